Source: an optimization exercise on an open RTL-to-GDS flow (aim: small area). Production flows keep margins and buffers that such runs may drop.
Where RTL was checked, it was by simulation tests only, not by an equivalence proof against the original.
Runs are listed by start time; runs that overlapped did not see each other's results, and the first one shown may already differ from the original design.
Some runs may be left out. An edit can pass the tests and still lose a function that they never use.
For runs 8, 9 and 17, only the layout was checked, not whether the RTL still works.
In runs 12 to 26 the design's own scripts or RTL, not TritonCTS, make the clock network.
The clock input has no modelled driver; a real chip could not lean on it and would need a root buffer or a full tree.
No activity file was given, so power comes from the tool's default toggle rates.

`constraint.sdc`:
```
create_clock -name core_clock -period 10.0 [get_ports {clk}]
set_input_delay 2.0000 -clock core_clock [delete_from_list [all_inputs] [get_ports {clk}]]
set_output_delay 2.0000 -clock core_clock [all_outputs]
set_load 0.01 [all_outputs]
```
`config.mk`:
```
export PLATFORM = sky130hd
export DESIGN_NAME = twi_engine
export DESIGN_NICKNAME = twi_engine
export VERILOG_FILES = /design/flow/design.v
export SDC_FILE = /design/flow/constraint.sdc
export NUM_CORES = 4
export LEC_CHECK = 0
export CAP_MARGIN = 20
export CORE_MARGIN = 2
export CORE_UTILIZATION = 40
export PLACE_DENSITY = 0.6
export SLEW_MARGIN = 20
```
`design.v`:
```
module twi_bit_engine (
    input  wire       clk,
    input  wire       rst,
    input  wire [7:0] br,
    input  wire       go,
    input  wire [1:0] op,        
    input  wire [7:0] wdata,
    input  wire       rd_ack,    
    output wire       busy,
    output reg        done,
    output reg  [7:0] rdata,
    output reg        ack,       
    output reg        scl_oe,
    output reg        sda_oe,
    input  wire       sda_i
);
    localparam OP_START = 2'd0;
    localparam OP_WRITE = 2'd1;
    localparam OP_READ  = 2'd2;
    localparam OP_STOP  = 2'd3;
    localparam S_IDLE  = 2'd0;
    localparam S_START = 2'd1;
    localparam S_FRAME = 2'd2;
    localparam S_STOP  = 2'd3;
    reg [1:0] state;
    reg [8:0] cnt;
    reg [1:0] half;
    reg [3:0] bitn;
    reg [7:0] shreg;
    reg       reading;
    reg       ack_out;
    reg [1:0] sda_sync;
    wire [8:0] hlen     = {1'b0, br} + 9'd8;
    wire       half_end = (cnt == hlen - 9'd1);
    wire       sda_in   = sda_sync[1];
    assign busy = (state != S_IDLE);
    always @(posedge clk) begin
        if (rst)
            sda_sync <= 2'b11;
        else
            sda_sync <= {sda_sync[0], sda_i};
    end
    always @(posedge clk) begin
        if (rst) begin
            state   <= S_IDLE;
            cnt     <= 9'd0;
            half    <= 2'd0;
            bitn    <= 4'd0;
            shreg   <= 8'd0;
            reading <= 1'b0;
            ack_out <= 1'b0;
            done    <= 1'b0;
            rdata   <= 8'd0;
            ack     <= 1'b0;
            scl_oe  <= 1'b0;
            sda_oe  <= 1'b0;
        end else begin
            done <= 1'b0;
            case (state)
                S_IDLE: begin
                    if (go) begin
                        cnt     <= 9'd0;
                        half    <= 2'd0;
                        bitn    <= 4'd0;
                        shreg   <= wdata;
                        reading <= (op == OP_READ);
                        ack_out <= rd_ack;
                        case (op)
                            OP_START: state <= S_START;
                            OP_WRITE: state <= S_FRAME;
                            OP_READ:  state <= S_FRAME;
                            default:  state <= S_STOP;
                        endcase
                    end
                end
                S_START: begin
                    if (half == 2'd0 && cnt == 9'd4)
                        sda_oe <= 1'b0;
                    if (half_end) begin
                        cnt  <= 9'd0;
                        half <= half + 2'd1;
                        case (half)
                            2'd0: scl_oe <= 1'b0;
                            2'd1: sda_oe <= 1'b1;
                            2'd2: scl_oe <= 1'b1;
                            default: begin
                                state <= S_IDLE;
                                done  <= 1'b1;
                            end
                        endcase
                    end else begin
                        cnt <= cnt + 9'd1;
                    end
                end
                S_FRAME: begin
                    if (half == 2'd0 && cnt == 9'd4) begin
                        if (bitn == 4'd8)
                            sda_oe <= reading ? ack_out : 1'b0;
                        else
                            sda_oe <= reading ? 1'b0 : ~shreg[7];
                    end
                    if (half_end) begin
                        cnt <= 9'd0;
                        if (half == 2'd0) begin
                            half   <= 2'd1;
                            scl_oe <= 1'b0;
                        end else begin
                            half   <= 2'd0;
                            scl_oe <= 1'b1;
                            if (bitn == 4'd8) begin
                                ack   <= ~sda_in;
                                rdata <= shreg;
                                state <= S_IDLE;
                                done  <= 1'b1;
                            end else begin
                                shreg <= {shreg[6:0], sda_in};
                                bitn  <= bitn + 4'd1;
                            end
                        end
                    end else begin
                        cnt <= cnt + 9'd1;
                    end
                end
                S_STOP: begin
                    if (half == 2'd0 && cnt == 9'd4)
                        sda_oe <= 1'b1;
                    if (half_end) begin
                        cnt  <= 9'd0;
                        half <= half + 2'd1;
                        case (half)
                            2'd0: scl_oe <= 1'b0;
                            2'd1: sda_oe <= 1'b0;
                            default: begin
                                state <= S_IDLE;
                                done  <= 1'b1;
                            end
                        endcase
                    end else begin
                        cnt <= cnt + 9'd1;
                    end
                end
            endcase
        end
    end
endmodule
module twi_divider #(
    parameter [15:0] F_CLK_KHZ = 16'd16000
) (
    input  wire        clk,
    input  wire        rst,
    input  wire        start,
    input  wire [15:0] khz,
    output reg         done,
    output wire [7:0]  br
);
    reg        running;
    reg [4:0]  iter;
    reg [15:0] divisor;
    reg [15:0] dividend;
    reg [15:0] quotient;
    reg [16:0] rem;
    wire [16:0] rem_shift = {rem[15:0], dividend[15]};
    wire [16:0] rem_sub   = rem_shift - {1'b0, divisor};
    wire [15:0] q_minus16 = quotient - 16'd16;
    assign br = q_minus16[8:1];
    always @(posedge clk) begin
        if (rst) begin
            running  <= 1'b0;
            done     <= 1'b0;
            iter     <= 5'd0;
            divisor  <= 16'd0;
            dividend <= 16'd0;
            quotient <= 16'd0;
            rem      <= 17'd0;
        end else begin
            done <= 1'b0;
            if (start) begin
                running  <= 1'b1;
                iter     <= 5'd0;
                divisor  <= khz;
                dividend <= F_CLK_KHZ;
                quotient <= 16'd0;
                rem      <= 17'd0;
            end else if (running) begin
                dividend <= {dividend[14:0], 1'b0};
                if (!rem_sub[16]) begin
                    rem      <= rem_sub;
                    quotient <= {quotient[14:0], 1'b1};
                end else begin
                    rem      <= rem_shift;
                    quotient <= {quotient[14:0], 1'b0};
                end
                iter <= iter + 5'd1;
                if (iter == 5'd15) begin
                    running <= 1'b0;
                    done    <= 1'b1;
                end
            end
        end
    end
endmodule
module twi_engine (
    input  wire       clk,
    input  wire       rst,
    input  wire       cmd_valid,
    input  wire [7:0] cmd_data,
    output wire       cmd_ready,
    output reg        rsp_valid,
    output reg  [7:0] rsp_data,
    input  wire       rsp_ready,
    output wire       scl_oe,
    output wire       sda_oe,
    input  wire       sda_i
);
    localparam [7:0] OPC_TWINIT   = 8'h00;
    localparam [7:0] OPC_START    = 8'h01;
    localparam [7:0] OPC_WRITE    = 8'h02;
    localparam [7:0] OPC_READ     = 8'h03;
    localparam [7:0] OPC_STOP     = 8'h04;
    localparam [7:0] OPC_WRREG    = 8'h10;
    localparam [7:0] OPC_RDREG    = 8'h11;
    localparam [7:0] OPC_EERD     = 8'h20;
    localparam [7:0] OPC_EEWR     = 8'h21;
    localparam [7:0] OPC_EEGETCUR = 8'h22;
    localparam [7:0] OPC_EESETCUR = 8'h23;
    localparam [7:0] OPC_TOBCD    = 8'h38;
    localparam [7:0] OPC_FROMBCD  = 8'h39;
    localparam [7:0] ST_START       = 8'h08;
    localparam [7:0] ST_RSTART      = 8'h10;
    localparam [7:0] ST_MT_SLA_ACK  = 8'h18;
    localparam [7:0] ST_MT_SLA_NACK = 8'h20;
    localparam [7:0] ST_MT_DATA_ACK = 8'h28;
    localparam [7:0] ST_MT_DATA_NACK= 8'h30;
    localparam [7:0] ST_MR_SLA_ACK  = 8'h40;
    localparam [7:0] ST_MR_SLA_NACK = 8'h48;
    localparam [1:0] PH_IDLE = 2'd0;
    localparam [1:0] PH_ADDR = 2'd1;
    localparam [1:0] PH_MT   = 2'd2;
    localparam [1:0] PH_MR   = 2'd3;
    localparam [2:0] M_START = 3'd0;
    localparam [2:0] M_WRITE = 3'd1;
    localparam [2:0] M_READ  = 3'd2;
    localparam [2:0] M_STOP  = 3'd3;
    localparam [2:0] M_EMIT  = 3'd4;
    localparam [2:0] M_DIV   = 3'd5;
    localparam [2:0] M_END   = 3'd6;
    localparam [2:0] B_ARG1 = 3'd0;
    localparam [2:0] B_ARG2 = 3'd1;
    localparam [2:0] B_ARG3 = 3'd2;
    localparam [2:0] B_ARG4 = 3'd3;
    localparam [2:0] B_SLAW = 3'd4;
    localparam [2:0] B_SLAR = 3'd5;
    localparam [2:0] B_ZERO = 3'd6;
    localparam [2:0] B_ONE  = 3'd7;
    localparam [1:0] R_NONE = 2'd0;
    localparam [1:0] R_LO   = 2'd1;
    localparam [1:0] R_HI   = 2'd2;
    localparam [1:0] R_BCD  = 2'd3;
    localparam [2:0] C_OPC   = 3'd0;
    localparam [2:0] C_ARG   = 3'd1;
    localparam [2:0] C_ISSUE = 3'd2;
    localparam [2:0] C_WAIT  = 3'd3;
    localparam [2:0] C_RSP   = 3'd4;
    reg [2:0] cstate;
    reg [7:0] opc;
    reg [7:0] arg1, arg2, arg3, arg4;
    reg [2:0] argi;
    reg [2:0] nargs;
    reg [4:0] step;
    reg [1:0] ph;
    reg [7:0] br;
    reg [7:0] res_lo;
    reg [7:0] res_hi;
    reg       write_is_addr;
    function [2:0] num_args;
        input [7:0] o;
        begin
            case (o)
                OPC_TWINIT:   num_args = 3'd2;
                OPC_START:    num_args = 3'd0;
                OPC_WRITE:    num_args = 3'd1;
                OPC_READ:     num_args = 3'd1;
                OPC_STOP:     num_args = 3'd0;
                OPC_WRREG:    num_args = 3'd3;
                OPC_RDREG:    num_args = 3'd2;
                OPC_EERD:     num_args = 3'd3;
                OPC_EEWR:     num_args = 3'd4;
                OPC_EEGETCUR: num_args = 3'd1;
                OPC_EESETCUR: num_args = 3'd3;
                OPC_TOBCD:    num_args = 3'd1;
                OPC_FROMBCD:  num_args = 3'd1;
                default:      num_args = 3'd0;
            endcase
        end
    endfunction
    reg [2:0] m_kind;
    reg [2:0] m_byte;
    reg       m_ack;
    reg [1:0] m_res;
    always @(*) begin
        m_kind = M_END;
        m_byte = B_ARG1;
        m_ack  = 1'b0;
        m_res  = R_NONE;
        case (opc)
            OPC_TWINIT: begin
                case (step)
                    5'd0: m_kind = M_DIV;
                    default: m_kind = M_END;
                endcase
            end
            OPC_START: begin
                case (step)
                    5'd0: begin m_kind = M_START; m_res = R_LO; end
                    5'd1: begin m_kind = M_EMIT;  m_res = R_LO; end
                    default: m_kind = M_END;
                endcase
            end
            OPC_WRITE: begin
                case (step)
                    5'd0: begin m_kind = M_WRITE; m_byte = B_ARG1; m_res = R_LO; end
                    5'd1: begin m_kind = M_EMIT;  m_res = R_LO; end
                    default: m_kind = M_END;
                endcase
            end
            OPC_READ: begin
                case (step)
                    5'd0: begin m_kind = M_READ; m_ack = arg1[0]; m_res = R_LO; end
                    5'd1: begin m_kind = M_EMIT; m_res = R_LO; end
                    default: m_kind = M_END;
                endcase
            end
            OPC_STOP: begin
                case (step)
                    5'd0: m_kind = M_STOP;
                    default: m_kind = M_END;
                endcase
            end
            OPC_WRREG: begin
                case (step)
                    5'd0: m_kind = M_START;
                    5'd1: begin m_kind = M_WRITE; m_byte = B_SLAW; end
                    5'd2: begin m_kind = M_WRITE; m_byte = B_ARG2; end
                    5'd3: begin m_kind = M_WRITE; m_byte = B_ARG3; end
                    5'd4: m_kind = M_STOP;
                    default: m_kind = M_END;
                endcase
            end
            OPC_RDREG: begin
                case (step)
                    5'd0: m_kind = M_START;
                    5'd1: begin m_kind = M_WRITE; m_byte = B_SLAW; end
                    5'd2: begin m_kind = M_WRITE; m_byte = B_ARG2; end
                    5'd3: m_kind = M_START;
                    5'd4: begin m_kind = M_WRITE; m_byte = B_SLAR; end
                    5'd5: begin m_kind = M_READ;  m_res = R_LO; end
                    5'd6: m_kind = M_STOP;
                    5'd7: begin m_kind = M_EMIT;  m_res = R_LO; end
                    default: m_kind = M_END;
                endcase
            end
            OPC_EERD: begin
                case (step)
                    5'd0: m_kind = M_START;
                    5'd1: begin m_kind = M_WRITE; m_byte = B_SLAW; end
                    5'd2: begin m_kind = M_WRITE; m_byte = B_ARG2; end
                    5'd3: begin m_kind = M_WRITE; m_byte = B_ARG3; end
                    5'd4: m_kind = M_START;
                    5'd5: begin m_kind = M_WRITE; m_byte = B_SLAR; end
                    5'd6: begin m_kind = M_READ;  m_res = R_LO; end
                    5'd7: m_kind = M_STOP;
                    5'd8: begin m_kind = M_EMIT;  m_res = R_LO; end
                    default: m_kind = M_END;
                endcase
            end
            OPC_EEWR: begin
                case (step)
                    5'd0: m_kind = M_START;
                    5'd1: begin m_kind = M_WRITE; m_byte = B_SLAW; end
                    5'd2: begin m_kind = M_WRITE; m_byte = B_ARG2; end
                    5'd3: begin m_kind = M_WRITE; m_byte = B_ARG3; end
                    5'd4: begin m_kind = M_WRITE; m_byte = B_ARG4; end
                    5'd5: m_kind = M_STOP;
                    default: m_kind = M_END;
                endcase
            end
            OPC_EEGETCUR: begin
                case (step)
                    5'd0:  m_kind = M_START;
                    5'd1:  begin m_kind = M_WRITE; m_byte = B_SLAW; end
                    5'd2:  begin m_kind = M_WRITE; m_byte = B_ZERO; end
                    5'd3:  begin m_kind = M_WRITE; m_byte = B_ZERO; end
                    5'd4:  m_kind = M_START;
                    5'd5:  begin m_kind = M_WRITE; m_byte = B_SLAR; end
                    5'd6:  begin m_kind = M_READ;  m_res = R_HI; end
                    5'd7:  m_kind = M_STOP;
                    5'd8:  m_kind = M_START;
                    5'd9:  begin m_kind = M_WRITE; m_byte = B_SLAW; end
                    5'd10: begin m_kind = M_WRITE; m_byte = B_ZERO; end
                    5'd11: begin m_kind = M_WRITE; m_byte = B_ONE; end
                    5'd12: m_kind = M_START;
                    5'd13: begin m_kind = M_WRITE; m_byte = B_SLAR; end
                    5'd14: begin m_kind = M_READ;  m_res = R_LO; end
                    5'd15: m_kind = M_STOP;
                    5'd16: begin m_kind = M_EMIT;  m_res = R_HI; end
                    5'd17: begin m_kind = M_EMIT;  m_res = R_LO; end
                    default: m_kind = M_END;
                endcase
            end
            OPC_EESETCUR: begin
                case (step)
                    5'd0:  m_kind = M_START;
                    5'd1:  begin m_kind = M_WRITE; m_byte = B_SLAW; end
                    5'd2:  begin m_kind = M_WRITE; m_byte = B_ZERO; end
                    5'd3:  begin m_kind = M_WRITE; m_byte = B_ZERO; end
                    5'd4:  begin m_kind = M_WRITE; m_byte = B_ARG2; end
                    5'd5:  m_kind = M_STOP;
                    5'd6:  m_kind = M_START;
                    5'd7:  begin m_kind = M_WRITE; m_byte = B_SLAW; end
                    5'd8:  begin m_kind = M_WRITE; m_byte = B_ZERO; end
                    5'd9:  begin m_kind = M_WRITE; m_byte = B_ONE; end
                    5'd10: begin m_kind = M_WRITE; m_byte = B_ARG3; end
                    5'd11: m_kind = M_STOP;
                    default: m_kind = M_END;
                endcase
            end
            OPC_TOBCD, OPC_FROMBCD: begin
                case (step)
                    5'd0: begin m_kind = M_EMIT; m_res = R_BCD; end
                    default: m_kind = M_END;
                endcase
            end
            default: m_kind = M_END;
        endcase
    end
    reg [7:0] wr_byte;
    always @(*) begin
        case (m_byte)
            B_ARG1:  wr_byte = arg1;
            B_ARG2:  wr_byte = arg2;
            B_ARG3:  wr_byte = arg3;
            B_ARG4:  wr_byte = arg4;
            B_SLAW:  wr_byte = {arg1[6:0], 1'b0};
            B_SLAR:  wr_byte = {arg1[6:0], 1'b1};
            B_ZERO:  wr_byte = 8'h00;
            default: wr_byte = 8'h01;
        endcase
    end
    wire [7:0] bcd_tens  = arg1 / 8'd10;
    wire [7:0] bcd_units = arg1 % 8'd10;
    wire [7:0] to_bcd    = {bcd_tens[3:0], 4'd0} + bcd_units;
    wire [7:0] from_bcd  = arg1[7:4] * 8'd10 + {4'd0, arg1[3:0]};
    wire [7:0] bcd_res   = (opc == OPC_TOBCD) ? to_bcd : from_bcd;
    wire       bit_busy;
    wire       bit_done;
    wire [7:0] bit_rdata;
    wire       bit_ack;
    reg        bit_go;
    reg  [1:0] bit_op;
    twi_bit_engine u_bit (
        .clk    (clk),
        .rst    (rst),
        .br     (br),
        .go     (bit_go),
        .op     (bit_op),
        .wdata  (wr_byte),
        .rd_ack (m_ack),
        .busy   (bit_busy),
        .done   (bit_done),
        .rdata  (bit_rdata),
        .ack    (bit_ack),
        .scl_oe (scl_oe),
        .sda_oe (sda_oe),
        .sda_i  (sda_i)
    );
    reg        div_start;
    wire       div_done;
    wire [7:0] div_br;
    twi_divider u_div (
        .clk   (clk),
        .rst   (rst),
        .start (div_start),
        .khz   ({arg1, arg2}),
        .done  (div_done),
        .br    (div_br)
    );
    assign cmd_ready = (cstate == C_OPC) || (cstate == C_ARG);
    wire is_bus_op = (m_kind == M_START) || (m_kind == M_WRITE) ||
                     (m_kind == M_READ)  || (m_kind == M_STOP);
    always @(*) begin
        bit_go    = 1'b0;
        bit_op    = 2'd0;
        div_start = 1'b0;
        if (cstate == C_ISSUE && !bit_busy) begin
            case (m_kind)
                M_START: begin bit_go = 1'b1; bit_op = 2'd0; end
                M_WRITE: begin bit_go = 1'b1; bit_op = 2'd1; end
                M_READ:  begin bit_go = 1'b1; bit_op = 2'd2; end
                M_STOP:  begin bit_go = 1'b1; bit_op = 2'd3; end
                M_DIV:   div_start = 1'b1;
                default: ;
            endcase
        end
    end
    reg [7:0] status;
    always @(*) begin
        if (m_kind == M_START)
            status = (ph == PH_IDLE) ? ST_START : ST_RSTART;
        else if (write_is_addr) begin
            if (wr_byte[0])
                status = bit_ack ? ST_MR_SLA_ACK : ST_MR_SLA_NACK;
            else
                status = bit_ack ? ST_MT_SLA_ACK : ST_MT_SLA_NACK;
        end else
            status = bit_ack ? ST_MT_DATA_ACK : ST_MT_DATA_NACK;
    end
    always @(posedge clk) begin
        if (rst) begin
            cstate        <= C_OPC;
            opc           <= 8'd0;
            arg1          <= 8'd0;
            arg2          <= 8'd0;
            arg3          <= 8'd0;
            arg4          <= 8'd0;
            argi          <= 3'd0;
            nargs         <= 3'd0;
            step          <= 5'd0;
            ph            <= PH_IDLE;
            br            <= 8'd0;
            res_lo        <= 8'd0;
            res_hi        <= 8'd0;
            write_is_addr <= 1'b0;
            rsp_valid     <= 1'b0;
            rsp_data      <= 8'd0;
        end else begin
            case (cstate)
                C_OPC: begin
                    if (cmd_valid) begin
                        opc   <= cmd_data;
                        nargs <= num_args(cmd_data);
                        argi  <= 3'd0;
                        step  <= 5'd0;
                        if (num_args(cmd_data) == 3'd0)
                            cstate <= C_ISSUE;
                        else
                            cstate <= C_ARG;
                    end
                end
                C_ARG: begin
                    if (cmd_valid) begin
                        case (argi)
                            3'd0: arg1 <= cmd_data;
                            3'd1: arg2 <= cmd_data;
                            3'd2: arg3 <= cmd_data;
                            default: arg4 <= cmd_data;
                        endcase
                        argi <= argi + 3'd1;
                        if (argi + 3'd1 == nargs)
                            cstate <= C_ISSUE;
                    end
                end
                C_ISSUE: begin
                    case (m_kind)
                        M_END: cstate <= C_OPC;
                        M_EMIT: begin
                            rsp_valid <= 1'b1;
                            case (m_res)
                                R_HI:    rsp_data <= res_hi;
                                R_BCD:   rsp_data <= bcd_res;
                                default: rsp_data <= res_lo;
                            endcase
                            cstate <= C_RSP;
                        end
                        M_STOP: begin
                            if (!bit_busy) begin
                                ph   <= PH_IDLE;
                                step <= step + 5'd1;
                            end
                        end
                        default: begin
                            if (!bit_busy) begin
                                write_is_addr <= (ph == PH_ADDR);
                                cstate        <= C_WAIT;
                            end
                        end
                    endcase
                end
                C_WAIT: begin
                    if (m_kind == M_DIV) begin
                        if (div_done) begin
                            br     <= div_br;
                            step   <= step + 5'd1;
                            cstate <= C_ISSUE;
                        end
                    end else if (bit_done) begin
                        case (m_kind)
                            M_START: begin
                                if (m_res == R_LO) res_lo <= status;
                                ph <= PH_ADDR;
                            end
                            M_WRITE: begin
                                if (m_res == R_LO) res_lo <= status;
                                if (write_is_addr)
                                    ph <= wr_byte[0] ? PH_MR : PH_MT;
                            end
                            default: begin  
                                if (m_res == R_HI)
                                    res_hi <= bit_rdata;
                                else
                                    res_lo <= bit_rdata;
                            end
                        endcase
                        step   <= step + 5'd1;
                        cstate <= C_ISSUE;
                    end
                end
                default: begin  
                    if (rsp_ready) begin
                        rsp_valid <= 1'b0;
                        step      <= step + 5'd1;
                        cstate    <= C_ISSUE;
                    end
                end
            endcase
        end
    end
endmodule
```
`run.sh`:
```
#!/bin/bash
# synth_recipe.tcl (not shown) runs the flow's synth.tcl, then flattens the netlist and writes it again
# the make line also repeats each setting of config.mk as NAME=value (left out here)
make -C /OpenROAD-flow-scripts/flow DESIGN_CONFIG=/design/flow/config.mk WORK_HOME=/design/flow/orfs CLKGATE_MAP_FILE= SYNTH_SCRIPT=/design/flow/synth_recipe.tcl finish
```
==> results of run 1 <==
## how the worst max path moves through the flow
stage / start / to / slack, ns / depth (start not counted)
6_report: arg1[4] / rsp_data[7] / 4.90 / 17
4_1_cts: arg1[4] / rsp_data[7] / 4.97 / 17
5_1_grt: arg1[6] / rsp_data[7] / 4.46 / 19
2_1_floorplan: arg1[6] / rsp_data[7] / 5.61 / 18
3_5_place_dp: arg1[4] / rsp_data[7] / 4.95 / 17
3_3_place_gp: arg1[4] / rsp_data[7] / 5.07 / 17
## final cells by class
class | count | share of cell area [%]
inverters | 65 | 1.76
repair buffers | 36 | 2.37
multi-input cells | 1168 | 55.2
clock buffers | 32 | 4.99
flip-flops and latches | 215 | 31.1
clock inverters | 14 | 0.975
well taps | 396 | 3.57
## cells by family after synthesis
group                      Yosys count  share of synthesized area, %
buffers and inverters              154                          4.88
muxes                              107                          9.18
and+or+nand+nor                    576                          22.8
adders and majority gates           64                          6.62
AOI/OAI and AO/OA                  372                          18.8
xor gates and xnor gates            49                          3.42
DFF                                215                          34.3
## power by group
group | leakage [uW] | switching, uW | internal (uW)
Clock | 0.000405 | 374 | 541
Combinational | 0.00308 | 766 | 545
Sequential | 0.00174 | 116 | 928
## per-stage QoR
stage	setup slack [ns]	hold WS, ns	power (uW)	cells
finish	4.90	0.421	3270	1926
global route	4.46	0.461	3490	1926
CTS	4.97	0.426	3290	1926
detailed placement	4.95	0.402	2360	1880
global placement	5.07	0.409	2350	1879
floorplan	5.61	0.389	2050	1537
## cell usage in the layout (no fill, tap or decap), types with 14 or more instances in the layout
cell             Yosys  layout
dfxtp_1            215     214
nor2_1             195     194
a21oi_1            143     143
nand2_1            126     126
mux2i_1             97      97
o21ai_0             70      69
inv_1               64      64
ha_1                60      60
nand3_1             53      53
nor3_1              43      42
a211oi_1            27      27
xnor2_1             28      27
clkbuf_16            0      25
clkdlybuf4s50_1      0      23
nor2b_1             21      21
nand2b_1            21      21
xor2_1              21      21
and3_1              17      17
nand4_1             16      16
a22oi_1             14      14
## layer usage
metal / part of all wire, % / global-route usage, %
met1: 48 / 27.4
met2: 45 / 31.3
met3: 4.8 / 2.66
met4: 1.9 / 5.07
met5: 0 / 0
==> flow_metrics.env, run 1 <==
export IMPL_status="complete, no violations"
export IMPL_cp_data_required_time_ns=10.40
export IMPL_powerDensity_mw_per_mm2=236
export IMPL_crit_slowest_cell="dfxtp_1"
export IMPL_seq_area_mm2=0.00431
export IMPL_cts_buffers=25
export IMPL_period_share_pct=51.0
export IMPL_core_area_mm2=0.0307
export IMPL_finalSetupViolations=0
export IMPL_multi_input_area_mm2=0.00766
export IMPL_skew_ns=0.0267
export IMPL_synth_area_per_cell_um2=8.16
export IMPL_antenna_found_initial=0
export IMPL_synth_top_area_share_pct=34.3
export IMPL_die_height_um=181
export IMPL_max_freq_ghz=0.196
export IMPL_path_buf_inv=0
export IMPL_worstSetupPathType="flop to flop"
export IMPL_clkTransAtPathRegs_ns=0.06
export IMPL_ys_async_sr_fraction_pct=0
export IMPL_cp_arrival_ns=5.50
export IMPL_power_leakage_uw=0.00522
export IMPL_post_cts_buffers=0
export IMPL_synthTopCellsByArea="dfxtp_1 (34%), mux2i_1 (7.7%), ha_1 (6.0%)"
export IMPL_cts_num_sinks=215
export IMPL_die_w_um=181
export IMPL_drv_cap=0
export IMPL_ys_flop_type="dfxtp_1"
export IMPL_vias=10800
export IMPL_yosysTopAreaCell="dfxtp_1"
export IMPL_synth_seq_cells=215
export IMPL_hold_class="flop to flop"
export IMPL_worstHoldStart="u_bit.sda_sync[0]"
export IMPL_postLayoutCoreUtil_pct=45.1
export IMPL_tightest_slew_ns=1.09
export IMPL_hold_viol=0
export IMPL_worstHoldEndpoint="u_bit.sda_sync[1]"
export IMPL_diodes=0
export IMPL_gp_congestion=0.857
export IMPL_syn_inst=1537
export IMPL_yosysWarnings=3
export IMPL_clock_root_buffer="clkbuf_16"
export IMPL_syn2layout_area_growth_pct=10.5
export IMPL_cp_end_kind="flop"
export IMPL_timing_critical_path_slowest_cell_delay_ns=0.79
export IMPL_clk_path_buf_depth=3
export IMPL_cts_tree="done"
export IMPL_grt_max_degree=64
export IMPL_rsz0062_at_grt="false"
export IMPL_reg2reg_slack_ns=4.90
export IMPL_ios=25
export IMPL_gr_total_overflow=0
export IMPL_ys_types=89
export IMPL_stdcell_area_mm2=0.0139
export IMPL_dpl_hpwl_um=23000
export IMPL_relSlewSlack_pct=27.1
export IMPL_nets=1588
export IMPL_track_usage_pct=19.4
export IMPL_synth_most_common_cell="dfxtp_1"
export IMPL_period_needed_ns=5.10
export IMPL_wirelength_um=32200
export IMPL_vias_per_cell=5.61
export IMPL_drc=0
export IMPL_htree_levels=1
export IMPL_ir_worst_vdd_v=0.000176
export IMPL_setup_tns_ns=0
export IMPL_crit_top_cell="a21oi_1"
export IMPL_whs_path_depth=1
export IMPL_crit_family="compound AO/OA/AOI/OAI gates"
export IMPL_io_buffer_count=24
export IMPL_placed_cell_area_mm2=0.0130
export IMPL_grt_pass1_wl_um=53200
export IMPL_clock_latency_ns=0.54
export IMPL_synthTopCellsByCount="dfxtp_1 (215), nor2_1 (195), a21oi_1 (143), nand2_1 (126), mux2i_1 (97)"
export IMPL_postCtsResizedCells=0
export IMPL_post_synth_instance_area_mm2=0.0125
export IMPL_cts_hold_buffers=0
export IMPL_r2r_start="arg1[4]"
export IMPL_dr_pass1_iters=5
export IMPL_path_cells="or4b_2, a211oi_1, or4_1, a21oi_1, a21oi_1, mux2i_1, nand3_1, o21ai_0, ha_1, a21o_1, a21oi_1, xnor2_1, a211oi_1, a211oi_1, nor3_1, a21oi_1, nor2_1"
export IMPL_grt_pass1_vias=10200
export IMPL_yosysSeqAreaShare_pct=34.3
export IMPL_avgRoutedWirePerCell_um=16.7
export IMPL_drtIter0Drc=773
export IMPL_slew_viol_final=0
export IMPL_cp_max_fo=22
export IMPL_dieArea_mm2=0.0328
export IMPL_ant_nets=0
export IMPL_reg2reg_to="rsp_data[7]"
export IMPL_final_layout_size_suffix_gt1_share_pct=6.99
export IMPL_initial_core_util_pct=40.8
export IMPL_start_kind="flop"
export IMPL_ff2ff_path_depth=17
export IMPL_fillers=3127
export IMPL_rows=64
export IMPL_synth_edf_count=0
==> run 2: changes to the inputs <==
==> design.v (replaced) <==
module twi_engine (
    input  wire       clk,
    input  wire       rst,
    input  wire       cmd_valid,
    input  wire [7:0] cmd_data,
    output wire       cmd_ready,
    output wire       rsp_valid,
    output reg  [7:0] rsp_data,
    input  wire       rsp_ready,
    output reg        scl_oe,
    output reg        sda_oe,
    input  wire       sda_i
);
    localparam [3:0] O_TWINIT   = 4'b0000;
    localparam [3:0] O_START    = 4'b0001;
    localparam [3:0] O_WRITE    = 4'b0010;
    localparam [3:0] O_READ     = 4'b0011;
    localparam [3:0] O_STOP     = 4'b0110;
    localparam [3:0] O_WRREG    = 4'b0100;
    localparam [3:0] O_RDREG    = 4'b0101;
    localparam [3:0] O_EERD     = 4'b1000;
    localparam [3:0] O_EEWR     = 4'b1001;
    localparam [3:0] O_EEGETCUR = 4'b1010;
    localparam [3:0] O_EESETCUR = 4'b1011;
    localparam [3:0] O_TOBCD    = 4'b1100;
    localparam [3:0] O_FROMBCD  = 4'b1101;
    localparam [3:0] F_END  = 4'b0000;
    localparam [3:0] F_DIV  = 4'b0001;
    localparam [3:0] F_ELO  = 4'b0010;    
    localparam [3:0] F_EHI  = 4'b0011;    
    localparam [3:0] F_S1   = 4'b0100;    
    localparam [3:0] F_S2   = 4'b0101;    
    localparam [3:0] F_P    = 4'b0110;    
    localparam [3:0] F_WD   = 4'b1000;    
    localparam [3:0] F_RD   = 4'b1001;    
    localparam [3:0] F_W0   = 4'b1010;    
    localparam [3:0] F_WR   = 4'b1011;    
    localparam [3:0] F_SLAW = 4'b1100;    
    localparam [3:0] F_SLAR = 4'b1101;    
    localparam [2:0] C_OPC   = 3'b100;
    localparam [2:0] C_ARG   = 3'b101;
    localparam [2:0] C_ISSUE = 3'b000;
    localparam [2:0] C_WAIT  = 3'b001;
    localparam [2:0] C_RSP   = 3'b010;
    localparam [1:0] PH_IDLE = 2'd0;
    localparam [1:0] PH_ADDR = 2'd1;
    localparam [1:0] PH_MT   = 2'd2;
    localparam [1:0] PH_MR   = 2'd3;
    localparam [2:0] B_IDLE  = 3'd0;
    localparam [2:0] B_START = 3'd1;
    localparam [2:0] B_FRAME = 3'd2;
    localparam [2:0] B_STOP  = 3'd3;
    localparam [2:0] B_DIV   = 3'd4;
    reg [2:0]  cstate;
    reg [3:0]  opc;
    reg [1:0]  argi;
    reg [3:0]  fph;       
    reg        round;     
    reg [1:0]  ph;
    reg        flag;      
    reg [7:0]  a1;
    reg [23:0] dq;
    reg [2:0]  bst;
    reg [8:0]  cnt;
    reg [4:0]  hc;        
    reg [8:0]  hlen;      
    reg [9:0]  rem;
    reg [1:0]  sync;
    reg        ack;
    assign cmd_ready = cstate[2];
    assign rsp_valid = cstate[1];
    wire [3:0] cmd_code = {cmd_data[5], cmd_data[4] | cmd_data[2],
                           cmd_data[1] | cmd_data[2], cmd_data[0]};
    function [1:0] last_arg;    
        input [3:0] o;
        begin
            case (o)
                O_TWINIT:   last_arg = 2'd1;
                O_WRREG:    last_arg = 2'd2;
                O_RDREG:    last_arg = 2'd1;
                O_EERD:     last_arg = 2'd2;
                O_EEWR:     last_arg = 2'd3;
                O_EESETCUR: last_arg = 2'd2;
                default:    last_arg = 2'd0;
            endcase
        end
    endfunction
    wire f_man = (opc[3:2] == 2'b00) || (opc == O_STOP);       
    wire f_rd  = (opc == O_RDREG) || (opc == O_EERD) || (opc == O_EEGETCUR);
    wire f_two = (opc == O_EEGETCUR) || (opc == O_EESETCUR);
    wire f_td  = (opc == O_EESETCUR);
    function [3:0] init_phase;
        input [3:0] o;
        begin
            case (o)
                O_TWINIT:             init_phase = F_DIV;
                O_WRITE:              init_phase = F_WD;
                O_READ:               init_phase = F_RD;
                O_STOP:               init_phase = F_P;
                O_TOBCD, O_FROMBCD:   init_phase = F_ELO;
                default:              init_phase = F_S1;
            endcase
        end
    endfunction
    wire [1:0] argi_dec = argi - 2'd1;
    reg  [3:0] nph;
    always @(*) begin
        case (fph)
            F_S1:   nph = f_man ? F_ELO : F_SLAW;
            F_SLAW: nph = f_two ? F_W0 : F_WD;
            F_W0:   nph = F_WR;
            F_WR:   nph = f_td ? F_WD : (f_rd ? F_S2 : F_P);
            F_WD:   nph = f_man ? F_ELO :
                          (!f_two && argi_dec != 2'd1) ? F_WD :
                          (f_rd ? F_S2 : F_P);
            F_S2:   nph = F_SLAR;
            F_SLAR: nph = F_RD;
            F_RD:   nph = f_man ? F_ELO : F_P;
            F_P:    nph = (f_two && !round) ? F_S1 :
                          f_rd ? (f_two ? F_EHI : F_ELO) : F_END;
            F_EHI:  nph = F_ELO;
            default: nph = F_END;    
        endcase
    end
    wire mk_frame = fph[3];
    wire reading  = (fph == F_RD);
    wire mk_wd    = (fph == F_WD);
    wire mk_start = (fph == F_S1) || (fph == F_S2);
    wire mk_stop  = (fph == F_P);
    wire mk_div   = (fph == F_DIV);
    wire mk_emit  = (fph == F_ELO) || (fph == F_EHI);
    wire mk_end   = (fph == F_END);
    wire ack_out  = (opc == O_READ) & a1[0];
    wire [3:0] bitn     = hc[4:1];
    wire       half_end = (cnt == hlen);
    wire       at4      = (cnt == 9'd5);
    wire       sda_in   = sync[1];
    wire       bidle    = (bst == B_IDLE);
    reg fbit;
    always @(*) begin
        case (fph)
            F_SLAW:  fbit = (bitn[2:0] == 3'd7) ? 1'b0 : a1[3'd6 - bitn[2:0]];
            F_SLAR:  fbit = (bitn[2:0] == 3'd7) ? 1'b1 : a1[3'd6 - bitn[2:0]];
            F_WR:    fbit = (bitn[2:0] == 3'd7) & round;
            F_W0:    fbit = 1'b0;
            default: fbit = dq[23];
        endcase
    end
    wire go = (cstate == C_ISSUE) && bidle && !mk_end && !mk_emit;
    wire [9:0]  divisor = {a1[1:0], dq[23:16]};
    reg         dbit;
    always @(*) begin
        case (cnt[4:0])
            5'd3, 5'd4, 5'd5, 5'd6, 5'd7, 5'd9: dbit = 1'b1;
            default: dbit = 1'b0;
        endcase
    end
    wire [9:0]  rem_in    = (cnt[4:0] == 5'd1) ? 10'd0 : rem;
    wire [10:0] rem_shift = {rem_in, dbit};
    wire [11:0] rem_sub   = {1'b0, rem_shift} - {2'b0, divisor};
    wire        qbit      = ~rem_sub[11];
    always @(posedge clk) begin
        rem  <= qbit ? rem_sub[9:0] : rem_shift[9:0];
        sync <= {sync[0], sda_i};
    end
    always @(posedge clk) begin
        if (rst) begin
            bst    <= B_IDLE;
            scl_oe <= 1'b0;
            sda_oe <= 1'b0;
        end else begin
            case (bst)
                B_IDLE: begin
                    if (go) begin
                        cnt <= 9'd1;
                        hc  <= 5'd0;
                        if (mk_start)     bst <= B_START;
                        else if (mk_stop) bst <= B_STOP;
                        else if (mk_div)  bst <= B_DIV;
                        else              bst <= B_FRAME;
                    end
                end
                B_DIV: begin
                    cnt <= cnt + 9'd1;
                    if (cnt[4])
                        bst <= B_IDLE;
                    else
                        hlen <= {hlen[7:0], qbit};
                end
                B_START: begin
                    if (hc == 5'd0 && at4)
                        sda_oe <= 1'b0;
                    if (half_end) begin
                        cnt <= 9'd1;
                        hc  <= hc + 5'd1;
                        case (hc[1:0])
                            2'd0: scl_oe <= 1'b0;
                            2'd1: sda_oe <= 1'b1;
                            2'd2: scl_oe <= 1'b1;
                            default: bst <= B_IDLE;
                        endcase
                    end else begin
                        cnt <= cnt + 9'd1;
                    end
                end
                B_FRAME: begin
                    if (!hc[0] && at4) begin
                        if (bitn[3])
                            sda_oe <= reading ? ack_out : 1'b0;
                        else
                            sda_oe <= reading ? 1'b0 : ~fbit;
                    end
                    if (half_end) begin
                        cnt <= 9'd1;
                        if (!hc[0]) begin
                            hc     <= hc + 5'd1;
                            scl_oe <= 1'b0;
                        end else begin
                            scl_oe <= 1'b1;
                            if (bitn[3]) begin
                                ack <= ~sda_in;
                                bst <= B_IDLE;
                            end else begin
                                hc <= hc + 5'd1;
                                if (reading || mk_wd)
                                    dq <= {dq[22:0], sda_in};
                            end
                        end
                    end else begin
                        cnt <= cnt + 9'd1;
                    end
                end
                B_STOP: begin
                    if (hc == 5'd0 && at4)
                        sda_oe <= 1'b1;
                    if (half_end) begin
                        cnt <= 9'd1;
                        hc  <= hc + 5'd1;
                        case (hc[1:0])
                            2'd0: scl_oe <= 1'b0;
                            2'd1: sda_oe <= 1'b0;
                            default: bst <= B_IDLE;
                        endcase
                    end else begin
                        cnt <= cnt + 9'd1;
                    end
                end
                default: bst <= B_IDLE;
            endcase
            if (cstate == C_ARG && cmd_valid) begin
                case (argi)
                    2'd0: begin
                        a1 <= cmd_data;
                        if (opc == O_WRITE) dq[23:16] <= cmd_data;
                    end
                    2'd1: dq[23:16] <= cmd_data;
                    2'd2: dq[15:8]  <= cmd_data;
                    default: dq[7:0] <= cmd_data;
                endcase
            end
        end
    end
    always @(posedge clk) begin
        if (rst) begin
            cstate <= C_OPC;
            ph     <= PH_IDLE;
        end else begin
            case (cstate)
                C_OPC: begin
                    if (cmd_valid) begin
                        opc   <= cmd_code;
                        argi  <= 2'd0;
                        fph   <= init_phase(cmd_code);
                        round <= 1'b0;
                        if (cmd_code == O_START || cmd_code == O_STOP)
                            cstate <= C_ISSUE;
                        else
                            cstate <= C_ARG;
                    end
                end
                C_ARG: begin
                    if (cmd_valid) begin
                        argi <= argi + 2'd1;
                        if (argi == last_arg(opc))
                            cstate <= C_ISSUE;
                    end
                end
                C_ISSUE: begin
                    if (mk_end)
                        cstate <= C_OPC;
                    else if (mk_emit)
                        cstate <= C_RSP;
                    else if (mk_stop) begin
                        if (bidle) begin
                            ph  <= PH_IDLE;
                            fph <= nph;
                            if (f_two) round <= 1'b1;
                        end
                    end else if (bidle) begin
                        flag   <= mk_start ? (ph != PH_IDLE) : (ph == PH_ADDR);
                        cstate <= C_WAIT;
                    end
                end
                C_WAIT: begin
                    if (bidle) begin
                        if (mk_start)
                            ph <= PH_ADDR;
                        else if (flag && mk_frame && !reading)
                            ph <= (fph == F_SLAR || (mk_wd && a1[0]))
                                  ? PH_MR : PH_MT;
                        if (mk_wd) argi <= argi_dec;
                        fph    <= nph;
                        cstate <= C_ISSUE;
                    end
                end
                default: begin  
                    if (rsp_ready) begin
                        fph    <= nph;
                        cstate <= C_ISSUE;
                    end
                end
            endcase
        end
    end
    wire [7:0] bcd_tens  = a1 / 8'd10;
    wire [7:0] bcd_units = a1 % 8'd10;
    wire [7:0] to_bcd    = {bcd_tens[3:0], 4'd0} + bcd_units;
    wire [7:0] from_bcd  = a1[7:4] * 8'd10 + {4'd0, a1[3:0]};
    always @(*) begin
        case (opc)
            O_START: rsp_data = flag ? 8'h10 : 8'h08;
            O_WRITE: begin
                if (flag)
                    rsp_data = a1[0] ? (ack ? 8'h40 : 8'h48)
                                     : (ack ? 8'h18 : 8'h20);
                else
                    rsp_data = ack ? 8'h28 : 8'h30;
            end
            O_TOBCD:    rsp_data = to_bcd;
            O_FROMBCD:  rsp_data = from_bcd;
            O_EEGETCUR: rsp_data = fph[0] ? dq[15:8] : dq[7:0];
            default:    rsp_data = dq[7:0];
        endcase
    end
endmodule
==> run 2 against run 1 <==
  * Core utilization down 0.93 points
  * Register-to-register slack better by 1.5 ns
  * Global-route usage is 0.62 points lower
  * Synthesized cell count is 50% lower
  * Non-clock buffer count decreased by 9
  * Count of clock-buffer cells in the layout shrank 22
  * Fmax shrank 8.5%
  * Sequential share of layout area is 1.8 points higher
  * Clock power fell by 63%
==> flow_metrics.env, run 2 <==
export IMPL_reg2reg_slack_ns=6.40
export IMPL_synthTopCellsByCount="nor2_1 (79), edfxtp_1 (68), a21oi_1 (59), nand2_1 (58), o21ai_0 (39)"
export IMPL_period_needed_ns=5.57
export IMPL_cts_buffers=9
export IMPL_crit_slowest_cell="edfxtp_1"
export IMPL_pre_cts_ws_ns=4.82
export IMPL_syn_inst=770
export IMPL_die_w_um=136
export IMPL_crit_top_cell="ha_1"
export IMPL_whs_ns=0.338
export IMPL_dpl_hpwl_um=12700
export IMPL_tightest_slew_ns=0.914
export IMPL_finalSetupViolations=0
export IMPL_grt_max_degree=29
export IMPL_start_kind="flop"
export IMPL_post_synth_instance_area_mm2=0.00695
export IMPL_hold_viol=0
export IMPL_relSlewSlack_pct=39.1
export IMPL_vias=5774
export IMPL_synth_top_area_share_pct=29.4
export IMPL_vias_per_cell=5.79
export IMPL_initial_core_util_pct=40.6
export IMPL_nets=821
export IMPL_cp_arrival_ns=3.57
export IMPL_period_share_pct=55.7
export IMPL_yosysSeqAreaShare_pct=35.7
export IMPL_cts_num_sinks=90
export IMPL_track_usage_pct=18.8
export IMPL_reg_largest_list="dq: 24 flops, rem: 10 flops"
export IMPL_yosysTopAreaCell="edfxtp_1"
export IMPL_cts_hold_buffers=0
export IMPL_gr_total_overflow=0
export IMPL_worstSetupPathType="flop to output pin"
export IMPL_cp_end_kind="output pin"
export IMPL_combPwrFrac_pct=28.6
export IMPL_hold_class="flop to flop"
export IMPL_postLayoutCoreUtil_pct=44.1
export IMPL_antenna_found_initial=0
export IMPL_ios=25
export IMPL_io_buffer_count=24
export IMPL_grt_pass1_vias=5386
export IMPL_max_freq_ghz=0.179
export IMPL_drc=0
export IMPL_power_leakage_uw=0.00268
export IMPL_dr_pass1_iters=5
export IMPL_seq_area_mm2=0.00248
export IMPL_clock_root_buffer="clkbuf_16"
export IMPL_seqPwrFrac_pct=42.1
export IMPL_synth_most_common_cell="nor2_1"
export IMPL_top_register="dq"
export IMPL_drv_cap=0
export IMPL_slew_viol_final=0
export IMPL_cp_data_required_time_ns=8.00
export IMPL_r2r_start="cnt[1]"
export IMPL_gp_congestion=0.898
export IMPL_p_switching_uw=358
export IMPL_ys_flop_type="edfxtp_1"
export IMPL_internal_power_uw=800
export IMPL_skew_ns=0.0103
export IMPL_avgRoutedWirePerCell_um=17.0
export IMPL_core_area_mm2=0.0171
export IMPL_largest_register_ffs=24
export IMPL_grt_pass1_wl_um=27700
export IMPL_final_layout_size_suffix_gt1_share_pct=6.21
export IMPL_status="complete, no violations"
export IMPL_path_buf_inv=1
export IMPL_ant_nets=0
export IMPL_worstHoldStart="sync[0]"
export IMPL_setup_tns_ns=0
export IMPL_stdcell_area_mm2=0.00756
export IMPL_timing_critical_path_slowest_cell_delay_ns=0.90
export IMPL_powerDensity_mw_per_mm2=153
export IMPL_rsz0062_at_grt="false"
export IMPL_ir_worst_vdd_v=0.0000928
export IMPL_final_common_cell="nor2_1"
export IMPL_multi_input_area_mm2=0.00411
export IMPL_switching_share_pct=30.9
export IMPL_startpoint="a1[7]"
export IMPL_wirelength_um=16900
export IMPL_placed_cell_area_mm2=0.00726
export IMPL_dieArea_mm2=0.0184
export IMPL_rows=48
export IMPL_cp_max_fo=26
export IMPL_cts_tree="done"
export IMPL_clock_latency_ns=0.35
export IMPL_fin_ws_ns=4.43
export IMPL_yosysWarnings=1
export IMPL_fillers=1671
export IMPL_crit_family="adder cells"
export IMPL_drtIter0Drc=420
export IMPL_ys_types=78
export IMPL_htree_levels=3
export IMPL_diodes=0
export IMPL_ff2ff_path_depth=14
export IMPL_path_cells="ha_1, ha_1, fa_1, nand3_1, o21ai_0, a22oi_1, a31oi_1, clkdlybuf4s50_1"
export IMPL_ys_async_sr_fraction_pct=0
export IMPL_clock_power_share_pct=29.3
export IMPL_clkTransAtPathRegs_ns=0.07
export IMPL_die_height_um=136
export IMPL_synth_area_per_cell_um2=9.02
export IMPL_whs_path_depth=0
export IMPL_postCtsResizedCells=0
export IMPL_final_cell_mix="nor2_1 (79), edfxtp_1 (68), a21oi_1 (59)"
export IMPL_syn2layout_area_growth_pct=8.75
export IMPL_synthTopCellsByArea="edfxtp_1 (29%), ha_1 (6.5%), dfxtp_1 (6.3%)"
export IMPL_synth_seq_cells=90
export IMPL_post_cts_buffers=0
export IMPL_synth_edf_count=68
export IMPL_worstHoldEndpoint="sync[1]"
export IMPL_reg2reg_to="rem[3]"
export IMPL_clk_path_buf_depth=2
run 2: cell types whose count changed after synthesis, sizes merged, moves of 35 or more:
cell    delta
clkbuf    -50
mux2i     -64
dfxtp    -193
nand2     -68
a21oi     -85
nand3     -35
nor2     -117
edfxtp    +68
run 2: stage by stage:
step | instances | power [uW]
after floorplan | 773 | 747
after global placement | 982 | 814
after detailed placement | 982 | 825
after CTS | 998 | 1170
after global routing | 998 | 1230
final | 998 | 1160
run 2: worst max-delay path by stage:
| stage | endpoint | depth (start not counted) | slack, ns |
|---|---|---|---|
| after floorplan | rsp_data[5] | 9 | 5.74 |
| after global placement | rsp_data[7] | 8 | 4.92 |
| after detailed placement | rsp_data[7] | 8 | 4.82 |
| after CTS | rsp_data[7] | 8 | 4.44 |
| after global routing | rsp_data[7] | 8 | 4.22 |
| final | rsp_data[7] | 8 | 4.43 |
run 2: routing by layer:
metal	track usage, %	vias up	wire (um)
met5	0	-	0
met4	5.15	0	279
met3	2.84	28	798
met2	30.8	166	8100
met1	26.0	2782	7770
li1	-	2798	-
run 2: kinds of logic (layout without fill, tap and decap cells):
kind of cell	after synthesis	after routing	synth area share, %
xor gates and xnor gates	40	40	5.42
and+or+nand+nor	293	293	21.5
adders and majority gates	40	40	7.64
other	1	4	0.0540
buffers and inverters	76	76	5.24
muxes	48	48	7.51
DFF	90	90	35.7
AOI/OAI and AO/OA	182	182	16.9
run 2: layout make-up:
cell class / count / share of cell area [%]
multi-input combinational: 607 / 54.4
sequential: 90 / 32.9
tap: 225 / 3.73
timing repair buffer: 27 / 3.48
clock buffer: 10 / 3.03
inverter: 33 / 1.64
clock inverter: 6 / 0.845
run 2: power by group through the flow:
stage | Clock [uW] | Combinational, uW | Sequential, uW
after global placement | 0 | 321 | 493
after global routing | 366 | 373 | 492
final | 340 | 332 | 487
after CTS | 349 | 332 | 487
after floorplan | 0 | 276 | 471
after detailed placement | 0 | 330 | 495
==> run 3: changes to the inputs <==
==> design.v (replaced) <==
module twi_engine (
    input  wire       clk,
    input  wire       rst,
    input  wire       cmd_valid,
    input  wire [7:0] cmd_data,
    output wire       cmd_ready,
    output wire       rsp_valid,
    output reg  [7:0] rsp_data,
    input  wire       rsp_ready,
    output reg        scl_oe,
    output reg        sda_oe,
    input  wire       sda_i
);
    localparam [3:0] O_TWINIT   = 4'b0000;
    localparam [3:0] O_START    = 4'b0001;
    localparam [3:0] O_WRITE    = 4'b0010;
    localparam [3:0] O_READ     = 4'b0011;
    localparam [3:0] O_STOP     = 4'b0110;
    localparam [3:0] O_WRREG    = 4'b0100;
    localparam [3:0] O_RDREG    = 4'b0101;
    localparam [3:0] O_EERD     = 4'b1000;
    localparam [3:0] O_EEWR     = 4'b1001;
    localparam [3:0] O_EEGETCUR = 4'b1010;
    localparam [3:0] O_EESETCUR = 4'b1011;
    localparam [3:0] O_TOBCD    = 4'b1100;
    localparam [3:0] O_FROMBCD  = 4'b1101;
    localparam [3:0] F_END  = 4'b0000;
    localparam [3:0] F_DIV  = 4'b0001;    
    localparam [3:0] F_ELO  = 4'b0010;    
    localparam [3:0] F_EHI  = 4'b0011;    
    localparam [3:0] F_S1   = 4'b0100;    
    localparam [3:0] F_S2   = 4'b0101;    
    localparam [3:0] F_P    = 4'b0110;    
    localparam [3:0] F_WD   = 4'b1000;    
    localparam [3:0] F_RD   = 4'b1001;    
    localparam [3:0] F_W0   = 4'b1010;    
    localparam [3:0] F_WR   = 4'b1011;    
    localparam [3:0] F_SLAW = 4'b1100;    
    localparam [3:0] F_SLAR = 4'b1101;    
    localparam [2:0] C_OPC   = 3'b100;
    localparam [2:0] C_ARG   = 3'b101;
    localparam [2:0] C_ISSUE = 3'b000;
    localparam [2:0] C_WAIT  = 3'b001;
    localparam [2:0] C_RSP   = 3'b010;
    localparam [1:0] PH_IDLE = 2'd0;
    localparam [1:0] PH_ADDR = 2'd1;
    localparam [1:0] PH_MT   = 2'd2;
    localparam [1:0] PH_MR   = 2'd3;
    localparam [2:0] B_IDLE  = 3'd0;
    localparam [2:0] B_START = 3'd1;
    localparam [2:0] B_FRAME = 3'd2;
    localparam [2:0] B_STOP  = 3'd3;
    localparam [2:0] B_DIV   = 3'd4;
    function [15:0] radd;    
        input [15:0] a;
        input [15:0] b;
        input        cin;
        integer i;
        reg c;
        begin
            c = cin;
            for (i = 0; i < 16; i = i + 1) begin
                radd[i] = a[i] ^ b[i] ^ c;
                c = (a[i] & b[i]) | (c & (a[i] ^ b[i]));
            end
        end
    endfunction
    function [15:0] rinc;    
        input [15:0] a;
        integer i;
        reg c;
        begin
            c = 1'b1;
            for (i = 0; i < 16; i = i + 1) begin
                rinc[i] = a[i] ^ c;
                c = a[i] & c;
            end
        end
    endfunction
    function rge;            
        input [15:0] a;
        input [15:0] k;
        integer i;
        reg g;
        begin
            g = 1'b1;
            for (i = 0; i < 16; i = i + 1)
                g = k[i] ? (a[i] & g) : (a[i] | g);
            rge = g;
        end
    endfunction
    reg [2:0]  cstate;
    reg [3:0]  opc;
    reg [1:0]  argi;
    reg [3:0]  fph;       
    reg        round;     
    reg [1:0]  ph;
    reg        flag;      
    reg [7:0]  a1;
    reg [23:0] dq;
    reg [2:0]  bst;
    reg [4:0]  hc;        
    reg [9:0]  khz;       
    reg [12:0] acc;       
    reg [2:0]  cyc;       
    reg [1:0]  sync;
    reg        ack;
    assign cmd_ready = cstate[2];
    assign rsp_valid = cstate[1];
    wire [3:0] cmd_code = {cmd_data[5], cmd_data[4] | cmd_data[2],
                           cmd_data[1] | cmd_data[2], cmd_data[0]};
    reg [1:0] last_arg;
    always @(*) begin
        last_arg = 2'd0;
        if (opc == O_TWINIT || opc == O_RDREG)
            last_arg = 2'd1;
        if (opc == O_WRREG || opc == O_EERD || opc == O_EESETCUR)
            last_arg = 2'd2;
        if (opc == O_EEWR)
            last_arg = 2'd3;
    end
    wire f_man = (opc[3:2] == 2'b00) || (opc == O_STOP);       
    wire f_rd  = (opc == O_RDREG) || (opc == O_EERD) || (opc == O_EEGETCUR);
    wire f_two = (opc == O_EEGETCUR) || (opc == O_EESETCUR);
    wire f_td  = (opc == O_EESETCUR);
    reg [3:0] init_ph;
    always @(*) begin
        init_ph = F_S1;
        if (cmd_code == O_TWINIT)  init_ph = F_DIV;
        if (cmd_code == O_WRITE)   init_ph = F_WD;
        if (cmd_code == O_READ)    init_ph = F_RD;
        if (cmd_code == O_STOP)    init_ph = F_P;
        if (cmd_code[3:2] == 2'b11) init_ph = F_ELO;
    end
    wire [1:0] argi_dec = {argi[1] ^ ~argi[0], ~argi[0]};
    wire [1:0] argi_inc = {argi[1] ^ argi[0], ~argi[0]};
    reg  [3:0] nph;
    always @(*) begin
        nph = F_END;
        if (fph == F_S1)   nph = f_man ? F_ELO : F_SLAW;
        if (fph == F_SLAW) nph = f_two ? F_W0 : F_WD;
        if (fph == F_W0)   nph = F_WR;
        if (fph == F_WR)   nph = f_td ? F_WD : (f_rd ? F_S2 : F_P);
        if (fph == F_WD)   nph = f_man ? F_ELO :
                                 (!f_two && argi_dec != 2'd1) ? F_WD :
                                 (f_rd ? F_S2 : F_P);
        if (fph == F_S2)   nph = F_SLAR;
        if (fph == F_SLAR) nph = F_RD;
        if (fph == F_RD)   nph = f_man ? F_ELO : F_P;
        if (fph == F_P)    nph = (f_two && !round) ? F_S1 :
                                 f_rd ? (f_two ? F_EHI : F_ELO) : F_END;
        if (fph == F_EHI)  nph = F_ELO;
    end
    wire mk_frame = fph[3];
    wire reading  = (fph == F_RD);
    wire mk_wd    = (fph == F_WD);
    wire mk_start = (fph == F_S1) || (fph == F_S2);
    wire mk_stop  = (fph == F_P);
    wire mk_div   = (fph == F_DIV);
    wire mk_emit  = (fph == F_ELO) || (fph == F_EHI);
    wire mk_end   = (fph == F_END);
    wire ack_out  = (opc == O_READ) & a1[0];
    wire [3:0]  bitn     = hc[4:1];
    wire [15:0] acc_sum  = radd({3'd0, acc}, {6'd0, khz}, 1'b0);
    wire        half_end = rge(acc_sum, 16'd8001);
    wire        at4      = (cyc == 3'd5);
    wire        sda_in   = sync[1];
    wire        bidle    = (bst == B_IDLE);
    wire [4:0]  hc_inc   = rinc({11'd0, hc});
    wire [2:0]  cyc_inc  = rinc({13'd0, cyc});
    reg fbit;
    always @(*) begin
        fbit = dq[23];
        if (fph == F_SLAW || fph == F_SLAR)
            fbit = (bitn[2:0] == 3'd7) ? fph[0] : a1[3'd6 - bitn[2:0]];
        if (fph == F_WR)
            fbit = (bitn[2:0] == 3'd7) & round;
        if (fph == F_W0)
            fbit = 1'b0;
    end
    wire go = (cstate == C_ISSUE) && bidle && !mk_end && !mk_emit;
    always @(posedge clk) begin
        sync <= {sync[0], sda_i};
        if (go || half_end) begin
            acc <= {3'd0, khz};
            cyc <= 3'd1;
        end else begin
            acc <= acc_sum[12:0];
            if (cyc != 3'd7) cyc <= cyc_inc;
        end
    end
    always @(posedge clk) begin
        if (rst) begin
            bst    <= B_IDLE;
            scl_oe <= 1'b0;
            sda_oe <= 1'b0;
        end else begin
            case (bst)
                B_IDLE: begin
                    if (go) begin
                        if (mk_start)     bst <= B_START;
                        else if (mk_stop) bst <= B_STOP;
                        else if (mk_div)  bst <= B_DIV;
                        else              bst <= B_FRAME;
                    end
                end
                B_DIV: begin
                    if (hc[3:0] == 4'd15)
                        bst <= B_IDLE;
                end
                B_START: begin
                    if (hc == 5'd0 && at4)
                        sda_oe <= 1'b0;
                    if (half_end) begin
                        case (hc[1:0])
                            2'd0: scl_oe <= 1'b0;
                            2'd1: sda_oe <= 1'b1;
                            2'd2: scl_oe <= 1'b1;
                            default: bst <= B_IDLE;
                        endcase
                    end
                end
                B_FRAME: begin
                    if (!hc[0] && at4) begin
                        if (bitn[3])
                            sda_oe <= reading & ack_out;
                        else
                            sda_oe <= ~reading & ~fbit;
                    end
                    if (half_end) begin
                        scl_oe <= hc[0];
                        if (hc[0] && bitn[3])
                            bst <= B_IDLE;
                    end
                end
                B_STOP: begin
                    if (hc == 5'd0 && at4)
                        sda_oe <= 1'b1;
                    if (half_end) begin
                        case (hc[1:0])
                            2'd0: scl_oe <= 1'b0;
                            2'd1: sda_oe <= 1'b0;
                            default: bst <= B_IDLE;
                        endcase
                    end
                end
                default: bst <= B_IDLE;
            endcase
        end
    end
    always @(posedge clk) begin
        if (bidle) begin
            hc <= 5'd0;
        end else if (bst == B_DIV) begin
            hc <= hc_inc;
            if (hc[3:0] == 4'd15)
                khz <= {a1[1:0], dq[23:16]};
        end else if (half_end) begin
            hc <= hc_inc;
            if (bst == B_FRAME && hc[0]) begin
                if (bitn[3])
                    ack <= ~sda_in;
                else if (reading || mk_wd)
                    dq <= {dq[22:0], sda_in};
            end
        end
        if (cstate == C_ARG && cmd_valid) begin
            if (argi == 2'd0) a1 <= cmd_data;
            if (!argi[1])     dq[23:16] <= cmd_data;
            if (argi == 2'd2) dq[15:8]  <= cmd_data;
            if (argi == 2'd3) dq[7:0]   <= cmd_data;
        end
    end
    always @(posedge clk) begin
        if (rst) begin
            cstate <= C_OPC;
            ph     <= PH_IDLE;
        end else begin
            case (cstate)
                C_OPC: begin
                    if (cmd_valid) begin
                        if (cmd_code == O_START || cmd_code == O_STOP)
                            cstate <= C_ISSUE;
                        else
                            cstate <= C_ARG;
                    end
                end
                C_ARG: begin
                    if (cmd_valid && argi == last_arg)
                        cstate <= C_ISSUE;
                end
                C_ISSUE: begin
                    if (mk_end)
                        cstate <= C_OPC;
                    else if (mk_emit)
                        cstate <= C_RSP;
                    else if (bidle) begin
                        if (mk_stop)
                            ph <= PH_IDLE;    
                        else
                            cstate <= C_WAIT;
                    end
                end
                C_WAIT: begin
                    if (bidle) begin
                        if (mk_start)
                            ph <= PH_ADDR;
                        else if (flag && mk_frame && !reading)
                            ph <= (fph == F_SLAR || (mk_wd && a1[0]))
                                  ? PH_MR : PH_MT;
                        cstate <= C_ISSUE;
                    end
                end
                default: begin  
                    if (rsp_ready)
                        cstate <= C_ISSUE;
                end
            endcase
        end
    end
    always @(posedge clk) begin
        case (cstate)
            C_OPC: begin
                opc   <= cmd_code;
                argi  <= 2'd0;
                fph   <= init_ph;
                round <= 1'b0;
            end
            C_ARG: begin
                if (cmd_valid) argi <= argi_inc;
            end
            C_ISSUE: begin
                if (!mk_end && !mk_emit && bidle) begin
                    if (mk_stop) begin
                        fph <= nph;
                        if (f_two) round <= 1'b1;
                    end else begin
                        flag <= mk_start ? (ph != PH_IDLE) : (ph == PH_ADDR);
                    end
                end
            end
            C_WAIT: begin
                if (bidle) begin
                    if (mk_wd) argi <= argi_dec;
                    fph <= nph;
                end
            end
            C_RSP: begin
                if (rsp_ready) fph <= nph;
            end
            default: ;
        endcase
    end
    wire [6:0] v = a1[6:0];
    wire ge10 = rge({9'd0, v}, 16'd10);
    wire ge20 = rge({9'd0, v}, 16'd20);
    wire ge30 = rge({9'd0, v}, 16'd30);
    wire ge40 = rge({9'd0, v}, 16'd40);
    wire ge50 = rge({9'd0, v}, 16'd50);
    wire ge60 = rge({9'd0, v}, 16'd60);
    wire ge70 = rge({9'd0, v}, 16'd70);
    wire ge80 = rge({9'd0, v}, 16'd80);
    wire ge90 = rge({9'd0, v}, 16'd90);
    wire [3:0] tens = {ge80,
                       ge40 & ~ge80,
                       (ge20 & ~ge40) | (ge60 & ~ge80),
                       (ge10 & ~ge20) | (ge30 & ~ge40) | (ge50 & ~ge60) |
                       (ge70 & ~ge80) | ge90};
    wire [2:0] u3     = radd({13'd0, a1[3:1]},
                             radd({13'd0, tens[2:0]}, {13'd0, tens[1:0], 1'b0}, 1'b0),
                             1'b0);
    wire [7:0] to_bcd = {tens, u3, a1[0]};
    wire [4:0] f1       = radd({12'd0, a1[7:4]}, {13'd0, a1[3:1]}, 1'b0);
    wire [4:0] f2       = radd({12'd0, a1[7:4]}, {13'd0, f1[4:2]}, 1'b0);
    wire [7:0] from_bcd = {f2, f1[1:0], a1[0]};
    always @(*) begin
        case (opc)
            O_START: rsp_data = flag ? 8'h10 : 8'h08;
            O_WRITE: begin
                if (flag)
                    rsp_data = a1[0] ? (ack ? 8'h40 : 8'h48)
                                     : (ack ? 8'h18 : 8'h20);
                else
                    rsp_data = ack ? 8'h28 : 8'h30;
            end
            O_TOBCD:   rsp_data = to_bcd;
            O_FROMBCD: rsp_data = from_bcd;
            default:   rsp_data = fph[0] ? dq[15:8] : dq[7:0];
        endcase
    end
endmodule
--- a/config.mk
+++ b/config.mk
@@ -6,4 +6,5 @@
 export NUM_CORES = 4
 export LEC_CHECK = 0
+export ABC_AREA = 1
 export CAP_MARGIN = 20
 export CORE_MARGIN = 2
==> run 3 against run 2 <==
  * Non-clock buffer count down 2
  * Flip-flop and latch count is 2 lower
  * Register-to-register slack worse by 2.3 ns
  * Cell count decreased by 8.1%
  * Largest cell class unchanged
==> flow_metrics.env, run 3 <==
export IMPL_io_buffer_count=24
export IMPL_final_common_cell="nand2_1"
export IMPL_clk_path_buf_depth=2
export IMPL_cp_max_fo=31
export IMPL_nets=787
export IMPL_relSlewSlack_pct=45.8
export IMPL_ir_worst_vdd_v=0.000181
export IMPL_pre_cts_ws_ns=4.11
export IMPL_gr_total_overflow=0
export IMPL_start_kind="flop"
export IMPL_placed_cell_area_mm2=0.00583
export IMPL_powerDensity_mw_per_mm2=295
export IMPL_grt_max_degree=32
export IMPL_power_leakage_uw=0.00271
export IMPL_period_needed_ns=5.94
export IMPL_vias_per_cell=5.20
export IMPL_syn_inst=712
export IMPL_cp_end_kind="flop"
export IMPL_synth_area_per_cell_um2=7.65
export IMPL_clock_power_share_pct=20.6
export IMPL_timing_critical_path_slowest_cell_delay_ns=0.46
export IMPL_crit_family="adder cells"
export IMPL_setup_tns_ns=0
export IMPL_grt_pass1_wl_um=22400
export IMPL_drv_cap=0
export IMPL_ys_async_sr_fraction_pct=0
export IMPL_synth_edf_count=31
export IMPL_grt_pass1_vias=4521
export IMPL_combPwrFrac_pct=44.7
export IMPL_gp_congestion=0.885
export IMPL_yosysTopAreaCell="dfxtp_1"
export IMPL_ys_types=55
export IMPL_rsz0062_at_grt="false"
export IMPL_ios=25
export IMPL_tightest_slew_ns=0.809
export IMPL_reg_largest_list="dq: 24 flops, acc: 13 flops, khz: 10 flops"
export IMPL_synth_top_area_share_pct=21.0
export IMPL_post_cts_buffers=0
export IMPL_dr_pass1_iters=4
export IMPL_period_share_pct=59.4
export IMPL_ant_nets=0
export IMPL_drc=0
export IMPL_dieArea_mm2=0.0146
export IMPL_top_register="dq"
export IMPL_worstSetupPathType="flop to flop"
export IMPL_ys_flop_type="dfxtp_1"
export IMPL_final_cell_mix="nand2_1 (155), inv_1 (95), nor2_1 (66)"
export IMPL_finalSetupViolations=0
export IMPL_synth_most_common_cell="nand2_1"
export IMPL_die_w_um=121
export IMPL_track_usage_pct=19.6
export IMPL_clkTransAtPathRegs_ns=0.07
export IMPL_final_layout_size_suffix_gt1_share_pct=9.58
export IMPL_postCtsResizedCells=0
export IMPL_clock_latency_ns=0.35
export IMPL_rows=42
export IMPL_syn2layout_area_growth_pct=13.1
export IMPL_clock_root_buffer="clkbuf_16"
export IMPL_cp_data_required_time_ns=10.25
export IMPL_post_synth_instance_area_mm2=0.00545
export IMPL_switching_share_pct=41.8
export IMPL_max_freq_ghz=0.168
export IMPL_synthTopCellsByCount="nand2_1 (155), inv_1 (95), nor2_1 (66), dfxtp_1 (57)"
export IMPL_vias=4767
export IMPL_stdcell_area_mm2=0.00616
export IMPL_yosysWarnings=1
export IMPL_initial_core_util_pct=41.0
export IMPL_cts_num_sinks=88
export IMPL_fin_ws_ns=4.06
export IMPL_wirelength_um=13600
export IMPL_cp_arrival_ns=6.19
export IMPL_avgRoutedWirePerCell_um=14.9
export IMPL_whs_ns=0.332
export IMPL_diodes=0
export IMPL_core_area_mm2=0.0133
export IMPL_status="complete, no violations"
export IMPL_yosysSeqAreaShare_pct=38.0
export IMPL_p_switching_uw=760
export IMPL_synth_seq_cells=88
export IMPL_drtIter0Drc=298
export IMPL_htree_levels=3
export IMPL_hold_class="flop to flop"
export IMPL_p_total_uw=1820
export IMPL_slew_viol_final=0
export IMPL_cts_tree="done"
export IMPL_path_buf_inv=4
export IMPL_seqPwrFrac_pct=34.7
export IMPL_synthTopCellsByArea="dfxtp_1 (21%), edfxtp_1 (17%), nand2_1 (11%)"
export IMPL_hold_viol=0
export IMPL_largest_register_ffs=24
export IMPL_dpl_hpwl_um=10700
export IMPL_antenna_found_initial=0
export IMPL_cts_buffers=9
export IMPL_crit_slowest_cell="nand2_2"
export IMPL_cts_hold_buffers=0
export IMPL_crit_top_cell="fa_1"
export IMPL_die_height_um=121
export IMPL_skew_ns=0.00809
export IMPL_internal_power_uw=1060
## run 3: cell count changes after synthesis, sizes merged, moves of 24 or more
cell,previous run,this run
dfxtp,22,57
edfxtp,68,31
mux2i,33,1
o21ai,44,68
nand2,58,164
a21oi,61,37
inv,32,111
nand2b,31,0
## run 3: path summary, 6_finish.rpt
check | startpoint | to | slack, ns | cells after the start
worst max-delay path | khz[0] | dq[5] | 4.06 | 25
worst min-delay path | sync[0] | sync[1] | 0.33 | 0
worst max register to register | khz[0] | dq[5] | 4.06 | 25
worst min register to register | sync[0] | sync[1] | 0.33 | 0
## run 3: kinds of logic after synthesis
kind of cell | count (synthesis) | share of synthesized area (%)
simple gates | 303 | 24.3
compound gates | 152 | 16.7
mux | 1 | 0.184
fa+ha+maj | 38 | 10.7
buf+inv | 125 | 9.35
xor+xnor | 5 | 0.804
flops | 88 | 38.0
## run 3: per-stage QoR
stage | util (%) | std cells
finish | 46.3 | 917
global route | 46.3 | 917
CTS | 46.3 | 917
detailed placement | 43.9 | 901
global placement | 43.9 | 901
floorplan | - | 712
## run 3: layout make-up
cell class	count	area, um^2
tap	176	220
clock buffer	9	225
timing repair buffer	25	248
fill	1313	7130
inverter	113	429
sequential	88	2070
clock inverter	7	101
multi-input combinational	499	2870
## run 3: worst register-to-register path, stage by stage, from the launching register on
cell and delay, ns:
edfxtp_1 0.40, ha_1 0.22, fa_1 0.39, fa_1 0.40, fa_1 0.39, fa_1 0.39
fa_1 0.37, inv_1 0.08, fa_1 0.18, fa_1 0.19, fa_1 0.18, inv_1 0.05
fa_1 0.36, ha_1 0.20, ha_1 0.18, ha_1 0.29, nand2_1 0.07, nor3_1 0.04
nand2_1 0.07, nand2_2 0.10, nand2_2 0.46, clkinv_2 0.40, o21ai_0 0.26, a21oi_1 0.06
nor2_1 0.09, inv_1 0.04
## run 3: power groups by stage
stage | Clock, uW | Sequential [uW] | Combinational (uW)
after floorplan | 0 | 594 | 613
after global placement | 0 | 632 | 791
after detailed placement | 0 | 637 | 812
after CTS | 382 | 630 | 817
after global routing | 395 | 649 | 934
final | 375 | 631 | 814
## run 3: per-layer routing
layer | part of all wire [%] | global-route usage [%] | wire, um | up-vias
li1 | - | - | - | 2404
met1 | 47 | 26.1 | 6410 | 2236
met2 | 47 | 31.7 | 6420 | 107
met3 | 4.1 | 3.92 | 553 | 20
met4 | 1.9 | 6.69 | 255 | 0
met5 | 0 | 0 | 0 | -
==> run 4: changes to the inputs <==
--- a/config.mk
+++ b/config.mk
@@ -10,4 +10,5 @@
 export CORE_MARGIN = 2
 export CORE_UTILIZATION = 40
+export CTS_BUF_LIST = sky130_fd_sc_hd__clkbuf_8
 export PLACE_DENSITY = 0.6
 export SLEW_MARGIN = 20
==> run 4 against run 3 <==
  * Clock skew rose by 0.0040 ns
  * Worst hold slack improved by 0.0053 ns
  * Register-to-register slack improved by 0.03 ns
  * Critical path type is now flop to output pin
==> flow_metrics.env, run 4 <==
export IMPL_hold_viol=0
export IMPL_die_w_um=121
export IMPL_final_cell_mix="nand2_1 (155), inv_1 (95), nor2_1 (66)"
export IMPL_power_leakage_uw=0.00266
export IMPL_drv_cap=0
export IMPL_clkTransAtPathRegs_ns=0.08
export IMPL_cp_end_kind="output pin"
export IMPL_synth_edf_count=31
export IMPL_cp_max_fo=6
export IMPL_worstHoldEndpoint="sync[1]"
export IMPL_reg_largest_list="dq: 24 flops, acc: 13 flops, khz: 10 flops"
export IMPL_post_synth_instance_area_mm2=0.00545
export IMPL_diodes=0
export IMPL_post_cts_buffers=0
export IMPL_final_common_cell="nand2_1"
export IMPL_drtIter0Drc=282
export IMPL_status="complete, no violations"
export IMPL_grt_pass1_wl_um=22200
export IMPL_finalSetupViolations=0
export IMPL_vias=4740
export IMPL_r2r_start="khz[0]"
export IMPL_cts_tree="done"
export IMPL_cts_num_sinks=88
export IMPL_powerDensity_mw_per_mm2=286
export IMPL_period_needed_ns=5.92
export IMPL_ys_flop_type="dfxtp_1"
export IMPL_gp_congestion=0.885
export IMPL_postCtsResizedCells=0
export IMPL_final_layout_size_suffix_gt1_share_pct=9.58
export IMPL_nets=787
export IMPL_clk_path_buf_depth=2
export IMPL_initial_core_util_pct=41.0
export IMPL_dr_pass1_iters=4
export IMPL_synth_most_common_cell="nand2_1"
export IMPL_io_buffer_count=24
export IMPL_worstSetupPathType="flop to output pin"
export IMPL_syn_inst=712
export IMPL_max_freq_ghz=0.169
export IMPL_gr_total_overflow=0
export IMPL_synthTopCellsByCount="nand2_1 (155), inv_1 (95), nor2_1 (66), dfxtp_1 (57)"
export IMPL_cp_data_required_time_ns=8.00
export IMPL_dieArea_mm2=0.0146
export IMPL_cts_hold_buffers=0
export IMPL_yosysSeqAreaShare_pct=38.0
export IMPL_stdcell_area_mm2=0.00606
export IMPL_largest_register_ffs=24
export IMPL_ir_worst_vdd_v=0.000166
export IMPL_start_kind="flop"
export IMPL_setup_tns_ns=0
export IMPL_htree_levels=3
export IMPL_cp_arrival_ns=3.92
export IMPL_multi_input_area_mm2=0.00287
export IMPL_reg2reg_slack_ns=4.09
export IMPL_rows=42
export IMPL_grt_max_degree=32
export IMPL_yosysWarnings=1
export IMPL_placed_cell_area_mm2=0.00583
export IMPL_worstHoldStart="sync[0]"
export IMPL_slew_viol_final=0
export IMPL_clock_root_buffer="clkbuf_8"
export IMPL_fillers=1337
export IMPL_hold_class="flop to flop"
export IMPL_die_height_um=121
export IMPL_ant_nets=0
export IMPL_cts_buffers=9
export IMPL_whs_path_depth=0
export IMPL_synth_seq_cells=88
export IMPL_seq_area_mm2=0.00207
export IMPL_drc=0
export IMPL_relSlewSlack_pct=46.0
export IMPL_grt_pass1_vias=4516
export IMPL_clock_latency_ns=0.38
export IMPL_skew_ns=0.0121
export IMPL_ff2ff_path_depth=25
export IMPL_synthTopCellsByArea="dfxtp_1 (21%), edfxtp_1 (17%), nand2_1 (11%)"
export IMPL_synth_top_area_share_pct=21.0
export IMPL_antenna_found_initial=0
export IMPL_synth_area_per_cell_um2=7.65
export IMPL_dpl_hpwl_um=10700
export IMPL_reg2reg_to="dq[5]"
export IMPL_vias_per_cell=5.17
export IMPL_ys_types=55
export IMPL_wirelength_um=13600
export IMPL_period_share_pct=59.2
export IMPL_p_total_uw=1730
export IMPL_yosysTopAreaCell="dfxtp_1"
export IMPL_tightest_slew_ns=0.808
export IMPL_core_area_mm2=0.0133
export IMPL_ios=25
export IMPL_track_usage_pct=19.5
export IMPL_avgRoutedWirePerCell_um=14.8
export IMPL_syn2layout_area_growth_pct=11.3
export IMPL_top_register="dq"
export IMPL_rsz0062_at_grt="false"
export IMPL_ys_async_sr_fraction_pct=0
==> run 4: cell count changes in the layout (fill, tap and decap cells not counted) <==
| cell | change |
|---|---|
| clkbuf_16 | -9 |
| clkbuf_8 | +9 |
==> run 4: critical path, stage by stage (launching register included) <==
cell             delay, ns
edfxtp_1              0.53
nand2_1               0.13
fa_1                  0.39
inv_1                 0.08
fa_1                  0.41
ha_1                  0.20
fa_1                  0.38
fa_1                  0.37
ha_1                  0.28
nand2_1               0.05
o2111ai_1             0.11
clkdlybuf4s50_1       0.61
==> run 4: layer usage <==
layer	global-route usage (%)	share of wire [%]	wire length (um)
met1	26.0	47	6400
met5	0	0	0
met2	31.5	47	6410
met4	6.98	1.8	243
met3	3.82	3.8	519
==> run 4: report_power, final <==
part	switching (uW)	internal, uW	leakage [uW]
registers	114	516	0.000764
logic	493	321	0.00179
clock network	142	144	0.000112
==> run 4: worst max-delay path by stage <==
stage / start / end / slack [ns] / cells past startpoint
after floorplan: khz[0] / hc[4] / 4.98 / 24
after global placement: khz[0] / dq[5] / 4.27 / 25
after detailed placement: khz[0] / dq[5] / 4.11 / 25
after CTS: a1[1] / rsp_data[6] / 4.05 / 11
after global routing: khz[0] / dq[6] / 3.66 / 25
final: a1[1] / rsp_data[6] / 4.08 / 11
==> run 4: area by class of cell <==
class | instances | share of cell area (%)
Clock buffer | 9 | 2.04
Clock inverter | 7 | 1.67
Inverter | 113 | 7.08
Multi-Input combinational cell | 499 | 47.3
Sequential cell | 88 | 34.2
Tap cell | 176 | 3.63
Timing Repair Buffer | 25 | 4.09
==> run 4: per-stage QoR <==
stage / utilization, % / std cells / hold WS (ns) / setup WS, ns
after global placement: 43.9 / 901 / 0.316 / 4.27
final: 45.6 / 917 / 0.338 / 4.08
after floorplan: - / 712 / 0.310 / 4.98
after global routing: 45.6 / 917 / 0.351 / 3.66
after CTS: 45.6 / 917 / 0.342 / 4.05
after detailed placement: 43.9 / 901 / 0.322 / 4.11
==> run 4: kinds of logic after synthesis <==
logic type               after synthesis  share of synthesized area (%)
AO/OA/AOI/OAI                        152                           16.7
XOR/XNOR                               5                          0.804
adder cells (fa/ha/maj)               38                           10.7
buffers and inverters                125                           9.35
flip-flops                            88                           38.0
multiplexers                           1                          0.184
AND/OR/NAND/NOR                      303                           24.3
==> run 5: changes to the inputs <==
--- a/design.v
+++ b/design.v
@@ -43,8 +43,4 @@
     localparam [2:0] C_WAIT  = 3'b001;
     localparam [2:0] C_RSP   = 3'b010;
-    localparam [1:0] PH_IDLE = 2'd0;
-    localparam [1:0] PH_ADDR = 2'd1;
-    localparam [1:0] PH_MT   = 2'd2;
-    localparam [1:0] PH_MR   = 2'd3;
     localparam [2:0] B_IDLE  = 3'd0;
     localparam [2:0] B_START = 3'd1;
@@ -95,5 +91,6 @@
     reg [3:0]  fph;       
     reg        round;     
-    reg [1:0]  ph;
+    reg        topen;     
+    reg        taddr;     
     reg        flag;      
     reg [7:0]  a1;
@@ -275,5 +272,5 @@
         if (rst) begin
             cstate <= C_OPC;
-            ph     <= PH_IDLE;
+            topen  <= 1'b0;
         end else begin
             case (cstate)
@@ -297,5 +294,5 @@
                     else if (bidle) begin
                         if (mk_stop)
-                            ph <= PH_IDLE;    
+                            topen <= 1'b0;    
                         else
                             cstate <= C_WAIT;
@@ -305,8 +302,5 @@
                     if (bidle) begin
                         if (mk_start)
-                            ph <= PH_ADDR;
-                        else if (flag && mk_frame && !reading)
-                            ph <= (fph == F_SLAR || (mk_wd && a1[0]))
-                                  ? PH_MR : PH_MT;
+                            topen <= 1'b1;
                         cstate <= C_ISSUE;
                     end
@@ -336,5 +330,5 @@
                         if (f_two) round <= 1'b1;
                     end else begin
-                        flag <= mk_start ? (ph != PH_IDLE) : (ph == PH_ADDR);
+                        flag <= mk_start ? topen : taddr;
                     end
                 end
@@ -342,4 +336,5 @@
             C_WAIT: begin
                 if (bidle) begin
+                    taddr <= mk_start;
                     if (mk_wd) argi <= argi_dec;
                     fph <= nph;
==> run 5 against run 4 <==
  * Core utilization fell by 0.33 points
  * Design area down 1.1%
  * Register-to-register slack worse by 0.23 ns
  * Fmax shrank 3.5%
  * Worst hold slack lost 0.0049 ns
  * Clock power decreased by 14%
  * Synthesized cell count up 1.5%
  * Total power down 5.3%
  * Critical endpoint is now dq[12]
  * Largest cell class unchanged
==> flow_metrics.env, run 5 <==
export IMPL_status="complete, no violations"
export IMPL_vias=4737
export IMPL_clkTransAtPathRegs_ns=0.09
export IMPL_cp_max_fo=21
export IMPL_post_cts_buffers=0
export IMPL_internal_power_uw=929
export IMPL_grt_pass1_wl_um=22300
export IMPL_synth_area_per_cell_um2=7.48
export IMPL_final_common_cell="nand2_1"
export IMPL_antenna_found_initial=0
export IMPL_track_usage_pct=19.5
export IMPL_cts_hold_buffers=0
export IMPL_synth_most_common_cell="nand2_1"
export IMPL_die_height_um=120
export IMPL_ios=25
export IMPL_clock_power_share_pct=15.0
export IMPL_cp_end_kind="flop"
export IMPL_gr_total_overflow=0
export IMPL_drc=0
export IMPL_cts_num_sinks=88
export IMPL_final_cells=928
export IMPL_top_register="dq"
export IMPL_avgRoutedWirePerCell_um=14.4
export IMPL_grt_pass1_vias=4618
export IMPL_clock_latency_ns=0.38
export IMPL_clock_root_buffer="clkbuf_8"
export IMPL_syn2layout_area_growth_pct=10.8
export IMPL_synth_edf_count=32
export IMPL_yosysWarnings=1
export IMPL_period_share_pct=61.4
export IMPL_core_area_mm2=0.0132
export IMPL_dieArea_mm2=0.0145
export IMPL_nets=798
export IMPL_final_cell_mix="nand2_1 (172), inv_1 (111), nor2_1 (78)"
export IMPL_tightest_slew_ns=0.948
export IMPL_finalSetupViolations=0
export IMPL_postCtsResizedCells=0
export IMPL_cts_tree="done"
export IMPL_hold_viol=0
export IMPL_powerDensity_mw_per_mm2=273
export IMPL_gp_congestion=0.864
export IMPL_yosysSeqAreaShare_pct=38.5
export IMPL_io_buffer_count=24
export IMPL_clk_path_buf_depth=2
export IMPL_synth_seq_cells=88
export IMPL_rsz0062_at_grt="false"
export IMPL_grt_max_degree=28
export IMPL_seqPwrFrac_pct=37.4
export IMPL_post_synth_instance_area_mm2=0.00541
export IMPL_vias_per_cell=5.10
export IMPL_setup_tns_ns=0
export IMPL_syn_inst=723
export IMPL_htree_levels=3
export IMPL_dr_pass1_iters=5
export IMPL_relSlewSlack_pct=36.6
export IMPL_synthTopCellsByCount="nand2_1 (172), inv_1 (110), nor2_1 (78), o21ai_0 (62), dfxtp_1 (56)"
export IMPL_cp_data_required_time_ns=10.25
export IMPL_p_switching_uw=709
export IMPL_cp_arrival_ns=6.38
export IMPL_ant_nets=0
export IMPL_worstSetupPathType="flop to flop"
export IMPL_drtIter0Drc=294
export IMPL_reg_largest_list="dq: 24 flops, acc: 13 flops, khz: 10 flops"
export IMPL_skew_ns=0.00983
export IMPL_ir_worst_vdd_v=0.000164
export IMPL_switching_share_pct=43.3
export IMPL_die_w_um=120
export IMPL_ys_async_sr_fraction_pct=0
export IMPL_synth_top_area_share_pct=20.7
export IMPL_slew_viol_final=0
export IMPL_period_needed_ns=6.14
export IMPL_drv_cap=0
export IMPL_diodes=0
export IMPL_power_leakage_uw=0.00262
export IMPL_ys_flop_type="dfxtp_1"
export IMPL_wirelength_um=13300
export IMPL_placed_cells=912
export IMPL_dpl_hpwl_um=10300
export IMPL_max_freq_ghz=0.163
export IMPL_largest_register_ffs=24
export IMPL_rows=42
export IMPL_final_layout_size_suffix_gt1_share_pct=5.19
export IMPL_yosysTopAreaCell="dfxtp_1"
export IMPL_hold_class="flop to flop"
export IMPL_combPwrFrac_pct=47.5
export IMPL_initial_core_util_pct=40.9
export IMPL_synthTopCellsByArea="dfxtp_1 (21%), edfxtp_1 (18%), nand2_1 (12%)"
export IMPL_cts_buffers=9
export IMPL_start_kind="flop"
export IMPL_ys_types=44
==> run 5: cell count changes in the layout (fill, tap and decap cells not counted), sizes merged, moves of 4 or more <==
| cell | previous run | this run |
|---|---|---|
| o21ai | 68 | 64 |
| o211ai | 11 | 20 |
| o22ai | 12 | 0 |
| nor3 | 8 | 17 |
| nand2 | 164 | 177 |
| a21oi | 37 | 31 |
| nor2 | 79 | 83 |
| inv | 114 | 120 |
| nand3 | 38 | 30 |
| nor4 | 1 | 5 |
==> run 5: metrics by stage <==
step / cell area, um^2 / util [%] / hold WS (ns) / power (uW) / setup slack (ns)
floorplan: 5410 / - / 0.310 / 1170 / 4.83
global placement: 5810 / 43.8 / 0.312 / 1370 / 4.06
detailed placement: 5810 / 43.8 / 0.313 / 1400 / 3.87
CTS: 5990 / 45.2 / 0.335 / 1650 / 3.87
global route: 5990 / 45.2 / 0.344 / 1800 / 3.38
finish: 5990 / 45.2 / 0.333 / 1640 / 3.86
==> run 5: metal layers <==
layer  global-route usage (%)  share of wire (%)  routed length (um)
met3                     5.24                5.8                 775
met4                     5.31                1.7                 226
met2                     32.1                 47                6230
met1                     25.3                 46                6090
met5                        0                  0                   0
==> run 5: cell type report <==
class,instances,area [um^2]
fill,1372,7250
multi-input combinational,506,2820
sequential,88,2080
inverter,118,443
timing repair buffer,24,240
tap,176,220
clock buffer,9,124
clock inverter,7,62.6
==> run 5: worst max-delay path, cell delays in order, from the launching register on <==
cell,delay (ns)
edfxtp_1,0.40
ha_1,0.22
fa_1,0.39
fa_1,0.39
fa_1,0.38
fa_1,0.39
fa_1,0.37
inv_1,0.09
fa_1,0.18
fa_1,0.18
fa_1,0.16
inv_1,0.05
fa_1,0.36
ha_1,0.19
ha_1,0.18
ha_1,0.28
nand2_1,0.05
nor3_1,0.16
nand2_1,0.07
nand2_1,0.15
nand4_1,0.76
o211ai_1,0.45
o21ai_0,0.15
==> run 5: power groups by stage <==
stage | sequential (uW) | clock [uW] | combinational [uW]
floorplan | 582 | 0 | 583
global placement | 617 | 0 | 752
detailed placement | 621 | 0 | 778
CTS | 614 | 255 | 782
global route | 633 | 269 | 900
finish | 613 | 246 | 778
==> run 5: kinds of logic (layout without fill, tap and decap cells) <==
family	Yosys count	count (layout)	synth area share, %
and+or+nand+nor	326	326	25.8
AOI/OAI and AO/OA	136	136	14.6
buffers and inverters	129	158	9.39
DFF	88	88	38.5
adders and majority gates	38	38	10.7
xor gates and xnor gates	5	5	0.810
muxes	1	1	0.185
==> run 5: worst paths after layout <==
check / startpoint / to / slack, ns / cells after the start
hold / removal: sync[0] / sync[1] / 0.33 / 0
setup reg to reg: khz[0] / dq[12] / 3.86 / 22
hold reg to reg: sync[0] / sync[1] / 0.33 / 0
setup / recovery: khz[0] / dq[12] / 3.86 / 22
==> run 6: changes to the inputs <==
==> flow/run.sh (new file) <==
#!/bin/bash
cp standard.sh standard.sh.txt 2>/dev/null
export BUFFER_PORTS_ARGS="-buffer_cell sky130_fd_sc_hd__buf_1"
bash standard.sh > standard.log 2>&1
==> standard.sh (new file) <==
#!/bin/bash
# synth_recipe.tcl (not shown) runs the flow's synth.tcl, then flattens the netlist and writes it again
# the make line also repeats each setting of config.mk as NAME=value (left out here)
make -C /OpenROAD-flow-scripts/flow DESIGN_CONFIG=/design/flow/config.mk WORK_HOME=/design/flow/orfs CLKGATE_MAP_FILE= SYNTH_SCRIPT=/design/flow/synth_recipe.tcl "${@:-finish}"
removed: run.sh
==> run 6 against run 5 <==
  * Total power is 0.42% higher
  * Critical path depth stayed put
  * Clock power is 17% higher
  * Critical path type unchanged
  * Largest power group unchanged
==> flow_metrics.env, run 6 <==
export IMPL_vias_per_cell=5.15
export IMPL_cts_buffers=9
export IMPL_grt_pass1_vias=4641
export IMPL_skew_ns=0.0141
export IMPL_synthTopCellsByCount="nand2_1 (172), inv_1 (110), nor2_1 (78), o21ai_0 (62), dfxtp_1 (56)"
export IMPL_clock_latency_ns=0.37
export IMPL_diodes=0
export IMPL_status="complete, no violations"
export IMPL_ys_types=44
export IMPL_ir_worst_vdd_v=0.000129
export IMPL_synthSimpleGateAreaFrac_pct=25.8
export IMPL_io_buffer_count=24
export IMPL_relSlewSlack_pct=38.4
export IMPL_max_freq_ghz=0.160
export IMPL_stdcell_area_mm2=0.00588
export IMPL_gp_congestion=0.873
export IMPL_synth_area_per_cell_um2=7.48
export IMPL_drc=0
export IMPL_cp_end_kind="flop"
export IMPL_final_common_cell="nand2_1"
export IMPL_crit_family="adder cells"
export IMPL_cts_hold_buffers=0
export IMPL_post_cts_buffers=0
export IMPL_nets=798
export IMPL_die_height_um=120
export IMPL_synth_top_area_share_pct=20.7
export IMPL_gr_total_overflow=0
export IMPL_cp_max_fo=21
export IMPL_cts_num_sinks=88
export IMPL_dieArea_mm2=0.0145
export IMPL_cts_tree="done"
export IMPL_yosysSeqAreaShare_pct=38.5
export IMPL_vias=4777
export IMPL_die_w_um=120
export IMPL_slew_viol_final=0
export IMPL_synth_compound_area_share_pct=14.6
export IMPL_dr_pass1_iters=5
export IMPL_powerDensity_mw_per_mm2=280
export IMPL_initial_core_util_pct=40.9
export IMPL_wirelength_um=13200
export IMPL_start_kind="flop"
export IMPL_post_synth_instance_area_mm2=0.00541
export IMPL_cp_data_required_time_ns=10.25
export IMPL_p_total_uw=1640
export IMPL_rows=42
export IMPL_postCtsResizedCells=0
export IMPL_ys_flop_type="dfxtp_1"
export IMPL_drtIter0Drc=350
export IMPL_hold_class="flop to flop"
export IMPL_period_needed_ns=6.25
export IMPL_synth_xor_area_share_pct=0.809
export IMPL_syn2layout_area_growth_pct=8.74
export IMPL_path_buf_inv=2
export IMPL_clkTransAtPathRegs_ns=0.10
export IMPL_dpl_hpwl_um=10300
export IMPL_crit_slowest_cell="nand4_1"
export IMPL_drv_cap=0
export IMPL_yosysTopAreaCell="dfxtp_1"
export IMPL_antenna_found_initial=0
export IMPL_synth_adder_area_share_pct=10.7
export IMPL_crit_top_cell="fa_1"
export IMPL_rsz0062_at_grt="false"
export IMPL_htree_levels=3
export IMPL_largest_register_ffs=24
export IMPL_ys_async_sr_fraction_pct=0
export IMPL_ant_nets=0
export IMPL_synthMuxAreaShare_pct=0.185
export IMPL_yosysWarnings=1
export IMPL_path_cells="ha_1, fa_1, fa_1, fa_1, fa_1, fa_1, inv_1, fa_1, fa_1, fa_1, inv_1, fa_1, ha_1, ha_1, ha_1, nand2_1, nor3_1, nand2_1, nand2_1, nand4_1, o211ai_1, o21ai_0"
export IMPL_synth_edf_count=32
export IMPL_hold_viol=0
export IMPL_final_cell_mix="nand2_1 (172), inv_1 (110), nor2_1 (78)"
export IMPL_power_leakage_uw=0.00257
export IMPL_finalSetupViolations=0
export IMPL_synth_comb_area_leader="simple AND/OR/NAND/NOR gates"
export IMPL_ios=25
export IMPL_clk_path_buf_depth=2
export IMPL_synthTopCellsByArea="dfxtp_1 (21%), edfxtp_1 (18%), nand2_1 (12%)"
export IMPL_final_layout_size_suffix_gt1_share_pct=5.45
export IMPL_timing_critical_path_slowest_cell_delay_ns=0.74
export IMPL_top_register="dq"
export IMPL_tightest_slew_ns=0.922
export IMPL_core_area_mm2=0.0132
export IMPL_worstSetupPathType="flop to flop"
export IMPL_grt_pass1_wl_um=22100
export IMPL_period_share_pct=62.5
export IMPL_synth_seq_cells=88
export IMPL_setup_tns_ns=0
export IMPL_cp_arrival_ns=6.50
export IMPL_placed_cell_area_mm2=0.00566
export IMPL_grt_max_degree=28
export IMPL_synth_most_common_cell="nand2_1"
export IMPL_reg_largest_list="dq: 24 flops, acc: 13 flops, khz: 10 flops"
export IMPL_syn_inst=723
export IMPL_clock_root_buffer="clkbuf_8"
export IMPL_track_usage_pct=19.2
export IMPL_avgRoutedWirePerCell_um=14.2
-- run 6: where the power goes --
group | total, uW | switching (uW) | internal, uW
clock | 287 | 138 | 149
combinational | 746 | 478 | 267
sequential | 613 | 99.7 | 513
-- run 6: worst register-to-register path, cell delays in order (launching register included) --
cell and delay [ns]:
edfxtp_1 0.40, ha_1 0.23, fa_1 0.39, fa_1 0.40
fa_1 0.41, fa_1 0.41, fa_1 0.38, inv_1 0.08
fa_1 0.18, fa_1 0.19, fa_1 0.17, inv_1 0.05
fa_1 0.36, ha_1 0.19, ha_1 0.18, ha_1 0.29
nand2_1 0.05, nor3_1 0.18, nand2_1 0.07, nand2_1 0.16
nand4_1 0.74, o211ai_1 0.49, o21ai_0 0.13
-- run 6: final timing paths --
check | from | end | slack [ns] | cells after the start
setup / recovery | khz[0] | dq[12] | 3.75 | 22
hold / removal | sync[0] | sync[1] | 0.34 | 0
hold reg to reg | sync[0] | sync[1] | 0.34 | 0
setup reg to reg | khz[0] | dq[12] | 3.75 | 22
-- run 6: final cells by class --
cell class	count	area (um^2)
inverters	118	443
flip-flops and latches	88	2080
well taps	176	220
repair buffers	24	90.1
clock buffers	10	138
clock inverters	6	90.1
multi-input cells	506	2820
fillers	1376	7360
-- run 6: through the flow --
stage                     setup WS, ns  util, %  hold WS, ns  std cells
after floorplan                   4.83        -        0.310        723
after global placement            4.06     42.7        0.317        912
after detailed placement          3.82     42.7        0.324        912
after CTS                         3.78     44.4        0.347        928
after global routing              3.35     44.4        0.359        928
final                             3.75     44.4        0.343        928
-- run 6: cell families (layout without fill, tap and decap cells) --
| family | Yosys count | after routing |
|---|---|---|
| AOI/OAI and AO/OA | 136 | 136 |
| xor gates and xnor gates | 5 | 5 |
| adders and majority gates | 38 | 38 |
| buffers and inverters | 129 | 158 |
| DFF | 88 | 88 |
| muxes | 1 | 1 |
| and+or+nand+nor | 326 | 326 |
-- run 6: layer usage --
metal	up-vias	part of all wire, %	wire (um)	global-route usage (%)
li1	2415	-	-	-
met1	2225	47	6170	25.5
met2	123	47	6190	31.9
met3	14	5.0	655	2.74
met4	0	1.3	175	7.19
met5	-	0	0	0
==> run 7: changes to the inputs <==
==> flow/run.sh (replaced) <==
#!/bin/bash
set -e
here=$(pwd)
rm -rf "$here/scripts"
cp -r "$FLOW_HOME/scripts" "$here/scripts"
cp "$here/flow/abc_area.script" "$here/scripts/abc_area.script"
export SCRIPTS_DIR="$here/scripts"
export BUFFER_PORTS_ARGS="-buffer_cell sky130_fd_sc_hd__buf_1"
bash standard.sh > standard.log 2>&1
==> flow/abc_area.script (new file) <==
strash
balance
rewrite
refactor
balance
rewrite -z
refactor -z
rewrite -z
balance
dch -f
map -a
strash
dch -f
map -a
==> run 7 against run 6 <==
  * Sequential share of layout area grew 2.0 points
  * Register-to-register slack worse by 0.39 ns
  * Core utilization is 0.25 points higher
  * Worst setup slack got worse by 0.39 ns
  * Area after synthesis shrank 6.7%
  * Clock power decreased by 5%
  * Non-clock buffer count is the same
  * Flip-flop and latch count is the same
  * Count of clock-buffer cells in the layout shrank 1
  * Combinational power decreased by 11%
  * Cell count fell by 11%
  * Critical path depth is 1 higher
  * Critical endpoint is now dq[9]
  * Largest power group unchanged
==> flow_metrics.env, run 7 <==
export IMPL_clock_latency_ns=0.37
export IMPL_fillers=1226
export IMPL_dieArea_mm2=0.0135
export IMPL_die_height_um=116
export IMPL_wirelength_um=12200
export IMPL_clk_path_buf_depth=2
export IMPL_gp_congestion=0.893
export IMPL_rows=41
export IMPL_clock_root_buffer="clkbuf_8"
export IMPL_ys_async_sr_fraction_pct=0
export IMPL_whs_ns=0.335
export IMPL_setup_tns_ns=0
export IMPL_period_needed_ns=6.64
export IMPL_cp_data_required_time_ns=10.22
export IMPL_status="complete, no violations"
export IMPL_placed_cells=813
export IMPL_cts_tree="done"
export IMPL_crit_top_cell="fa_1"
export IMPL_post_cts_buffers=0
export IMPL_synth_edf_count=32
export IMPL_nets=703
export IMPL_final_common_cell="clkinv_1"
export IMPL_antenna_found_initial=0
export IMPL_post_synth_instance_area_mm2=0.00505
export IMPL_synthTopCellsByCount="clkinv_1 (99), nor2_1 (98), nand2_1 (76), o21ai_0 (58), dfxtp_1 (56)"
export IMPL_reg_largest_list="dq: 24 flops, acc: 13 flops, khz: 10 flops"
export IMPL_syn_inst=617
export IMPL_ys_types=39
export IMPL_relSlewSlack_pct=43.7
export IMPL_cp_max_fo=30
export IMPL_synth_most_common_cell="clkinv_1"
export IMPL_postCtsResizedCells=0
export IMPL_ir_worst_vdd_v=0.000130
export IMPL_initial_core_util_pct=40.5
export IMPL_clkTransAtPathRegs_ns=0.09
export IMPL_largest_register_ffs=24
export IMPL_yosysWarnings=1
export IMPL_gr_total_overflow=0
export IMPL_synth_seq_cells=88
export IMPL_synth_area_per_cell_um2=8.18
export IMPL_synth_comb_area_leader="compound AO/OA/AOI/OAI gates"
export IMPL_track_usage_pct=19.5
export IMPL_hold_viol=0
export IMPL_fin_ws_ns=3.36
export IMPL_grt_max_degree=31
export IMPL_drtIter0Drc=290
export IMPL_rsz0062_at_grt="false"
export IMPL_die_w_um=116
export IMPL_final_cells=829
export IMPL_hold_class="flop to flop"
export IMPL_drc=0
export IMPL_grt_pass1_vias=4127
export IMPL_cts_buffers=9
export IMPL_skew_ns=0.00910
export IMPL_seq_area_mm2=0.00208
export IMPL_start_kind="flop"
export IMPL_avgRoutedWirePerCell_um=14.7
export IMPL_cts_num_sinks=88
export IMPL_pre_cts_ws_ns=3.35
export IMPL_htree_levels=3
export IMPL_io_buffer_count=24
export IMPL_cts_hold_buffers=0
export IMPL_dpl_hpwl_um=9580
export IMPL_synth_adder_area_share_pct=11.5
export IMPL_timing_critical_path_slowest_cell_delay_ns=0.98
export IMPL_path_cells="ha_1, fa_1, fa_1, fa_1, fa_1, fa_1, clkinv_1, fa_1, fa_1, fa_1, clkinv_1, fa_1, ha_1, ha_1, ha_1, clkinv_1, a2111oi_0, nand3_1, nand2_1, nand3_1, or4_2, mux2i_1, o21ai_0"
export IMPL_multi_input_area_mm2=0.00259
export IMPL_synthTopCellsByArea="dfxtp_1 (22%), edfxtp_1 (19%), clkinv_1 (7.4%)"
export IMPL_final_cell_mix="clkinv_1 (99), nor2_1 (98), nand2_1 (76)"
export IMPL_cp_end_kind="flop"
export IMPL_worstSetupPathType="flop to flop"
export IMPL_yosysTopAreaCell="dfxtp_1"
export IMPL_ant_nets=0
export IMPL_vias=4356
export IMPL_synth_compound_area_share_pct=18.2
export IMPL_synthMuxAreaShare_pct=3.99
export IMPL_diodes=0
export IMPL_ios=25
export IMPL_synth_xor_area_share_pct=0.868
export IMPL_period_share_pct=66.4
export IMPL_syn2layout_area_growth_pct=10.4
export IMPL_crit_slowest_cell="or4_2"
export IMPL_powerDensity_mw_per_mm2=278
export IMPL_power_leakage_uw=0.00214
export IMPL_dr_pass1_iters=5
export IMPL_ys_flop_type="dfxtp_1"
export IMPL_slew_viol_final=0
export IMPL_cp_arrival_ns=6.86
export IMPL_grt_pass1_wl_um=20200
export IMPL_top_register="dq"
export IMPL_max_freq_ghz=0.151
export IMPL_synth_top_area_share_pct=22.2
export IMPL_tightest_slew_ns=0.842
export IMPL_yosysSeqAreaShare_pct=41.3
export IMPL_final_layout_size_suffix_gt1_share_pct=3.20
export IMPL_drv_cap=0
export IMPL_synthSimpleGateAreaFrac_pct=16.8
export IMPL_finalSetupViolations=0
export IMPL_core_area_mm2=0.0125
export IMPL_vias_per_cell=5.25
==> run 7: cell count changes after synthesis, sizes merged, moves of 6 or more <==
cell and delta:
o21a -7, a21oi +21, o21ai -6, nand2 -101, o211ai -14, buf -8, inv -118, nand3 -20
mux2i +18, clkinv +99, nand4 -9, nor2 +15
==> run 7: routing by layer <==
layer / up-vias / share of wire, % / GRT usage (%)
met3: 19 / 4.2 / 4.36
met5: - / 0 / 0
met2: 97 / 47 / 31.1
li1: 2194 / - / -
met1: 2046 / 47 / 26.0
met4: 0 / 2.1 / 7.30
==> run 7: cell families after synthesis <==
| logic type | count (synthesis) |
|---|---|
| compound gates | 157 |
| xor+xnor | 5 |
| fa+ha+maj | 38 |
| buf+inv | 99 |
| flops | 88 |
| mux | 20 |
| simple gates | 210 |
==> run 7: per-stage QoR <==
stage | power [uW] | instance area [um^2] | util [%]
finish | 1550 | 5570 | 44.7
CTS | 1560 | 5570 | 44.7
detailed placement | 1280 | 5350 | 42.9
global route | 1690 | 5570 | 44.7
floorplan | 1090 | 5050 | -
global placement | 1260 | 5350 | 42.9
==> run 7: final cells by class <==
| cell class | count | share of cell area, % |
|---|---|---|
| well taps | 172 | 3.86 |
| clock buffers | 9 | 2.22 |
| repair buffers | 24 | 1.62 |
| inverters | 99 | 6.67 |
| multi-input cells | 430 | 46.6 |
| flip-flops and latches | 88 | 37.4 |
| clock inverters | 7 | 1.69 |
==> run 7: worst paths after layout <==
kind,from,end,slack [ns],cells after the start
max reg2reg,khz[0],dq[9],3.36,23
min,sync[0],sync[1],0.34,0
max,khz[0],dq[9],3.36,23
min reg2reg,sync[0],sync[1],0.34,0
==> run 7: report_power, final <==
part           internal, uW  total (uW)  switching [uW]  leakage, uW
sequential              509         610             100     0.000768
clock                   141         272             131     0.000111
combinational           243         667             424      0.00126
==> run 7: critical path, delay by kind of cell, from the launching register on <==
family,cells,cell delay (ns)
AOI/OAI and AO/OA,2,0.46
adders and majority gates,13,3.68
buffers and inverters,3,0.21
DFF,1,0.42
muxes,1,0.30
and+or+nand+nor,4,1.39
==> run 8: changes to the inputs <==
--- a/design.v
+++ b/design.v
@@ -43,9 +43,4 @@
     localparam [2:0] C_WAIT  = 3'b001;
     localparam [2:0] C_RSP   = 3'b010;
-    localparam [2:0] B_IDLE  = 3'd0;
-    localparam [2:0] B_START = 3'd1;
-    localparam [2:0] B_FRAME = 3'd2;
-    localparam [2:0] B_STOP  = 3'd3;
-    localparam [2:0] B_DIV   = 3'd4;
     function [15:0] radd;    
         input [15:0] a;
@@ -90,5 +85,4 @@
     reg [1:0]  argi;
     reg [3:0]  fph;       
-    reg        round;     
     reg        topen;     
     reg        taddr;     
@@ -96,5 +90,6 @@
     reg [7:0]  a1;
     reg [23:0] dq;
-    reg [2:0]  bst;
+    reg        bbusy;     
+    reg        bstop;     
     reg [4:0]  hc;        
     reg [9:0]  khz;       
@@ -130,4 +125,5 @@
         if (cmd_code[3:2] == 2'b11) init_ph = F_ELO;
     end
+    wire       round    = ~argi[0];
     wire [1:0] argi_dec = {argi[1] ^ ~argi[0], ~argi[0]};
     wire [1:0] argi_inc = {argi[1] ^ argi[0], ~argi[0]};
@@ -163,5 +159,9 @@
     wire        at4      = (cyc == 3'd5);
     wire        sda_in   = sync[1];
-    wire        bidle    = (bst == B_IDLE);
+    wire        bidle    = ~bbusy;
+    wire        b_stop   = bbusy & bstop;
+    wire        b_start  = bbusy & ~bstop & mk_start;
+    wire        b_frame  = bbusy & ~bstop & mk_frame;
+    wire        b_div    = bbusy & ~bstop & mk_div;
     wire [4:0]  hc_inc   = rinc({11'd0, hc});
     wire [2:0]  cyc_inc  = rinc({13'd0, cyc});
@@ -188,60 +188,49 @@
     end
     always @(posedge clk) begin
+        if (go) bstop <= mk_stop;
         if (rst) begin
-            bst    <= B_IDLE;
+            bbusy  <= 1'b0;
             scl_oe <= 1'b0;
             sda_oe <= 1'b0;
         end else begin
-            case (bst)
-                B_IDLE: begin
-                    if (go) begin
-                        if (mk_start)     bst <= B_START;
-                        else if (mk_stop) bst <= B_STOP;
-                        else if (mk_div)  bst <= B_DIV;
-                        else              bst <= B_FRAME;
-                    end
-                end
-                B_DIV: begin
-                    if (hc[3:0] == 4'd15)
-                        bst <= B_IDLE;
-                end
-                B_START: begin
-                    if (hc == 5'd0 && at4)
-                        sda_oe <= 1'b0;
-                    if (half_end) begin
-                        case (hc[1:0])
-                            2'd0: scl_oe <= 1'b0;
-                            2'd1: sda_oe <= 1'b1;
-                            2'd2: scl_oe <= 1'b1;
-                            default: bst <= B_IDLE;
-                        endcase
-                    end
+            if (go) bbusy <= 1'b1;
+            if (b_div && hc[3:0] == 4'd15)
+                bbusy <= 1'b0;
+            if (b_start) begin
+                if (hc == 5'd0 && at4)
+                    sda_oe <= 1'b0;
+                if (half_end) begin
+                    case (hc[1:0])
+                        2'd0: scl_oe <= 1'b0;
+                        2'd1: sda_oe <= 1'b1;
+                        2'd2: scl_oe <= 1'b1;
+                        default: bbusy <= 1'b0;
+                    endcase
                 end
-                B_FRAME: begin
-                    if (!hc[0] && at4) begin
-                        if (bitn[3])
-                            sda_oe <= reading & ack_out;
-                        else
-                            sda_oe <= ~reading & ~fbit;
-                    end
-                    if (half_end) begin
-                        scl_oe <= hc[0];
-                        if (hc[0] && bitn[3])
-                            bst <= B_IDLE;
-                    end
+            end
+            if (b_frame) begin
+                if (!hc[0] && at4) begin
+                    if (bitn[3])
+                        sda_oe <= reading & ack_out;
+                    else
+                        sda_oe <= ~reading & ~fbit;
+                end
+                if (half_end) begin
+                    scl_oe <= hc[0];
+                    if (hc[0] && bitn[3])
+                        bbusy <= 1'b0;
                 end
-                B_STOP: begin
-                    if (hc == 5'd0 && at4)
-                        sda_oe <= 1'b1;
-                    if (half_end) begin
-                        case (hc[1:0])
-                            2'd0: scl_oe <= 1'b0;
-                            2'd1: sda_oe <= 1'b0;
-                            default: bst <= B_IDLE;
-                        endcase
-                    end
+            end
+            if (b_stop) begin
+                if (hc == 5'd0 && at4)
+                    sda_oe <= 1'b1;
+                if (half_end) begin
+                    case (hc[1:0])
+                        2'd0: scl_oe <= 1'b0;
+                        2'd1: sda_oe <= 1'b0;
+                        default: bbusy <= 1'b0;
+                    endcase
                 end
-                default: bst <= B_IDLE;
-            endcase
+            end
         end
     end
@@ -249,5 +238,5 @@
         if (bidle) begin
             hc <= 5'd0;
-        end else if (bst == B_DIV) begin
+        end else if (b_div) begin
             hc <= hc_inc;
             if (hc[3:0] == 4'd15)
@@ -255,5 +244,5 @@
         end else if (half_end) begin
             hc <= hc_inc;
-            if (bst == B_FRAME && hc[0]) begin
+            if (b_frame && hc[0]) begin
                 if (bitn[3])
                     ack <= ~sda_in;
@@ -319,5 +308,4 @@
                 argi  <= 2'd0;
                 fph   <= init_ph;
-                round <= 1'b0;
             end
             C_ARG: begin
@@ -328,5 +316,5 @@
                     if (mk_stop) begin
                         fph <= nph;
-                        if (f_two) round <= 1'b1;
+                        if (f_two) argi <= argi_dec;
                     end else begin
                         flag <= mk_start ? topen : taddr;
@@ -337,5 +325,5 @@
                 if (bidle) begin
                     taddr <= mk_start;
-                    if (mk_wd) argi <= argi_dec;
+                    if (mk_wd && !f_two) argi <= argi_dec;
                     fph <= nph;
                 end
--- a/flow/run.sh
+++ b/flow/run.sh
@@ -1,3 +1,6 @@
 #!/bin/bash
+# The standard layout with these changes to how it is made:
+#  * the port buffers are the smallest buffer cell.
+#  * clock tree synthesis adds no dummy loads.
 set -e
 here=$(pwd)
@@ -7,3 +10,4 @@
 export SCRIPTS_DIR="$here/scripts"
 export BUFFER_PORTS_ARGS="-buffer_cell sky130_fd_sc_hd__buf_1"
+export CTS_ARGS="-sink_clustering_enable -repair_clock_nets -buf_list sky130_fd_sc_hd__clkbuf_8 -dont_use_dummy_load"
 bash standard.sh > standard.log 2>&1
==> run 8 against run 7 <==
  * Flip-flop and latch count fell by 2
  * Routed wire length rose by 0.60%
  * Count of clock-buffer cells in the layout unchanged
  * Combinational power decreased by 3.7%
  * Cell count shrank 5.8%
  * Global-route usage decreased by 0.25 points
  * Worst hold slack worse by 0.0035 ns
  * Area after synthesis fell by 2.4%
  * Fmax increased by 12%
==> flow_metrics.env, run 8 <==
export IMPL_status="complete, no violations"
export IMPL_reg_largest_list="dq: 24 flops, acc: 13 flops, khz: 10 flops"
export IMPL_clock_root_buffer="clkbuf_8"
export IMPL_startpoint="khz[0]"
export IMPL_synthMuxAreaShare_pct=3.66
export IMPL_synth_adder_area_share_pct=11.5
export IMPL_rows=40
export IMPL_clock_latency_ns=0.37
export IMPL_switching_share_pct=43.4
export IMPL_max_freq_ghz=0.169
export IMPL_ys_types=33
export IMPL_synth_edf_count=32
export IMPL_clock_power_share_pct=13.4
export IMPL_grt_pass1_wl_um=19600
export IMPL_ys_flop_type="dfxtp_1"
export IMPL_clk_path_buf_depth=2
export IMPL_dr_pass1_iters=5
export IMPL_relSlewSlack_pct=41.7
export IMPL_synthTopCellsByCount="nor2_1 (100), clkinv_1 (97), a21oi_1 (67), nand2_1 (63), dfxtp_1 (54)"
export IMPL_cp_max_fo=30
export IMPL_dieArea_mm2=0.0132
export IMPL_seqPwrFrac_pct=41.8
export IMPL_worstSetupPathType="flop to flop"
export IMPL_setup_tns_ns=0
export IMPL_combPwrFrac_pct=44.7
export IMPL_synth_seq_cells=86
export IMPL_vias_per_cell=5.46
export IMPL_cts_tree="done"
export IMPL_power_leakage_uw=0.00209
export IMPL_hold_viol=0
export IMPL_htree_levels=3
export IMPL_gr_total_overflow=0
export IMPL_synth_top_area_share_pct=22.0
export IMPL_yosysWarnings=1
export IMPL_placed_cell_area_mm2=0.00523
export IMPL_synthTopCellsByArea="dfxtp_1 (22%), edfxtp_1 (20%), nor2_1 (7.6%)"
export IMPL_post_cts_buffers=0
export IMPL_cts_num_sinks=86
export IMPL_cts_buffers=9
export IMPL_track_usage_pct=19.2
export IMPL_largest_register_ffs=24
export IMPL_tightest_slew_ns=0.853
export IMPL_io_buffer_count=24
export IMPL_antenna_found_initial=0
export IMPL_period_share_pct=59.2
export IMPL_reg2reg_slack_ns=4.08
export IMPL_die_w_um=115
export IMPL_cp_end_kind="flop"
export IMPL_synth_compound_area_share_pct=17.3
export IMPL_wirelength_um=12300
export IMPL_r2r_start="khz[0]"
export IMPL_dpl_hpwl_um=9590
export IMPL_cp_data_required_time_ns=10.24
export IMPL_p_switching_uw=622
export IMPL_hold_class="flop to flop"
export IMPL_finalSetupViolations=0
export IMPL_syn_inst=598
export IMPL_initial_core_util_pct=41.0
export IMPL_cts_hold_buffers=0
export IMPL_avgRoutedWirePerCell_um=15.7
export IMPL_internal_power_uw=813
export IMPL_post_synth_instance_area_mm2=0.00492
export IMPL_syn2layout_area_growth_pct=8.66
export IMPL_period_needed_ns=5.92
export IMPL_final_layout_size_suffix_gt1_share_pct=3.00
export IMPL_synth_xor_area_share_pct=1.24
export IMPL_reg2reg_to="dq[9]"
export IMPL_grt_pass1_vias=3923
export IMPL_cp_arrival_ns=6.16
export IMPL_diodes=0
export IMPL_synth_comb_area_leader="simple AND/OR/NAND/NOR gates"
export IMPL_top_register="dq"
export IMPL_start_kind="flop"
export IMPL_skew_ns=0.0308
export IMPL_ff2ff_path_depth=25
export IMPL_stdcell_area_mm2=0.00535
export IMPL_powerDensity_mw_per_mm2=268
export IMPL_vias=4265
export IMPL_synth_most_common_cell="nor2_1"
export IMPL_setup_worst_path_end="dq[9]"
export IMPL_clkTransAtPathRegs_ns=0.09
export IMPL_ios=25
export IMPL_drc=0
export IMPL_die_height_um=115
export IMPL_yosysSeqAreaShare_pct=41.5
export IMPL_ys_async_sr_fraction_pct=0
export IMPL_final_common_cell="nor2_1"
export IMPL_rsz0062_at_grt="false"
export IMPL_gp_congestion=0.951
export IMPL_grt_max_degree=31
export IMPL_synth_area_per_cell_um2=8.24
export IMPL_drtIter0Drc=282
export IMPL_synthSimpleGateAreaFrac_pct=17.4
export IMPL_yosysTopAreaCell="dfxtp_1"
export IMPL_core_area_mm2=0.0120
export IMPL_nets=686
export IMPL_ant_nets=0
export IMPL_final_cell_mix="nor2_1 (100), clkinv_1 (97), a21oi_1 (67)"
export IMPL_postCtsResizedCells=0
export IMPL_drv_cap=0
export IMPL_slew_viol_final=0
export IMPL_ir_worst_vdd_v=0.000116
run 8: cell types whose count changed in the layout (fill, tap and decap cells not counted), moves of 3 or more:
cell	previous run	this run
o21ai_0	58	32
a21oi_1	52	67
nand2_1	76	63
nor4_1	2	7
buf_4	0	3
o221ai_1	2	5
run 8: logic make-up after synthesis:
group / Yosys count
flip-flops: 86
multiplexers: 18
XOR/XNOR: 7
adder cells (fa/ha/maj): 37
buffers and inverters: 97
AND/OR/NAND/NOR: 208
AO/OA/AOI/OAI: 145
run 8: area by class of cell:
type                       instances  area [um^2]
fill                            1207         6660
multi-input combinational        415         2520
sequential                        86         2040
inverter                          97          364
tap                              147          184
clock buffer                       9          124
timing repair buffer              27          113
run 8: per-layer routing:
layer  up-vias  global-route usage [%]  wire [um]
met5         -                       0          0
met4         0                    6.35        173
met3        16                    3.37        589
met2       117                    31.8       5850
met1      2001                    25.7       5660
li1       2131                       -          -
run 8: through the flow:
| stage | hold slack (ns) | total power [uW] | setup WS, ns | utilization [%] | std cells |
|---|---|---|---|---|---|
| after global routing | 0.334 | 1560 | 3.70 | 44.6 | 781 |
| after detailed placement | 0.318 | 1250 | 4.08 | 43.5 | 772 |
| after global placement | 0.318 | 1230 | 4.29 | 43.5 | 772 |
| final | 0.332 | 1440 | 4.08 | 44.6 | 781 |
| after floorplan | 0.310 | 1050 | 3.80 | - | 598 |
| after CTS | 0.333 | 1450 | 4.06 | 44.6 | 781 |
run 8: worst max-delay path, stage by stage, from the launching register on:
cell      delay (ns)
edfxtp_1        0.42
ha_1            0.23
fa_1            0.38
fa_1            0.40
fa_1            0.40
fa_1            0.40
fa_1            0.38
clkinv_1        0.07
fa_1            0.19
fa_1            0.20
fa_1            0.17
clkinv_1        0.08
fa_1            0.37
ha_1            0.19
ha_1            0.17
ha_1            0.27
clkinv_1        0.07
nor3_1          0.15
nand3_1         0.10
nand2_1         0.15
clkinv_1        0.16
nor3_1          0.16
nand3_1         0.09
buf_4           0.26
o211ai_1        0.20
o21ai_0         0.10
run 8: worst min path at each step:
stage / from / to / slack [ns] / cells past startpoint
finish: sync[0] / sync[1] / 0.33 / 0
detailed placement: sync[0] / sync[1] / 0.32 / 0
global placement: sync[0] / sync[1] / 0.32 / 0
global route: sync[0] / sync[1] / 0.33 / 0
CTS: sync[0] / sync[1] / 0.33 / 0
floorplan: sync[0] / sync[1] / 0.31 / 0
run 8: power groups by stage:
stage,logic (uW),clock network [uW],registers [uW]
6_report,642,193,600
5_1_grt,731,212,618
4_1_cts,646,199,601
3_5_place_dp,642,0,609
3_3_place_gp,623,0,605
2_1_floorplan,477,0,575
==> run 9: changes to the inputs <==
--- a/flow/run.sh
+++ b/flow/run.sh
@@ -10,4 +10,4 @@
 export SCRIPTS_DIR="$here/scripts"
 export BUFFER_PORTS_ARGS="-buffer_cell sky130_fd_sc_hd__buf_1"
-export CTS_ARGS="-sink_clustering_enable -repair_clock_nets -buf_list sky130_fd_sc_hd__clkbuf_8 -dont_use_dummy_load"
+export CTS_ARGS="-sink_clustering_enable -repair_clock_nets -buf_list sky130_fd_sc_hd__clkbuf_8 -dont_use_dummy_load -sink_clustering_size 30"
 bash standard.sh > standard.log 2>&1
==> run 9 against run 8 <==
  * Sequential power barely moved
  * Synthesized cell count unchanged
  * Die area unchanged
  * Largest cell class unchanged
==> flow_metrics.env, run 9 <==
export IMPL_synth_top_area_share_pct=22.0
export IMPL_postCtsResizedCells=0
export IMPL_core_area_mm2=0.0120
export IMPL_synthTopCellsByArea="dfxtp_1 (22%), edfxtp_1 (20%), nor2_1 (7.6%)"
export IMPL_cts_buffers=9
export IMPL_clk_path_buf_depth=2
export IMPL_yosysWarnings=1
export IMPL_dr_pass1_iters=5
export IMPL_synth_adder_area_share_pct=11.5
export IMPL_path_buf_inv=5
export IMPL_top_register="dq"
export IMPL_nets=686
export IMPL_worstHoldEndpoint="sync[1]"
export IMPL_ys_flop_type="dfxtp_1"
export IMPL_worstSetupPathType="flop to flop"
export IMPL_pre_cts_ws_ns=4.08
export IMPL_grt_pass1_wl_um=19600
export IMPL_synth_most_common_cell="nor2_1"
export IMPL_die_w_um=115
export IMPL_p_total_uw=1440
export IMPL_drtIter0Drc=282
export IMPL_syn2layout_area_growth_pct=8.66
export IMPL_power_leakage_uw=0.00209
export IMPL_rsz0062_at_grt="false"
export IMPL_wirelength_um=12300
export IMPL_gr_total_overflow=0
export IMPL_hold_class="flop to flop"
export IMPL_yosysSeqAreaShare_pct=41.5
export IMPL_hold_viol=0
export IMPL_drc=0
export IMPL_final_cells=781
export IMPL_diodes=0
export IMPL_antenna_found_initial=0
export IMPL_fin_ws_ns=4.08
export IMPL_tightest_slew_ns=0.853
export IMPL_ys_async_sr_fraction_pct=0
export IMPL_slew_viol_final=0
export IMPL_period_share_pct=59.2
export IMPL_largest_register_ffs=24
export IMPL_synth_edf_count=32
export IMPL_final_cell_mix="nor2_1 (100), clkinv_1 (97), a21oi_1 (67)"
export IMPL_gp_congestion=0.951
export IMPL_ff2ff_path_depth=25
export IMPL_clock_latency_ns=0.37
export IMPL_htree_levels=3
export IMPL_final_common_cell="nor2_1"
export IMPL_avgRoutedWirePerCell_um=15.7
export IMPL_worstHoldStart="sync[0]"
export IMPL_ir_worst_vdd_v=0.000116
export IMPL_dieArea_mm2=0.0132
export IMPL_cp_arrival_ns=6.16
export IMPL_reg2reg_slack_ns=4.08
export IMPL_cts_num_sinks=86
export IMPL_status="complete, no violations"
export IMPL_synthTopCellsByCount="nor2_1 (100), clkinv_1 (97), a21oi_1 (67), nand2_1 (63), dfxtp_1 (54)"
export IMPL_max_freq_ghz=0.169
export IMPL_syn_inst=598
export IMPL_ios=25
export IMPL_initial_core_util_pct=41.0
export IMPL_post_synth_instance_area_mm2=0.00492
export IMPL_period_needed_ns=5.92
export IMPL_timing_critical_path_slowest_cell_delay_ns=0.42
export IMPL_skew_ns=0.0308
export IMPL_crit_slowest_cell="edfxtp_1"
export IMPL_drv_cap=0
export IMPL_setup_tns_ns=0
export IMPL_grt_max_degree=31
export IMPL_synthSimpleGateAreaFrac_pct=17.4
export IMPL_placed_cells=772
export IMPL_rows=40
export IMPL_ys_types=33
export IMPL_die_height_um=115
export IMPL_post_cts_buffers=0
export IMPL_synth_comb_area_leader="simple AND/OR/NAND/NOR gates"
export IMPL_final_layout_size_suffix_gt1_share_pct=3.00
export IMPL_vias_per_cell=5.46
export IMPL_finalSetupViolations=0
export IMPL_clock_root_buffer="clkbuf_8"
export IMPL_yosysTopAreaCell="dfxtp_1"
export IMPL_grt_pass1_vias=3923
export IMPL_relSlewSlack_pct=41.7
export IMPL_cp_data_required_time_ns=10.24
export IMPL_cp_max_fo=30
export IMPL_crit_family="adder cells"
export IMPL_io_buffer_count=24
export IMPL_clkTransAtPathRegs_ns=0.09
export IMPL_vias=4265
export IMPL_synth_area_per_cell_um2=8.24
export IMPL_whs_ns=0.332
export IMPL_r2r_start="khz[0]"
export IMPL_cts_hold_buffers=0
export IMPL_synth_xor_area_share_pct=1.24
export IMPL_synthMuxAreaShare_pct=3.66
export IMPL_synth_seq_cells=86
export IMPL_reg2reg_to="dq[9]"
export IMPL_powerDensity_mw_per_mm2=268
export IMPL_synth_compound_area_share_pct=17.3
export IMPL_cts_tree="done"
export IMPL_whs_path_depth=0
export IMPL_dpl_hpwl_um=9590
export IMPL_track_usage_pct=19.2
export IMPL_reg_largest_list="dq: 24 flops, acc: 13 flops, khz: 10 flops"
export IMPL_crit_top_cell="fa_1"
export IMPL_ant_nets=0
export IMPL_start_kind="flop"
export IMPL_cp_end_kind="flop"
run 9: cell counts in the layout (fill, tap and decap cells not counted):
Identical to the previous run, type by type.
run 9: metrics by stage:
| step | instance area, um^2 | util, % |
|---|---|---|
| 6_report | 5350 | 44.6 |
| 5_1_grt | 5350 | 44.6 |
| 4_1_cts | 5350 | 44.6 |
| 3_5_place_dp | 5230 | 43.5 |
| 3_3_place_gp | 5230 | 43.5 |
| 2_1_floorplan | 4920 | - |
run 9: per-layer routing:
metal / up-vias / share of wire (%) / GRT usage (%)
met5: - / 0 / 0
met4: 0 / 1.4 / 6.35
met3: 16 / 4.8 / 3.37
met2: 117 / 48 / 31.8
met1: 2001 / 46 / 25.7
li1: 2131 / - / -
run 9: worst max path at each step:
stage | to | slack, ns | from | cells past startpoint
after floorplan | dq[9] | 3.80 | khz[0] | 24
final | dq[9] | 4.08 | khz[0] | 25
after detailed placement | dq[9] | 4.08 | khz[0] | 25
after CTS | dq[9] | 4.06 | khz[0] | 25
after global placement | dq[9] | 4.29 | khz[0] | 25
after global routing | dq[9] | 3.70 | khz[0] | 25
run 9: area by class of cell:
type	instances	area, um^2
Fill cell	1207	6660
Sequential cell	86	2040
Inverter	97	364
Timing Repair Buffer	27	113
Clock buffer	9	124
Tap cell	147	184
Multi-Input combinational cell	415	2520
run 9: report_power, final:
part | total (uW) | switching, uW | internal [uW]
Sequential | 600 | 100 | 500
Clock | 193 | 112 | 80.6
Combinational | 642 | 410 | 232
Total | 1440 | 622 | 813
run 9: cell families after synthesis:
family,count (synthesis)
and+or+nand+nor,208
AOI/OAI and AO/OA,145
buffers and inverters,97
DFF,86
adders and majority gates,37
muxes,18
xor gates and xnor gates,7
==> run 10: changes to the inputs <==
--- a/design.v
+++ b/design.v
@@ -85,7 +85,6 @@
     reg [1:0]  argi;
     reg [3:0]  fph;       
-    reg        topen;     
-    reg        taddr;     
-    reg        flag;      
+    reg        topen;
+    reg        taddr;
     reg [7:0]  a1;
     reg [23:0] dq;
@@ -97,5 +96,4 @@
     reg [2:0]  cyc;       
     reg [1:0]  sync;
-    reg        ack;
     assign cmd_ready = cstate[2];
     assign rsp_valid = cstate[1];
@@ -244,10 +242,7 @@
         end else if (half_end) begin
             hc <= hc_inc;
-            if (b_frame && hc[0]) begin
-                if (bitn[3])
-                    ack <= ~sda_in;
-                else if (reading || mk_wd)
-                    dq <= {dq[22:0], sda_in};
-            end
+            if (b_frame && hc[0] && (reading || mk_wd) &&
+                (!bitn[3] || (mk_wd && opc == O_WRITE)))
+                dq <= {dq[22:0], sda_in};
         end
         if (cstate == C_ARG && cmd_valid) begin
@@ -289,13 +284,13 @@
                 end
                 C_WAIT: begin
-                    if (bidle) begin
-                        if (mk_start)
-                            topen <= 1'b1;
+                    if (bidle)
                         cstate <= C_ISSUE;
-                    end
                 end
                 default: begin  
-                    if (rsp_ready)
+                    if (rsp_ready) begin
+                        if (opc == O_START)
+                            topen <= 1'b1;
                         cstate <= C_ISSUE;
+                    end
                 end
             endcase
@@ -317,6 +312,4 @@
                         fph <= nph;
                         if (f_two) argi <= argi_dec;
-                    end else begin
-                        flag <= mk_start ? topen : taddr;
                     end
                 end
@@ -324,5 +317,5 @@
             C_WAIT: begin
                 if (bidle) begin
-                    taddr <= mk_start;
+                    if (mk_start) taddr <= 1'b1;
                     if (mk_wd && !f_two) argi <= argi_dec;
                     fph <= nph;
@@ -330,5 +323,8 @@
             end
             C_RSP: begin
-                if (rsp_ready) fph <= nph;
+                if (rsp_ready) begin
+                    fph <= nph;
+                    if (opc == O_WRITE) taddr <= 1'b0;
+                end
             end
             default: ;
@@ -354,16 +350,15 @@
                              1'b0);
     wire [7:0] to_bcd = {tens, u3, a1[0]};
-    wire [4:0] f1       = radd({12'd0, a1[7:4]}, {13'd0, a1[3:1]}, 1'b0);
-    wire [4:0] f2       = radd({12'd0, a1[7:4]}, {13'd0, f1[4:2]}, 1'b0);
-    wire [7:0] from_bcd = {f2, f1[1:0], a1[0]};
+    wire [7:0] f1       = radd({9'd0, a1[7:4], 3'd0}, {11'd0, a1[7:4], 1'b0}, 1'b0);
+    wire [7:0] from_bcd = radd({8'd0, f1}, {12'd0, a1[3:0]}, 1'b0);
     always @(*) begin
         case (opc)
-            O_START: rsp_data = flag ? 8'h10 : 8'h08;
+            O_START: rsp_data = topen ? 8'h10 : 8'h08;
             O_WRITE: begin
-                if (flag)
-                    rsp_data = a1[0] ? (ack ? 8'h40 : 8'h48)
-                                     : (ack ? 8'h18 : 8'h20);
+                if (taddr)
+                    rsp_data = a1[0] ? (dq[0] ? 8'h48 : 8'h40)
+                                     : (dq[0] ? 8'h20 : 8'h18);
                 else
-                    rsp_data = ack ? 8'h28 : 8'h30;
+                    rsp_data = dq[0] ? 8'h30 : 8'h28;
             end
             O_TOBCD:   rsp_data = to_bcd;
--- a/flow/run.sh
+++ b/flow/run.sh
@@ -10,4 +10,4 @@
 export SCRIPTS_DIR="$here/scripts"
 export BUFFER_PORTS_ARGS="-buffer_cell sky130_fd_sc_hd__buf_1"
-export CTS_ARGS="-sink_clustering_enable -repair_clock_nets -buf_list sky130_fd_sc_hd__clkbuf_8 -dont_use_dummy_load -sink_clustering_size 30"
+export CTS_ARGS="-sink_clustering_enable -repair_clock_nets -buf_list sky130_fd_sc_hd__clkbuf_8 -dont_use_dummy_load"
 bash standard.sh > standard.log 2>&1
==> run 10 against run 9 <==
  * Total power shrank 0.86%
  * Via count increased by 1.2%
  * First-iteration DRC count is 11% higher
  * Count of clock-buffer cells in the layout stayed put
  * Clock skew is 0.010 ns lower
  * Global-route usage is 0.91 points higher
  * Sequential power shrank 2%
  * Critical path depth fell by 2
  * Worst hold slack gained 0.0019 ns
  * Register-to-register slack lost 0.44 ns
  * Design area shrank 2.3%
  * Critical endpoint is now dq[8]
  * Highest routed layer unchanged
==> flow_metrics.env, run 10 <==
export IMPL_ios=25
export IMPL_grt_pass1_wl_um=20300
export IMPL_wirelength_um=12200
export IMPL_ys_async_sr_fraction_pct=0
export IMPL_syn2layout_area_growth_pct=8.40
export IMPL_worstHoldStart="sync[0]"
export IMPL_slew_viol_final=0
export IMPL_rows=40
export IMPL_htree_levels=3
export IMPL_tightest_slew_ns=0.967
export IMPL_placed_cell_area_mm2=0.00510
export IMPL_syn_inst=597
export IMPL_synth_most_common_cell="clkinv_1"
export IMPL_skew_ns=0.0205
export IMPL_cp_arrival_ns=6.59
export IMPL_gp_congestion=0.970
export IMPL_post_synth_instance_area_mm2=0.00482
export IMPL_cp_max_fo=25
export IMPL_crit_slowest_cell="clkinv_1"
export IMPL_track_usage_pct=20.2
export IMPL_clock_root_buffer="clkbuf_8"
export IMPL_die_w_um=114
export IMPL_cp_data_required_time_ns=10.23
export IMPL_timing_critical_path_slowest_cell_delay_ns=0.75
export IMPL_stdcell_area_mm2=0.00523
export IMPL_synth_seq_cells=84
export IMPL_yosysSeqAreaShare_pct=41.1
export IMPL_ys_flop_type="dfxtp_1"
export IMPL_io_buffer_count=24
export IMPL_dr_pass1_iters=5
export IMPL_diodes=0
export IMPL_cts_tree="done"
export IMPL_critical_path_depth=23
export IMPL_synthTopCellsByCount="clkinv_1 (109), nor2_1 (106), o21ai_0 (57), dfxtp_1 (54), nand2_1 (48)"
export IMPL_path_cells="ha_1, fa_1, fa_1, fa_1, fa_1, fa_1, clkinv_1, fa_1, fa_1, fa_1, clkinv_1, fa_1, ha_1, ha_1, ha_1, clkinv_1, nor4_1, nand3_1, nand2_1, nand2_1, clkinv_1, nor2_1, o22ai_1"
export IMPL_synth_top_area_share_pct=22.4
export IMPL_max_freq_ghz=0.157
export IMPL_vias_per_cell=5.55
export IMPL_cts_hold_buffers=0
export IMPL_powerDensity_mw_per_mm2=272
export IMPL_ys_types=35
export IMPL_postCtsResizedCells=0
export IMPL_path_buf_inv=4
export IMPL_reg_largest_list="dq: 24 flops, acc: 13 flops, khz: 10 flops"
export IMPL_yosysTopAreaCell="dfxtp_1"
export IMPL_hold_viol=0
export IMPL_final_layout_size_suffix_gt1_share_pct=2.22
export IMPL_cp_end_kind="flop"
export IMPL_whs_path_depth=0
export IMPL_drc=0
export IMPL_setup_tns_ns=0
export IMPL_worstSetupPathType="flop to flop"
export IMPL_clock_latency_ns=0.38
export IMPL_final_common_cell="clkinv_1"
export IMPL_crit_top_cell="fa_1"
export IMPL_period_needed_ns=6.36
export IMPL_synthSimpleGateAreaFrac_pct=16.7
export IMPL_ff2ff_path_depth=23
export IMPL_yosysWarnings=1
export IMPL_synthMuxAreaShare_pct=0
export IMPL_core_area_mm2=0.0119
export IMPL_r2r_start="khz[0]"
export IMPL_post_cts_buffers=0
export IMPL_grt_pass1_vias=4167
export IMPL_synth_compound_area_share_pct=20.5
export IMPL_dieArea_mm2=0.0130
export IMPL_largest_register_ffs=24
export IMPL_start_kind="flop"
export IMPL_antenna_found_initial=0
export IMPL_ir_worst_vdd_v=0.000123
export IMPL_initial_core_util_pct=40.5
export IMPL_synth_area_per_cell_um2=8.08
export IMPL_cts_buffers=9
export IMPL_synth_edf_count=30
export IMPL_crit_family="adder cells"
export IMPL_clk_path_buf_depth=2
export IMPL_period_share_pct=63.6
export IMPL_reg2reg_slack_ns=3.64
export IMPL_synth_comb_area_leader="compound AO/OA/AOI/OAI gates"
export IMPL_synth_adder_area_share_pct=12.0
export IMPL_pre_cts_ws_ns=3.70
export IMPL_ant_nets=0
export IMPL_startpoint="khz[0]"
export IMPL_vias=4315
export IMPL_drtIter0Drc=312
export IMPL_dpl_hpwl_um=9590
export IMPL_synthTopCellsByArea="dfxtp_1 (22%), edfxtp_1 (19%), clkinv_1 (8.5%)"
export IMPL_final_cell_mix="clkinv_1 (109), nor2_1 (106), o21ai_0 (57)"
export IMPL_status="complete, no violations"
export IMPL_gr_total_overflow=0
export IMPL_grt_max_degree=26
export IMPL_rsz0062_at_grt="false"
export IMPL_relSlewSlack_pct=35.3
export IMPL_finalSetupViolations=0
export IMPL_avgRoutedWirePerCell_um=15.7
export IMPL_die_height_um=114
export IMPL_hold_class="flop to flop"
export IMPL_drv_cap=0
export IMPL_fin_ws_ns=3.64
export IMPL_power_leakage_uw=0.00190
export IMPL_clkTransAtPathRegs_ns=0.09
export IMPL_synth_xor_area_share_pct=1.27
export IMPL_top_register="dq"
export IMPL_cts_num_sinks=84
export IMPL_nets=684
-- run 10: worst register-to-register path, delay by kind of cell, from the launching register on --
| family | cells | cell delay (ns) |
|---|---|---|
| flip-flops | 1 | 0.41 |
| buffers and inverters | 4 | 0.95 |
| AO/OA/AOI/OAI | 1 | 0.09 |
| AND/OR/NAND/NOR | 5 | 1.08 |
| adder cells (fa/ha/maj) | 13 | 3.67 |
-- run 10: logic make-up after synthesis --
group / Yosys count
AOI/OAI and AO/OA: 164
xor gates and xnor gates: 7
adders and majority gates: 38
buffers and inverters: 109
DFF: 84
and+or+nand+nor: 195
-- run 10: layout make-up --
class                      count  area, um^2
fill                        1207        6680
multi-input combinational    404        2430
sequential                    84        1980
inverter                     109         409
tap                          147         184
clock buffer                   9         124
timing repair buffer          25        97.6
-- run 10: metrics by stage --
step	power (uW)	util (%)	hold WS (ns)	cells
floorplan	1050	-	0.310	597
global placement	1220	42.9	0.317	769
detailed placement	1240	42.9	0.323	769
CTS	1430	43.9	0.339	778
global route	1560	43.9	0.341	778
finish	1420	43.9	0.334	778
-- run 10: final timing paths --
check,end
max reg2reg,dq[8]
max,dq[8]
min,sync[1]
min reg2reg,sync[1]
-- run 10: report_power, final --
group	switching [uW]	internal (uW)	leakage, uW
Sequential	101	489	0.000729
Combinational	408	238	0.00110
Clock	108	80.4	0.0000647
Total	616	807	0.00190
-- run 10: layer usage --
metal	global-route usage [%]	share of wire (%)
met1	26.7	47
met2	32.3	47
met3	4.68	4.5
met4	7.40	2.4
met5	0	0
==> run 11: changes to the inputs <==
--- a/flow/run.sh
+++ b/flow/run.sh
@@ -11,3 +11,3 @@
 export BUFFER_PORTS_ARGS="-buffer_cell sky130_fd_sc_hd__buf_1"
 export CTS_ARGS="-sink_clustering_enable -repair_clock_nets -buf_list sky130_fd_sc_hd__clkbuf_8 -dont_use_dummy_load"
-bash standard.sh > standard.log 2>&1
+bash standard.sh ADDER_MAP_FILE= finish > standard.log 2>&1
==> run 11 against run 10 <==
  * Critical path type unchanged
  * Still clean
  * Sequential power barely moved
  * Core utilization rose by 0.48 points
  * Critical path depth rose by 3
==> flow_metrics.env, run 11 <==
export IMPL_postCtsResizedCells=0
export IMPL_relSlewSlack_pct=44.1
export IMPL_final_layout_size_suffix_gt1_share_pct=2.31
export IMPL_max_freq_ghz=0.187
export IMPL_startpoint="khz[0]"
export IMPL_track_usage_pct=20.9
export IMPL_clk_path_buf_depth=2
export IMPL_cts_hold_buffers=0
export IMPL_cts_tree="done"
export IMPL_cts_buffers=9
export IMPL_die_w_um=112
export IMPL_clock_latency_ns=0.37
export IMPL_synth_area_per_cell_um2=7.07
export IMPL_grt_pass1_wl_um=21000
export IMPL_setup_worst_path_end="dq[5]"
export IMPL_synth_edf_count=30
export IMPL_htree_levels=3
export IMPL_core_area_mm2=0.0114
export IMPL_drtIter0Drc=431
export IMPL_cp_end_kind="flop"
export IMPL_gr_total_overflow=0
export IMPL_dpl_hpwl_um=9760
export IMPL_period_needed_ns=5.36
export IMPL_status="complete, no violations"
export IMPL_grt_pass1_vias=4204
export IMPL_ant_nets=0
export IMPL_worstSetupPathType="flop to flop"
export IMPL_final_common_cell="nor2_1"
export IMPL_vias_per_cell=5.50
export IMPL_yosysTopAreaCell="dfxtp_1"
export IMPL_dieArea_mm2=0.0126
export IMPL_fillers=1222
export IMPL_diodes=0
export IMPL_hold_viol=0
export IMPL_synthTopCellsByArea="dfxtp_1 (23%), edfxtp_1 (19%), nor2_1 (12%)"
export IMPL_synth_most_common_cell="nor2_1"
export IMPL_p_total_uw=1380
export IMPL_cp_data_required_time_ns=10.21
export IMPL_period_share_pct=53.6
export IMPL_cp_max_fo=25
export IMPL_hold_class="flop to flop"
export IMPL_cts_num_sinks=84
export IMPL_yosysSeqAreaShare_pct=42.4
export IMPL_io_buffer_count=24
export IMPL_antenna_found_initial=0
export IMPL_finalSetupViolations=0
export IMPL_ff2ff_path_depth=26
export IMPL_reg2reg_to="dq[5]"
export IMPL_seq_area_mm2=0.00198
export IMPL_ys_flop_type="dfxtp_1"
export IMPL_crit_family="simple AND/OR/NAND/NOR gates"
export IMPL_powerDensity_mw_per_mm2=273
export IMPL_ios=25
export IMPL_skew_ns=0.0320
export IMPL_path_buf_inv=5
export IMPL_grt_max_degree=26
export IMPL_fin_ws_ns=4.64
export IMPL_syn_inst=661
export IMPL_gp_congestion=0.894
export IMPL_start_kind="flop"
export IMPL_largest_register_ffs=24
export IMPL_wirelength_um=12500
export IMPL_die_height_um=112
export IMPL_rsz0062_at_grt="false"
export IMPL_dr_pass1_iters=5
export IMPL_vias=4603
export IMPL_synth_seq_cells=84
export IMPL_clkTransAtPathRegs_ns=0.08
export IMPL_top_register="dq"
export IMPL_syn2layout_area_growth_pct=8.46
export IMPL_synth_top_area_share_pct=23.1
export IMPL_final_cell_mix="nor2_1 (143), clkinv_1 (97), nand2_1 (91)"
export IMPL_drv_cap=0
export IMPL_nets=709
export IMPL_timing_critical_path_slowest_cell_delay_ns=0.76
export IMPL_drc=0
export IMPL_crit_slowest_cell="clkinv_1"
export IMPL_multi_input_area_mm2=0.00233
export IMPL_cp_arrival_ns=5.57
export IMPL_placed_cells=828
export IMPL_post_synth_instance_area_mm2=0.00467
export IMPL_tightest_slew_ns=0.832
export IMPL_rows=39
export IMPL_final_cells=837
export IMPL_crit_top_cell="nand2_1"
export IMPL_synthTopCellsByCount="nor2_1 (144), clkinv_1 (97), nand2_1 (91), o21ai_0 (70), dfxtp_1 (54)"
export IMPL_stdcell_area_mm2=0.00507
export IMPL_slew_viol_final=0
export IMPL_initial_core_util_pct=40.9
export IMPL_yosysWarnings=1
export IMPL_avgRoutedWirePerCell_um=14.9
export IMPL_reg2reg_slack_ns=4.64
export IMPL_power_leakage_uw=0.00181
export IMPL_ys_async_sr_fraction_pct=0
export IMPL_reg_largest_list="dq: 24 flops, acc: 13 flops, khz: 10 flops"
export IMPL_setup_tns_ns=0
export IMPL_pre_cts_ws_ns=4.66
export IMPL_critical_path_depth=26
export IMPL_ir_worst_vdd_v=0.000153
export IMPL_r2r_start="khz[0]"
export IMPL_placed_cell_area_mm2=0.00494
export IMPL_post_cts_buffers=0
export IMPL_clock_root_buffer="clkbuf_8"
export IMPL_ys_types=32
-- run 11: cell count changes in the layout (fill, tap and decap cells not counted), sizes merged, moves of 3 or more --
cell    before  now
a32oi        3    0
nor2       106  144
nor3        14   17
nand3       13   20
o221ai       3    0
fa          14    0
xor2         5   11
a21oi       36   45
o31ai        6    0
nand2       48   91
ha          24    0
o21ai       57   70
clkinv     109   97
-- run 11: layout make-up --
type	count	area share (%)
Tap cell	143	3.53
Clock buffer	9	2.44
Inverter	97	7.19
Timing Repair Buffer	24	1.78
Sequential cell	84	39.1
Multi-Input combinational cell	480	46.0
-- run 11: power by group --
| group | leakage [uW] | internal [uW] | switching [uW] | total [uW] |
|---|---|---|---|---|
| registers | 0.000730 | 483 | 108 | 591 |
| logic | 0.00102 | 213 | 388 | 601 |
| clock network | 0.0000647 | 80.6 | 109 | 190 |
| total | 0.00181 | 777 | 605 | 1380 |
-- run 11: cells by family (layout without fill, tap and decap cells) --
kind of cell,Yosys count,in the layout,synth area share (%)
AND/OR/NAND/NOR,287,287,24.9
AO/OA/AOI/OAI,178,178,22.0
XOR/XNOR,15,15,2.81
flip-flops,84,84,42.4
buffers and inverters,97,130,7.79
-- run 11: stage by stage --
stage / hold WS [ns] / utilization, %
after detailed placement: 0.321 / 43.3
after global placement: 0.313 / 43.3
final: 0.333 / 44.4
after CTS: 0.339 / 44.4
after floorplan: 0.310 / -
after global routing: 0.356 / 44.4
-- run 11: worst min-delay path by stage --
stage / start / end / slack (ns) / cells past startpoint
after global placement: sync[0] / sync[1] / 0.31 / 0
after detailed placement: sync[0] / sync[1] / 0.32 / 0
after floorplan: sync[0] / sync[1] / 0.31 / 0
after global routing: sync[0] / sync[1] / 0.36 / 0
final: sync[0] / sync[1] / 0.33 / 0
after CTS: sync[0] / sync[1] / 0.34 / 0
-- run 11: routing by layer --
layer  vias up  wire length [um]  track usage (%)
met5         -                 0                0
met4         0               253             6.99
met3        18               702             4.54
met2       122              5590             32.5
met1      2125              5950             29.0
li1       2338                 -                -
==> run 12: changes to the inputs <==
--- a/design.v
+++ b/design.v
@@ -87,5 +87,5 @@
     reg        topen;
     reg        taddr;
-    reg [7:0]  a1;
+    reg [6:0]  a1;        
     reg [23:0] dq;
     reg        bbusy;     
@@ -164,9 +164,10 @@
     wire [4:0]  hc_inc   = rinc({11'd0, hc});
     wire [2:0]  cyc_inc  = rinc({13'd0, cyc});
+    wire [7:0] sla = {a1, fph[0]};    
     reg fbit;
     always @(*) begin
         fbit = dq[23];
         if (fph == F_SLAW || fph == F_SLAR)
-            fbit = (bitn[2:0] == 3'd7) ? fph[0] : a1[3'd6 - bitn[2:0]];
+            fbit = sla[~bitn[2:0]];
         if (fph == F_WR)
             fbit = (bitn[2:0] == 3'd7) & round;
@@ -233,4 +234,26 @@
         end
     end
+    wire [6:0] v = cmd_data[6:0];
+    wire ge10 = rge({9'd0, v}, 16'd10);
+    wire ge20 = rge({9'd0, v}, 16'd20);
+    wire ge30 = rge({9'd0, v}, 16'd30);
+    wire ge40 = rge({9'd0, v}, 16'd40);
+    wire ge50 = rge({9'd0, v}, 16'd50);
+    wire ge60 = rge({9'd0, v}, 16'd60);
+    wire ge70 = rge({9'd0, v}, 16'd70);
+    wire ge80 = rge({9'd0, v}, 16'd80);
+    wire ge90 = rge({9'd0, v}, 16'd90);
+    wire [3:0] tens = {ge80,
+                       ge40 & ~ge80,
+                       (ge20 & ~ge40) | (ge60 & ~ge80),
+                       (ge10 & ~ge20) | (ge30 & ~ge40) | (ge50 & ~ge60) |
+                       (ge70 & ~ge80) | ge90};
+    wire [2:0] u3     = radd({13'd0, cmd_data[3:1]},
+                             radd({13'd0, tens[2:0]}, {13'd0, tens[1:0], 1'b0}, 1'b0),
+                             1'b0);
+    wire [7:0] to_bcd = {tens, u3, cmd_data[0]};
+    wire [7:0] f1       = radd({9'd0, cmd_data[7:4], 3'd0}, {11'd0, cmd_data[7:4], 1'b0}, 1'b0);
+    wire [7:0] from_bcd = radd({8'd0, f1}, {12'd0, cmd_data[3:0]}, 1'b0);
+    wire [7:0] bcd_res = (opc == O_TOBCD) ? to_bcd : from_bcd;
     always @(posedge clk) begin
         if (bidle) begin
@@ -247,8 +270,9 @@
         end
         if (cstate == C_ARG && cmd_valid) begin
-            if (argi == 2'd0) a1 <= cmd_data;
+            if (argi == 2'd0) a1 <= cmd_data[6:0];
             if (!argi[1])     dq[23:16] <= cmd_data;
             if (argi == 2'd2) dq[15:8]  <= cmd_data;
             if (argi == 2'd3) dq[7:0]   <= cmd_data;
+            if (argi == 2'd0 && opc[3:2] == 2'b11) dq[7:0] <= bcd_res;
         end
     end
@@ -331,25 +355,4 @@
         endcase
     end
-    wire [6:0] v = a1[6:0];
-    wire ge10 = rge({9'd0, v}, 16'd10);
-    wire ge20 = rge({9'd0, v}, 16'd20);
-    wire ge30 = rge({9'd0, v}, 16'd30);
-    wire ge40 = rge({9'd0, v}, 16'd40);
-    wire ge50 = rge({9'd0, v}, 16'd50);
-    wire ge60 = rge({9'd0, v}, 16'd60);
-    wire ge70 = rge({9'd0, v}, 16'd70);
-    wire ge80 = rge({9'd0, v}, 16'd80);
-    wire ge90 = rge({9'd0, v}, 16'd90);
-    wire [3:0] tens = {ge80,
-                       ge40 & ~ge80,
-                       (ge20 & ~ge40) | (ge60 & ~ge80),
-                       (ge10 & ~ge20) | (ge30 & ~ge40) | (ge50 & ~ge60) |
-                       (ge70 & ~ge80) | ge90};
-    wire [2:0] u3     = radd({13'd0, a1[3:1]},
-                             radd({13'd0, tens[2:0]}, {13'd0, tens[1:0], 1'b0}, 1'b0),
-                             1'b0);
-    wire [7:0] to_bcd = {tens, u3, a1[0]};
-    wire [7:0] f1       = radd({9'd0, a1[7:4], 3'd0}, {11'd0, a1[7:4], 1'b0}, 1'b0);
-    wire [7:0] from_bcd = radd({8'd0, f1}, {12'd0, a1[3:0]}, 1'b0);
     always @(*) begin
         case (opc)
@@ -362,6 +365,4 @@
                     rsp_data = dq[0] ? 8'h30 : 8'h28;
             end
-            O_TOBCD:   rsp_data = to_bcd;
-            O_FROMBCD: rsp_data = from_bcd;
             default:   rsp_data = fph[0] ? dq[15:8] : dq[7:0];
         endcase
==> flow/run.sh (replaced) <==
#!/bin/bash
# The standard layout with these changes to how it is made:
#  * the port buffers are the smallest buffer cell.
#  * the clock tree is one level of four buffers (flow/cts_tree.tcl).
set -e
here=$(pwd)
rm -rf "$here/scripts"
cp -r "$FLOW_HOME/scripts" "$here/scripts"
cp "$here/flow/abc_area.script" "$here/scripts/abc_area.script"
export SCRIPTS_DIR="$here/scripts"
export BUFFER_PORTS_ARGS="-buffer_cell sky130_fd_sc_hd__buf_1"
export PRE_CTS_TCL="$here/flow/cts_tree.tcl"
bash standard.sh ADDER_MAP_FILE= finish > standard.log 2>&1
==> flow/cts_tree.tcl (new file) <==
proc clock_tree_synthesis { args } {
  set master_name sky130_fd_sc_hd__buf_12
  set nx 2
  set ny 2
  set db [ord::get_db]
  set block [ord::get_db_block]
  set clknet [$block findNet clk]
  set master [$db findMaster $master_name]
  set sinks {}
  foreach iterm [$clknet getITerms] {
    set bb [[$iterm getInst] getBBox]
    set x [expr {([$bb xMin] + [$bb xMax]) / 2}]
    set y [expr {([$bb yMin] + [$bb yMax]) / 2}]
    lappend sinks [list $iterm $x $y]
  }
  set sorted [lsort -integer -index 1 $sinks]
  set n [llength $sorted]
  set groups {}
  for {set i 0} {$i < $nx} {incr i} {
    set col [lrange $sorted [expr {$i * $n / $nx}] [expr {($i + 1) * $n / $nx - 1}]]
    set col [lsort -integer -index 2 $col]
    set m [llength $col]
    for {set j 0} {$j < $ny} {incr j} {
      lappend groups [lrange $col [expr {$j * $m / $ny}] [expr {($j + 1) * $m / $ny - 1}]]
    }
  }
  set k 0
  foreach g $groups {
    set inst [odb::dbInst_create $block $master clkbuf_leaf_$k]
    set net [odb::dbNet_create $block clknet_leaf_$k]
    $net setSigType CLOCK
    set sx 0
    set sy 0
    foreach s $g {
      set it [lindex $s 0]
      $it disconnect
      $it connect $net
      set sx [expr {$sx + [lindex $s 1]}]
      set sy [expr {$sy + [lindex $s 2]}]
    }
    [$inst findITerm A] connect $clknet
    [$inst findITerm X] connect $net
    $inst setLocation [expr {$sx / [llength $g]}] [expr {$sy / [llength $g]}]
    $inst setPlacementStatus PLACED
    puts "clock buffer $k ($master_name): [llength $g] registers"
    incr k
  }
  $clknet setSigType CLOCK
  set_propagated_clock [all_clocks]
}
==> run 12 against run 11 <==
  * Fmax is 10% lower
  * Combinational power hardly changed
  * Synthesized cell count is 0.15% lower
  * Flip-flop and latch count is 1 lower
==> flow_metrics.env, run 12 <==
export IMPL_status="complete, no violations"
export IMPL_cts_hold_buffers=0
export IMPL_dr_pass1_iters=5
export IMPL_rows=39
export IMPL_clock_latency_ns=0.13
export IMPL_antenna_found_initial=0
export IMPL_ys_async_sr_fraction_pct=0
export IMPL_final_layout_size_suffix_gt1_share_pct=1.59
export IMPL_gr_total_overflow=0
export IMPL_die_height_um=112
export IMPL_timing_critical_path_slowest_cell_delay_ns=0.78
export IMPL_avgRoutedWirePerCell_um=14.2
export IMPL_crit_family="compound AO/OA/AOI/OAI gates"
export IMPL_cp_arrival_ns=5.96
export IMPL_grt_max_degree=27
export IMPL_met3_length_um=440
export IMPL_ys_types=30
export IMPL_setup_tns_ns=0
export IMPL_drv_cap=0
export IMPL_top_layer_used="met4"
export IMPL_tightest_slew_ns=0.850
export IMPL_hold_class="flop to flop"
export IMPL_cp_end_kind="flop"
export IMPL_finalSetupViolations=0
export IMPL_syn2layout_area_growth_pct=8.10
export IMPL_yosysWarnings=1
export IMPL_ir_worst_vdd_v=0.000105
export IMPL_relSlewSlack_pct=41.9
export IMPL_grt_pass1_vias=4152
export IMPL_synth_most_common_cell="nor2_1"
export IMPL_critical_path_depth=26
export IMPL_synth_top_area_share_pct=23.2
export IMPL_post_synth_instance_area_mm2=0.00467
export IMPL_largest_register_ffs=24
export IMPL_top_register="dq"
export IMPL_reg2reg_to="dq[9]"
export IMPL_nets=706
export IMPL_worstHoldEndpoint="sync[1]"
export IMPL_yosysSeqAreaShare_pct=41.8
export IMPL_reg2reg_slack_ns=4.04
export IMPL_synth_edf_count=29
export IMPL_r2r_start="khz[0]"
export IMPL_synthTopCellsByArea="dfxtp_1 (23%), edfxtp_1 (19%), nor2_1 (11%)"
export IMPL_rsz0062_at_grt="false"
export IMPL_crit_slowest_cell="clkinv_1"
export IMPL_max_freq_ghz=0.168
export IMPL_power_leakage_uw=0.00173
export IMPL_drc=0
export IMPL_worstHoldStart="sync[0]"
export IMPL_whs_path_depth=0
export IMPL_postCtsResizedCells=0
export IMPL_io_buffer_count=24
export IMPL_gp_congestion=0.992
export IMPL_die_w_um=112
export IMPL_skew_ns=0.00791
export IMPL_drt_met1_wl_um=5450
export IMPL_ant_nets=0
export IMPL_ios=25
export IMPL_diodes=0
export IMPL_cp_data_required_time_ns=10.01
export IMPL_core_area_mm2=0.0114
export IMPL_track_usage_pct=18.2
export IMPL_cp_max_fo=26
export IMPL_powerDensity_mw_per_mm2=265
export IMPL_reg_largest_list="dq: 24 flops, acc: 13 flops, khz: 10 flops"
export IMPL_ys_flop_type="dfxtp_1"
export IMPL_crit_top_cell="nand2_1"
export IMPL_pre_cts_ws_ns=4.10
export IMPL_start_kind="flop"
export IMPL_synth_seq_cells=83
export IMPL_period_share_pct=59.6
export IMPL_slew_viol_final=0
export IMPL_ff2ff_path_depth=26
export IMPL_syn_inst=660
export IMPL_fin_ws_ns=4.04
export IMPL_final_cell_mix="nor2_1 (136), clkinv_1 (98), nand2_1 (80)"
export IMPL_synthTopCellsByCount="nor2_1 (136), clkinv_1 (98), nand2_1 (80), o21ai_0 (68), a21oi_1 (67)"
export IMPL_whs_ns=0.344
export IMPL_grt_pass1_wl_um=19300
export IMPL_period_needed_ns=5.96
export IMPL_vias_per_cell=5.42
export IMPL_wirelength_um=11900
export IMPL_dieArea_mm2=0.0125
export IMPL_dpl_hpwl_um=9300
export IMPL_initial_core_util_pct=40.9
export IMPL_post_cts_buffers=0
export IMPL_vias=4521
export IMPL_clkTransAtPathRegs_ns=0.09
export IMPL_drtIter0Drc=250
export IMPL_synth_area_per_cell_um2=7.07
export IMPL_yosysTopAreaCell="dfxtp_1"
export IMPL_met2RoutedLength_um=5720
export IMPL_final_common_cell="nor2_1"
export IMPL_worstSetupPathType="flop to flop"
export IMPL_hold_viol=0
export IMPL_path_buf_inv=5
-- run 12: changes by cell type after synthesis, sizes merged, moves of 6 or more --
cell and delta:
a21oi +22, a22oi +7, nand2 -11, nand3 -6, nor2 -8, nor3 +9, o22ai -13
-- run 12: area by class of cell --
cell class	count	area, um^2
Fill cell	1217	6370
Multi-Input combinational cell	479	2350
Sequential cell	83	1950
Inverter	98	368
Tap cell	143	179
Timing Repair Buffer	27	113
Buffer	4	80.1
-- run 12: worst max path at each step --
stage                 end    from  slack (ns)
CTS                 dq[9]  khz[0]        4.06
detailed placement  dq[9]  khz[0]        4.10
floorplan           dq[9]  khz[0]        5.07
global route        dq[9]  khz[0]        3.38
global placement    dq[9]  khz[0]        4.34
finish              dq[9]  khz[0]        4.04
-- run 12: routing by layer --
metal | vias up | global-route usage, %
met5 | - | 0
met4 | 0 | 3.66
met3 | 18 | 1.25
met2 | 114 | 32.0
met1 | 2056 | 24.8
li1 | 2333 | -
-- run 12: where the power goes --
group          internal (uW)  switching, uW  total, uW
registers                483            100        583
clock network           65.0           84.5        150
logic                    215            387        602
total                    763            572       1340
-- run 12: kinds of logic (layout without fill, tap and decap cells) --
group | count (synthesis) | count (layout) | synth area share, %
AO/OA/AOI/OAI | 199 | 199 | 24.5
XOR/XNOR | 11 | 11 | 2.06
adder cells (fa/ha/maj) | 4 | 4 | 0.858
buffers and inverters | 98 | 129 | 7.88
flip-flops | 83 | 83 | 41.8
AND/OR/NAND/NOR | 265 | 265 | 22.9
-- run 12: metrics by stage --
| step | instances | instance area, um^2 | utilization [%] | total power (uW) |
|---|---|---|---|---|
| final | 834 | 5040 | 44.2 | 1340 |
| after global routing | 834 | 5040 | 44.2 | 1450 |
| after CTS | 834 | 5040 | 44.2 | 1340 |
| after detailed placement | 830 | 4960 | 43.5 | 1190 |
| after global placement | 829 | 4960 | 43.4 | 1180 |
| after floorplan | 660 | 4670 | - | 1020 |
==> run 13: changes to the inputs <==
--- a/flow/cts_tree.tcl
+++ b/flow/cts_tree.tcl
@@ -1,6 +1,6 @@
 proc clock_tree_synthesis { args } {
   set master_name sky130_fd_sc_hd__buf_12
-  set nx 2
-  set ny 2
+  set nx 3
+  set ny 1
   set db [ord::get_db]
   set block [ord::get_db_block]
==> run 13 against run 12 <==
  * Total power shrank 1.1%
  * Area after synthesis stayed put
  * Cell count down 0.12%
  * Largest power group unchanged
  * Flip-flop and latch count unchanged
  * Clock skew increased by 0.0087 ns
==> flow_metrics.env, run 13 <==
export IMPL_final_layout_size_suffix_gt1_share_pct=1.45
export IMPL_io_buffer_count=24
export IMPL_p_switching_uw=575
export IMPL_cts_hold_buffers=0
export IMPL_post_cts_buffers=0
export IMPL_yosysWarnings=1
export IMPL_rows=39
export IMPL_yosysSeqAreaShare_pct=41.8
export IMPL_start_kind="flop"
export IMPL_grt_max_degree=29
export IMPL_synth_top_area_share_pct=23.2
export IMPL_internal_power_uw=747
export IMPL_status="complete, no violations"
export IMPL_synth_edf_count=29
export IMPL_power_leakage_uw=0.00172
export IMPL_max_freq_ghz=0.168
export IMPL_drv_cap=0
export IMPL_antenna_found_initial=0
export IMPL_synthTopCellsByCount="nor2_1 (136), clkinv_1 (98), nand2_1 (80), o21ai_0 (68), a21oi_1 (67)"
export IMPL_final_cell_mix="nor2_1 (136), clkinv_1 (98), nand2_1 (80)"
export IMPL_dr_pass1_iters=5
export IMPL_ff2ff_path_depth=26
export IMPL_ios=25
export IMPL_clock_power_share_pct=10.2
export IMPL_wirelength_um=11900
export IMPL_vias_per_cell=5.42
export IMPL_synth_xor_area_share_pct=2.06
export IMPL_worstHoldStart="sync[0]"
export IMPL_syn2layout_area_growth_pct=7.67
export IMPL_crit_slowest_cell="clkinv_1"
export IMPL_ir_worst_vdd_v=0.000128
export IMPL_setup_tns_ns=0
export IMPL_nets=705
export IMPL_synth_area_per_cell_um2=7.07
export IMPL_grt_pass1_wl_um=19300
export IMPL_synthSimpleGateAreaFrac_pct=22.9
export IMPL_ant_nets=0
export IMPL_p_total_uw=1320
export IMPL_ys_types=30
export IMPL_cp_end_kind="flop"
export IMPL_skew_ns=0.0166
export IMPL_postLayoutCoreUtil_pct=44.0
export IMPL_timing_critical_path_slowest_cell_delay_ns=0.77
export IMPL_worstSetupPathType="flop to flop"
export IMPL_syn_inst=660
export IMPL_synth_adder_area_share_pct=0.858
export IMPL_clkTransAtPathRegs_ns=0.12
export IMPL_synth_most_common_cell="nor2_1"
export IMPL_period_share_pct=59.4
export IMPL_rsz0062_at_grt="false"
export IMPL_synthTopCellsByArea="dfxtp_1 (23%), edfxtp_1 (19%), nor2_1 (11%)"
export IMPL_top_register="dq"
export IMPL_finalSetupViolations=0
export IMPL_die_w_um=112
export IMPL_placed_cells=830
export IMPL_powerDensity_mw_per_mm2=263
export IMPL_vias=4512
export IMPL_drtIter0Drc=286
export IMPL_cp_data_required_time_ns=10.04
export IMPL_synth_compound_area_share_pct=24.5
export IMPL_period_needed_ns=5.94
export IMPL_relSlewSlack_pct=40.4
export IMPL_ys_flop_type="dfxtp_1"
export IMPL_gr_total_overflow=0
export IMPL_seqPwrFrac_pct=44.1
export IMPL_dpl_hpwl_um=9300
export IMPL_clock_latency_ns=0.15
export IMPL_diodes=0
export IMPL_whs_path_depth=0
export IMPL_r2r_start="khz[0]"
export IMPL_slew_viol_final=0
export IMPL_initial_core_util_pct=40.9
export IMPL_dieArea_mm2=0.0125
export IMPL_cp_arrival_ns=5.98
export IMPL_reg2reg_to="dq[9]"
export IMPL_gp_congestion=0.992
export IMPL_final_common_cell="nor2_1"
export IMPL_largest_register_ffs=24
export IMPL_final_cells=833
export IMPL_tightest_slew_ns=0.872
export IMPL_reg2reg_slack_ns=4.06
export IMPL_grt_pass1_vias=4148
export IMPL_synthMuxAreaShare_pct=0
export IMPL_post_synth_instance_area_mm2=0.00467
export IMPL_die_height_um=112
export IMPL_yosysTopAreaCell="dfxtp_1"
export IMPL_ys_async_sr_fraction_pct=0
export IMPL_core_area_mm2=0.0114
export IMPL_synth_comb_area_leader="compound AO/OA/AOI/OAI gates"
export IMPL_drc=0
export IMPL_hold_class="flop to flop"
export IMPL_crit_top_cell="nand2_1"
export IMPL_hold_viol=0
export IMPL_combPwrFrac_pct=45.7
export IMPL_track_usage_pct=18.2
export IMPL_whs_ns=0.353
export IMPL_synth_seq_cells=83
export IMPL_switching_share_pct=43.5
export IMPL_worstHoldEndpoint="sync[1]"
export IMPL_postCtsResizedCells=0
export IMPL_avgRoutedWirePerCell_um=14.2
export IMPL_cp_max_fo=26
export IMPL_reg_largest_list="dq: 24 flops, acc: 13 flops, khz: 10 flops"
[run 13: cell counts after synthesis]
Identical to the previous run, type by type.
[run 13: power by group through the flow]
stage | combinational [uW] | clock, uW | sequential [uW]
after floorplan | 460 | 0 | 560
after global placement | 588 | 0 | 588
after detailed placement | 599 | 0 | 589
after CTS | 602 | 140 | 582
after global routing | 686 | 150 | 600
final | 604 | 134 | 583
[run 13: through the flow]
stage          cell area, um^2  worst slack (ns)
3_5_place_dp              4960              4.10
4_1_cts                   5020              4.06
3_3_place_gp              4960              4.34
2_1_floorplan             4670              5.07
6_report                  5020              4.06
5_1_grt                   5020              3.38
[run 13: cell families (layout without fill, tap and decap cells)]
logic type      after synthesis  count (layout)
compound gates              199             199
xor+xnor                     11              11
fa+ha+maj                     4               4
buf+inv                      98             128
flops                        83              83
simple gates                265             265
[run 13: worst max path at each step]
| stage | to | slack [ns] | cells after the start | from |
|---|---|---|---|---|
| finish | dq[9] | 4.06 | 26 | khz[0] |
| global route | dq[9] | 3.38 | 26 | khz[0] |
| CTS | dq[9] | 4.06 | 26 | khz[0] |
| detailed placement | dq[9] | 4.10 | 26 | khz[0] |
| global placement | dq[9] | 4.34 | 26 | khz[0] |
| floorplan | dq[9] | 5.07 | 26 | khz[0] |
[run 13: layout make-up]
type	instances	area (um^2)
plain buffers	3	60.1
flip-flops and latches	83	1950
multi-input cells	479	2350
fillers	1214	6390
inverters	98	368
repair buffers	27	113
well taps	143	179
[run 13: critical path, delay by kind of cell (launching register included)]
family | cells | cell delay (ns)
AO/OA/AOI/OAI | 8 | 1.61
AND/OR/NAND/NOR | 10 | 1.44
buffers and inverters | 5 | 1.19
adder cells (fa/ha/maj) | 3 | 1.19
flip-flops | 1 | 0.42
[run 13: metal layers]
layer | track usage (%) | up-vias | wire length (um)
met1 | 24.6 | 2043 | 5410
met2 | 32.3 | 111 | 5760
met5 | 0 | - | 0
met4 | 3.82 | 0 | 286
met3 | 1.03 | 21 | 414
li1 | - | 2337 | -
==> run 14: changes to the inputs <==
--- a/flow/cts_tree.tcl
+++ b/flow/cts_tree.tcl
@@ -1,6 +1,6 @@
 proc clock_tree_synthesis { args } {
   set master_name sky130_fd_sc_hd__buf_12
-  set nx 3
-  set ny 1
+  set nx 2
+  set ny 2
   set db [ord::get_db]
   set block [ord::get_db_block]
--- a/config.mk
+++ b/config.mk
@@ -7,8 +7,7 @@
 export LEC_CHECK = 0
 export ABC_AREA = 1
-export CAP_MARGIN = 20
+export CAP_MARGIN = 0
 export CORE_MARGIN = 2
 export CORE_UTILIZATION = 40
-export CTS_BUF_LIST = sky130_fd_sc_hd__clkbuf_8
 export PLACE_DENSITY = 0.6
-export SLEW_MARGIN = 20
+export SLEW_MARGIN = 0
==> run 14 against run 13 <==
  * Register-to-register slack about the same
  * Sequential power about the same
  * Clock skew decreased by 0.0089 ns
  * Flip-flop and latch count unchanged
  * First-iteration DRC count increased by 1.7%
  * Design area increased by 0.25%
  * Cell count unchanged
  * Via count increased by 0.44%
  * Sequential share of layout area decreased by 0.097 points
  * Core utilization increased by 0.11 points
  * Combinational power about the same
  * Critical path type unchanged
==> flow_metrics.env, run 14 <==
export IMPL_drc=0
export IMPL_post_synth_instance_area_mm2=0.00467
export IMPL_final_cell_mix="nor2_1 (136), clkinv_1 (98), nand2_1 (80)"
export IMPL_nets=705
export IMPL_yosysWarnings=1
export IMPL_synth_edf_count=29
export IMPL_ir_worst_vdd_v=0.000106
export IMPL_crit_slowest_cell="clkinv_1"
export IMPL_synth_area_per_cell_um2=7.07
export IMPL_synthTopCellsByCount="nor2_1 (136), clkinv_1 (98), nand2_1 (80), o21ai_0 (68), a21oi_1 (67)"
export IMPL_avgRoutedWirePerCell_um=14.4
export IMPL_rows=39
export IMPL_crit_family="simple AND/OR/NAND/NOR gates"
export IMPL_setup_tns_ns=0
export IMPL_dieArea_mm2=0.0125
export IMPL_clkTransAtPathRegs_ns=0.09
export IMPL_ys_async_sr_fraction_pct=0
export IMPL_dr_pass1_iters=5
export IMPL_die_height_um=112
export IMPL_whs_ns=0.343
export IMPL_cp_end_kind="flop"
export IMPL_finalSetupViolations=0
export IMPL_clock_latency_ns=0.13
export IMPL_ys_types=30
export IMPL_synthTopCellsByArea="dfxtp_1 (23%), edfxtp_1 (19%), nor2_1 (11%)"
export IMPL_syn_inst=660
export IMPL_period_needed_ns=5.95
export IMPL_reg_largest_list="dq: 24 flops, acc: 13 flops, khz: 10 flops"
export IMPL_rsz0062_at_grt="false"
export IMPL_cp_data_required_time_ns=10.02
export IMPL_period_share_pct=59.5
export IMPL_yosysSeqAreaShare_pct=41.8
export IMPL_diodes=0
export IMPL_hold_viol=0
export IMPL_met2RoutedLength_um=5660
export IMPL_crit_top_cell="nand2_1"
export IMPL_die_w_um=112
export IMPL_dpl_hpwl_um=9340
export IMPL_grt_pass1_wl_um=19700
export IMPL_ys_flop_type="dfxtp_1"
export IMPL_wirelength_um=12000
export IMPL_hold_class="flop to flop"
export IMPL_ios=25
export IMPL_grt_pass1_vias=4191
export IMPL_status="complete, no violations"
export IMPL_gr_total_overflow=0
export IMPL_yosysTopAreaCell="dfxtp_1"
export IMPL_synth_most_common_cell="nor2_1"
export IMPL_track_usage_pct=18.6
export IMPL_vias=4532
export IMPL_drt_met1_wl_um=5610
export IMPL_final_common_cell="nor2_1"
export IMPL_cts_hold_buffers=0
export IMPL_gp_congestion=0.992
export IMPL_fin_ws_ns=4.05
export IMPL_io_buffer_count=24
export IMPL_largest_register_ffs=24
export IMPL_syn2layout_area_growth_pct=7.94
export IMPL_synth_top_area_share_pct=23.2
export IMPL_synth_seq_cells=83
export IMPL_slew_viol_final=0
export IMPL_power_leakage_uw=0.00173
export IMPL_cp_arrival_ns=5.97
export IMPL_relSlewSlack_pct=25.9
export IMPL_timing_critical_path_slowest_cell_delay_ns=0.78
export IMPL_postLayoutCoreUtil_pct=44.1
export IMPL_postCtsResizedCells=0
export IMPL_antenna_found_initial=0
export IMPL_max_freq_ghz=0.168
export IMPL_grt_max_degree=27
export IMPL_ant_nets=0
export IMPL_powerDensity_mw_per_mm2=266
export IMPL_path_buf_inv=5
export IMPL_initial_core_util_pct=40.9
export IMPL_skew_ns=0.00773
export IMPL_tightest_slew_ns=1.10
export IMPL_top_register="dq"
export IMPL_drv_cap=0
export IMPL_worstSetupPathType="flop to flop"
export IMPL_core_area_mm2=0.0114
export IMPL_cp_max_fo=26
export IMPL_p_total_uw=1340
export IMPL_drtIter0Drc=291
export IMPL_pre_cts_ws_ns=4.12
export IMPL_met3_length_um=442
export IMPL_vias_per_cell=5.44
export IMPL_top_layer_used="met4"
export IMPL_final_layout_size_suffix_gt1_share_pct=1.45
export IMPL_post_cts_buffers=0
export IMPL_start_kind="flop"
## run 14: cell counts after synthesis
No cell type changed its count.
## run 14: routing by layer
metal	GRT usage [%]	up-vias
met4	4.15	0
li1	-	2332
met5	0	-
met2	32.6	91
met3	1.63	17
met1	25.0	2092
## run 14: report_power, final
group | switching (uW) | total [uW] | leakage, uW | internal, uW
clock network | 87.6 | 153 | 0.0000376 | 65.0
registers | 101 | 584 | 0.000722 | 483
logic | 389 | 605 | 0.000968 | 215
## run 14: final timing paths
path                            startpoint      end  slack [ns]  depth (start not counted)
worst max-delay path                khz[0]    dq[9]        4.05                         26
worst min-delay path               sync[0]  sync[1]        0.34                          0
worst max register to register      khz[0]    dq[9]        4.05                         26
worst min register to register     sync[0]  sync[1]        0.34                          0
## run 14: through the flow
| stage | area [um^2] | instances |
|---|---|---|
| floorplan | 4670 | 660 |
| global placement | 4960 | 829 |
| detailed placement | 4960 | 829 |
| CTS | 5040 | 833 |
| global route | 5040 | 833 |
| finish | 5040 | 833 |
## run 14: cell type report
type | instances | area, um^2
buffer | 4 | 80.1
sequential | 83 | 1950
timing repair buffer | 26 | 105
inverter | 98 | 368
fill | 1239 | 6380
tap | 143 | 179
multi-input combinational | 479 | 2350
## run 14: cells by family (layout without fill, tap and decap cells)
group	Yosys count	after routing	share of synthesized area [%]
DFF	83	83	41.8
adders and majority gates	4	4	0.858
and+or+nand+nor	265	265	22.9
buffers and inverters	98	128	7.88
AOI/OAI and AO/OA	199	199	24.5
xor gates and xnor gates	11	11	2.06
## run 14: worst reg2reg max path, delay by kind of cell (launching register included)
kind,cells,cell delay [ns]
simple gates,10,1.53
flops,1,0.41
compound gates,8,1.51
fa+ha+maj,3,1.18
buf+inv,5,1.20
==> run 15: changes to the inputs <==
--- a/config.mk
+++ b/config.mk
@@ -9,5 +9,5 @@
 export CAP_MARGIN = 0
 export CORE_MARGIN = 2
-export CORE_UTILIZATION = 40
-export PLACE_DENSITY = 0.6
+export CORE_UTILIZATION = 60
+export PLACE_DENSITY = 0.8
 export SLEW_MARGIN = 0
==> run 15 against run 14 <==
  * Combinational power barely moved
  * Sequential share of layout area increased by 0.40 points
  * Critical path depth stayed put
  * Critical endpoint unchanged
  * Core utilization is 21 points higher
  * Still clean
  * Largest power group unchanged
  * First-iteration DRC count rose by 11%
==> flow_metrics.env, run 15 <==
export IMPL_synth_top_area_share_pct=23.2
export IMPL_rsz0062_at_grt="false"
export IMPL_syn_inst=660
export IMPL_crit_top_cell="nand2_1"
export IMPL_ant_nets=0
export IMPL_post_cts_buffers=0
export IMPL_timing_critical_path_slowest_cell_delay_ns=0.74
export IMPL_fillers=704
export IMPL_setup_tns_ns=0
export IMPL_dr_pass1_iters=5
export IMPL_worstSetupPathType="flop to flop"
export IMPL_grt_max_degree=27
export IMPL_ios=25
export IMPL_yosysTopAreaCell="dfxtp_1"
export IMPL_track_usage_pct=27.7
export IMPL_wirelength_um=11600
export IMPL_cp_data_required_time_ns=10.01
export IMPL_largest_register_ffs=24
export IMPL_cp_max_fo=26
export IMPL_ys_flop_type="dfxtp_1"
export IMPL_hold_viol=0
export IMPL_cts_hold_buffers=0
export IMPL_ys_async_sr_fraction_pct=0
export IMPL_postLayoutCoreUtil_pct=65.2
export IMPL_yosysWarnings=1
export IMPL_period_share_pct=59.3
export IMPL_powerDensity_mw_per_mm2=269
export IMPL_post_synth_instance_area_mm2=0.00467
export IMPL_diodes=0
export IMPL_top_register="dq"
export IMPL_synth_seq_cells=83
export IMPL_ys_types=30
export IMPL_antenna_found_initial=0
export IMPL_drc=0
export IMPL_syn2layout_area_growth_pct=6.84
export IMPL_startpoint="khz[0]"
export IMPL_dieArea_mm2=0.00850
export IMPL_ff2ff_path_depth=26
export IMPL_yosysSeqAreaShare_pct=41.8
export IMPL_slew_viol_final=0
export IMPL_synth_area_per_cell_um2=7.07
export IMPL_synth_most_common_cell="nor2_1"
export IMPL_seq_area_mm2=0.00195
export IMPL_avgRoutedWirePerCell_um=14.7
export IMPL_tightest_slew_ns=1.17
export IMPL_final_common_cell="nor2_1"
export IMPL_power_leakage_uw=0.00173
export IMPL_gp_congestion=0.961
export IMPL_synthTopCellsByCount="nor2_1 (136), clkinv_1 (98), nand2_1 (80), o21ai_0 (68), a21oi_1 (67)"
export IMPL_io_buffer_count=24
export IMPL_hold_class="flop to flop"
export IMPL_nets=705
export IMPL_synth_edf_count=29
export IMPL_clock_latency_ns=0.12
export IMPL_reg2reg_to="dq[9]"
export IMPL_ir_worst_vdd_v=0.000169
export IMPL_status="complete, no violations"
export IMPL_die_height_um=92.2
export IMPL_crit_slowest_cell="clkinv_1"
export IMPL_postCtsResizedCells=0
export IMPL_dpl_hpwl_um=9030
export IMPL_setup_worst_path_end="dq[9]"
export IMPL_synthTopCellsByArea="dfxtp_1 (23%), edfxtp_1 (19%), nor2_1 (11%)"
export IMPL_grt_pass1_wl_um=19600
export IMPL_period_needed_ns=5.93
export IMPL_reg2reg_slack_ns=4.07
export IMPL_vias=4675
export IMPL_skew_ns=0.00707
export IMPL_drtIter0Drc=322
export IMPL_final_cell_mix="nor2_1 (136), clkinv_1 (98), nand2_1 (80)"
export IMPL_grt_pass1_vias=4202
export IMPL_rows=32
export IMPL_r2r_start="khz[0]"
export IMPL_clkTransAtPathRegs_ns=0.09
export IMPL_finalSetupViolations=0
export IMPL_final_layout_size_suffix_gt1_share_pct=1.45
export IMPL_multi_input_area_mm2=0.00235
export IMPL_gr_total_overflow=0
export IMPL_die_w_um=92.2
export IMPL_initial_core_util_pct=61.0
export IMPL_max_freq_ghz=0.169
export IMPL_relSlewSlack_pct=21.3
export IMPL_vias_per_cell=5.90
export IMPL_start_kind="flop"
export IMPL_core_area_mm2=0.00765
export IMPL_cp_end_kind="flop"
export IMPL_drv_cap=0
export IMPL_reg_largest_list="dq: 24 flops, acc: 13 flops, khz: 10 flops"
export IMPL_cp_arrival_ns=5.94
run 15: worst max-delay path: cells and delay by family, from the launching register on:
family,cells,cell delay (ns)
and+or+nand+nor,10,1.52
buffers and inverters,5,1.14
AOI/OAI and AO/OA,8,1.51
DFF,1,0.41
adders and majority gates,3,1.22
run 15: area by class of cell:
| type | instances | share of cell area [%] |
|---|---|---|
| multi-input cells | 479 | 47.2 |
| well taps | 102 | 2.56 |
| plain buffers | 4 | 1.61 |
| repair buffers | 26 | 2.11 |
| flip-flops and latches | 83 | 39.2 |
| inverters | 98 | 7.38 |
run 15: metal layers:
layer | vias up | part of all wire (%) | GRT usage (%)
met4 | 0 | 1.7 | 4.85
met2 | 173 | 47 | 47.8
met1 | 2126 | 45 | 38.6
li1 | 2354 | - | -
met3 | 22 | 6.4 | 2.22
met5 | - | 0 | 0
run 15: power breakdown:
group	internal [uW]	switching (uW)	total [uW]
clock	65.0	82.7	148
combinational	215	391	606
sequential	483	104	587
run 15: through the flow:
step	area (um^2)	setup WS [ns]	hold slack, ns	std cells	power [uW]
6_report	4980	4.07	0.336	792	1340
5_1_grt	4980	3.54	0.339	792	1460
4_1_cts	4980	4.04	0.333	792	1330
3_5_place_dp	4900	4.04	0.312	788	1190
3_3_place_gp	4900	4.37	0.314	788	1160
2_1_floorplan	4670	5.07	0.310	660	1020
run 15: how the worst min path moves through the flow:
stage / from / endpoint / slack, ns / cells after the start
after global routing: sync[0] / sync[1] / 0.34 / 0
after detailed placement: sync[0] / sync[1] / 0.31 / 0
after floorplan: sync[0] / sync[1] / 0.31 / 0
after global placement: sync[0] / sync[1] / 0.31 / 0
final: sync[0] / sync[1] / 0.34 / 0
after CTS: sync[0] / sync[1] / 0.33 / 0
run 15: logic make-up (layout without fill, tap and decap cells):
kind of cell             Yosys count  after routing  share of synthesized area, %
buffers and inverters             98            128                          7.88
XOR/XNOR                          11             11                          2.06
AO/OA/AOI/OAI                    199            199                          24.5
AND/OR/NAND/NOR                  265            265                          22.9
adder cells (fa/ha/maj)            4              4                         0.858
flip-flops                        83             83                          41.8
==> run 16: changes to the inputs <==
--- a/config.mk
+++ b/config.mk
@@ -9,5 +9,7 @@
 export CAP_MARGIN = 0
 export CORE_MARGIN = 2
-export CORE_UTILIZATION = 60
-export PLACE_DENSITY = 0.8
+export CORE_UTILIZATION = 40
+export GPL_ROUTABILITY_DRIVEN = 0
+export GPL_TIMING_DRIVEN = 0
+export PLACE_DENSITY = 0.6
 export SLEW_MARGIN = 0
==> run 16 against run 15 <==
  * Highest routed layer unchanged
  * Largest cell class unchanged
  * Worst hold slack got worse by 0.00068 ns
  * Flip-flop and latch count unchanged
  * Global-route usage decreased by 9.1 points
  * Critical path depth unchanged
  * Routed wire length increased by 3.7%
  * Clock power increased by 3%
  * Synthesized cell count unchanged
  * Largest power group unchanged
  * Register-to-register slack got worse by 0.21 ns
  * Total power increased by 0.20%
  * Via count decreased by 1.6%
==> flow_metrics.env, run 16 <==
export IMPL_synth_top_area_share_pct=23.2
export IMPL_whs_path_depth=0
export IMPL_gr_total_overflow=0
export IMPL_synth_edf_count=29
export IMPL_avgRoutedWirePerCell_um=14.5
export IMPL_ys_flop_type="dfxtp_1"
export IMPL_skew_ns=0.0127
export IMPL_reg2reg_slack_ns=3.86
export IMPL_drtIter0Drc=195
export IMPL_yosysWarnings=1
export IMPL_worstSetupPathType="flop to flop"
export IMPL_yosysSeqAreaShare_pct=41.8
export IMPL_whs_ns=0.335
export IMPL_worstHoldEndpoint="sync[1]"
export IMPL_final_cells=832
export IMPL_track_usage_pct=18.6
export IMPL_final_common_cell="nor2_1"
export IMPL_synthTopCellsByArea="dfxtp_1 (23%), edfxtp_1 (19%), nor2_1 (11%)"
export IMPL_synth_seq_cells=83
export IMPL_ant_nets=0
export IMPL_powerDensity_mw_per_mm2=267
export IMPL_synthTopCellsByCount="nor2_1 (136), clkinv_1 (98), nand2_1 (80), o21ai_0 (68), a21oi_1 (67)"
export IMPL_cp_data_required_time_ns=10.02
export IMPL_clkTransAtPathRegs_ns=0.10
export IMPL_postLayoutCoreUtil_pct=44.0
export IMPL_start_kind="flop"
export IMPL_post_cts_buffers=0
export IMPL_slew_viol_final=0
export IMPL_top_register="dq"
export IMPL_die_height_um=112
export IMPL_cp_end_kind="flop"
export IMPL_largest_register_ffs=24
export IMPL_multi_input_area_mm2=0.00235
export IMPL_ys_async_sr_fraction_pct=0
export IMPL_antenna_found_initial=0
export IMPL_reg_largest_list="dq: 24 flops, acc: 13 flops, khz: 10 flops"
export IMPL_crit_slowest_cell="clkinv_1"
export IMPL_vias=4600
export IMPL_ff2ff_path_depth=26
export IMPL_wirelength_um=12100
export IMPL_rsz0062_at_grt="false"
export IMPL_postCtsResizedCells=0
export IMPL_fillers=1205
export IMPL_dieArea_mm2=0.0125
export IMPL_reg2reg_to="dq[9]"
export IMPL_ir_worst_vdd_v=0.000156
export IMPL_initial_core_util_pct=40.9
export IMPL_rows=39
export IMPL_placed_cell_area_mm2=0.00495
export IMPL_die_w_um=112
export IMPL_dr_pass1_iters=5
export IMPL_period_share_pct=61.4
export IMPL_r2r_start="khz[0]"
export IMPL_stdcell_area_mm2=0.00503
export IMPL_diodes=0
export IMPL_ios=25
export IMPL_cp_max_fo=26
export IMPL_drc=0
export IMPL_timing_critical_path_slowest_cell_delay_ns=0.82
export IMPL_tightest_slew_ns=1.30
export IMPL_clock_latency_ns=0.13
export IMPL_finalSetupViolations=0
export IMPL_status="complete, no violations"
export IMPL_post_synth_instance_area_mm2=0.00467
export IMPL_cp_arrival_ns=6.16
export IMPL_crit_top_cell="nand2_1"
export IMPL_grt_max_degree=27
export IMPL_placed_cells=828
export IMPL_setup_tns_ns=0
export IMPL_synth_most_common_cell="nor2_1"
export IMPL_synth_area_per_cell_um2=7.07
export IMPL_nets=704
export IMPL_dpl_hpwl_um=9300
export IMPL_ys_types=30
export IMPL_io_buffer_count=24
export IMPL_syn_inst=660
export IMPL_core_area_mm2=0.0114
export IMPL_max_freq_ghz=0.163
export IMPL_grt_pass1_wl_um=19900
export IMPL_worstHoldStart="sync[0]"
export IMPL_seq_area_mm2=0.00195
export IMPL_cts_hold_buffers=0
export IMPL_vias_per_cell=5.53
export IMPL_final_cell_mix="nor2_1 (136), clkinv_1 (98), nand2_1 (80)"
export IMPL_hold_class="flop to flop"
export IMPL_final_layout_size_suffix_gt1_share_pct=1.31
export IMPL_grt_pass1_vias=4319
export IMPL_relSlewSlack_pct=13.2
export IMPL_yosysTopAreaCell="dfxtp_1"
export IMPL_power_leakage_uw=0.00172
export IMPL_syn2layout_area_growth_pct=7.78
export IMPL_period_needed_ns=6.14
export IMPL_drv_cap=0
export IMPL_hold_viol=0
## run 16: metrics by stage
stage | power [uW] | setup slack, ns
6_report | 1340 | 3.86
3_3_place_gp | 1170 | 4.04
4_1_cts | 1340 | 3.84
5_1_grt | 1460 | 3.35
2_1_floorplan | 1020 | 5.07
3_5_place_dp | 1190 | 3.86
## run 16: final cells by class
type | instances | area share, %
inverters | 98 | 7.32
flip-flops and latches | 83 | 38.8
plain buffers | 4 | 1.59
multi-input cells | 479 | 46.8
repair buffers | 25 | 1.94
well taps | 143 | 3.56
## run 16: how the worst max path moves through the flow
stage / start / to / depth (start not counted)
3_3_place_gp: khz[0] / dq[9] / 26
5_1_grt: khz[0] / dq[9] / 26
4_1_cts: khz[0] / dq[9] / 26
3_5_place_dp: khz[0] / dq[9] / 26
2_1_floorplan: khz[0] / dq[9] / 26
6_report: khz[0] / dq[9] / 26
## run 16: worst max-delay path: cells and delay by family, from the launching register on
kind | cells | cell delay (ns)
AOI/OAI and AO/OA | 8 | 1.63
adders and majority gates | 3 | 1.19
buffers and inverters | 5 | 1.25
DFF | 1 | 0.41
and+or+nand+nor | 10 | 1.53
## run 16: power by group
group / switching (uW) / internal, uW
combinational: 390 / 212
clock: 88.0 / 65.1
sequential: 105 / 483
total: 583 / 760
## run 16: cells by family (layout without fill, tap and decap cells)
logic type	after synthesis	count (layout)	synth area share [%]
AOI/OAI and AO/OA	199	199	24.5
xor gates and xnor gates	11	11	2.06
adders and majority gates	4	4	0.858
buffers and inverters	98	127	7.88
DFF	83	83	41.8
and+or+nand+nor	265	265	22.9
## run 16: layer usage
layer | track usage [%] | vias up | part of all wire [%]
li1 | - | 2351 | -
met1 | 25.6 | 2103 | 46
met2 | 31.5 | 122 | 47
met3 | 0.817 | 24 | 4.3
met4 | 6.34 | 0 | 3.0
met5 | 0 | - | 0
==> run 17: changes to the inputs <==
--- a/design.v
+++ b/design.v
@@ -90,5 +90,4 @@
     reg [23:0] dq;
     reg        bbusy;     
-    reg        bstop;     
     reg [4:0]  hc;        
     reg [9:0]  khz;       
@@ -158,8 +157,9 @@
     wire        sda_in   = sync[1];
     wire        bidle    = ~bbusy;
-    wire        b_stop   = bbusy & bstop;
-    wire        b_start  = bbusy & ~bstop & mk_start;
-    wire        b_frame  = bbusy & ~bstop & mk_frame;
-    wire        b_div    = bbusy & ~bstop & mk_div;
+    wire        hstop    = hc[4] & hc[2];
+    wire        b_stop   = bbusy & hstop;
+    wire        b_start  = bbusy & ~hstop & mk_start;
+    wire        b_frame  = bbusy & ~hstop & mk_frame;
+    wire        b_div    = bbusy & ~hstop & mk_div;
     wire [4:0]  hc_inc   = rinc({11'd0, hc});
     wire [2:0]  cyc_inc  = rinc({13'd0, cyc});
@@ -187,5 +187,4 @@
     end
     always @(posedge clk) begin
-        if (go) bstop <= mk_stop;
         if (rst) begin
             bbusy  <= 1'b0;
@@ -222,5 +221,5 @@
             end
             if (b_stop) begin
-                if (hc == 5'd0 && at4)
+                if (hc[1:0] == 2'd0 && at4)
                     sda_oe <= 1'b1;
                 if (half_end) begin
@@ -258,5 +257,5 @@
     always @(posedge clk) begin
         if (bidle) begin
-            hc <= 5'd0;
+            hc <= {go & mk_stop, 1'b0, go & mk_stop, 2'b0};
         end else if (b_div) begin
             hc <= hc_inc;
==> run 17 against run 16 <==
  * Cell count fell by 0.36%
  * Critical endpoint is now dq[13]
  * Largest cell class unchanged
  * Critical path depth shrank 1
  * Fmax is 1.5% higher
  * Flip-flop and latch count is 1 lower
  * Total power grew 2.4%
  * Worst hold slack better by 0.0049 ns
  * Core utilization rose by 0.22 points
  * Routed wire length increased by 3.8%
  * Clock skew shrank 0.0012 ns
  * Still clean on timing, DRC and antenna
==> flow_metrics.env, run 17 <==
export IMPL_status="complete, no violations"
export IMPL_synth_compound_area_share_pct=23.9
export IMPL_wirelength_um=12500
export IMPL_largest_register_ffs=24
export IMPL_initial_core_util_pct=41.1
export IMPL_powerDensity_mw_per_mm2=272
export IMPL_rows=39
export IMPL_rsz0062_at_grt="false"
export IMPL_gr_total_overflow=0
export IMPL_ys_async_sr_fraction_pct=0
export IMPL_dpl_hpwl_um=9610
export IMPL_finalSetupViolations=0
export IMPL_period_share_pct=60.5
export IMPL_grt_max_degree=27
export IMPL_post_synth_instance_area_mm2=0.00469
export IMPL_power_leakage_uw=0.00174
export IMPL_ys_types=36
export IMPL_dieArea_mm2=0.0126
export IMPL_synthSimpleGateAreaFrac_pct=23.2
export IMPL_max_freq_ghz=0.165
export IMPL_final_common_cell="nor2_1"
export IMPL_grt_pass1_vias=4306
export IMPL_core_area_mm2=0.0114
export IMPL_skew_ns=0.0115
export IMPL_synthTopCellsByArea="dfxtp_1 (22%), edfxtp_1 (19%), nor2_1 (9.5%)"
export IMPL_io_buffer_count=24
export IMPL_yosysWarnings=1
export IMPL_nets=701
export IMPL_fillers=1189
export IMPL_synthMuxAreaShare_pct=0
export IMPL_synth_comb_area_leader="compound AO/OA/AOI/OAI gates"
export IMPL_slew_viol_final=0
export IMPL_post_cts_buffers=0
export IMPL_whs_ns=0.340
export IMPL_avgRoutedWirePerCell_um=15.1
export IMPL_ant_nets=0
export IMPL_synth_most_common_cell="nor2_1"
export IMPL_period_needed_ns=6.05
export IMPL_synth_edf_count=30
export IMPL_hold_class="flop to flop"
export IMPL_final_cells=829
export IMPL_final_layout_size_suffix_gt1_share_pct=1.60
export IMPL_hold_viol=0
export IMPL_track_usage_pct=19.3
export IMPL_ys_flop_type="dfxtp_1"
export IMPL_drc=0
export IMPL_reg_largest_list="dq: 24 flops, acc: 13 flops, khz: 10 flops"
export IMPL_clock_latency_ns=0.13
export IMPL_drtIter0Drc=439
export IMPL_relSlewSlack_pct=15.0
export IMPL_synth_top_area_share_pct=22.2
export IMPL_drv_cap=0
export IMPL_final_cell_mix="nor2_1 (119), clkinv_1 (96), nand2_1 (95)"
export IMPL_die_w_um=112
export IMPL_grt_pass1_wl_um=20600
export IMPL_clkTransAtPathRegs_ns=0.10
export IMPL_syn_inst=657
export IMPL_antenna_found_initial=0
export IMPL_reg2reg_slack_ns=3.95
export IMPL_start_kind="flop"
export IMPL_yosysTopAreaCell="dfxtp_1"
export IMPL_cp_data_required_time_ns=10.02
export IMPL_diodes=0
export IMPL_setup_tns_ns=0
export IMPL_dr_pass1_iters=6
export IMPL_cp_max_fo=26
export IMPL_synth_adder_area_share_pct=0.640
export IMPL_cp_arrival_ns=6.07
export IMPL_yosysSeqAreaShare_pct=41.4
export IMPL_ios=25
export IMPL_tightest_slew_ns=1.28
export IMPL_ir_worst_vdd_v=0.000136
export IMPL_synth_xor_area_share_pct=3.17
export IMPL_synthTopCellsByCount="nor2_1 (119), clkinv_1 (96), nand2_1 (95), o21ai_0 (64), a21oi_1 (63)"
export IMPL_die_height_um=112
export IMPL_syn2layout_area_growth_pct=7.74
export IMPL_synth_area_per_cell_um2=7.14
export IMPL_cp_end_kind="flop"
export IMPL_worstSetupPathType="flop to flop"
export IMPL_vias=4699
export IMPL_top_register="dq"
export IMPL_placed_cells=825
export IMPL_cts_hold_buffers=0
export IMPL_postCtsResizedCells=0
export IMPL_vias_per_cell=5.67
export IMPL_synth_seq_cells=82
## run 17: cell types whose count changed in the layout (fill, tap and decap cells not counted), moves of 4 or more
cell,previous run,this run
nand2_1,80,95
o21a_1,7,1
xor2_1,7,16
nand3_1,14,18
a221oi_1,0,4
nor2_1,136,119
a21oi_1,67,63
o21ai_0,68,64
nor3_1,26,22
## run 17: layout make-up
class / instances / area, um^2 / share of cell area [%]
Multi-Input combinational cell: 479 / 2390 / 47.4
Timing Repair Buffer: 25 / 97.6 / 1.93
Tap cell: 143 / 179 / 3.54
Buffer: 4 / 80.1 / 1.58
Inverter: 96 / 360 / 7.13
Sequential cell: 82 / 1940 / 38.4
## run 17: per-stage QoR
stage          setup slack (ns)  util [%]  power, uW  area, um^2
4_1_cts                    3.96      44.3       1380        5050
6_report                   3.95      44.3       1380        5050
2_1_floorplan              5.13         -       1040        4690
3_5_place_dp               3.96      43.6       1220        4970
3_3_place_gp               4.11      43.4       1200        4960
5_1_grt                    3.12      44.3       1490        5050
## run 17: cell families after synthesis
| family | after synthesis |
|---|---|
| and+or+nand+nor | 267 |
| AOI/OAI and AO/OA | 192 |
| buffers and inverters | 96 |
| DFF | 82 |
| xor gates and xnor gates | 17 |
| adders and majority gates | 3 |
## run 17: routing by layer
| layer | routed length [um] | track usage (%) |
|---|---|---|
| met5 | 0 | 0 |
| met3 | 823 | 1.24 |
| met4 | 267 | 3.41 |
| met1 | 5650 | 27.3 |
| met2 | 5790 | 33.1 |
## run 17: worst paths after layout
check | from | endpoint | cells after the start
max reg2reg | khz[1] | dq[13] | 25
max | khz[1] | dq[13] | 25
min | sync[0] | sync[1] | 0
min reg2reg | sync[0] | sync[1] | 0
## run 17: report_power, final
group	internal [uW]	switching, uW
registers	483	112
clock network	65.1	89.8
logic	216	411
## run 17: worst max-delay path: stages, from the launching register on
cell and delay [ns]:
edfxtp_1 0.39, nor2_1 0.14, clkinv_1 0.08, a21oi_1 0.15, clkinv_1 0.09, nor2_1 0.13
a21oi_1 0.09, o21ai_0 0.15, nand2_1 0.12, o21ai_0 0.17, nand2_1 0.12, o21ai_0 0.16
nand2_1 0.13, o21ai_0 0.17, nand2_1 0.12, maj3_1 0.38, maj3_1 0.37, a21oi_1 0.22
xor2_1 0.12, a32o_1 0.23, nand2_1 0.15, clkinv_1 0.18, nand2_1 0.68, clkinv_1 0.85
o21ai_0 0.40, o22ai_1 0.10
==> run 18: changes to the inputs <==
--- a/design.v
+++ b/design.v
@@ -38,9 +38,6 @@
     localparam [3:0] F_SLAW = 4'b1100;    
     localparam [3:0] F_SLAR = 4'b1101;    
-    localparam [2:0] C_OPC   = 3'b100;
-    localparam [2:0] C_ARG   = 3'b101;
-    localparam [2:0] C_ISSUE = 3'b000;
-    localparam [2:0] C_WAIT  = 3'b001;
-    localparam [2:0] C_RSP   = 3'b010;
+    localparam [3:0] F_OPC  = 4'b1110;    
+    localparam [3:0] F_ARG  = 4'b1111;    
     function [15:0] radd;    
         input [15:0] a;
@@ -81,5 +78,5 @@
         end
     endfunction
-    reg [2:0]  cstate;
+    reg        issued;    
     reg [3:0]  opc;
     reg [1:0]  argi;
@@ -90,4 +87,5 @@
     reg [23:0] dq;
     reg        bbusy;     
+    reg        bstop;     
     reg [4:0]  hc;        
     reg [9:0]  khz;       
@@ -95,6 +93,6 @@
     reg [2:0]  cyc;       
     reg [1:0]  sync;
-    assign cmd_ready = cstate[2];
-    assign rsp_valid = cstate[1];
+    assign cmd_ready = fph[3] & fph[2] & fph[1];    
+    assign rsp_valid = issued & mk_emit;
     wire [3:0] cmd_code = {cmd_data[5], cmd_data[4] | cmd_data[2],
                            cmd_data[1] | cmd_data[2], cmd_data[0]};
@@ -116,9 +114,8 @@
     always @(*) begin
         init_ph = F_S1;
-        if (cmd_code == O_TWINIT)  init_ph = F_DIV;
-        if (cmd_code == O_WRITE)   init_ph = F_WD;
-        if (cmd_code == O_READ)    init_ph = F_RD;
-        if (cmd_code == O_STOP)    init_ph = F_P;
-        if (cmd_code[3:2] == 2'b11) init_ph = F_ELO;
+        if (opc == O_TWINIT)  init_ph = F_DIV;
+        if (opc == O_WRITE)   init_ph = F_WD;
+        if (opc == O_READ)    init_ph = F_RD;
+        if (opc[3:2] == 2'b11) init_ph = F_ELO;
     end
     wire       round    = ~argi[0];
@@ -142,5 +139,5 @@
         if (fph == F_EHI)  nph = F_ELO;
     end
-    wire mk_frame = fph[3];
+    wire mk_frame = fph[3] & ~(fph[2] & fph[1]);
     wire reading  = (fph == F_RD);
     wire mk_wd    = (fph == F_WD);
@@ -157,9 +154,8 @@
     wire        sda_in   = sync[1];
     wire        bidle    = ~bbusy;
-    wire        hstop    = hc[4] & hc[2];
-    wire        b_stop   = bbusy & hstop;
-    wire        b_start  = bbusy & ~hstop & mk_start;
-    wire        b_frame  = bbusy & ~hstop & mk_frame;
-    wire        b_div    = bbusy & ~hstop & mk_div;
+    wire        b_stop   = bbusy & bstop;
+    wire        b_start  = bbusy & ~bstop & mk_start;
+    wire        b_frame  = bbusy & ~bstop & mk_frame;
+    wire        b_div    = bbusy & ~bstop & mk_div;
     wire [4:0]  hc_inc   = rinc({11'd0, hc});
     wire [2:0]  cyc_inc  = rinc({13'd0, cyc});
@@ -175,5 +171,5 @@
             fbit = 1'b0;
     end
-    wire go = (cstate == C_ISSUE) && bidle && !mk_end && !mk_emit;
+    wire go = !issued && bidle && (mk_frame || mk_start || mk_stop || mk_div);
     always @(posedge clk) begin
         sync <= {sync[0], sda_i};
@@ -187,4 +183,5 @@
     end
     always @(posedge clk) begin
+        if (go) bstop <= mk_stop;
         if (rst) begin
             bbusy  <= 1'b0;
@@ -221,5 +218,5 @@
             end
             if (b_stop) begin
-                if (hc[1:0] == 2'd0 && at4)
+                if (hc == 5'd0 && at4)
                     sda_oe <= 1'b1;
                 if (half_end) begin
@@ -257,5 +254,5 @@
     always @(posedge clk) begin
         if (bidle) begin
-            hc <= {go & mk_stop, 1'b0, go & mk_stop, 2'b0};
+            hc <= 5'd0;
         end else if (b_div) begin
             hc <= hc_inc;
@@ -268,5 +265,5 @@
                 dq <= {dq[22:0], sda_in};
         end
-        if (cstate == C_ARG && cmd_valid) begin
+        if (fph == F_ARG && cmd_valid) begin
             if (argi == 2'd0) a1 <= cmd_data[6:0];
             if (!argi[1])     dq[23:16] <= cmd_data;
@@ -278,41 +275,45 @@
     always @(posedge clk) begin
         if (rst) begin
-            cstate <= C_OPC;
+            fph    <= F_OPC;
+            issued <= 1'b0;
             topen  <= 1'b0;
         end else begin
-            case (cstate)
-                C_OPC: begin
+            case (fph)
+                F_OPC: begin
                     if (cmd_valid) begin
-                        if (cmd_code == O_START || cmd_code == O_STOP)
-                            cstate <= C_ISSUE;
+                        if (cmd_code == O_START)
+                            fph <= F_S1;
+                        else if (cmd_code == O_STOP)
+                            fph <= F_P;
                         else
-                            cstate <= C_ARG;
+                            fph <= F_ARG;
                     end
                 end
-                C_ARG: begin
+                F_ARG: begin
                     if (cmd_valid && argi == last_arg)
-                        cstate <= C_ISSUE;
+                        fph <= init_ph;
                 end
-                C_ISSUE: begin
-                    if (mk_end)
-                        cstate <= C_OPC;
-                    else if (mk_emit)
-                        cstate <= C_RSP;
-                    else if (bidle) begin
-                        if (mk_stop)
-                            topen <= 1'b0;    
-                        else
-                            cstate <= C_WAIT;
+                F_END: fph <= F_OPC;
+                F_P: begin
+                    if (bidle) begin
+                        topen <= 1'b0;
+                        fph   <= nph;
                     end
                 end
-                C_WAIT: begin
-                    if (bidle)
-                        cstate <= C_ISSUE;
-                end
-                default: begin  
-                    if (rsp_ready) begin
+                F_ELO, F_EHI: begin
+                    if (!issued)
+                        issued <= 1'b1;
+                    else if (rsp_ready) begin
                         if (opc == O_START)
                             topen <= 1'b1;
-                        cstate <= C_ISSUE;
+                        issued <= 1'b0;
+                        fph    <= nph;
+                    end
+                end
+                default: begin
+                    if (bidle) begin
+                        issued <= ~issued;
+                        if (issued)
+                            fph <= nph;
                     end
                 end
@@ -321,36 +322,18 @@
     end
     always @(posedge clk) begin
-        case (cstate)
-            C_OPC: begin
-                opc   <= cmd_code;
-                argi  <= 2'd0;
-                fph   <= init_ph;
-            end
-            C_ARG: begin
-                if (cmd_valid) argi <= argi_inc;
-            end
-            C_ISSUE: begin
-                if (!mk_end && !mk_emit && bidle) begin
-                    if (mk_stop) begin
-                        fph <= nph;
-                        if (f_two) argi <= argi_dec;
-                    end
-                end
-            end
-            C_WAIT: begin
-                if (bidle) begin
-                    if (mk_start) taddr <= 1'b1;
-                    if (mk_wd && !f_two) argi <= argi_dec;
-                    fph <= nph;
-                end
-            end
-            C_RSP: begin
-                if (rsp_ready) begin
-                    fph <= nph;
-                    if (opc == O_WRITE) taddr <= 1'b0;
-                end
-            end
-            default: ;
-        endcase
+        if (fph == F_OPC) begin
+            opc  <= cmd_code;
+            argi <= 2'd0;
+        end
+        if (fph == F_ARG && cmd_valid)
+            argi <= argi_inc;
+        if (fph == F_P && bidle && f_two)
+            argi <= argi_dec;
+        if (issued && bidle) begin
+            if (mk_start) taddr <= 1'b1;
+            if (mk_wd && !f_two) argi <= argi_dec;
+        end
+        if (issued && mk_emit && rsp_ready && opc == O_WRITE)
+            taddr <= 1'b0;
     end
     always @(*) begin
==> run 18 against run 17 <==
  * Still clean
  * Flip-flop and latch count down 1
  * First-iteration DRC count decreased by 13%
  * Design area fell by 3.5%
  * Via count decreased by 3.7%
  * Die area decreased by 3.4%
  * Critical endpoint is now dq[8]
  * Largest power group unchanged
  * Highest routed layer unchanged
==> flow_metrics.env, run 18 <==
export IMPL_status="complete, no violations"
export IMPL_ir_worst_vdd_v=0.000120
export IMPL_drc=0
export IMPL_cp_end_kind="flop"
export IMPL_seqPwrFrac_pct=42.9
export IMPL_p_total_uw=1250
export IMPL_synth_area_per_cell_um2=6.98
export IMPL_top_register="dq"
export IMPL_dr_pass1_iters=5
export IMPL_tightest_slew_ns=1.29
export IMPL_grt_max_degree=26
export IMPL_worstSetupPathType="flop to flop"
export IMPL_reg_largest_list="dq: 24 flops, acc: 13 flops, khz: 10 flops"
export IMPL_vias_per_cell=5.54
export IMPL_placed_cell_area_mm2=0.00480
export IMPL_clock_power_share_pct=11.8
export IMPL_largest_register_ffs=24
export IMPL_rsz0062_at_grt="false"
export IMPL_synth_seq_cells=81
export IMPL_rows=38
export IMPL_final_cell_mix="nor2_1 (145), clkinv_1 (91), o21ai_0 (75)"
export IMPL_switching_share_pct=43.4
export IMPL_top_layer_used="met4"
export IMPL_gr_total_overflow=0
export IMPL_cp_max_fo=25
export IMPL_synthTopCellsByArea="dfxtp_1 (26%), edfxtp_1 (15%), nor2_1 (12%)"
export IMPL_vias=4523
export IMPL_hold_viol=0
export IMPL_drtIter0Drc=382
export IMPL_antenna_found_initial=0
export IMPL_internal_power_uw=710
export IMPL_initial_core_util_pct=41.4
export IMPL_dieArea_mm2=0.0122
export IMPL_period_share_pct=59.2
export IMPL_synthTopCellsByCount="nor2_1 (145), clkinv_1 (91), o21ai_0 (75), nand2_1 (63), a21oi_1 (61)"
export IMPL_met3_length_um=594
export IMPL_core_area_mm2=0.0109
export IMPL_grt_pass1_vias=4191
export IMPL_yosysSeqAreaShare_pct=40.7
export IMPL_synth_most_common_cell="nor2_1"
export IMPL_ios=25
export IMPL_synth_top_area_share_pct=26.1
export IMPL_yosysWarnings=1
export IMPL_slew_viol_final=0
export IMPL_cp_data_required_time_ns=9.99
export IMPL_ys_async_sr_fraction_pct=0
export IMPL_combPwrFrac_pct=45.3
export IMPL_wirelength_um=12100
export IMPL_final_layout_size_suffix_gt1_share_pct=0.888
export IMPL_post_cts_buffers=0
export IMPL_clock_latency_ns=0.13
export IMPL_ys_flop_type="dfxtp_1"
export IMPL_powerDensity_mw_per_mm2=257
export IMPL_post_synth_instance_area_mm2=0.00453
export IMPL_stdcell_area_mm2=0.00488
export IMPL_syn_inst=648
export IMPL_track_usage_pct=20.7
export IMPL_p_switching_uw=544
export IMPL_whs_ns=0.335
export IMPL_skew_ns=0.00752
export IMPL_max_freq_ghz=0.169
export IMPL_die_w_um=110
export IMPL_crit_top_cell="nand2_1"
export IMPL_crit_slowest_cell="clkinv_1"
export IMPL_dpl_hpwl_um=9310
export IMPL_met2RoutedLength_um=5830
export IMPL_setup_tns_ns=0
export IMPL_avgRoutedWirePerCell_um=14.9
export IMPL_nets=691
export IMPL_diodes=0
export IMPL_relSlewSlack_pct=14.0
export IMPL_syn2layout_area_growth_pct=7.74
export IMPL_drv_cap=0
export IMPL_yosysTopAreaCell="dfxtp_1"
export IMPL_synth_edf_count=22
export IMPL_cp_arrival_ns=5.91
export IMPL_period_needed_ns=5.92
export IMPL_fillers=1108
export IMPL_die_height_um=110
export IMPL_postCtsResizedCells=0
export IMPL_ys_types=28
export IMPL_pre_cts_ws_ns=4.17
export IMPL_clkTransAtPathRegs_ns=0.08
export IMPL_hold_class="flop to flop"
export IMPL_start_kind="flop"
export IMPL_final_common_cell="nor2_1"
export IMPL_io_buffer_count=24
export IMPL_finalSetupViolations=0
export IMPL_drt_met1_wl_um=5530
export IMPL_ant_nets=0
export IMPL_cts_hold_buffers=0
export IMPL_power_leakage_uw=0.00166
export IMPL_timing_critical_path_slowest_cell_delay_ns=0.84
export IMPL_fin_ws_ns=4.08
export IMPL_grt_pass1_wl_um=20400
run 18: area by class of cell:
class / instances / area (um^2) / share of cell area, %
multi-input cells: 476 / 2350 / 48.1
flip-flops and latches: 81 / 1840 / 37.8
inverters: 91 / 342 / 7.01
well taps: 140 / 175 / 3.59
repair buffers: 24 / 90.1 / 1.85
plain buffers: 4 / 80.1 / 1.64
run 18: worst paths after layout:
path              startpoint       to  slack [ns]  cells after the start
hold / removal       sync[0]  sync[1]        0.34                      0
hold reg to reg      sync[0]  sync[1]        0.34                      0
setup / recovery      khz[1]    dq[8]        4.08                     26
setup reg to reg      khz[1]    dq[8]        4.08                     26
run 18: critical path: cells and delay by family, from the launching register on:
family,cells,cell delay [ns]
DFF,1,0.42
and+or+nand+nor,13,1.95
buffers and inverters,4,1.18
AOI/OAI and AO/OA,6,1.01
adders and majority gates,3,1.21
run 18: through the flow:
stage                     utilization, %  cells
after floorplan                        -    648
after global placement              43.8    812
after detailed placement            43.9    812
after CTS                           44.6    816
after global routing                44.6    816
final                               44.6    816
run 18: logic make-up after synthesis:
family | after synthesis | share of synthesized area, %
xor+xnor | 14 | 2.71
buf+inv | 91 | 7.55
fa+ha+maj | 4 | 0.885
simple gates | 259 | 23.1
compound gates | 199 | 25.0
flops | 81 | 40.7
run 18: power groups by stage:
stage / Combinational, uW / Sequential (uW) / Clock, uW
3_3_place_gp: 552 / 541 / 0
4_1_cts: 566 / 538 / 152
6_report: 569 / 538 / 148
2_1_floorplan: 430 / 516 / 0
3_5_place_dp: 562 / 545 / 0
5_1_grt: 649 / 553 / 162
run 18: layer usage:
metal | global-route usage [%] | up-vias
li1 | - | 2307
met1 | 28.7 | 2073
met2 | 36.2 | 123
met3 | 1.59 | 20
met4 | 2.68 | 0
met5 | 0 | -
==> run 19: changes to the inputs <==
--- a/flow/cts_tree.tcl
+++ b/flow/cts_tree.tcl
@@ -1,4 +1,4 @@
 proc clock_tree_synthesis { args } {
-  set master_name sky130_fd_sc_hd__buf_12
+  set master_name sky130_fd_sc_hd__buf_8
   set nx 2
   set ny 2
==> run 19 against run 18 <==
  * Via count up 1.1%
  * Sequential power hardly changed
  * Die area stayed put
  * Synthesized cell count stayed put
  * Total power shrank 1.4%
  * Sequential share of layout area is 0.16 points higher
  * Critical path depth stayed put
  * Core utilization down 0.18 points
==> flow_metrics.env, run 19 <==
export IMPL_cp_end_kind="flop"
export IMPL_vias=4571
export IMPL_powerDensity_mw_per_mm2=255
export IMPL_max_freq_ghz=0.169
export IMPL_drc=0
export IMPL_cp_max_fo=25
export IMPL_rows=38
export IMPL_ys_types=28
export IMPL_synthTopCellsByArea="dfxtp_1 (26%), edfxtp_1 (15%), nor2_1 (12%)"
export IMPL_final_cell_mix="nor2_1 (145), clkinv_1 (91), o21ai_0 (75)"
export IMPL_clock_latency_ns=0.14
export IMPL_die_height_um=110
export IMPL_dr_pass1_iters=7
export IMPL_start_kind="flop"
export IMPL_r2r_start="khz[1]"
export IMPL_die_w_um=110
export IMPL_whs_ns=0.341
export IMPL_yosysTopAreaCell="dfxtp_1"
export IMPL_fillers=1111
export IMPL_synth_area_per_cell_um2=6.98
export IMPL_postCtsResizedCells=0
export IMPL_top_register="dq"
export IMPL_final_layout_size_suffix_gt1_share_pct=0.888
export IMPL_nets=691
export IMPL_yosysSeqAreaShare_pct=40.7
export IMPL_top_layer_used="met4"
export IMPL_crit_top_cell="nand2_1"
export IMPL_grt_max_degree=26
export IMPL_rsz0062_at_grt="false"
export IMPL_largest_register_ffs=24
export IMPL_timing_critical_path_slowest_cell_delay_ns=0.84
export IMPL_syn2layout_area_growth_pct=7.30
export IMPL_worstHoldStart="sync[0]"
export IMPL_yosysWarnings=1
export IMPL_crit_family="simple AND/OR/NAND/NOR gates"
export IMPL_met2RoutedLength_um=5850
export IMPL_ys_flop_type="dfxtp_1"
export IMPL_diodes=0
export IMPL_synthTopCellsByCount="nor2_1 (145), clkinv_1 (91), o21ai_0 (75), nand2_1 (63), a21oi_1 (61)"
export IMPL_dieArea_mm2=0.0122
export IMPL_tightest_slew_ns=1.29
export IMPL_ir_worst_vdd_v=0.000119
export IMPL_relSlewSlack_pct=13.8
export IMPL_cts_hold_buffers=0
export IMPL_synth_seq_cells=81
export IMPL_power_leakage_uw=0.00166
export IMPL_synth_top_area_share_pct=26.1
export IMPL_met3_length_um=597
export IMPL_track_usage_pct=20.7
export IMPL_post_synth_instance_area_mm2=0.00453
export IMPL_setup_tns_ns=0
export IMPL_dpl_hpwl_um=9310
export IMPL_final_common_cell="nor2_1"
export IMPL_avgRoutedWirePerCell_um=15.0
export IMPL_crit_slowest_cell="clkinv_1"
export IMPL_drtIter0Drc=408
export IMPL_status="complete, no violations"
export IMPL_antenna_found_initial=0
export IMPL_startpoint="khz[1]"
export IMPL_placed_cell_area_mm2=0.00480
export IMPL_clkTransAtPathRegs_ns=0.11
export IMPL_synth_edf_count=22
export IMPL_postLayoutCoreUtil_pct=44.4
export IMPL_wirelength_um=12200
export IMPL_grt_pass1_wl_um=20400
export IMPL_slew_viol_final=0
export IMPL_vias_per_cell=5.60
export IMPL_syn_inst=648
export IMPL_ios=25
export IMPL_drt_met1_wl_um=5580
export IMPL_hold_viol=0
export IMPL_grt_pass1_vias=4189
export IMPL_drv_cap=0
export IMPL_post_cts_buffers=0
export IMPL_stdcell_area_mm2=0.00486
export IMPL_period_share_pct=59.3
export IMPL_worstSetupPathType="flop to flop"
export IMPL_io_buffer_count=24
export IMPL_ant_nets=0
export IMPL_path_buf_inv=4
export IMPL_initial_core_util_pct=41.4
export IMPL_reg_largest_list="dq: 24 flops, acc: 13 flops, khz: 10 flops"
export IMPL_ys_async_sr_fraction_pct=0
export IMPL_hold_class="flop to flop"
export IMPL_core_area_mm2=0.0109
export IMPL_period_needed_ns=5.93
export IMPL_cp_data_required_time_ns=10.01
export IMPL_finalSetupViolations=0
export IMPL_gr_total_overflow=0
export IMPL_cp_arrival_ns=5.94
export IMPL_skew_ns=0.0121
export IMPL_synth_most_common_cell="nor2_1"
[run 19: changes by cell type in the layout (fill, tap and decap cells not counted)]
cell,before,now
buf_12,4,0
buf_8,0,4
[run 19: final timing paths]
| path | depth (start not counted) | slack [ns] | to |
|---|---|---|---|
| worst min register to register | 0 | 0.34 | sync[1] |
| worst max-delay path | 26 | 4.07 | dq[8] |
| worst min-delay path | 0 | 0.34 | sync[1] |
| worst max register to register | 26 | 4.07 | dq[8] |
[run 19: kinds of logic after synthesis]
group / share of synthesized area, %
and+or+nand+nor: 23.1
buffers and inverters: 7.55
adders and majority gates: 0.885
AOI/OAI and AO/OA: 25.0
DFF: 40.7
xor gates and xnor gates: 2.71
[run 19: area by class of cell]
type                    instances  area [um^2]  share of cell area (%)
plain buffers                   4         60.1                    1.24
inverters                      91          342                    7.03
multi-input cells             476         2350                    48.3
flip-flops and latches         81         1840                    37.9
well taps                     140          175                    3.61
repair buffers                 24         90.1                    1.86
[run 19: power breakdown]
part,switching (uW),internal [uW]
clock network,83.3,45.9
registers,89.8,448
logic,373,196
total,546,690
[run 19: per-stage QoR]
| stage | power (uW) | worst slack, ns | std cells |
|---|---|---|---|
| 2_1_floorplan | 945 | 5.32 | 648 |
| 3_3_place_gp | 1090 | 4.27 | 812 |
| 3_5_place_dp | 1110 | 4.17 | 812 |
| 4_1_cts | 1240 | 4.10 | 816 |
| 5_1_grt | 1350 | 3.25 | 816 |
| 6_report | 1240 | 4.07 | 816 |
[run 19: per-layer routing]
metal / global-route usage, % / vias to the layer above
li1: - / 2307
met2: 36.1 / 137
met3: 1.59 / 19
met4: 2.41 / 0
met5: 0 / -
met1: 28.9 / 2108
[run 19: worst reg2reg max path, stage by stage (launching register included)]
cell and delay, ns:
edfxtp_1 0.43, nor2_1 0.10, nor2_1 0.07, a21oi_1 0.18, nand2_1 0.10, a21oi_1 0.20, clkinv_1 0.10, nor2_1 0.14
nor2_1 0.09, maj3_1 0.39, maj3_1 0.41, maj3_1 0.41, nand2_1 0.11, nand2_1 0.06, o21a_1 0.13, clkinv_1 0.07
nand2_1 0.05, a21oi_1 0.21, nand2_1 0.11, a21oi_1 0.19, nor2_1 0.06, nand2_1 0.17, clkinv_1 0.18, nand2_1 0.64
clkinv_1 0.85, nor2_1 0.29, o22ai_1 0.10
==> run 20: changes to the inputs <==
--- a/design.v
+++ b/design.v
@@ -87,5 +87,4 @@
     reg [23:0] dq;
     reg        bbusy;     
-    reg        bstop;     
     reg [4:0]  hc;        
     reg [9:0]  khz;       
@@ -154,8 +153,9 @@
     wire        sda_in   = sync[1];
     wire        bidle    = ~bbusy;
-    wire        b_stop   = bbusy & bstop;
-    wire        b_start  = bbusy & ~bstop & mk_start;
-    wire        b_frame  = bbusy & ~bstop & mk_frame;
-    wire        b_div    = bbusy & ~bstop & mk_div;
+    wire        b_run    = bbusy & issued & ~mk_emit;
+    wire        b_stop   = bbusy & ~b_run;
+    wire        b_start  = b_run & mk_start;
+    wire        b_frame  = b_run & mk_frame;
+    wire        b_div    = b_run & mk_div;
     wire [4:0]  hc_inc   = rinc({11'd0, hc});
     wire [2:0]  cyc_inc  = rinc({13'd0, cyc});
@@ -183,5 +183,4 @@
     end
     always @(posedge clk) begin
-        if (go) bstop <= mk_stop;
         if (rst) begin
             bbusy  <= 1'b0;
==> flow/abc_area.script (replaced) <==
strash
balance
rewrite
refactor
balance
rewrite -z
refactor -z
rewrite -z
balance
&get -n
&dch -f
&nf -a -R 100
&put
strash
&get -n
&dch -f
&nf -a -R 100
&put
strash
&get -n
&dch -f
&nf -a -R 100
&put
--- a/flow/cts_tree.tcl
+++ b/flow/cts_tree.tcl
@@ -1,4 +1,4 @@
 proc clock_tree_synthesis { args } {
-  set master_name sky130_fd_sc_hd__buf_8
+  set master_name sky130_fd_sc_hd__buf_12
   set nx 2
   set ny 2
==> run 20 against run 19 <==
  * Worst setup slack worse by 1.2 ns
  * Critical path depth down 8
  * Global-route usage down 2.1 points
  * Cell count down 11%
  * Flip-flop and latch count down 1
  * Clock skew down 0.0031 ns
  * Core utilization down 0.22 points
  * First-iteration DRC count down 23%
  * Via count down 9.0%
  * Critical path type unchanged
  * Highest routed layer unchanged
==> flow_metrics.env, run 20 <==
export IMPL_synthTopCellsByCount="nand2_1 (86), o21ai_0 (69), nor2_1 (67), dfxtp_1 (59), a21oi_1 (41)"
export IMPL_synth_edf_count=21
export IMPL_gr_total_overflow=0
export IMPL_grt_pass1_wl_um=18400
export IMPL_tightest_slew_ns=1.16
export IMPL_relSlewSlack_pct=22.4
export IMPL_core_area_mm2=0.0108
export IMPL_cts_hold_buffers=0
export IMPL_hold_viol=0
export IMPL_final_layout_size_suffix_gt1_share_pct=1.03
export IMPL_ys_async_sr_fraction_pct=0
export IMPL_wirelength_um=11100
export IMPL_dr_pass1_iters=5
export IMPL_synthMuxAreaShare_pct=4.22
export IMPL_setup_tns_ns=0
export IMPL_syn2layout_area_growth_pct=7.77
export IMPL_synth_compound_area_share_pct=22.4
export IMPL_synth_adder_area_share_pct=1.80
export IMPL_synth_seq_cells=80
export IMPL_period_share_pct=71.1
export IMPL_ir_worst_vdd_v=0.000148
export IMPL_start_kind="flop"
export IMPL_yosysTopAreaCell="dfxtp_1"
export IMPL_synth_area_per_cell_um2=7.99
export IMPL_dpl_hpwl_um=8210
export IMPL_syn_inst=556
export IMPL_max_freq_ghz=0.141
export IMPL_fin_ws_ns=2.89
export IMPL_post_synth_instance_area_mm2=0.00444
export IMPL_largest_register_ffs=24
export IMPL_cp_arrival_ns=7.12
export IMPL_hold_class="flop to flop"
export IMPL_cp_end_kind="flop"
export IMPL_final_common_cell="nand2_1"
export IMPL_drv_cap=0
export IMPL_final_cells=724
export IMPL_worstSetupPathType="flop to flop"
export IMPL_fillers=1112
export IMPL_ys_flop_type="dfxtp_1"
export IMPL_vias=4159
export IMPL_rows=38
export IMPL_period_needed_ns=7.11
export IMPL_grt_pass1_vias=3786
export IMPL_synthTopCellsByArea="dfxtp_1 (27%), edfxtp_1 (14%), o21ai_0 (7.8%)"
export IMPL_drtIter0Drc=314
export IMPL_diodes=0
export IMPL_yosysWarnings=1
export IMPL_skew_ns=0.00892
export IMPL_clkTransAtPathRegs_ns=0.09
export IMPL_yosysSeqAreaShare_pct=40.8
export IMPL_finalSetupViolations=0
export IMPL_synth_top_area_share_pct=26.6
export IMPL_pre_cts_ws_ns=2.84
export IMPL_status="complete, no violations"
export IMPL_track_usage_pct=18.5
export IMPL_clock_latency_ns=0.13
export IMPL_antenna_found_initial=0
export IMPL_io_buffer_count=24
export IMPL_avgRoutedWirePerCell_um=15.4
export IMPL_placed_cells=720
export IMPL_vias_per_cell=5.74
export IMPL_ys_types=49
export IMPL_dieArea_mm2=0.0120
export IMPL_synth_comb_area_leader="simple AND/OR/NAND/NOR gates"
export IMPL_synthSimpleGateAreaFrac_pct=25.3
export IMPL_post_cts_buffers=0
export IMPL_die_w_um=109
export IMPL_synth_xor_area_share_pct=4.53
export IMPL_final_cell_mix="nand2_1 (86), o21ai_0 (69), nor2_1 (67)"
export IMPL_ant_nets=0
export IMPL_powerDensity_mw_per_mm2=256
export IMPL_top_register="dq"
export IMPL_cp_max_fo=24
export IMPL_rsz0062_at_grt="false"
export IMPL_p_total_uw=1230
export IMPL_slew_viol_final=0
export IMPL_grt_max_degree=29
export IMPL_drc=0
export IMPL_nets=599
export IMPL_synth_most_common_cell="nand2_1"
export IMPL_cp_data_required_time_ns=10.01
export IMPL_die_height_um=109
export IMPL_reg_largest_list="dq: 24 flops, acc: 13 flops, khz: 10 flops"
export IMPL_ios=25
export IMPL_power_leakage_uw=0.00164
export IMPL_postCtsResizedCells=0
export IMPL_postLayoutCoreUtil_pct=44.2
export IMPL_initial_core_util_pct=41.0
-- run 20: cell count changes after synthesis, moves of 6 or more --
cell	previous run	this run
a32oi_1	2	8
nand2b_1	0	8
nor2_1	145	67
and2_0	0	8
mux2i_1	0	12
xnor2_1	5	14
a21oi_1	61	41
o21ai_0	75	69
nor2b_1	0	8
o22ai_1	22	11
nand2_1	63	86
clkinv_1	91	12
-- run 20: metrics by stage --
stage	cell area, um^2	hold slack (ns)
after floorplan	4440	0.310
after global placement	4710	0.312
after detailed placement	4710	0.314
after CTS	4790	0.334
after global routing	4790	0.353
final	4790	0.334
-- run 20: area by class of cell --
type                    count  area (um^2)  share of cell area (%)
well taps                 140          175                    3.66
flip-flops and latches     80         1810                    37.8
inverters                  12         45.0                   0.940
multi-input cells         464         2590                    54.0
repair buffers             24         90.1                    1.88
plain buffers               4         80.1                    1.67
-- run 20: power by group --
| part | internal, uW | total [uW] | leakage (uW) | switching, uW |
|---|---|---|---|---|
| Clock | 65.0 | 150 | 0.0000376 | 84.7 |
| Sequential | 440 | 554 | 0.000679 | 114 |
| Combinational | 209 | 523 | 0.000921 | 314 |
| Total | 715 | 1230 | 0.00164 | 512 |
-- run 20: worst paths after layout --
path,from,end,slack [ns],depth (start not counted)
max,khz[1],dq[1],2.89,18
min,sync[0],sync[1],0.33,0
max reg2reg,khz[1],dq[1],2.89,18
min reg2reg,sync[0],sync[1],0.33,0
-- run 20: layer usage --
| layer | part of all wire [%] | vias up | routed length, um | GRT usage, % |
|---|---|---|---|---|
| li1 | - | 2108 | - | - |
| met1 | 47 | 1933 | 5180 | 26.6 |
| met2 | 47 | 106 | 5280 | 30.9 |
| met3 | 4.6 | 12 | 508 | 1.54 |
| met4 | 1.4 | 0 | 157 | 3.35 |
| met5 | 0 | - | 0 | 0 |
-- run 20: logic make-up (layout without fill, tap and decap cells) --
| group | Yosys count | after routing |
|---|---|---|
| buffers and inverters | 12 | 40 |
| and+or+nand+nor | 248 | 248 |
| DFF | 80 | 80 |
| adders and majority gates | 8 | 8 |
| xor gates and xnor gates | 23 | 23 |
| AOI/OAI and AO/OA | 169 | 169 |
| muxes | 16 | 16 |
-- run 20: worst max-delay path, cell delays in order, from the launching register on --
cell,delay (ns)
edfxtp_1,0.42
nor2_1,0.12
o21ai_0,0.16
maj3_1,0.42
maj3_1,0.40
maj3_1,0.42
maj3_1,0.42
maj3_1,0.40
maj3_1,0.41
maj3_1,0.42
maj3_1,0.43
a21oi_1,0.18
a31oi_1,0.10
nor3b_1,0.80
nand4_1,0.98
mux2i_1,0.47
a21oi_1,0.11
a211oi_1,0.24
a21oi_1,0.06
==> run 21: changes to the inputs <==
--- a/design.v
+++ b/design.v
@@ -174,5 +174,5 @@
     always @(posedge clk) begin
         sync <= {sync[0], sda_i};
-        if (go || half_end) begin
+        if (bidle || half_end) begin
             acc <= {3'd0, khz};
             cyc <= 3'd1;
@@ -256,6 +256,5 @@
         end else if (b_div) begin
             hc <= hc_inc;
-            if (hc[3:0] == 4'd15)
-                khz <= {a1[1:0], dq[23:16]};
+            khz <= {a1[1:0], dq[23:16]};
         end else if (half_end) begin
             hc <= hc_inc;
==> run 21 against run 20 <==
  * Synthesized cell count fell by 4.5%
  * Worst hold slack improved by 0.0012 ns
  * Flip-flop and latch count did not move
  * Area after synthesis fell by 0.11%
  * Total power fell by 6.3%
  * Sequential share of layout area barely moved
  * Critical path type unchanged
  * Largest cell class unchanged
==> flow_metrics.env, run 21 <==
export IMPL_status="complete, no violations"
export IMPL_synth_adder_area_share_pct=1.35
export IMPL_ys_flop_type="dfxtp_1"
export IMPL_syn_inst=531
export IMPL_rows=38
export IMPL_p_total_uw=1150
export IMPL_synth_comb_area_leader="compound AO/OA/AOI/OAI gates"
export IMPL_reg2reg_to="dq[1]"
export IMPL_hold_class="flop to flop"
export IMPL_final_cells=699
export IMPL_setup_worst_path_end="dq[1]"
export IMPL_vias_per_cell=5.73
export IMPL_switching_share_pct=40.2
export IMPL_clock_latency_ns=0.12
export IMPL_die_height_um=109
export IMPL_synth_top_area_share_pct=26.6
export IMPL_avgRoutedWirePerCell_um=15.4
export IMPL_antenna_found_initial=0
export IMPL_die_w_um=109
export IMPL_max_freq_ghz=0.165
export IMPL_post_cts_buffers=0
export IMPL_final_layout_size_suffix_gt1_share_pct=1.25
export IMPL_synthTopCellsByCount="o21ai_0 (65), nand2_1 (63), dfxtp_1 (59), nor2_1 (54), a21oi_1 (48)"
export IMPL_yosysTopAreaCell="dfxtp_1"
export IMPL_yosysSeqAreaShare_pct=40.8
export IMPL_synth_edf_count=21
export IMPL_dr_pass1_iters=5
export IMPL_drv_cap=0
export IMPL_diodes=0
export IMPL_setup_tns_ns=0
export IMPL_combPwrFrac_pct=40.4
export IMPL_gr_total_overflow=0
export IMPL_grt_max_degree=31
export IMPL_synth_most_common_cell="o21ai_0"
export IMPL_finalSetupViolations=0
export IMPL_grt_pass1_vias=3659
export IMPL_relSlewSlack_pct=25.9
export IMPL_powerDensity_mw_per_mm2=240
export IMPL_track_usage_pct=18.0
export IMPL_drc=0
export IMPL_slew_viol_final=0
export IMPL_ys_async_sr_fraction_pct=0
export IMPL_initial_core_util_pct=41.0
export IMPL_startpoint="khz[1]"
export IMPL_io_buffer_count=24
export IMPL_whs_ns=0.335
export IMPL_yosysWarnings=1
export IMPL_final_common_cell="o21ai_0"
export IMPL_period_share_pct=60.8
export IMPL_synth_area_per_cell_um2=8.36
export IMPL_ff2ff_path_depth=19
export IMPL_drtIter0Drc=230
export IMPL_nets=574
export IMPL_tightest_slew_ns=1.11
export IMPL_internal_power_uw=687
export IMPL_postCtsResizedCells=0
export IMPL_wirelength_um=10800
export IMPL_syn2layout_area_growth_pct=7.81
export IMPL_post_synth_instance_area_mm2=0.00444
export IMPL_synthTopCellsByArea="dfxtp_1 (27%), edfxtp_1 (14%), o21ai_0 (7.3%)"
export IMPL_dieArea_mm2=0.0120
export IMPL_synth_xor_area_share_pct=3.95
export IMPL_p_switching_uw=462
export IMPL_synthSimpleGateAreaFrac_pct=22.8
export IMPL_clkTransAtPathRegs_ns=0.08
export IMPL_reg2reg_slack_ns=3.92
export IMPL_seqPwrFrac_pct=46.9
export IMPL_cp_max_fo=30
export IMPL_clock_power_share_pct=12.7
export IMPL_reg_largest_list="dq: 24 flops, acc: 13 flops, khz: 10 flops"
export IMPL_placed_cells=695
export IMPL_largest_register_ffs=24
export IMPL_ys_types=49
export IMPL_start_kind="flop"
export IMPL_cts_hold_buffers=0
export IMPL_period_needed_ns=6.08
export IMPL_top_register="dq"
export IMPL_synthMuxAreaShare_pct=7.36
export IMPL_worstSetupPathType="flop to flop"
export IMPL_dpl_hpwl_um=7870
export IMPL_skew_ns=0.00741
export IMPL_r2r_start="khz[1]"
export IMPL_cp_arrival_ns=6.08
export IMPL_ir_worst_vdd_v=0.000113
export IMPL_grt_pass1_wl_um=17800
export IMPL_rsz0062_at_grt="false"
export IMPL_final_cell_mix="o21ai_0 (65), nand2_1 (63), dfxtp_1 (59)"
export IMPL_ios=25
export IMPL_vias=4007
export IMPL_power_leakage_uw=0.00159
export IMPL_cp_end_kind="flop"
export IMPL_synth_compound_area_share_pct=23.1
export IMPL_synth_seq_cells=80
export IMPL_cp_data_required_time_ns=10.01
export IMPL_core_area_mm2=0.0108
export IMPL_ant_nets=0
export IMPL_hold_viol=0
==> run 21: logic make-up (layout without fill, tap and decap cells) <==
group,after synthesis,in the layout
xor+xnor,20,20
mux,30,30
flops,80,80
buf+inv,7,35
simple gates,216,216
compound gates,172,172
fa+ha+maj,6,6
==> run 21: stage by stage <==
step           area, um^2  utilization, %  setup WS, ns
2_1_floorplan        4440               -          4.27
3_3_place_gp         4700            43.4          3.63
3_5_place_dp         4700            43.4          3.47
4_1_cts              4780            44.1          3.48
5_1_grt              4790            44.1          3.54
6_report             4790            44.1          3.92
==> run 21: layer usage <==
layer / wire (um) / global-route usage (%)
met1: 4970 / 25.1
met2: 5260 / 31.6
met3: 373 / 1.07
met4: 180 / 2.71
met5: 0 / 0
==> run 21: worst max-delay path, stage by stage, from the launching register on <==
cell	delay, ns
edfxtp_1	0.43
nor2_1	0.13
o21ai_0	0.17
maj3_1	0.43
maj3_1	0.41
o21a_1	0.12
a21oi_1	0.23
a21oi_1	0.17
maj3_1	0.41
maj3_1	0.42
maj3_1	0.43
maj3_1	0.43
a21o_1	0.20
nor3_1	0.18
o21a_1	0.29
and4_2	0.79
mux2i_1	0.32
a21oi_1	0.10
a211oi_1	0.24
a21oi_1	0.06
==> run 21: worst min path at each step <==
stage | start | end | slack (ns) | cells past startpoint
2_1_floorplan | sync[0] | sync[1] | 0.31 | 0
3_3_place_gp | sync[0] | sync[1] | 0.31 | 0
3_5_place_dp | sync[0] | sync[1] | 0.32 | 0
4_1_cts | sync[0] | sync[1] | 0.34 | 0
5_1_grt | sync[0] | sync[1] | 0.35 | 0
6_report | sync[0] | sync[1] | 0.33 | 0
==> run 21: area by class of cell <==
cell class	instances	area, um^2
buffer	4	80.1
fill	1116	6050
inverter	7	26.3
multi-input combinational	444	2600
sequential	80	1810
tap	140	175
timing repair buffer	24	90.1
==> run 21: power by group through the flow <==
stage | sequential [uW] | combinational (uW) | clock [uW]
after floorplan | 510 | 360 | 0
after global placement | 540 | 452 | 0
after detailed placement | 544 | 463 | 0
after CTS | 537 | 465 | 151
after global routing | 554 | 527 | 161
final | 539 | 464 | 146
==> run 22: changes to the inputs <==
==> flow/abc_area.script (replaced) <==
strash
balance
rewrite
refactor
balance
rewrite -z
refactor -z
rewrite -z
balance
dch -f
map -a
strash
&get -n
&dch -f
&nf -a -R 200
&put
strash
&get -n
&dch -f
&nf -a -R 200
&put
==> run 22 against run 21 <==
  * Routed wire length grew 5.8%
  * Total power decreased by 1.9%
  * Die area shrank 0.54%
  * Critical path depth is 2 higher
  * Area after synthesis is 0.56% lower
  * Sequential share of layout area grew 0.079 points
  * Cell count up 3.9%
  * Register-to-register slack better by 0.85 ns
  * Synthesized cell count is 4.9% higher
  * Worst hold slack improved by 0.0042 ns
  * Via count grew 6.7%
  * Sequential power fell by 2%
  * Largest cell class unchanged
==> flow_metrics.env, run 22 <==
export IMPL_synthSimpleGateAreaFrac_pct=23.0
export IMPL_power_leakage_uw=0.00164
export IMPL_relSlewSlack_pct=30.6
export IMPL_synthTopCellsByArea="dfxtp_1 (27%), edfxtp_1 (14%), o21ai_0 (9.3%)"
export IMPL_top_register="dq"
export IMPL_post_synth_instance_area_mm2=0.00441
export IMPL_die_height_um=109
export IMPL_fillers=1039
export IMPL_synth_adder_area_share_pct=0.454
export IMPL_synth_comb_area_leader="compound AO/OA/AOI/OAI gates"
export IMPL_final_cell_mix="nand2_1 (84), o21ai_0 (82), nor2_1 (65)"
export IMPL_syn_inst=557
export IMPL_ant_nets=0
export IMPL_seq_area_mm2=0.00181
export IMPL_final_layout_size_suffix_gt1_share_pct=1.19
export IMPL_cp_data_required_time_ns=10.05
export IMPL_synth_compound_area_share_pct=26.4
export IMPL_synth_area_per_cell_um2=7.93
export IMPL_finalSetupViolations=0
export IMPL_ys_async_sr_fraction_pct=0
export IMPL_synth_xor_area_share_pct=5.16
export IMPL_yosysTopAreaCell="dfxtp_1"
export IMPL_hold_class="flop to flop"
export IMPL_start_kind="flop"
export IMPL_track_usage_pct=19.2
export IMPL_synth_top_area_share_pct=26.8
export IMPL_yosysWarnings=1
export IMPL_grt_pass1_vias=3917
export IMPL_ys_flop_type="dfxtp_1"
export IMPL_dieArea_mm2=0.0119
export IMPL_grt_busiest_layer="met2"
export IMPL_syn2layout_area_growth_pct=8.19
export IMPL_placed_cell_area_mm2=0.00470
export IMPL_use_met2_pct=32.1
export IMPL_cp_arrival_ns=5.28
export IMPL_met3_usage_pct=1.08
export IMPL_stdcell_area_mm2=0.00478
export IMPL_grt_use_met1_pct=27.2
export IMPL_synth_seq_cells=80
export IMPL_drv_cap=0
export IMPL_max_freq_ghz=0.191
export IMPL_vias_per_cell=5.89
export IMPL_nets=601
export IMPL_whs_ns=0.339
export IMPL_dr_pass1_iters=7
export IMPL_period_share_pct=52.3
export IMPL_rsz0062_at_grt="false"
export IMPL_initial_core_util_pct=40.9
export IMPL_ios=25
export IMPL_diodes=0
export IMPL_reg2reg_slack_ns=4.77
export IMPL_avgRoutedWirePerCell_um=15.7
export IMPL_largest_register_ffs=24
export IMPL_drc=0
export IMPL_clock_latency_ns=0.13
export IMPL_synth_most_common_cell="nand2_1"
export IMPL_period_needed_ns=5.23
export IMPL_synthMuxAreaShare_pct=3.32
export IMPL_yosysSeqAreaShare_pct=41.0
export IMPL_skew_ns=0.0107
export IMPL_die_w_um=109
export IMPL_drtIter0Drc=303
export IMPL_grt_max_degree=25
export IMPL_cts_hold_buffers=0
export IMPL_cp_max_fo=13
export IMPL_wirelength_um=11400
export IMPL_synthTopCellsByCount="nand2_1 (84), o21ai_0 (82), nor2_1 (65), dfxtp_1 (59), a21oi_1 (54)"
export IMPL_powerDensity_mw_per_mm2=236
export IMPL_gr_total_overflow=0
export IMPL_core_area_mm2=0.0108
export IMPL_post_cts_buffers=0
export IMPL_ys_types=46
export IMPL_postCtsResizedCells=0
export IMPL_setup_tns_ns=0
export IMPL_slew_viol_final=0
export IMPL_multi_input_area_mm2=0.00258
export IMPL_reg_largest_list="dq: 24 flops, acc: 13 flops, khz: 10 flops"
export IMPL_final_common_cell="nand2_1"
export IMPL_hold_viol=0
export IMPL_tightest_slew_ns=1.04
export IMPL_antenna_found_initial=0
export IMPL_cp_end_kind="flop"
export IMPL_vias=4274
export IMPL_dpl_hpwl_um=8190
export IMPL_clkTransAtPathRegs_ns=0.09
export IMPL_grt_pass1_wl_um=18800
export IMPL_rows=38
export IMPL_io_buffer_count=24
export IMPL_status="complete, no violations"
export IMPL_worstSetupPathType="flop to flop"
export IMPL_ir_worst_vdd_v=0.000127
export IMPL_synth_edf_count=21
## run 22: cell types whose count changed after synthesis, sizes merged, moves of 6 or more
cell    delta
a211oi    -10
a21oi      +6
a31oi      +6
and3       -7
mux2i     -18
nand2     +21
nand3      -7
nor2      +11
nor2b     -12
o21ai     +17
o22ai      +9
## run 22: cells by family (layout without fill, tap and decap cells)
logic type / after synthesis / in the layout
DFF: 80 / 80
xor gates and xnor gates: 26 / 26
adders and majority gates: 2 / 2
buffers and inverters: 7 / 36
and+or+nand+nor: 227 / 227
AOI/OAI and AO/OA: 202 / 202
muxes: 13 / 13
## run 22: final cells by class
cell class	instances	area share (%)
multi-input cells	470	54.0
flip-flops and latches	80	37.9
well taps	140	3.67
repair buffers	25	2.12
plain buffers	4	1.68
inverters	7	0.550
## run 22: routing by layer
| metal | wire length [um] | up-vias |
|---|---|---|
| li1 | - | 2138 |
| met3 | 558 | 17 |
| met4 | 216 | 0 |
| met5 | 0 | - |
| met2 | 5390 | 129 |
| met1 | 5240 | 1990 |
## run 22: worst max-delay path: stages (launching register included)
cell and delay [ns]:
edfxtp_1 0.43, xnor2_1 0.17, o21ai_0 0.30, a21o_1 0.12, o21ai_0 0.11, nand2_1 0.08
o21ai_0 0.12, o21ai_0 0.37, a21o_1 0.12, o21ai_0 0.14, o21ai_0 0.40, maj3_1 0.30
maj3_1 0.22, and2_0 0.17, o21a_1 0.19, a21oi_1 0.06, nor2_1 0.11, nand3_1 0.35
nor3_2 0.86, buf_6 0.25, a21oi_1 0.08, a22oi_1 0.19
## run 22: metrics by stage
step	power, uW	setup slack (ns)	instances	util, %
finish	1130	4.77	726	44.2
global route	1220	4.12	726	44.2
CTS	1120	4.76	726	44.2
detailed placement	978	4.77	722	43.5
global placement	964	3.62	721	43.4
floorplan	840	4.95	557	-
## run 22: path summary, 6_finish.rpt
check	start	to	cells after the start
setup / recovery	khz[1]	dq[3]	21
hold / removal	sync[0]	sync[1]	0
setup reg to reg	khz[1]	dq[3]	21
hold reg to reg	sync[0]	sync[1]	0
## run 22: power by group
part           leakage (uW)  switching (uW)  internal [uW]
registers          0.000679             110            419
logic              0.000924             273            177
clock network     0.0000376            81.4           65.0
total               0.00164             465            661
==> run 23: changes to the inputs <==
--- a/flow/cts_tree.tcl
+++ b/flow/cts_tree.tcl
@@ -1,4 +1,4 @@
 proc clock_tree_synthesis { args } {
-  set master_name sky130_fd_sc_hd__buf_12
+  set master_name sky130_fd_sc_hd__buf_8
   set nx 2
   set ny 2
==> run 23 against run 22 <==
  * Global-route usage hardly changed
  * Critical endpoint unchanged
  * First-iteration DRC count is 9.9% lower
  * Cell count unchanged
  * Still clean
  * Highest routed layer unchanged
  * Combinational power about the same
  * Via count rose by 0.58%
  * Largest cell class unchanged
==> flow_metrics.env, run 23 <==
export IMPL_status="complete, no violations"
export IMPL_setup_tns_ns=0
export IMPL_cp_arrival_ns=5.28
export IMPL_initial_core_util_pct=40.9
export IMPL_drv_cap=0
export IMPL_die_height_um=109
export IMPL_io_buffer_count=24
export IMPL_final_common_cell="nand2_1"
export IMPL_cp_end_kind="flop"
export IMPL_vias=4299
export IMPL_synth_area_per_cell_um2=7.93
export IMPL_start_kind="flop"
export IMPL_wirelength_um=11300
export IMPL_r2r_start="khz[1]"
export IMPL_cts_hold_buffers=0
export IMPL_period_needed_ns=5.22
export IMPL_power_leakage_uw=0.00163
export IMPL_synthTopCellsByArea="dfxtp_1 (27%), edfxtp_1 (14%), o21ai_0 (9.3%)"
export IMPL_pre_cts_ws_ns=4.77
export IMPL_grt_pass1_vias=3918
export IMPL_yosysTopAreaCell="dfxtp_1"
export IMPL_relSlewSlack_pct=30.7
export IMPL_final_layout_size_suffix_gt1_share_pct=1.19
export IMPL_nets=601
export IMPL_ys_async_sr_fraction_pct=0
export IMPL_finalSetupViolations=0
export IMPL_slew_viol_final=0
export IMPL_yosysSeqAreaShare_pct=41.0
export IMPL_dieArea_mm2=0.0119
export IMPL_reg2reg_slack_ns=4.78
export IMPL_clock_power_share_pct=11.4
export IMPL_synth_top_area_share_pct=26.8
export IMPL_dpl_hpwl_um=8190
export IMPL_top_register="dq"
export IMPL_yosysWarnings=1
export IMPL_ios=25
export IMPL_diodes=0
export IMPL_cp_max_fo=13
export IMPL_max_freq_ghz=0.192
export IMPL_placed_cells=722
export IMPL_powerDensity_mw_per_mm2=232
export IMPL_seqPwrFrac_pct=47.8
export IMPL_synth_edf_count=21
export IMPL_period_share_pct=52.2
export IMPL_rsz0062_at_grt="false"
export IMPL_switching_share_pct=42.0
export IMPL_syn_inst=557
export IMPL_clock_latency_ns=0.14
export IMPL_gr_total_overflow=0
export IMPL_grt_pass1_wl_um=18800
export IMPL_antenna_found_initial=0
export IMPL_largest_register_ffs=24
export IMPL_fillers=1043
export IMPL_combPwrFrac_pct=40.8
export IMPL_vias_per_cell=5.92
export IMPL_whs_path_depth=0
export IMPL_hold_viol=0
export IMPL_post_synth_instance_area_mm2=0.00441
export IMPL_stdcell_area_mm2=0.00476
export IMPL_drtIter0Drc=273
export IMPL_internal_power_uw=642
export IMPL_rows=38
export IMPL_ys_types=46
export IMPL_ant_nets=0
export IMPL_skew_ns=0.0125
export IMPL_final_cell_mix="nand2_1 (84), o21ai_0 (82), nor2_1 (65)"
export IMPL_worstHoldEndpoint="sync[1]"
export IMPL_avgRoutedWirePerCell_um=15.6
export IMPL_worstSetupPathType="flop to flop"
export IMPL_core_area_mm2=0.0108
export IMPL_placed_cell_area_mm2=0.00470
export IMPL_post_cts_buffers=0
export IMPL_synthTopCellsByCount="nand2_1 (84), o21ai_0 (82), nor2_1 (65), dfxtp_1 (59), a21oi_1 (54)"
export IMPL_synth_most_common_cell="nand2_1"
export IMPL_ff2ff_path_depth=21
export IMPL_postCtsResizedCells=0
export IMPL_track_usage_pct=19.1
export IMPL_whs_ns=0.345
export IMPL_dr_pass1_iters=5
export IMPL_drc=0
export IMPL_die_w_um=109
export IMPL_p_switching_uw=464
export IMPL_syn2layout_area_growth_pct=7.74
export IMPL_final_cells=726
export IMPL_synth_seq_cells=80
export IMPL_fin_ws_ns=4.78
export IMPL_cp_data_required_time_ns=10.07
export IMPL_ir_worst_vdd_v=0.000127
export IMPL_clkTransAtPathRegs_ns=0.11
export IMPL_reg2reg_to="dq[3]"
export IMPL_tightest_slew_ns=1.04
export IMPL_ys_flop_type="dfxtp_1"
export IMPL_hold_class="flop to flop"
export IMPL_worstHoldStart="sync[0]"
export IMPL_reg_largest_list="dq: 24 flops, acc: 13 flops, khz: 10 flops"
export IMPL_grt_max_degree=25
run 23: cell counts after synthesis:
Identical to the previous run, type by type.
run 23: per-layer routing:
metal	wire length (um)	part of all wire [%]	vias to the layer above	global-route usage, %
li1	-	-	2132	-
met3	659	5.8	21	1.08
met5	0	0	-	0
met2	5340	47	138	32.1
met1	5080	45	2008	27.1
met4	229	2.0	0	4.40
run 23: cell type report:
type / instances / area [um^2] / area share (%)
flip-flops and latches: 80 / 1810 / 38.1
well taps: 140 / 175 / 3.68
plain buffers: 4 / 60.1 / 1.26
inverters: 7 / 26.3 / 0.552
repair buffers: 25 / 101 / 2.13
multi-input cells: 470 / 2580 / 54.3
run 23: worst max-delay path by stage:
stage	slack (ns)	start	end	cells past startpoint
finish	4.78	khz[1]	dq[3]	21
global route	4.12	khz[1]	dq[2]	21
floorplan	4.95	khz[1]	dq[1]	19
detailed placement	4.77	khz[1]	dq[3]	21
global placement	3.62	khz[1]	dq[1]	20
CTS	4.75	khz[1]	dq[3]	21
run 23: kinds of logic after synthesis:
kind of cell               share of synthesized area (%)
DFF                                                 41.0
and+or+nand+nor                                     23.0
xor gates and xnor gates                            5.16
buffers and inverters                              0.595
AOI/OAI and AO/OA                                   26.4
muxes                                               3.32
adders and majority gates                          0.454
run 23: power by group through the flow:
stage | Combinational (uW) | Sequential, uW | Clock, uW
floorplan | 341 | 499 | 0
global placement | 435 | 529 | 0
detailed placement | 444 | 534 | 0
CTS | 447 | 526 | 132
global route | 512 | 542 | 142
finish | 451 | 529 | 126
run 23: per-stage QoR:
stage	power, uW	util [%]
floorplan	840	-
global placement	964	43.4
detailed placement	978	43.5
CTS	1100	44.1
global route	1200	44.1
finish	1110	44.1
run 23: worst max-delay path: stages (launching register included):
cell and delay (ns):
edfxtp_1 0.43, xnor2_1 0.17, o21ai_0 0.30, a21o_1 0.12, o21ai_0 0.11, nand2_1 0.08, o21ai_0 0.12, o21ai_0 0.37
a21o_1 0.12, o21ai_0 0.14, o21ai_0 0.40, maj3_1 0.30, maj3_1 0.22, and2_0 0.17, o21a_1 0.19, a21oi_1 0.06
nor2_1 0.11, nand3_1 0.35, nor3_2 0.85, buf_6 0.25, a21oi_1 0.08, a22oi_1 0.19
==> run 24: changes to the inputs <==
--- a/design.v
+++ b/design.v
@@ -82,6 +82,5 @@
     reg [1:0]  argi;
     reg [3:0]  fph;       
-    reg        topen;
-    reg        taddr;
+    reg        stflag;
     reg [6:0]  a1;        
     reg [23:0] dq;
@@ -92,6 +91,4 @@
     reg [2:0]  cyc;       
     reg [1:0]  sync;
-    assign cmd_ready = fph[3] & fph[2] & fph[1];    
-    assign rsp_valid = issued & mk_emit;
     wire [3:0] cmd_code = {cmd_data[5], cmd_data[4] | cmd_data[2],
                            cmd_data[1] | cmd_data[2], cmd_data[0]};
@@ -145,6 +142,7 @@
     wire mk_div   = (fph == F_DIV);
     wire mk_emit  = (fph == F_ELO) || (fph == F_EHI);
-    wire mk_end   = (fph == F_END);
     wire ack_out  = (opc == O_READ) & a1[0];
+    assign cmd_ready = fph[3] & fph[2] & fph[1];    
+    assign rsp_valid = issued & mk_emit;
     wire [3:0]  bitn     = hc[4:1];
     wire [15:0] acc_sum  = radd({3'd0, acc}, {6'd0, khz}, 1'b0);
@@ -275,5 +273,4 @@
             fph    <= F_OPC;
             issued <= 1'b0;
-            topen  <= 1'b0;
         end else begin
             case (fph)
@@ -294,8 +291,6 @@
                 F_END: fph <= F_OPC;
                 F_P: begin
-                    if (bidle) begin
-                        topen <= 1'b0;
-                        fph   <= nph;
-                    end
+                    if (bidle)
+                        fph <= nph;
                 end
                 F_ELO, F_EHI: begin
@@ -303,6 +298,4 @@
                         issued <= 1'b1;
                     else if (rsp_ready) begin
-                        if (opc == O_START)
-                            topen <= 1'b1;
                         issued <= 1'b0;
                         fph    <= nph;
@@ -328,16 +321,14 @@
         if (fph == F_P && bidle && f_two)
             argi <= argi_dec;
-        if (issued && bidle) begin
-            if (mk_start) taddr <= 1'b1;
-            if (mk_wd && !f_two) argi <= argi_dec;
-        end
-        if (issued && mk_emit && rsp_ready && opc == O_WRITE)
-            taddr <= 1'b0;
+        if (issued && bidle && mk_wd && !f_two)
+            argi <= argi_dec;
+        if (go)
+            stflag <= mk_start ? scl_oe : sda_oe;
     end
     always @(*) begin
         case (opc)
-            O_START: rsp_data = topen ? 8'h10 : 8'h08;
+            O_START: rsp_data = stflag ? 8'h10 : 8'h08;
             O_WRITE: begin
-                if (taddr)
+                if (stflag)
                     rsp_data = a1[0] ? (dq[0] ? 8'h48 : 8'h40)
                                      : (dq[0] ? 8'h20 : 8'h18);
--- a/flow/abc_area.script
+++ b/flow/abc_area.script
@@ -20,2 +20,7 @@
 &nf -a -R 200
 &put
+strash
+&get -n
+&dch -f
+&nf -a -R 200
+&put
==> run 24 against run 23 <==
  * Still clean on timing, DRC and antenna
  * Flip-flop and latch count down 1
  * Routed wire length down 3.8%
  * Via count down 3.7%
  * Register-to-register slack worse by 0.27 ns
  * Global-route usage down 0.71 points
  * Design area down 0.76%
  * Critical endpoint is now dq[8]
  * Largest power group unchanged
==> flow_metrics.env, run 24 <==
export IMPL_ys_types=50
export IMPL_post_synth_instance_area_mm2=0.00439
export IMPL_rows=38
export IMPL_track_usage_pct=18.4
export IMPL_cp_end_kind="flop"
export IMPL_synth_area_per_cell_um2=8.06
export IMPL_synthTopCellsByArea="dfxtp_1 (25%), edfxtp_1 (16%), o21ai_0 (7.6%)"
export IMPL_diodes=0
export IMPL_pre_cts_ws_ns=4.59
export IMPL_post_cts_buffers=0
export IMPL_synthTopCellsByCount="nand2_1 (81), nor2_1 (69), o21ai_0 (67), a21oi_1 (56), dfxtp_1 (55)"
export IMPL_reg_largest_list="dq: 24 flops, acc: 13 flops, khz: 10 flops"
export IMPL_synth_most_common_cell="nand2_1"
export IMPL_nets=588
export IMPL_met2RoutedLength_um=5170
export IMPL_yosysSeqAreaShare_pct=41.5
export IMPL_stdcell_area_mm2=0.00472
export IMPL_fin_ws_ns=4.51
export IMPL_final_common_cell="nand2_1"
export IMPL_clock_latency_ns=0.14
export IMPL_clkTransAtPathRegs_ns=0.11
export IMPL_period_share_pct=54.9
export IMPL_final_cell_mix="nand2_1 (81), nor2_1 (69), o21ai_0 (67)"
export IMPL_synth_edf_count=24
export IMPL_top_layer_used="met4"
export IMPL_setup_tns_ns=0
export IMPL_grt_max_degree=25
export IMPL_vias_per_cell=5.81
export IMPL_fillers=1106
export IMPL_wirelength_um=10900
export IMPL_io_buffer_count=24
export IMPL_dieArea_mm2=0.0118
export IMPL_hold_viol=0
export IMPL_power_leakage_uw=0.00161
export IMPL_skew_ns=0.0100
export IMPL_initial_core_util_pct=40.7
export IMPL_period_needed_ns=5.49
export IMPL_drv_cap=0
export IMPL_dpl_hpwl_um=7930
export IMPL_hold_class="flop to flop"
export IMPL_cp_arrival_ns=5.50
export IMPL_vias=4140
export IMPL_ir_worst_vdd_v=0.000134
export IMPL_cp_data_required_time_ns=10.01
export IMPL_max_freq_ghz=0.182
export IMPL_cp_max_fo=24
export IMPL_p_total_uw=1150
export IMPL_finalSetupViolations=0
export IMPL_drc=0
export IMPL_avgRoutedWirePerCell_um=15.3
export IMPL_drtIter0Drc=294
export IMPL_largest_register_ffs=24
export IMPL_ys_flop_type="dfxtp_1"
export IMPL_yosysWarnings=1
export IMPL_ys_async_sr_fraction_pct=0
export IMPL_gr_total_overflow=0
export IMPL_top_register="dq"
export IMPL_status="complete, no violations"
export IMPL_tightest_slew_ns=1.08
export IMPL_antenna_found_initial=0
export IMPL_syn2layout_area_growth_pct=7.46
export IMPL_relSlewSlack_pct=27.6
export IMPL_postCtsResizedCells=0
export IMPL_grt_pass1_wl_um=18200
export IMPL_grt_pass1_vias=3764
export IMPL_yosysTopAreaCell="dfxtp_1"
export IMPL_synth_seq_cells=79
export IMPL_rsz0062_at_grt="false"
export IMPL_die_height_um=109
export IMPL_drt_met1_wl_um=5130
export IMPL_die_w_um=109
export IMPL_dr_pass1_iters=5
export IMPL_ant_nets=0
export IMPL_powerDensity_mw_per_mm2=243
export IMPL_start_kind="flop"
export IMPL_slew_viol_final=0
export IMPL_placed_cell_area_mm2=0.00466
export IMPL_core_area_mm2=0.0108
export IMPL_cts_hold_buffers=0
export IMPL_ios=25
export IMPL_met3_length_um=446
export IMPL_final_layout_size_suffix_gt1_share_pct=1.05
export IMPL_syn_inst=545
export IMPL_synth_top_area_share_pct=25.1
export IMPL_worstSetupPathType="flop to flop"
[run 24: changes by cell type after synthesis, moves of 5 or more]
| cell | delta |
|---|---|
| o21ai_0 | -15 |
| xor2_1 | -5 |
| nor2b_1 | +6 |
| nor3_1 | -11 |
| o22ai_1 | -5 |
[run 24: power by group]
part           internal, uW  switching, uW  leakage, uW
Sequential              427            113     0.000676
Clock                  45.9           81.7    0.0000297
Combinational           198            284     0.000905
[run 24: area by class of cell]
type	instances	area [um^2]	share of cell area (%)
multi-input cells	455	2530	53.6
repair buffers	24	90.1	1.91
flip-flops and latches	79	1820	38.6
well taps	140	175	3.71
plain buffers	4	60.1	1.27
inverters	11	41.3	0.875
[run 24: cell families after synthesis]
family                     Yosys count  share of synthesized area, %
buffers and inverters               11                         0.940
AOI/OAI and AO/OA                  189                          25.8
xor gates and xnor gates            23                          4.59
DFF                                 79                          41.5
muxes                               14                          3.59
and+or+nand+nor                    228                          23.4
adders and majority gates            1                         0.228
[run 24: stage by stage]
| stage | instances | utilization [%] | hold slack, ns |
|---|---|---|---|
| after floorplan | 545 | - | 0.310 |
| after global placement | 709 | 43.1 | 0.312 |
| after detailed placement | 709 | 43.1 | 0.320 |
| after CTS | 713 | 43.7 | 0.346 |
| after global routing | 713 | 43.7 | 0.348 |
| final | 713 | 43.7 | 0.341 |
[run 24: worst paths after layout]
path / cells past startpoint / end / start / slack, ns
hold / removal: 0 / sync[1] / sync[0] / 0.34
hold reg to reg: 0 / sync[1] / sync[0] / 0.34
setup / recovery: 20 / dq[8] / khz[0] / 4.51
setup reg to reg: 20 / dq[8] / khz[0] / 4.51
[run 24: routing by layer]
| metal | GRT usage (%) | up-vias |
|---|---|---|
| met5 | 0 | - |
| met4 | 2.56 | 0 |
| met3 | 1.32 | 10 |
| met2 | 31.5 | 87 |
| met1 | 26.2 | 1972 |
| li1 | - | 2071 |
[run 24: worst max-delay path, cell delays in order, from the launching register on]
cell and delay (ns):
edfxtp_1 0.40, nand2_1 0.09, o21ai_0 0.27, a21o_1 0.12, o21ai_0 0.12, nand2_1 0.09
o21ai_0 0.14, a21oi_1 0.31, a21o_1 0.12, o21ai_0 0.13, a21oi_1 0.32, maj3_1 0.26
nand2b_1 0.08, a21oi_1 0.19, a21oi_1 0.08, nor2b_1 0.28, a31oi_1 0.07, nor3_1 0.83
nand3_1 0.97, a21oi_1 0.37, a22oi_1 0.09
==> run 25: changes to the inputs <==
--- a/design.v
+++ b/design.v
@@ -29,6 +29,5 @@
     localparam [3:0] F_ELO  = 4'b0010;    
     localparam [3:0] F_EHI  = 4'b0011;    
-    localparam [3:0] F_S1   = 4'b0100;    
-    localparam [3:0] F_S2   = 4'b0101;    
+    localparam [3:0] F_S    = 4'b0100;    
     localparam [3:0] F_P    = 4'b0110;    
     localparam [3:0] F_WD   = 4'b1000;    
@@ -36,6 +35,5 @@
     localparam [3:0] F_W0   = 4'b1010;    
     localparam [3:0] F_WR   = 4'b1011;    
-    localparam [3:0] F_SLAW = 4'b1100;    
-    localparam [3:0] F_SLAR = 4'b1101;    
+    localparam [3:0] F_SLA  = 4'b1100;    
     localparam [3:0] F_OPC  = 4'b1110;    
     localparam [3:0] F_ARG  = 4'b1111;    
@@ -109,5 +107,5 @@
     reg [3:0] init_ph;
     always @(*) begin
-        init_ph = F_S1;
+        init_ph = F_S;
         if (opc == O_TWINIT)  init_ph = F_DIV;
         if (opc == O_WRITE)   init_ph = F_WD;
@@ -121,15 +119,13 @@
     always @(*) begin
         nph = F_END;
-        if (fph == F_S1)   nph = f_man ? F_ELO : F_SLAW;
-        if (fph == F_SLAW) nph = f_two ? F_W0 : F_WD;
+        if (fph == F_S)    nph = f_man ? F_ELO : F_SLA;
+        if (fph == F_SLA)  nph = stflag ? F_RD : (f_two ? F_W0 : F_WD);
         if (fph == F_W0)   nph = F_WR;
-        if (fph == F_WR)   nph = f_td ? F_WD : (f_rd ? F_S2 : F_P);
+        if (fph == F_WR)   nph = f_td ? F_WD : (f_rd ? F_S : F_P);
         if (fph == F_WD)   nph = f_man ? F_ELO :
                                  (!f_two && argi_dec != 2'd1) ? F_WD :
-                                 (f_rd ? F_S2 : F_P);
-        if (fph == F_S2)   nph = F_SLAR;
-        if (fph == F_SLAR) nph = F_RD;
+                                 (f_rd ? F_S : F_P);
         if (fph == F_RD)   nph = f_man ? F_ELO : F_P;
-        if (fph == F_P)    nph = (f_two && !round) ? F_S1 :
+        if (fph == F_P)    nph = (f_two && !round) ? F_S :
                                  f_rd ? (f_two ? F_EHI : F_ELO) : F_END;
         if (fph == F_EHI)  nph = F_ELO;
@@ -138,5 +134,5 @@
     wire reading  = (fph == F_RD);
     wire mk_wd    = (fph == F_WD);
-    wire mk_start = (fph == F_S1) || (fph == F_S2);
+    wire mk_start = (fph == F_S);
     wire mk_stop  = (fph == F_P);
     wire mk_div   = (fph == F_DIV);
@@ -158,9 +154,9 @@
     wire [4:0]  hc_inc   = rinc({11'd0, hc});
     wire [2:0]  cyc_inc  = rinc({13'd0, cyc});
-    wire [7:0] sla = {a1, fph[0]};    
+    wire [7:0] sla = {a1, stflag};    
     reg fbit;
     always @(*) begin
         fbit = dq[23];
-        if (fph == F_SLAW || fph == F_SLAR)
+        if (fph == F_SLA)
             fbit = sla[~bitn[2:0]];
         if (fph == F_WR)
@@ -278,5 +274,5 @@
                     if (cmd_valid) begin
                         if (cmd_code == O_START)
-                            fph <= F_S1;
+                            fph <= F_S;
                         else if (cmd_code == O_STOP)
                             fph <= F_P;
@@ -323,6 +319,8 @@
         if (issued && bidle && mk_wd && !f_two)
             argi <= argi_dec;
-        if (go)
-            stflag <= mk_start ? scl_oe : sda_oe;
+        if (go && mk_start)
+            stflag <= scl_oe;
+        if (go && mk_wd)
+            stflag <= sda_oe;
     end
     always @(*) begin
==> flow/abc_area.script (replaced) <==
strash
balance
rewrite
refactor
balance
rewrite -z
refactor -z
rewrite -z
balance
&get -n
&dch -f
&nf -a -R 100
&put
strash
&get -n
&dch -f
&nf -a -R 100
&put
strash
&get -n
&dch -f
&nf -a -R 100
&put
==> run 25 against run 24 <==
  * Combinational power is 7.3% lower
  * Area after synthesis decreased by 0.20%
  * Flip-flop and latch count stayed put
  * Die area fell by 0.19%
  * Design area shrank 0.24%
  * Synthesized cell count is 1.1% lower
  * Largest power group unchanged
==> flow_metrics.env, run 25 <==
export IMPL_status="complete, no violations"
export IMPL_synth_area_per_cell_um2=8.13
export IMPL_start_kind="flop"
export IMPL_postCtsResizedCells=0
export IMPL_cp_end_kind="flop"
export IMPL_track_usage_pct=18.5
export IMPL_post_synth_instance_area_mm2=0.00438
export IMPL_synthTopCellsByArea="dfxtp_1 (25%), edfxtp_1 (16%), nand2_1 (6.9%)"
export IMPL_worstHoldStart="sync[0]"
export IMPL_clkTransAtPathRegs_ns=0.12
export IMPL_yosysSeqAreaShare_pct=41.6
export IMPL_syn_inst=539
export IMPL_cp_max_fo=20
export IMPL_rows=38
export IMPL_cts_hold_buffers=0
export IMPL_placed_cells=703
export IMPL_antenna_found_initial=0
export IMPL_tightest_slew_ns=1.00
export IMPL_clock_latency_ns=0.15
export IMPL_reg_largest_list="dq: 24 flops, acc: 13 flops, khz: 10 flops"
export IMPL_nets=582
export IMPL_avgRoutedWirePerCell_um=15.4
export IMPL_final_cell_mix="nand2_1 (81), nor2_1 (75), dfxtp_1 (55)"
export IMPL_clock_power_share_pct=11.7
export IMPL_initial_core_util_pct=40.8
export IMPL_relSlewSlack_pct=32.9
export IMPL_yosysTopAreaCell="dfxtp_1"
export IMPL_die_w_um=109
export IMPL_diodes=0
export IMPL_path_buf_inv=1
export IMPL_dieArea_mm2=0.0118
export IMPL_crit_family="adder cells"
export IMPL_period_needed_ns=6.18
export IMPL_gr_total_overflow=0
export IMPL_wirelength_um=10900
export IMPL_period_share_pct=61.8
export IMPL_die_height_um=109
export IMPL_reg2reg_slack_ns=3.82
export IMPL_powerDensity_mw_per_mm2=235
export IMPL_slew_viol_final=0
export IMPL_ys_async_sr_fraction_pct=0
export IMPL_syn2layout_area_growth_pct=7.42
export IMPL_seqPwrFrac_pct=47.8
export IMPL_grt_pass1_wl_um=18100
export IMPL_max_freq_ghz=0.162
export IMPL_synth_edf_count=24
export IMPL_dpl_hpwl_um=7980
export IMPL_placed_cell_area_mm2=0.00465
export IMPL_grt_max_degree=24
export IMPL_skew_ns=0.0170
export IMPL_internal_power_uw=645
export IMPL_timing_critical_path_slowest_cell_delay_ns=0.71
export IMPL_switching_share_pct=41.6
export IMPL_r2r_start="khz[1]"
export IMPL_ir_worst_vdd_v=0.000131
export IMPL_hold_viol=0
export IMPL_ys_flop_type="dfxtp_1"
export IMPL_startpoint="khz[1]"
export IMPL_synth_seq_cells=79
export IMPL_ys_types=47
export IMPL_final_layout_size_suffix_gt1_share_pct=1.06
export IMPL_fillers=1128
export IMPL_whs_ns=0.338
export IMPL_drv_cap=0
export IMPL_combPwrFrac_pct=40.5
export IMPL_synth_most_common_cell="nand2_1"
export IMPL_setup_tns_ns=0
export IMPL_cp_arrival_ns=6.23
export IMPL_synth_top_area_share_pct=25.1
export IMPL_top_register="dq"
export IMPL_post_cts_buffers=0
export IMPL_dr_pass1_iters=7
export IMPL_yosysWarnings=1
export IMPL_grt_pass1_vias=3790
export IMPL_worstSetupPathType="flop to flop"
export IMPL_ant_nets=0
export IMPL_drc=0
export IMPL_cp_data_required_time_ns=10.04
export IMPL_rsz0062_at_grt="false"
export IMPL_final_common_cell="nand2_1"
export IMPL_crit_top_cell="maj3_1"
export IMPL_core_area_mm2=0.0107
export IMPL_ios=25
export IMPL_finalSetupViolations=0
export IMPL_drtIter0Drc=203
export IMPL_path_cells="nor2_1, o21ai_0, maj3_1, maj3_1, o21a_1, a21oi_1, a21oi_1, maj3_1, maj3_1, maj3_1, maj3_1, xor2_1, a41o_1, nand2_1, clkinv_1, and3_1, nand4_1, mux2i_1, a21oi_1, a211oi_1, a21oi_1"
export IMPL_synthTopCellsByCount="nand2_1 (81), nor2_1 (75), dfxtp_1 (55), o21ai_0 (53), a21oi_1 (47)"
export IMPL_vias=4082
export IMPL_final_cells=707
export IMPL_largest_register_ffs=24
export IMPL_crit_slowest_cell="nand4_1"
export IMPL_vias_per_cell=5.77
export IMPL_io_buffer_count=24
export IMPL_power_leakage_uw=0.00163
export IMPL_p_switching_uw=460
export IMPL_stdcell_area_mm2=0.00471
export IMPL_hold_class="flop to flop"
[run 25: worst reg2reg max path, stage by stage (launching register included)]
cell and delay (ns):
edfxtp_1 0.43, nor2_1 0.12, o21ai_0 0.15, maj3_1 0.42
maj3_1 0.40, o21a_1 0.12, a21oi_1 0.25, a21oi_1 0.17
maj3_1 0.41, maj3_1 0.40, maj3_1 0.40, maj3_1 0.41
xor2_1 0.19, a41o_1 0.18, nand2_1 0.19, clkinv_1 0.14
and3_1 0.19, nand4_1 0.71, mux2i_1 0.45, a21oi_1 0.10
a211oi_1 0.21, a21oi_1 0.06
[run 25: per-layer routing]
layer | share of wire [%] | track usage [%] | vias up
met1 | 48 | 26.1 | 1942
met2 | 47 | 31.6 | 79
met3 | 3.6 | 1.43 | 13
met4 | 1.7 | 3.21 | 0
li1 | - | - | 2048
met5 | 0 | 0 | -
[run 25: through the flow]
stage | utilization, % | total power [uW] | setup slack, ns
floorplan | - | 845 | 4.56
global placement | 43.3 | 963 | 3.88
detailed placement | 43.3 | 977 | 3.82
CTS | 43.8 | 1100 | 3.80
global route | 43.8 | 1190 | 3.33
finish | 43.8 | 1110 | 3.82
[run 25: worst paths after layout]
check,end,cells after the start
min reg2reg,sync[1],0
min,sync[1],0
max,dq[1],21
max reg2reg,dq[1],21
[run 25: kinds of logic after synthesis]
group	share of synthesized area (%)
XOR/XNOR	5.20
flip-flops	41.6
multiplexers	5.48
AND/OR/NAND/NOR	23.9
adder cells (fa/ha/maj)	1.37
AO/OA/AOI/OAI	21.5
buffers and inverters	1.03
[run 25: power by group through the flow]
stage          registers, uW  logic [uW]  clock network (uW)
3_3_place_gp             529         434                   0
4_1_cts                  526         446                 132
5_1_grt                  541         506                 145
3_5_place_dp             534         444                   0
6_report                 529         447                 129
2_1_floorplan            499         346                   0
[run 25: area by class of cell]
class	count	area (um^2)	area share (%)
multi-input cells	448	2520	53.4
flip-flops and latches	79	1820	38.7
well taps	140	175	3.72
repair buffers	24	90.1	1.91
plain buffers	4	60.1	1.28
inverters	12	45.0	0.957
==> run 26: changes to the inputs <==
--- a/design.v
+++ b/design.v
@@ -223,23 +223,19 @@
         end
     end
-    wire [6:0] v = cmd_data[6:0];
-    wire ge10 = rge({9'd0, v}, 16'd10);
-    wire ge20 = rge({9'd0, v}, 16'd20);
-    wire ge30 = rge({9'd0, v}, 16'd30);
-    wire ge40 = rge({9'd0, v}, 16'd40);
-    wire ge50 = rge({9'd0, v}, 16'd50);
-    wire ge60 = rge({9'd0, v}, 16'd60);
-    wire ge70 = rge({9'd0, v}, 16'd70);
-    wire ge80 = rge({9'd0, v}, 16'd80);
-    wire ge90 = rge({9'd0, v}, 16'd90);
-    wire [3:0] tens = {ge80,
-                       ge40 & ~ge80,
-                       (ge20 & ~ge40) | (ge60 & ~ge80),
-                       (ge10 & ~ge20) | (ge30 & ~ge40) | (ge50 & ~ge60) |
-                       (ge70 & ~ge80) | ge90};
-    wire [2:0] u3     = radd({13'd0, cmd_data[3:1]},
-                             radd({13'd0, tens[2:0]}, {13'd0, tens[1:0], 1'b0}, 1'b0),
-                             1'b0);
-    wire [7:0] to_bcd = {tens, u3, cmd_data[0]};
+    function [3:0] div5step;     
+        input [2:0] r;           
+        input       b;
+        begin
+            div5step[3] = r[2] | (r[1] & (b | r[0]));
+            div5step[2] = (r[1] & ~r[0] & ~b) | (r[2] & b);
+            div5step[1] = (~r[1] & r[0]) | (r[2] & ~b) | (r[0] & b);
+            div5step[0] = (~r[2] & ~r[1] & b) | (r[2] & ~b) | (r[1] & r[0] & ~b);
+        end
+    endfunction
+    wire [3:0] d3 = div5step({1'b0, cmd_data[6:5]}, cmd_data[4]);
+    wire [3:0] d2 = div5step(d3[2:0], cmd_data[3]);
+    wire [3:0] d1 = div5step(d2[2:0], cmd_data[2]);
+    wire [3:0] d0 = div5step(d1[2:0], cmd_data[1]);
+    wire [7:0] to_bcd = {d3[3], d2[3], d1[3], d0[3], d0[2:0], cmd_data[0]};
     wire [7:0] f1       = radd({9'd0, cmd_data[7:4], 3'd0}, {11'd0, cmd_data[7:4], 1'b0}, 1'b0);
     wire [7:0] from_bcd = radd({8'd0, f1}, {12'd0, cmd_data[3:0]}, 1'b0);
==> flow/abc_area.script (replaced) <==
strash
balance
rewrite
refactor
balance
rewrite -z
refactor -z
rewrite -z
balance
dch -f
map -a
strash
&get -n
&dch -f
&nf -a -R 200
&put
strash
&get -n
&dch -f
&nf -a -R 200
&put
--- a/flow/cts_tree.tcl
+++ b/flow/cts_tree.tcl
@@ -1,4 +1,4 @@
 proc clock_tree_synthesis { args } {
-  set master_name sky130_fd_sc_hd__buf_8
+  set master_name sky130_fd_sc_hd__buf_12
   set nx 2
   set ny 2
==> run 26 against run 25 <==
  * Via count decreased by 2.0%
  * Design area decreased by 0.27%
  * Sequential power increased by 1%
  * Flip-flop and latch count unchanged
  * Register-to-register slack improved by 0.81 ns
  * Worst setup slack improved by 0.81 ns
  * Die area decreased by 0.76%
  * Area after synthesis decreased by 0.80%
  * First-iteration DRC count increased by 30%
  * Critical endpoint is now dq[9]
==> flow_metrics.env, run 26 <==
export IMPL_timing_critical_path_slowest_cell_delay_ns=0.82
export IMPL_combPwrFrac_pct=39.7
export IMPL_ys_flop_type="dfxtp_1"
export IMPL_io_buffer_count=24
export IMPL_cp_data_required_time_ns=10.00
export IMPL_powerDensity_mw_per_mm2=241
export IMPL_power_leakage_uw=0.00163
export IMPL_p_switching_uw=455
export IMPL_track_usage_pct=18.4
export IMPL_crit_top_cell="o21ai_0"
export IMPL_grt_max_degree=25
export IMPL_ir_worst_vdd_v=0.000128
export IMPL_status="complete, no violations"
export IMPL_switching_share_pct=40.2
export IMPL_top_register="dq"
export IMPL_cts_hold_buffers=0
export IMPL_synth_top_area_share_pct=25.3
export IMPL_synthTopCellsByCount="nor2_1 (71), nand2_1 (66), o21ai_0 (58), dfxtp_1 (55), a21oi_1 (53)"
export IMPL_drv_cap=0
export IMPL_clock_latency_ns=0.12
export IMPL_synth_area_per_cell_um2=8.17
export IMPL_diodes=0
export IMPL_die_w_um=108
export IMPL_setup_tns_ns=0
export IMPL_max_freq_ghz=0.186
export IMPL_path_buf_inv=0
export IMPL_worstSetupPathType="flop to flop"
export IMPL_post_cts_buffers=0
export IMPL_finalSetupViolations=0
export IMPL_post_synth_instance_area_mm2=0.00435
export IMPL_gr_total_overflow=0
export IMPL_vias_per_cell=5.72
export IMPL_dieArea_mm2=0.0117
export IMPL_clkTransAtPathRegs_ns=0.09
export IMPL_rsz0062_at_grt="false"
export IMPL_ys_types=49
export IMPL_syn2layout_area_growth_pct=8.00
export IMPL_synth_seq_cells=79
export IMPL_period_needed_ns=5.38
export IMPL_reg_largest_list="dq: 24 flops, acc: 13 flops, khz: 10 flops"
export IMPL_internal_power_uw=677
export IMPL_placed_cell_area_mm2=0.00462
export IMPL_path_cells="xnor2_1, o21ai_0, a21o_1, o21ai_0, nand2_1, o21ai_0, o21ai_0, a21o_1, o21ai_0, o21ai_0, maj3_1, a21oi_1, nor2_1, a21oi_1, xor2_1, nor4_1, o21a_1, nand4_1, o21ai_0, o22ai_1"
export IMPL_tightest_slew_ns=0.997
export IMPL_rows=38
export IMPL_hold_viol=0
export IMPL_clock_power_share_pct=13.1
export IMPL_ys_async_sr_fraction_pct=0
export IMPL_crit_slowest_cell="nand4_1"
export IMPL_final_common_cell="nor2_1"
export IMPL_synthTopCellsByArea="dfxtp_1 (25%), edfxtp_1 (17%), o21ai_0 (6.7%)"
export IMPL_yosysSeqAreaShare_pct=41.9
export IMPL_postLayoutCoreUtil_pct=43.7
export IMPL_grt_pass1_vias=3739
export IMPL_crit_family="compound AO/OA/AOI/OAI gates"
export IMPL_drtIter0Drc=263
export IMPL_synth_edf_count=24
export IMPL_die_height_um=108
export IMPL_skew_ns=0.00895
export IMPL_fin_ws_ns=4.62
export IMPL_synth_most_common_cell="nor2_1"
export IMPL_slew_viol_final=0
export IMPL_stdcell_area_mm2=0.00470
export IMPL_yosysTopAreaCell="dfxtp_1"
export IMPL_cp_end_kind="flop"
export IMPL_drc=0
export IMPL_final_cell_mix="nor2_1 (71), nand2_1 (66), o21ai_0 (58)"
export IMPL_vias=4002
export IMPL_period_share_pct=53.8
export IMPL_final_layout_size_suffix_gt1_share_pct=1.07
export IMPL_hold_class="flop to flop"
export IMPL_nets=575
export IMPL_start_kind="flop"
export IMPL_core_area_mm2=0.0107
export IMPL_cp_max_fo=24
export IMPL_dpl_hpwl_um=7930
export IMPL_pre_cts_ws_ns=4.61
export IMPL_seqPwrFrac_pct=47.2
export IMPL_avgRoutedWirePerCell_um=15.1
export IMPL_grt_pass1_wl_um=18000
export IMPL_initial_core_util_pct=40.5
export IMPL_syn_inst=532
export IMPL_ios=25
export IMPL_dr_pass1_iters=5
export IMPL_ant_nets=0
export IMPL_postCtsResizedCells=0
export IMPL_antenna_found_initial=0
export IMPL_largest_register_ffs=24
export IMPL_yosysWarnings=1
export IMPL_relSlewSlack_pct=33.3
export IMPL_wirelength_um=10600
export IMPL_cp_arrival_ns=5.38
[run 26: layout make-up]
type	count	area (um^2)
buffer	4	80.1
fill	1141	6050
inverter	12	45.0
multi-input combinational	441	2480
sequential	79	1820
tap	140	175
timing repair buffer	24	90.1
[run 26: routing by layer]
metal,global-route usage [%],up-vias,wire length [um]
li1,-,2048,-
met1,26.6,1853,5050
met2,31.7,92,4940
met3,0.784,9,468
met4,2.11,0,121
met5,0,-,0
[run 26: power by group through the flow]
stage               logic [uW]  clock network, uW  registers (uW)
floorplan                  348                  0             506
global placement           437                  0             535
detailed placement         448                  0             540
CTS                        450                152             533
global route               511                164             550
finish                     450                148             535
[run 26: worst paths after layout]
check / startpoint / to / slack, ns / cells after the start
min reg2reg: sync[0] / sync[1] / 0.33 / 0
max reg2reg: khz[1] / dq[9] / 4.62 / 20
max: khz[1] / dq[9] / 4.62 / 20
min: sync[0] / sync[1] / 0.33 / 0
[run 26: cells by family after synthesis]
group                    share of synthesized area [%]
flip-flops                                        41.9
AO/OA/AOI/OAI                                     25.2
buffers and inverters                             1.04
multiplexers                                      3.86
XOR/XNOR                                          4.43
adder cells (fa/ha/maj)                          0.230
AND/OR/NAND/NOR                                   23.3
[run 26: worst reg2reg max path, stage by stage (launching register included)]
cell	delay [ns]
edfxtp_1	0.43
xnor2_1	0.24
o21ai_0	0.18
a21o_1	0.18
o21ai_0	0.12
nand2_1	0.08
o21ai_0	0.15
o21ai_0	0.22
a21o_1	0.20
o21ai_0	0.16
o21ai_0	0.25
maj3_1	0.43
a21oi_1	0.24
nor2_1	0.06
a21oi_1	0.19
xor2_1	0.11
nor4_1	0.24
o21a_1	0.37
nand4_1	0.82
o21ai_0	0.46
o22ai_1	0.13
[run 26: stage by stage]
step | hold WS [ns] | cells | power [uW]
3_5_place_dp | 0.313 | 696 | 988
3_3_place_gp | 0.317 | 696 | 972
4_1_cts | 0.334 | 700 | 1140
5_1_grt | 0.344 | 700 | 1220
2_1_floorplan | 0.310 | 532 | 854
6_report | 0.334 | 700 | 1130

[separate check: timing with driven ports]
The results above use ideal ports. As a check the final layouts listed here were re-extracted and re-timed, cells and wires unchanged. Step 1 assumes that a clkbuf_16 drives the clock port and a buf_2 every other input. Step 2 times the ports against the registers' clock, not the clock port: input delays grow and output delays shrink by t, the midpoint of the rising clock arrivals with the driver on. Slacks: ideal / step 1 / step 2; pairs: ideal / step 1.
run	t (ns)	setup slack, ns	hold WS [ns]	clock arrival spread, ns
run 1	0.583	4.900 / 4.900 / 4.900	0.421 / 0.421 / 0.421	0.027 / 0.027
run 2	0.379	4.429 / 4.392 / 4.771	0.338 / 0.338 / 0.338	0.010 / 0.010
run 3	0.387	4.065 / 4.065 / 4.065	0.332 / 0.332 / 0.332	0.008 / 0.008
run 4	0.411	4.082 / 4.046 / 4.086	0.338 / 0.338 / 0.338	0.013 / 0.013
run 5	0.412	3.864 / 3.864 / 3.864	0.333 / 0.333 / 0.333	0.010 / 0.010
run 6	0.399	3.747 / 3.747 / 3.747	0.343 / 0.343 / 0.343	0.014 / 0.014
run 7	0.402	3.359 / 3.359 / 3.359	0.335 / 0.335 / 0.335	0.010 / 0.009
run 8	0.392	4.080 / 4.080 / 4.080	0.332 / 0.332 / 0.332	0.031 / 0.031
run 9	0.392	4.080 / 4.080 / 4.080	0.332 / 0.332 / 0.332	0.031 / 0.031
run 10	0.398	3.642 / 3.642 / 3.642	0.334 / 0.334 / 0.334	0.020 / 0.021
run 11	0.393	4.645 / 4.645 / 4.645	0.333 / 0.333 / 0.333	0.033 / 0.032
run 12	0.212	4.045 / 4.045 / 4.045	0.344 / 0.344 / 0.344	0.008 / 0.008
run 13	0.209	4.059 / 4.059 / 4.059	0.353 / 0.353 / 0.353	0.017 / 0.017
run 14	0.215	4.049 / 4.049 / 4.049	0.343 / 0.343 / 0.343	0.008 / 0.008
run 15	0.208	4.072 / 4.072 / 4.072	0.336 / 0.336 / 0.336	0.007 / 0.007
run 16	0.213	3.858 / 3.858 / 3.858	0.335 / 0.335 / 0.335	0.013 / 0.013
run 17	0.214	3.948 / 3.948 / 3.948	0.340 / 0.340 / 0.340	0.012 / 0.012
run 18	0.212	4.081 / 4.081 / 4.081	0.335 / 0.335 / 0.335	0.007 / 0.008
run 19	0.220	4.069 / 4.069 / 4.069	0.341 / 0.341 / 0.341	0.012 / 0.012
run 20	0.210	2.886 / 2.886 / 2.886	0.334 / 0.334 / 0.334	0.009 / 0.009
run 21	0.206	3.924 / 3.924 / 3.924	0.335 / 0.335 / 0.335	0.009 / 0.009
run 22	0.209	4.773 / 4.773 / 4.773	0.339 / 0.339 / 0.339	0.010 / 0.011
run 23	0.212	4.783 / 4.783 / 4.783	0.345 / 0.345 / 0.345	0.013 / 0.013
run 24	0.211	4.515 / 4.515 / 4.515	0.341 / 0.341 / 0.341	0.011 / 0.011
run 25	0.214	3.817 / 3.817 / 3.817	0.338 / 0.338 / 0.338	0.017 / 0.017
run 26	0.207	4.625 / 4.625 / 4.625	0.334 / 0.334 / 0.334	0.010 / 0.009
After both steps setup and hold are still met in every run listed.
